Background: an optimization exercise with open tools, aiming at small area, a short achievable clock period and few clock cycles. Do not read the settings as production practice. Where RTL was checked, it was by simulation tests only, not by an equivalence proof against the original. Order is by start time. A run may have started before the one above it ended, and the first run may already hold edits. The series may have gaps, and a smaller design here may also do less where the tests do not look. Function not checked in runs 16 to 19: the RTL went through the layout flow alone. Power is estimated from default activity; no workload was simulated.

==> design.v <==
module drift_score (
    input  wire [255:0] window,    
    output reg  [7:0]   score
);
    integer k, j;
    reg [7:0] diff;
    always @* begin
        score = 8'd0;
        for (k = 0; k < 16; k = k + 1) begin
            diff = window[8*k +: 8] ^ window[8*(k+16) +: 8];
            for (j = 0; j < 8; j = j + 1)
                score = score + {7'd0, diff[j]};
        end
    end
endmodule
module rle_encoder (
    input  wire       clk,
    input  wire       rst,
    input  wire       cmd_valid,
    output wire       cmd_ready,
    input  wire [1:0] cmd_op,
    input  wire [7:0] cmd_byte,
    output wire       out_valid,
    input  wire       out_ready,
    output wire [7:0] out_byte
);
    localparam [1:0] OP_BYTE = 2'b01, OP_FLUSH = 2'b10, OP_INIT = 2'b11;
    localparam [7:0] MARKER = 8'h7E;
    reg [7:0] win [0:31];
    reg [4:0] widx;         
    reg       full;         
    reg       supp;         
    reg [7:0] prev;
    reg [2:0] run;
    reg [7:0] obuf [0:2];
    reg [1:0] ocnt;
    reg [1:0] optr;
    reg       busy;
    assign cmd_ready = !busy;
    assign out_valid = busy;
    assign out_byte  = obuf[optr];
    wire acc = cmd_valid && !busy;
    reg [255:0] win_next;
    integer k;
    always @* begin
        for (k = 0; k < 32; k = k + 1)
            win_next[8*k +: 8] = (widx == k[4:0]) ? cmd_byte : win[k];
    end
    wire [7:0] score;
    drift_score u_score (.window(win_next), .score(score));
    wire now_full = full || (widx == 5'd31);
    wire mark     = now_full && (score > 8'd2) && !supp;
    wire [7:0] delta  = cmd_byte ^ prev;
    wire       absorb = (delta == 8'd0) && (run != 3'd7);
    wire       esc    = (delta >= 8'd31) || (run == 3'd3 && delta == 8'd30);
    wire [7:0] tok    = esc ? {run, 5'd31} : {run, delta[4:0]};
    reg [7:0] b0, b1, b2;
    reg [1:0] n;
    always @* begin
        b0 = 8'd0; b1 = 8'd0; b2 = 8'd0; n = 2'd0;
        if (mark) begin
            b0 = MARKER;
            if (!absorb) begin
                b1 = tok;
                b2 = delta;
                n  = esc ? 2'd3 : 2'd2;
            end else begin
                n  = 2'd1;
            end
        end else if (!absorb) begin
            b0 = tok;
            b1 = delta;
            n  = esc ? 2'd2 : 2'd1;
        end
    end
    integer i;
    always @(posedge clk) begin
        if (rst) begin
            for (i = 0; i < 32; i = i + 1) win[i] <= 8'd0;
            widx <= 5'd0;
            full <= 1'b0;
            supp <= 1'b0;
            prev <= 8'd0;
            run  <= 3'd0;
            busy <= 1'b0;
            ocnt <= 2'd0;
            optr <= 2'd0;
        end else if (busy) begin
            if (out_ready) begin
                if (optr == ocnt - 2'd1) begin
                    busy <= 1'b0;
                    optr <= 2'd0;
                end else begin
                    optr <= optr + 2'd1;
                end
            end
        end else if (acc) begin
            case (cmd_op)
                OP_BYTE: begin
                    win[widx] <= cmd_byte;
                    widx <= widx + 5'd1;
                    if (widx == 5'd31) full <= 1'b1;
                    if (now_full) supp <= mark;
                    if (absorb) begin
                        run <= run + 3'd1;
                    end else begin
                        prev <= cmd_byte;
                        run  <= 3'd0;
                    end
                    obuf[0] <= b0;
                    obuf[1] <= b1;
                    obuf[2] <= b2;
                    ocnt <= n;
                    optr <= 2'd0;
                    busy <= (n != 2'd0);
                end
                OP_FLUSH: begin
                    if (run != 3'd0) begin
                        obuf[0] <= {run - 3'd1, 5'd0};
                        ocnt <= 2'd1;
                        optr <= 2'd0;
                        busy <= 1'b1;
                    end
                    run <= 3'd0;
                end
                OP_INIT: begin
                    for (i = 0; i < 32; i = i + 1) win[i] <= 8'd0;
                    widx <= 5'd0;
                    full <= 1'b0;
                    supp <= 1'b0;
                    prev <= 8'd0;
                    run  <= 3'd0;
                end
                default: ;
            endcase
        end
    end
endmodule
module rle_decoder (
    input  wire        clk,
    input  wire        rst,
    input  wire        cmd_valid,
    output wire        cmd_ready,
    input  wire [1:0]  cmd_op,
    input  wire [7:0]  cmd_byte,
    input  wire [15:0] cmd_cap,
    output wire        out_valid,
    input  wire        out_ready,
    output wire [7:0]  out_byte,
    output wire [15:0] out_index,
    output wire        res_valid,
    output wire [1:0]  res_status,
    output wire [15:0] res_count
);
    localparam [1:0] OP_BYTE = 2'b01, OP_END = 2'b10, OP_INIT = 2'b11;
    localparam [1:0] ST_OK = 2'd0, ST_CAP = 2'd1, ST_TRUNC = 2'd2;
    localparam [7:0] MARKER = 8'h7E;
    reg [7:0]  prev;
    reg        esc_pending;
    reg [2:0]  esc_run;
    reg [15:0] out_count;
    reg [15:0] capacity;
    reg [1:0]  status;
    reg        busy;
    reg [3:0]  rem;         
    reg [7:0]  newv;
    reg        res_q;
    wire full = (out_count == capacity);
    assign cmd_ready  = !busy;
    assign out_valid  = busy && !full;
    assign out_byte   = (rem == 4'd1) ? newv : prev;
    assign out_index  = out_count;
    assign res_valid  = res_q;
    assign res_status = status;
    assign res_count  = out_count;
    wire acc = cmd_valid && !busy;
    reg       unit;
    reg [2:0] u_run;
    reg [7:0] u_delta;
    always @* begin
        unit = 1'b0; u_run = 3'd0; u_delta = 8'd0;
        if (status == ST_OK) begin
            if (esc_pending) begin
                unit = 1'b1; u_run = esc_run; u_delta = cmd_byte;
            end else if (cmd_byte != MARKER && cmd_byte[4:0] != 5'd31) begin
                unit = 1'b1; u_run = cmd_byte[7:5]; u_delta = {3'd0, cmd_byte[4:0]};
            end
        end
    end
    always @(posedge clk) begin
        res_q <= 1'b0;
        if (rst) begin
            prev        <= 8'd0;
            esc_pending <= 1'b0;
            esc_run     <= 3'd0;
            out_count   <= 16'd0;
            capacity    <= 16'd0;
            status      <= ST_OK;
            busy        <= 1'b0;
            rem         <= 4'd0;
            newv        <= 8'd0;
        end else if (busy) begin
            if (full) begin
                status <= ST_CAP;
                busy   <= 1'b0;
            end else if (out_ready) begin
                out_count <= out_count + 16'd1;
                rem       <= rem - 4'd1;
                if (rem == 4'd1) begin
                    prev <= newv;
                    busy <= 1'b0;
                end
            end
        end else if (acc) begin
            case (cmd_op)
                OP_BYTE: begin
                    if (status == ST_OK) begin
                        if (esc_pending)
                            esc_pending <= 1'b0;
                        else if (cmd_byte != MARKER && cmd_byte[4:0] == 5'd31) begin
                            esc_pending <= 1'b1;
                            esc_run     <= cmd_byte[7:5];
                        end
                    end
                    if (unit) begin
                        rem  <= {1'b0, u_run} + 4'd1;
                        newv <= prev ^ u_delta;
                        busy <= 1'b1;
                    end
                end
                OP_END: begin
                    if (status == ST_OK && esc_pending) status <= ST_TRUNC;
                    res_q <= 1'b1;
                end
                OP_INIT: begin
                    prev        <= 8'd0;
                    esc_pending <= 1'b0;
                    esc_run     <= 3'd0;
                    out_count   <= 16'd0;
                    capacity    <= cmd_cap;
                    status      <= ST_OK;
                end
                default: ;
            endcase
        end
    end
endmodule
module rle_codec (
    input  wire        clk,
    input  wire        rst,
    input  wire        enc_cmd_valid,
    output wire        enc_cmd_ready,
    input  wire [1:0]  enc_cmd_op,
    input  wire [7:0]  enc_cmd_byte,
    output wire        enc_out_valid,
    input  wire        enc_out_ready,
    output wire [7:0]  enc_out_byte,
    input  wire        dec_cmd_valid,
    output wire        dec_cmd_ready,
    input  wire [1:0]  dec_cmd_op,
    input  wire [7:0]  dec_cmd_byte,
    input  wire [15:0] dec_cmd_cap,
    output wire        dec_out_valid,
    input  wire        dec_out_ready,
    output wire [7:0]  dec_out_byte,
    output wire [15:0] dec_out_index,
    output wire        dec_res_valid,
    output wire [1:0]  dec_res_status,
    output wire [15:0] dec_res_count
);
    rle_encoder u_enc (
        .clk(clk), .rst(rst),
        .cmd_valid(enc_cmd_valid), .cmd_ready(enc_cmd_ready),
        .cmd_op(enc_cmd_op), .cmd_byte(enc_cmd_byte),
        .out_valid(enc_out_valid), .out_ready(enc_out_ready), .out_byte(enc_out_byte)
    );
    rle_decoder u_dec (
        .clk(clk), .rst(rst),
        .cmd_valid(dec_cmd_valid), .cmd_ready(dec_cmd_ready),
        .cmd_op(dec_cmd_op), .cmd_byte(dec_cmd_byte), .cmd_cap(dec_cmd_cap),
        .out_valid(dec_out_valid), .out_ready(dec_out_ready),
        .out_byte(dec_out_byte), .out_index(dec_out_index),
        .res_valid(dec_res_valid), .res_status(dec_res_status), .res_count(dec_res_count)
    );
endmodule
==> run.sh <==
#!/bin/bash
# synth_recipe.tcl (not shown) runs the flow's synth.tcl, then flattens the netlist and writes it again
# the make line also repeats each setting of config.mk as NAME=value (left out here)
make -C /OpenROAD-flow-scripts/flow DESIGN_CONFIG=/design/flow/config.mk WORK_HOME=/design/flow/orfs CLKGATE_MAP_FILE= SYNTH_SCRIPT=/design/flow/synth_recipe.tcl finish
==> config.mk <==
export PLATFORM = sky130hd
export DESIGN_NAME = rle_codec
export DESIGN_NICKNAME = rle_codec
export VERILOG_FILES = /design/flow/design.v
export SDC_FILE = /design/flow/constraint.sdc
export NUM_CORES = 4
export LEC_CHECK = 0
export CAP_MARGIN = 20
export CORE_MARGIN = 2
export CORE_UTILIZATION = 40
export SLEW_MARGIN = 20
==> constraint.sdc <==
create_clock -name core_clock -period 11.0 [get_ports {clk}]
set_input_delay 2.2000 -clock core_clock [delete_from_list [all_inputs] [get_ports {clk}]]
set_output_delay 2.2000 -clock core_clock [all_outputs]
set_load 0.01 [all_outputs]
==> load_flow_metrics.sql, run 1 <==
INSERT INTO impl_metrics (metric_group, metric, value, unit) VALUES
('run_status', 'status', 'finished clean', ''),
('min_path', 'holdPathStages', '2', ''),
('clocking', 'clock_sinks', '363', ''),
('worst_setup_path', 'critical_path_class', 'reg -> reg', ''),
('timing', 'final_min_period_over_clock_period', '0.9231', ''),
('logic_synthesis', 'synth_async_sr_flop_share', '0', ''),
('timing', 'max_clock_freq', '0.09849', 'GHz'),
('logic_synthesis', 'synth_enable_flop_cells', '280', ''),
('logic_synthesis', 'synth_area_leader_cell', 'sky130_fd_sc_hd__edfxtp_1', ''),
('logic_synthesis', 'yosys_warnings', '4', ''),
('route', 'route.detailed.vias_per_inst', '5.337', ''),
('grt', 'grt_pass1_wl', '96300', 'um'),
('clocking', 'clk_root_buffer_cell', 'sky130_fd_sc_hd__clkbuf_16', ''),
('logic_synthesis', 'synth_most_common_cell', 'sky130_fd_sc_hd__nor2_1', ''),
('timing', 'period_needed', '10.15', 'ns'),
('worst_setup_path', 'reg2regPathDepth', '27', ''),
('timing', 'report.final.hold_viol_count', '0', ''),
('die', 'ioPinCount', '97', ''),
('die', 'die_x', '244.4', 'um'),
('clocking', 'cts-buffers-inserted', '43', ''),
('clocking', 'worst_setup_hold_path_clk_slew', '0.06', 'ns'),
('worst_setup_path', 'critical_path.endpoint_type', 'flop', ''),
('clocking', 'cts_max_level', '2', ''),
('timing', 'final-setup-viol-count', '0', ''),
('worst_setup_path', 'regToRegEndpoint', 'u_enc.obuf[0][4]', ''),
('die', 'initial_core_utilization', '0.4029', ''),
('route', 'avgRoutedWirePerCell', '20.29', 'um'),
('route', 'dr_total_vias', '16540', ''),
('route', 'drtAntennaViolNets', '0', ''),
('route', 'detail_route.wirelength.met1', '27530', 'um'),
('timing', 'rsz0062_at_grt', 'false', ''),
('flow_run', 'maxCapViolations', '0', ''),
('timing', 'clock_skew', '0.02645', 'ns'),
('logic_synthesis', 'netlist_top_cells_count', 'sky130_fd_sc_hd__nor2_1 (291), sky130_fd_sc_hd__edfxtp_1 (280), sky130_fd_sc_hd__xnor2_1 (181)', ''),
('placement', 'dp_hpwl', '43790', 'um'),
('clocking', 'cts-root-to-sink-buffers', '3', ''),
('logic_synthesis', 'yosys_register_bits', '363', ''),
('worst_setup_path', 'crit_path_max_incr_delay', '0.61', 'ns'),
('logic_synthesis', 'syn_inst', '2241', ''),
('clocking', 'cts_tree', 'built', ''),
('min_path', 'min_from', 'u_dec.capacity[15]', ''),
('route', 'detail_route.drc_violations', '0', ''),
('placement', 'port_buffers', '96', ''),
('placement', 'globalplace.congestion', '0.9046', ''),
('final_layout', 'fill_cells', '5332', ''),
('die', 'fp.dieArea', '59720', 'um^2'),
('route', 'first_pass_iters', '5', ''),
('route', 'wl_met2', '30630', 'um'),
('worst_setup_path', 'crit_arrival', '10.46', 'ns'),
('worst_setup_path', 'crit_slowest_cell', 'sky130_fd_sc_hd__fa_1', ''),
('logic_synthesis', 'syn_area', '23110', 'um^2'),
('die', 'die-height', '244.4', 'um'),
('min_path', 'worstHoldEndpoint', 'u_dec.capacity[15]', ''),
('timing', 'drv_slew', '0', ''),
('min_path', 'worstHoldPathType', 'reg -> reg', ''),
('grt', 'grt-ovfl-total', '0', ''),
('logic_synthesis', 'ys_top_cells_by_area', 'sky130_fd_sc_hd__edfxtp_1 (36%), sky130_fd_sc_hd__fa_1 (10%), sky130_fd_sc_hd__dfxtp_1 (7.2%), sky130_fd_sc_hd__xnor2_1 (6.9%), sky130_fd_sc_hd__mux2i_1 (5.3%)', ''),
('logic_synthesis', 'synthesis.area_per_instance', '10.31', 'um^2'),
('route', 'wl_met3', '3212', 'um'),
('final_layout', 'insertedDiodeCount', '0', ''),
('worst_setup_path', 'largest_driver_fanout_on_the_critical_path', '17', ''),
('die', 'core_area', '57370', 'um^2'),
('logic_synthesis', 'synthDistinctLibCells', '62', ''),
('logic_synthesis', 'synth_nets', '2444', ''),
('logic_synthesis', 'synth-seq-area-share', '0.4357', ''),
('final_layout', 'drive_gt1_frac', '0.06598', ''),
('timing', 'worst_slew_margin_rel', '0.2222', ''),
('route', 'route.top_layer_used', 'met5', ''),
('clocking', 'cts_resized', '0', ''),
('route', 'drt-initial-drc-count', '1244', ''),
('grt', 'largest_net_degree_at_the_start_of_global_routing', '60', '');
-- per-stage QoR --
| stage | instance area [um^2] | hold slack [ns] | util | setup WS, ns | cells |
|---|---|---|---|---|---|
| global route | 26220 | 0.4821 | 0.4570 | 0.3974 | 3099 |
| global placement | 24820 | 0.4564 | 0.4326 | 0.5372 | 3019 |
| detailed placement | 24820 | 0.4602 | 0.4327 | 0.4550 | 3020 |
| CTS | 26200 | 0.4681 | 0.4567 | 0.8863 | 3098 |
| finish | 26220 | 0.4663 | 0.4570 | 0.8462 | 3099 |
| floorplan | 23110 | 0.4452 | - | 0.6613 | 2241 |
-- worst max-delay path, delay by kind of cell (launching register included) --
kind | cells | cell delay, ns
AO/OA/AOI/OAI | 4 | 0.58
adder cells (fa/ha/maj) | 14 | 6.73
buffers and inverters | 6 | 1.16
flip-flops | 1 | 0.43
AND/OR/NAND/NOR | 3 | 0.98
-- layout make-up --
cell class	instances	share of cell area
Clock buffer	49	0.04191
Timing Repair Buffer	151	0.05179
Sequential cell	363	0.3843
Inverter	117	0.01675
Clock inverter	29	0.01069
Tap cell	765	0.03651
Multi-Input combinational cell	1625	0.4581
-- worst max path at each step --
stage,slack [ns],start,cells past startpoint,end
final,0.85,u_enc.widx[0],27,u_enc.obuf[0][4]
after CTS,0.89,u_enc.widx[0],27,u_enc.obuf[0][4]
after global placement,0.54,enc_cmd_byte[5],27,u_enc.obuf[0][2]
after detailed placement,0.45,enc_cmd_byte[5],27,u_enc.obuf[0][4]
after floorplan,0.66,enc_cmd_byte[0],26,u_enc.obuf[1][6]
after global routing,0.40,u_enc.widx[0],27,u_enc.obuf[0][3]
-- flip-flops by register name (all words and copies together) (netlist names) --
signal / flops
u_enc.run: 3
u_dec.prev: 8
u_dec.esc_run: 3
u_enc.win: 256
u_enc.busy: 1
u_dec.status: 2
u_enc.optr: 2
u_enc.supp: 1
u_dec.esc_pending: 1
u_dec.busy: 1
u_dec.newv: 8
u_enc.ocnt: 2
u_enc.prev: 8
u_dec.out_count: 16
u_enc.widx: 5
u_dec.capacity: 16
u_enc.full: 1
u_dec.rem: 4
u_enc.obuf: 24
u_dec.res_q: 1
-- cell families (layout without fill, tap and decap cells) --
kind of cell,count (synthesis),in the layout,synth area share
AOI/OAI and AO/OA,336,336,0.08527
xor gates and xnor gates,294,294,0.1117
adders and majority gates,161,161,0.1245
buffers and inverters,253,346,0.04542
DFF,363,363,0.4357
muxes,130,130,0.05674
and+or+nand+nor,704,704,0.1406
-- placed cells by master (no fill, tap or decap), types with 10 or more instances in the layout --
master	count
sky130_fd_sc_hd__a211oi_1	15
sky130_fd_sc_hd__a21oi_1	150
sky130_fd_sc_hd__a22oi_1	21
sky130_fd_sc_hd__a32o_1	10
sky130_fd_sc_hd__and2_1	135
sky130_fd_sc_hd__buf_4	52
sky130_fd_sc_hd__clkbuf_16	43
sky130_fd_sc_hd__clkdlybuf4s50_1	87
sky130_fd_sc_hd__clkinv_1	12
sky130_fd_sc_hd__dfxtp_1	82
sky130_fd_sc_hd__edfxtp_1	280
sky130_fd_sc_hd__fa_1	115
sky130_fd_sc_hd__ha_1	46
sky130_fd_sc_hd__inv_1	115
sky130_fd_sc_hd__mux2i_1	122
sky130_fd_sc_hd__nand2_1	175
sky130_fd_sc_hd__nand3_1	18
sky130_fd_sc_hd__nand4_1	14
sky130_fd_sc_hd__nor2_1	290
sky130_fd_sc_hd__nor2b_1	13
sky130_fd_sc_hd__nor3_1	18
sky130_fd_sc_hd__o21ai_0	69
sky130_fd_sc_hd__o21ai_1	19
sky130_fd_sc_hd__o22ai_1	10
sky130_fd_sc_hd__xnor2_1	181
sky130_fd_sc_hd__xor2_1	112
-- routing by layer --
layer / GRT usage / up-vias
met2: 0.3523 / 471
li1: - / 7699
met1: 0.2831 / 8287
met4: 0.06187 / 4
met3: 0.02777 / 78
met5: 0 / -
Testbench counts, summed over its fixed seeds: cycles 47,680.
Power of run 1 is not shown: the default activity estimate is doubtful for this run.
==> run 2: changes to the inputs <==
==> design.v (replaced) <==
module drift_score (
    input  wire       clk,
    input  wire       shift,       
    input  wire [7:0] b,
    output wire       over         
);
    reg [127:0] r;
    reg [31:0]  p;
    wire [7:0] d = b ^ r[127:120];
    wire [3:0] pc = d[0] + d[1] + d[2] + d[3] + d[4] + d[5] + d[6] + d[7];
    wire [1:0] pn = (pc > 4'd2) ? 2'd3 : pc[1:0];
    integer k;
    reg [5:0] sum;
    always @* begin
        sum = 6'd0;
        for (k = 0; k < 15; k = k + 1)
            sum = sum + {4'd0, p[2*k +: 2]};
    end
    wire [1:0] keep = (sum > 6'd2) ? 2'd3 : sum[1:0];
    assign over = ({1'b0, keep} + {1'b0, pn}) > 3'd2;
    always @(posedge clk) begin
        if (shift) begin
            r <= {r[119:0], b};
            p <= {p[29:0], pn};
        end
    end
endmodule
module rle_encoder (
    input  wire       clk,
    input  wire       rst,
    input  wire       cmd_valid,
    output wire       cmd_ready,
    input  wire [1:0] cmd_op,
    input  wire [7:0] cmd_byte,
    output wire       out_valid,
    input  wire       out_ready,
    output wire [7:0] out_byte
);
    localparam [1:0] OP_BYTE = 2'b01, OP_FLUSH = 2'b10, OP_INIT = 2'b11;
    localparam [7:0] MARKER = 8'h7E;
    reg [4:0] widx;         
    reg       full;         
    reg       supp;         
    reg [7:0] prev;
    reg [2:0] run;
    reg       xm, xt, xe;
    reg [2:0] xr;
    reg [7:0] xd;
    reg       ym, yt, ye;
    reg [2:0] yr;
    reg [7:0] yd;
    wire xv = xm | xt | xe;
    wire yv = ym | yt | ye;
    assign cmd_ready = !yv;
    assign out_valid = xv;
    assign out_byte  = xm ? MARKER :
                       xt ? {xr, xe ? 5'd31 : xd[4:0]} : xd;
    wire acc   = cmd_valid && !yv;
    wire xlast = (xm + xt + xe) == 2'd1;
    wire xfree = !xv || (xlast && out_ready);    
    wire is_byte  = (cmd_op == OP_BYTE);
    wire is_flush = (cmd_op == OP_FLUSH);
    wire over;
    drift_score u_score (.clk(clk), .shift(acc && is_byte), .b(cmd_byte), .over(over));
    wire now_full = full || (widx == 5'd31);
    wire mark     = now_full && over && !supp;
    wire [7:0] delta  = cmd_byte ^ prev;
    wire       absorb = (delta == 8'd0) && (run != 3'd7);
    wire       esc    = (delta >= 8'd31) || (run == 3'd3 && delta == 8'd30);
    reg       nm, nt, ne;
    reg [2:0] nr;
    reg [7:0] nd;
    always @* begin
        nm = 1'b0; nt = 1'b0; ne = 1'b0; nr = run; nd = delta;
        if (is_byte) begin
            nm = mark;
            nt = !absorb;
            ne = !absorb && esc;
        end else if (is_flush) begin
            nt = (run != 3'd0);
            nr = run - 3'd1;
            nd = 8'd0;
        end
    end
    wire nv = acc && (nm | nt);
    always @(posedge clk) begin
        if (rst) begin
            widx <= 5'd0;
            full <= 1'b0;
            supp <= 1'b0;
            prev <= 8'd0;
            run  <= 3'd0;
            xm <= 1'b0; xt <= 1'b0; xe <= 1'b0;
            ym <= 1'b0; yt <= 1'b0; ye <= 1'b0;
        end else begin
            if (xfree) begin
                if (yv) begin
                    xm <= ym; xt <= yt; xe <= ye; xr <= yr; xd <= yd;
                    ym <= 1'b0; yt <= 1'b0; ye <= 1'b0;
                end else if (nv) begin
                    xm <= nm; xt <= nt; xe <= ne; xr <= nr; xd <= nd;
                end else begin
                    xm <= 1'b0; xt <= 1'b0; xe <= 1'b0;
                end
            end else begin
                if (out_ready) begin
                    if (xm)      xm <= 1'b0;
                    else if (xt) xt <= 1'b0;
                end
                if (nv) begin
                    ym <= nm; yt <= nt; ye <= ne; yr <= nr; yd <= nd;
                end
            end
            if (acc) begin
                case (cmd_op)
                    OP_BYTE: begin
                        widx <= widx + 5'd1;
                        if (widx == 5'd31) full <= 1'b1;
                        if (now_full) supp <= mark;
                        if (absorb) begin
                            run <= run + 3'd1;
                        end else begin
                            prev <= cmd_byte;
                            run  <= 3'd0;
                        end
                    end
                    OP_FLUSH: run <= 3'd0;
                    OP_INIT: begin
                        widx <= 5'd0;
                        full <= 1'b0;
                        supp <= 1'b0;
                        prev <= 8'd0;
                        run  <= 3'd0;
                    end
                    default: ;
                endcase
            end
        end
    end
endmodule
module rle_decoder (
    input  wire        clk,
    input  wire        rst,
    input  wire        cmd_valid,
    output wire        cmd_ready,
    input  wire [1:0]  cmd_op,
    input  wire [7:0]  cmd_byte,
    input  wire [15:0] cmd_cap,
    output wire        out_valid,
    input  wire        out_ready,
    output wire [7:0]  out_byte,
    output wire [15:0] out_index,
    output wire        res_valid,
    output wire [1:0]  res_status,
    output wire [15:0] res_count
);
    localparam [1:0] OP_BYTE = 2'b01, OP_END = 2'b10, OP_INIT = 2'b11;
    localparam [1:0] ST_OK = 2'd0, ST_CAP = 2'd1, ST_TRUNC = 2'd2;
    localparam [7:0] MARKER = 8'h7E;
    reg        esc_pending;
    reg [2:0]  esc_run;
    reg [15:0] room;        
    reg [1:0]  status;
    reg [7:0]  prev;
    reg [15:0] out_count;
    reg        xv, xh, yv, yh;
    reg [2:0]  xc, yc;
    reg [7:0]  xd, yd;
    wire xunit = xv && (xh || xc != 3'd0);
    wire xctl  = xv && !xh && xc == 3'd0;
    assign cmd_ready  = !yv;
    assign out_valid  = xunit;
    assign out_byte   = (xc != 3'd0) ? prev : prev ^ xd;
    assign out_index  = out_count;
    assign res_valid  = xctl && !xd[0];
    assign res_status = xd[2:1];
    assign res_count  = out_count;
    wire acc   = cmd_valid && !yv;
    wire xlast = xh ? (xc == 3'd0) : (xc == 3'd1);
    wire xfree = !xv || xctl || (xlast && out_ready);
    reg       unit;
    reg [2:0] u_run;
    reg [7:0] u_delta;
    always @* begin
        unit = 1'b0; u_run = 3'd0; u_delta = 8'd0;
        if (status == ST_OK) begin
            if (esc_pending) begin
                unit = 1'b1; u_run = esc_run; u_delta = cmd_byte;
            end else if (cmd_byte != MARKER && cmd_byte[4:0] != 5'd31) begin
                unit = 1'b1; u_run = cmd_byte[7:5]; u_delta = {3'd0, cmd_byte[4:0]};
            end
        end
    end
    wire [3:0]  need  = {1'b0, u_run} + 4'd1;
    wire        fits  = (room[15:3] != 13'd0) || (room[3:0] >= need);
    wire [15:0] room_left = room - {12'd0, need};
    reg       nv, nh;
    reg [2:0] nc;
    reg [7:0] nd;
    always @* begin
        nv = 1'b0; nh = 1'b0; nc = 3'd0; nd = u_delta;
        case (cmd_op)
            OP_BYTE: begin
                nv = unit && (fits || room[2:0] != 3'd0);
                nh = fits;
                nc = fits ? u_run : room[2:0];
            end
            OP_END: begin
                nv = 1'b1;
                nd = {5'd0, (status == ST_OK && esc_pending) ? ST_TRUNC : status, 1'b0};
            end
            OP_INIT: begin
                nv = 1'b1;
                nd = 8'd1;
            end
            default: ;
        endcase
        nv = nv && acc;
    end
    always @(posedge clk) begin
        if (rst) begin
            esc_pending <= 1'b0;
            esc_run     <= 3'd0;
            room        <= 16'd0;
            status      <= ST_OK;
            prev        <= 8'd0;
            out_count   <= 16'd0;
            xv <= 1'b0;
            yv <= 1'b0;
        end else begin
            if (xctl && xd[0]) begin
                prev      <= 8'd0;
                out_count <= 16'd0;
            end else if (xunit && out_ready) begin
                out_count <= out_count + 16'd1;
                if (xc != 3'd0) xc <= xc - 3'd1;
                else            prev <= prev ^ xd;
            end
            if (xfree) begin
                if (yv) begin
                    xv <= 1'b1; xh <= yh; xc <= yc; xd <= yd;
                    yv <= 1'b0;
                end else begin
                    xv <= nv; xh <= nh; xc <= nc; xd <= nd;
                end
            end else if (nv) begin
                yv <= 1'b1; yh <= nh; yc <= nc; yd <= nd;
            end
            if (acc) begin
                case (cmd_op)
                    OP_BYTE: begin
                        if (status == ST_OK) begin
                            if (esc_pending)
                                esc_pending <= 1'b0;
                            else if (cmd_byte != MARKER && cmd_byte[4:0] == 5'd31) begin
                                esc_pending <= 1'b1;
                                esc_run     <= cmd_byte[7:5];
                            end
                        end
                        if (unit) begin
                            if (fits) begin
                                room <= room_left;
                            end else begin
                                room   <= 16'd0;
                                status <= ST_CAP;
                            end
                        end
                    end
                    OP_END: begin
                        if (status == ST_OK && esc_pending) status <= ST_TRUNC;
                    end
                    OP_INIT: begin
                        esc_pending <= 1'b0;
                        esc_run     <= 3'd0;
                        room        <= cmd_cap;
                        status      <= ST_OK;
                    end
                    default: ;
                endcase
            end
        end
    end
endmodule
module rle_codec (
    input  wire        clk,
    input  wire        rst,
    input  wire        enc_cmd_valid,
    output wire        enc_cmd_ready,
    input  wire [1:0]  enc_cmd_op,
    input  wire [7:0]  enc_cmd_byte,
    output wire        enc_out_valid,
    input  wire        enc_out_ready,
    output wire [7:0]  enc_out_byte,
    input  wire        dec_cmd_valid,
    output wire        dec_cmd_ready,
    input  wire [1:0]  dec_cmd_op,
    input  wire [7:0]  dec_cmd_byte,
    input  wire [15:0] dec_cmd_cap,
    output wire        dec_out_valid,
    input  wire        dec_out_ready,
    output wire [7:0]  dec_out_byte,
    output wire [15:0] dec_out_index,
    output wire        dec_res_valid,
    output wire [1:0]  dec_res_status,
    output wire [15:0] dec_res_count
);
    rle_encoder u_enc (
        .clk(clk), .rst(rst),
        .cmd_valid(enc_cmd_valid), .cmd_ready(enc_cmd_ready),
        .cmd_op(enc_cmd_op), .cmd_byte(enc_cmd_byte),
        .out_valid(enc_out_valid), .out_ready(enc_out_ready), .out_byte(enc_out_byte)
    );
    rle_decoder u_dec (
        .clk(clk), .rst(rst),
        .cmd_valid(dec_cmd_valid), .cmd_ready(dec_cmd_ready),
        .cmd_op(dec_cmd_op), .cmd_byte(dec_cmd_byte), .cmd_cap(dec_cmd_cap),
        .out_valid(dec_out_valid), .out_ready(dec_out_ready),
        .out_byte(dec_out_byte), .out_index(dec_out_index),
        .res_valid(dec_res_valid), .res_status(dec_res_status), .res_count(dec_res_count)
    );
endmodule
==> run 2 against run 1 <==
Net effect:
- still clean on timing, DRC and antenna
- setup slack improved by 2.9 ns
- wire length fell by 62%
- global-route usage fell by 5.8 points
- cell count fell by 53%
- cell area fell by 45%
- synthesized cell count fell by 58%
- core utilization rose by 2.9 points
- clock skew fell by 0.018 ns
- sequential cell count fell by 87
- via count fell by 56%
- clock-buffer cell count fell by 10
- critical path depth fell by 7
- critical endpoint is now u_enc.xd[1]
==> load_flow_metrics.sql, run 2 <==
INSERT INTO impl_metrics (metric_group, metric, value, unit) VALUES
('worst_setup_path', 'crit_slowest_cell', 'sky130_fd_sc_hd__clkdlybuf4s50_1', ''),
('timing', 'max_clock_freq', '0.1370', 'GHz'),
('placement', 'port_buffers', '96', ''),
('timing', 'final_min_period_over_clock_period', '0.6636', ''),
('clocking', 'cts_resized', '0', ''),
('route', 'route.detailed.vias_per_inst', '5.048', ''),
('die', 'core_area', '29800', 'um^2'),
('power_and_ir_drop', 'post-layout-total-power', '2.671', 'mW'),
('final_layout', 'final_core_utilization', '0.4865', ''),
('logic_synthesis', 'yosys_warnings', '3', ''),
('route', 'drt-initial-drc-count', '493', ''),
('worst_setup_path', 'crit_arrival', '7.56', 'ns'),
('route', 'detail_route.drc_violations', '0', ''),
('logic_synthesis', 'synth_most_common_cell', 'sky130_fd_sc_hd__edfxtp_1', ''),
('timing', 'setup-tns-final', '0', 'ns'),
('clocking', 'cts_tree', 'built', ''),
('placement', 'dp_hpwl', '16360', 'um'),
('timing', 'clock_skew', '0.008502', 'ns'),
('worst_setup_path', 'largest_driver_fanout_on_the_critical_path', '11', ''),
('grt', 'largest_net_degree_at_the_start_of_global_routing', '84', ''),
('die', 'fp.dieArea', '31890', 'um^2'),
('logic_synthesis', 'synthesis.area_per_instance', '12.98', 'um^2'),
('final_layout', 'commonest_cells_after_routing_fill_and_taps_aside', 'sky130_fd_sc_hd__edfxtp_1 (204), sky130_fd_sc_hd__clkdlybuf4s50_1 (96), sky130_fd_sc_hd__inv_1 (73)', ''),
('logic_synthesis', 'synth_top_cell_area_share', '0.5026', ''),
('route', 'first_pass_iters', '5', ''),
('die', 'core.rowCount', '63', ''),
('die', 'ioPinCount', '97', ''),
('worst_setup_path', 'critical_path.most_common_cell', 'sky130_fd_sc_hd__fa_1', ''),
('logic_synthesis', 'synth_flop_cell', 'sky130_fd_sc_hd__edfxtp_1', ''),
('logic_synthesis', 'syn_area', '12190', 'um^2'),
('clocking', 'cts-root-to-sink-buffers', '3', ''),
('grt', 'global_route_usage_over_all_layers', '0.1518', ''),
('grt', 'first_global_vias', '7285', ''),
('power_and_ir_drop', 'max-vdd-ir-drop', '114.7', 'uV'),
('grt', 'antenna_found_initial', '1', ''),
('final_layout', 'area_growth', '18.92', '%'),
('route', 'drtAntennaViolNets', '0', ''),
('logic_synthesis', 'synth_enable_flop_cells', '204', ''),
('final_layout', 'leading_cell_type_in_the_layout_fill_and_taps_excluded', 'sky130_fd_sc_hd__edfxtp_1', ''),
('die', 'die-height', '178.6', 'um'),
('flow_run', 'maxCapViolations', '0', ''),
('timing', 'final-setup-viol-count', '0', ''),
('logic_synthesis', 'netlist_top_cells_count', 'sky130_fd_sc_hd__edfxtp_1 (204), sky130_fd_sc_hd__inv_1 (73), sky130_fd_sc_hd__dfxtp_1 (72)', ''),
('worst_setup_path', 'critical_path_class', 'in -> reg', ''),
('logic_synthesis', 'synthDistinctLibCells', '68', ''),
('min_path', 'worstHoldPathType', 'reg -> reg', ''),
('die', 'die_x', '178.6', 'um'),
('run_status', 'status', 'finished clean', ''),
('logic_synthesis', 'synth_nets', '1040', ''),
('timing', 'period_needed', '7.299', 'ns'),
('worst_setup_path', 'critical_path.endpoint_type', 'flop', ''),
('clocking', 'cts-buffers-inserted', '31', ''),
('logic_synthesis', 'synth_async_sr_flop_share', '0', ''),
('timing', 'report.final.hold_viol_count', '0', ''),
('placement', 'setup_slack_placement', '3.126', 'ns'),
('worst_setup_path', 'worst-endpoint-required', '11.26', 'ns'),
('power_and_ir_drop', 'cellLeakagePower', '5.126', 'nW'),
('worst_setup_path', 'path_cells', 'clkdlybuf4s50_1 > xnor2_1 > fa_1 > fa_1 > fa_1 > inv_1 > ha_1 > inv_1 > fa_1 > a2111oi_0 > a21o_1 > nand2b_1 > ha_1 > fa_1 > a21oi_1 > nor3_1 > or3_1 > o221ai_1 > a211oi_1 > buf_4', ''),
('clocking', 'worst_setup_hold_path_clk_slew', '0.06', 'ns'),
('clocking', 'cts_max_level', '1', ''),
('clocking', 'postCtsSetupBuffers', '0', ''),
('timing', 'hold_ws', '0.4169', 'ns'),
('timing', 'worst_pin_slew', '1.012', 'ns'),
('logic_synthesis', 'syn_inst', '939', ''),
('worst_setup_path', 'crit_path_max_incr_delay', '0.56', 'ns'),
('clocking', 'clkLatencyLatePin', '0.56', 'ns'),
('final_layout', 'drive_gt1_frac', '0.08499', ''),
('route', 'drt-total-wl', '23880', 'um'),
('clocking', 'clock_sinks', '276', ''),
('timing', 'worst_slew_margin_rel', '0.3255', ''),
('logic_synthesis', 'yosys_register_bits', '276', ''),
('die', 'initial_core_utilization', '0.4091', ''),
('clocking', 'cts-hold-fix-buffers', '0', ''),
('timing', 'setup_slack', '3.701', 'ns'),
('route', 'dr_total_vias', '7314', ''),
('logic_synthesis', 'synth_area_leader_cell', 'sky130_fd_sc_hd__edfxtp_1', ''),
('power_and_ir_drop', 'power.density', '184.3', 'nW/um^2'),
('route', 'avgRoutedWirePerCell', '16.48', 'um'),
('logic_synthesis', 'ys_top_cells_by_area', 'sky130_fd_sc_hd__edfxtp_1 (50%), sky130_fd_sc_hd__dfxtp_1 (12%), sky130_fd_sc_hd__fa_1 (5.3%), sky130_fd_sc_hd__ha_1 (2.8%), sky130_fd_sc_hd__xnor2_1 (2.4%)', ''),
('final_layout', 'insertedDiodeCount', '0', ''),
('final_layout', 'post_layout_net_count', '1136', ''),
('final_layout', 'fill_cells', '2622', ''),
('grt', 'grt_pass1_wl', '38370', 'um'),
('final_layout', 'largest_register_ff_count', '128', ''),
('grt', 'grt-ovfl-total', '0', ''),
('final_layout', 'registers.top_by_ff_count', 'u_enc.u_score.r', ''),
('worst_setup_path', 'crit_path_start_kind', 'input port', ''),
('timing', 'drv_slew', '0', ''),
('final_layout', 'reg_top3', 'u_enc.u_score.r x128, u_enc.u_score.p x30', ''),
('clocking', 'clk_root_buffer_cell', 'sky130_fd_sc_hd__clkbuf_16', ''),
('logic_synthesis', 'synth-seq-area-share', '0.6208', ''),
('placement', 'globalplace.congestion', '0.8301', ''),
('timing', 'rsz0062_at_grt', 'false', '');
[run 2: cells by family after synthesis]
logic type,Yosys count,synth area share
and+or+nand+nor,261,0.1088
AOI/OAI and AO/OA,136,0.07791
xor gates and xnor gates,52,0.03736
muxes,37,0.03244
adders and majority gates,59,0.08027
DFF,276,0.6208
buffers and inverters,118,0.04239
[run 2: power breakdown]
part / switching, mW / internal [mW] / leakage [nW] / total (mW)
sequential: 0.0266 / 1.16 / 2.46 / 1.19
combinational: 0.280 / 0.201 / 2.18 / 0.481
clock: 0.407 / 0.595 / 0.481 / 1.00
total: 0.714 / 1.96 / 5.13 / 2.67
[run 2: final timing paths]
path,startpoint,end,slack (ns),cells after the start
hold / removal,u_enc.u_score.r[73],u_enc.u_score.r[81],0.42,0
setup / recovery,enc_cmd_byte[1],u_enc.xd[1],3.70,20
hold reg to reg,u_enc.u_score.r[73],u_enc.u_score.r[81],0.42,0
setup reg to reg,u_enc.u_score.p[7],u_enc.xd[1],4.30,22
[run 2: critical path: cells and delay by family]
| family | cells | cell delay [ns] |
|---|---|---|
| buf+inv | 4 | 0.91 |
| xor+xnor | 1 | 0.17 |
| compound gates | 5 | 1.03 |
| simple gates | 3 | 0.51 |
| fa+ha+maj | 7 | 2.73 |
[run 2: area by class of cell]
cell class                 instances  area [um^2]  share of cell area
inverter                          74        277.8             0.01916
clock buffer                      39        815.8             0.05628
timing repair buffer             107         1044             0.07199
tap                              390        488.0             0.03366
multi-input combinational        545         4121              0.2843
sequential                       276         7567              0.5221
clock inverter                    18        181.4             0.01252
[run 2: through the flow]
step	std cells	cell area, um^2
floorplan	939	12190
global placement	1392	13490
detailed placement	1392	13490
CTS	1449	14490
global route	1449	14500
finish	1449	14500
[run 2: per-layer routing]
layer,track usage,up-vias,routed length [um]
li1,-,3577,-
met1,0.2272,3571,12010
met2,0.2280,135,10380
met3,0.02856,31,1108
met4,0.03659,0,382
met5,0,-,0
Testbench counts for the RTL of run 2, summed over its fixed seeds: cycles 31,571.
==> run 3: changes to the inputs <==
--- a/design.v
+++ b/design.v
@@ -2,22 +2,40 @@
     input  wire       clk,
     input  wire       shift,       
     input  wire [7:0] b,
+    output wire [7:0] last,        
     output wire       over         
 );
     reg [127:0] r;
     reg [31:0]  p;
+    assign last = r[7:0];
+    function [1:0] sat_add;
+        input [1:0] a, b;
+        begin
+            sat_add[1] = a[1] | b[1] | (a[0] & b[0]);
+            sat_add[0] = (a[0] ^ b[0]) | (a[1] & (b[1] | b[0])) | (b[1] & a[0]);
+        end
+    endfunction
+    function [1:0] pc2;
+        input [1:0] x;
+        pc2 = {x[1] & x[0], x[1] ^ x[0]};
+    endfunction
     wire [7:0] d = b ^ r[127:120];
-    wire [3:0] pc = d[0] + d[1] + d[2] + d[3] + d[4] + d[5] + d[6] + d[7];
-    wire [1:0] pn = (pc > 4'd2) ? 2'd3 : pc[1:0];
-    integer k;
-    reg [5:0] sum;
-    always @* begin
-        sum = 6'd0;
-        for (k = 0; k < 15; k = k + 1)
-            sum = sum + {4'd0, p[2*k +: 2]};
-    end
-    wire [1:0] keep = (sum > 6'd2) ? 2'd3 : sum[1:0];
-    assign over = ({1'b0, keep} + {1'b0, pn}) > 3'd2;
+    wire [1:0] q0 = sat_add(pc2(d[1:0]), pc2(d[3:2]));
+    wire [1:0] q1 = sat_add(pc2(d[5:4]), pc2(d[7:6]));
+    wire [1:0] pn = sat_add(q0, q1);
+    wire [1:0] s0 = sat_add(p[1:0],   p[3:2]);
+    wire [1:0] s1 = sat_add(p[5:4],   p[7:6]);
+    wire [1:0] s2 = sat_add(p[9:8],   p[11:10]);
+    wire [1:0] s3 = sat_add(p[13:12], p[15:14]);
+    wire [1:0] s4 = sat_add(p[17:16], p[19:18]);
+    wire [1:0] s5 = sat_add(p[21:20], p[23:22]);
+    wire [1:0] s6 = sat_add(p[25:24], p[27:26]);
+    wire [1:0] t0 = sat_add(s0, s1);
+    wire [1:0] t1 = sat_add(s2, s3);
+    wire [1:0] t2 = sat_add(s4, s5);
+    wire [1:0] t3 = sat_add(s6, p[29:28]);
+    wire [1:0] keep = sat_add(sat_add(t0, t1), sat_add(t2, t3));
+    assign over = sat_add(keep, pn) == 2'd3;
     always @(posedge clk) begin
         if (shift) begin
             r <= {r[119:0], b};
@@ -41,7 +59,6 @@
     reg [4:0] widx;         
     reg       full;         
     reg       supp;         
-    reg [7:0] prev;
     reg [2:0] run;
     reg       xm, xt, xe;
     reg [2:0] xr;
@@ -60,8 +77,10 @@
     wire xfree = !xv || (xlast && out_ready);    
     wire is_byte  = (cmd_op == OP_BYTE);
     wire is_flush = (cmd_op == OP_FLUSH);
+    wire [7:0] last;
     wire over;
-    drift_score u_score (.clk(clk), .shift(acc && is_byte), .b(cmd_byte), .over(over));
+    drift_score u_score (.clk(clk), .shift(acc && is_byte), .b(cmd_byte), .last(last), .over(over));
+    wire [7:0] prev = (full || widx != 5'd0) ? last : 8'd0;
     wire now_full = full || (widx == 5'd31);
     wire mark     = now_full && over && !supp;
     wire [7:0] delta  = cmd_byte ^ prev;
@@ -88,7 +107,6 @@
             widx <= 5'd0;
             full <= 1'b0;
             supp <= 1'b0;
-            prev <= 8'd0;
             run  <= 3'd0;
             xm <= 1'b0; xt <= 1'b0; xe <= 1'b0;
             ym <= 1'b0; yt <= 1'b0; ye <= 1'b0;
@@ -117,20 +135,14 @@
                         widx <= widx + 5'd1;
                         if (widx == 5'd31) full <= 1'b1;
                         if (now_full) supp <= mark;
-                        if (absorb) begin
-                            run <= run + 3'd1;
-                        end else begin
-                            prev <= cmd_byte;
-                            run  <= 3'd0;
-                        end
+                        run <= absorb ? run + 3'd1 : 3'd0;
                     end
                     OP_FLUSH: run <= 3'd0;
                     OP_INIT: begin
                         widx <= 5'd0;
                         full <= 1'b0;
                         supp <= 1'b0;
-                        prev <= 8'd0;
-                        run  <= 3'd0;
+                                    run  <= 3'd0;
                     end
                     default: ;
                 endcase
@@ -193,7 +205,9 @@
     end
     wire [3:0]  need  = {1'b0, u_run} + 4'd1;
     wire        fits  = (room[15:3] != 13'd0) || (room[3:0] >= need);
-    wire [15:0] room_left = room - {12'd0, need};
+    wire [4:0]  lo_left   = {1'b0, room[3:0]} - {1'b0, need};
+    wire [11:0] hi_dec    = room[15:4] - 12'd1;
+    wire [15:0] room_left = {lo_left[4] ? hi_dec : room[15:4], lo_left[3:0]};
     reg       nv, nh;
     reg [2:0] nc;
     reg [7:0] nd;
==> run 3 against run 2 <==
Net effect:
- power is 14% lower
- clock skew up 0.00068 ns
- cell count decreased by 0.83%
- sequential power fell by 4%
- wire length fell by 6.8%
- sequential cell count decreased by 8
- core utilization fell by 0.41 points
- critical path type unchanged
- critical endpoint is now u_enc.yd[6]
- first-iteration DRC count increased by 5.9%
- largest cell class unchanged
- worst hold slack lost 0.0035 ns
- synthesized area is 3.3% lower
- highest routed layer unchanged
==> load_flow_metrics.sql, run 3 <==
INSERT INTO impl_metrics (metric_group, metric, value, unit) VALUES
('run_status', 'status', 'finished clean', ''),
('worst_setup_path', 'crit_path_start_kind', 'input port', ''),
('power_and_ir_drop', 'comb_power_share', '0.102', ''),
('final_layout', 'post_layout_net_count', '1117', ''),
('grt', 'global_route_usage_over_all_layers', '0.1435', ''),
('route', 'dr_total_vias', '7179', ''),
('worst_setup_path', 'regToRegEndpoint', 'u_enc.yd[6]', ''),
('power_and_ir_drop', 'post-layout-total-power', '2.304', 'mW'),
('route', 'avgRoutedWirePerCell', '15.49', 'um'),
('power_and_ir_drop', 'internal_power', '1.771', 'mW'),
('worst_setup_path', 'critPathLaunch', 'enc_cmd_byte[2]', ''),
('power_and_ir_drop', 'clockPowerShare', '0.402', ''),
('worst_setup_path', 'crit_slowest_cell', 'sky130_fd_sc_hd__clkdlybuf4s50_1', ''),
('worst_setup_path', 'worst-endpoint-required', '11.15', 'ns'),
('final_layout', 'stdcell_count', '1437', ''),
('logic_synthesis', 'syn_inst', '953', ''),
('final_layout', 'registers.top_by_ff_count', 'u_enc.u_score.r', ''),
('timing', 'clock_skew', '0.009182', 'ns'),
('clocking', 'worst_setup_hold_path_clk_slew', '0.06', 'ns'),
('clocking', 'clk_root_buffer_cell', 'sky130_fd_sc_hd__clkbuf_16', ''),
('die', 'die-height', '175.7', 'um'),
('worst_setup_path', 'reg2regPathDepth', '13', ''),
('power_and_ir_drop', 'power.density', '165.5', 'nW/um^2'),
('grt', 'largest_net_degree_at_the_start_of_global_routing', '163', ''),
('timing', 'report.final.hold_viol_count', '0', ''),
('logic_synthesis', 'ys_top_cells_by_area', 'sky130_fd_sc_hd__edfxtp_1 (52%), sky130_fd_sc_hd__dfxtp_1 (11%), sky130_fd_sc_hd__ha_1 (4.5%), sky130_fd_sc_hd__nor2_1 (3.4%), sky130_fd_sc_hd__xor2_1 (2.8%)', ''),
('route', 'drt-total-wl', '22270', 'um'),
('final_layout', 'commonest_cells_after_routing_fill_and_taps_aside', 'sky130_fd_sc_hd__edfxtp_1 (204), sky130_fd_sc_hd__nor2_1 (106), sky130_fd_sc_hd__clkdlybuf4s50_1 (95)', ''),
('logic_synthesis', 'synth_nets', '1039', ''),
('worst_setup_path', 'path_cells', 'clkdlybuf4s50_1 > xor2_1 > ha_1 > ha_1 > a221o_1 > ha_1 > o21bai_1 > ha_1 > o311ai_0 > a41oi_1 > nor2_1 > nor2_1', ''),
('route', 'detail_route.drc_violations', '0', ''),
('route', 'first_pass_iters', '5', ''),
('final_layout', 'reg_top3', 'u_enc.u_score.r x128, u_enc.u_score.p x30', ''),
('final_layout', 'multiInputGateArea', '3978', 'um^2'),
('clocking', 'cts_max_level', '1', ''),
('logic_synthesis', 'syn_area', '11790', 'um^2'),
('worst_setup_path', 'largest_driver_fanout_on_the_critical_path', '11', ''),
('route', 'drtAntennaViolNets', '0', ''),
('placement', 'setup_slack_placement', '4.545', 'ns'),
('timing', 'period_needed', '5.886', 'ns'),
('grt', 'grt_pass1_wl', '36110', 'um'),
('power_and_ir_drop', 'cellLeakagePower', '4.843', 'nW'),
('clocking', 'cts-root-to-sink-buffers', '3', ''),
('logic_synthesis', 'synthesis.area_per_instance', '12.37', 'um^2'),
('worst_setup_path', 'critPathCapture', 'u_enc.yd[6]', ''),
('timing', 'final_min_period_over_clock_period', '0.5351', ''),
('final_layout', 'leading_cell_type_in_the_layout_fill_and_taps_excluded', 'sky130_fd_sc_hd__edfxtp_1', ''),
('logic_synthesis', 'synth_top_cell_area_share', '0.5197', ''),
('clocking', 'cts-hold-fix-buffers', '0', ''),
('timing', 'setup-tns-final', '0', 'ns'),
('final_layout', 'fill_cells', '2597', ''),
('die', 'core_area', '28860', 'um^2'),
('die', 'core.rowCount', '62', ''),
('power_and_ir_drop', 'max-vdd-ir-drop', '102.4', 'uV'),
('timing', 'max_clock_freq', '0.1699', 'GHz'),
('grt', 'grt-ovfl-total', '0', ''),
('placement', 'globalplace.congestion', '0.7748', ''),
('die', 'die_x', '175.7', 'um'),
('logic_synthesis', 'netlist_top_cells_count', 'sky130_fd_sc_hd__edfxtp_1 (204), sky130_fd_sc_hd__nor2_1 (106), sky130_fd_sc_hd__nand2_1 (82)', ''),
('final_layout', 'register_area', '7407', 'um^2'),
('worst_setup_path', 'critical_path_class', 'in -> reg', ''),
('min_path', 'worstHoldPathType', 'reg -> reg', ''),
('final_layout', 'largest_register_ff_count', '128', ''),
('logic_synthesis', 'synth_most_common_cell', 'sky130_fd_sc_hd__edfxtp_1', ''),
('grt', 'first_global_vias', '6760', ''),
('worst_setup_path', 'r2r_start', 'u_enc.u_score.p[10]', ''),
('clocking', 'cts-buffers-inserted', '28', ''),
('power_and_ir_drop', 'net-switching-power', '0.5333', 'mW'),
('timing', 'setup_slack', '5.114', 'ns'),
('timing', 'worst_pin_slew', '0.9537', 'ns'),
('logic_synthesis', 'synthDistinctLibCells', '72', ''),
('placement', 'placed_cells', '1385', ''),
('worst_setup_path', 'crit_arrival', '6.04', 'ns'),
('final_layout', 'drive_gt1_frac', '0.07882', ''),
('worst_setup_path', 'critical_path.endpoint_type', 'flop', ''),
('route', 'drt-initial-drc-count', '522', ''),
('logic_synthesis', 'synth_area_leader_cell', 'sky130_fd_sc_hd__edfxtp_1', ''),
('clocking', 'clock_sinks', '268', ''),
('logic_synthesis', 'yosys_warnings', '3', ''),
('clocking', 'cts_tree', 'built', ''),
('clocking', 'clkLatencyLatePin', '0.53', 'ns'),
('power_and_ir_drop', 'power_frac_seq', '0.496', ''),
('placement', 'placement.cell_area', '13010', 'um^2'),
('grt', 'antenna_found_initial', '0', ''),
('logic_synthesis', 'synth_enable_flop_cells', '204', ''),
('die', 'fp.dieArea', '30860', 'um^2'),
('route', 'route.detailed.vias_per_inst', '4.996', ''),
('placement', 'port_buffers', '96', ''),
('clocking', 'postCtsSetupBuffers', '0', ''),
('power_and_ir_drop', 'p_sw_frac', '0.2314', ''),
('timing', 'rsz0062_at_grt', 'false', ''),
('logic_synthesis', 'yosys_register_bits', '268', ''),
('logic_synthesis', 'synth_async_sr_flop_share', '0', ''),
('die', 'ioPinCount', '97', ''),
('final_layout', 'final_area', '13920', 'um^2'),
('clocking', 'cts_resized', '0', ''),
('logic_synthesis', 'synth-seq-area-share', '0.6284', ''),
('final_layout', 'area_growth', '18.09', '%'),
('logic_synthesis', 'synth_flop_cell', 'sky130_fd_sc_hd__edfxtp_1', ''),
('flow_run', 'maxCapViolations', '0', ''),
('placement', 'dp_hpwl', '14660', 'um'),
('worst_setup_path', 'critical_path.most_common_cell', 'sky130_fd_sc_hd__ha_1', ''),
('worst_setup_path', 'r2r_slack', '6.44', 'ns'),
('timing', 'drv_slew', '0', ''),
('timing', 'final-setup-viol-count', '0', ''),
('worst_setup_path', 'crit_path_max_incr_delay', '0.71', 'ns'),
('die', 'initial_core_utilization', '0.4085', ''),
('timing', 'worst_slew_margin_rel', '0.3629', ''),
('final_layout', 'insertedDiodeCount', '0', '');
run 3: cell count changes in the layout (fill, tap and decap cells not counted), sizes merged, moves of 8 or more:
cell    previous run  this run
nand2             59        82
and2              18         6
fa                32         2
dfxtp             72        64
nor2              66       108
mux2              20         8
ha                27        42
mux2i             17         7
o21bai             0        14
xor2              19        38
or3                2        14
inv               74        33
run 3: area by class of cell:
class	instances	area share
timing repair buffer	103	0.07335
inverter	33	0.008899
clock inverter	15	0.008899
sequential	268	0.5321
multi-input combinational	597	0.2858
tap	384	0.03452
clock buffer	37	0.05645
run 3: worst min-delay path by stage:
stage | start | end | cells after the start
finish | u_enc.u_score.r[32] | u_enc.u_score.r[40] | 0
global route | u_enc.u_score.r[50] | u_enc.u_score.r[58] | 0
CTS | u_enc.u_score.r[32] | u_enc.u_score.r[40] | 0
detailed placement | u_enc.u_score.r[98] | u_enc.u_score.r[106] | 0
global placement | u_enc.u_score.r[116] | u_enc.u_score.r[124] | 0
floorplan | u_enc.u_score.r[92] | u_enc.u_score.r[100] | 0
run 3: worst max-delay path, delay by kind of cell:
kind | cells | cell delay, ns
compound gates | 4 | 0.94
xor+xnor | 1 | 0.23
buf+inv | 1 | 0.71
fa+ha+maj | 4 | 1.15
simple gates | 2 | 0.80
run 3: per-stage QoR:
step	utilization	hold WS [ns]
after CTS	0.4823	0.4151
after global placement	0.4507	0.4014
after detailed placement	0.4507	0.4045
after global routing	0.4824	0.4208
final	0.4824	0.4133
after floorplan	-	0.4003
run 3: logic make-up after synthesis:
family	Yosys count	share of synthesized area
buf+inv	88	0.03545
simple gates	318	0.1320
fa+ha+maj	44	0.04798
flops	268	0.6284
compound gates	156	0.09500
xor+xnor	64	0.04755
mux	15	0.01359
run 3: power groups by stage:
stage               Combinational (mW)  Clock, mW  Sequential [mW]
floorplan                        0.169          0             1.16
global placement                 0.233          0             1.16
detailed placement               0.236          0             1.16
CTS                              0.237      0.953             1.14
global route                     0.265      0.997             1.15
finish                           0.235      0.927             1.14
run 3: layer usage:
| layer | up-vias | GRT usage | share of wire |
|---|---|---|---|
| li1 | 3615 | - | - |
| met1 | 3411 | 0.2138 | 0.50 |
| met5 | - | 0 | 0 |
| met3 | 29 | 0.02468 | 0.037 |
| met4 | 0 | 0.03099 | 0.017 |
| met2 | 124 | 0.2205 | 0.44 |
Testbench counts for the RTL of run 3, summed over its fixed seeds: cycles 31,571.
==> run 4: changes to the inputs <==
--- a/config.mk
+++ b/config.mk
@@ -8,4 +8,5 @@
 export CAP_MARGIN = 20
 export CORE_MARGIN = 2
 export CORE_UTILIZATION = 40
+export SETUP_SLACK_MARGIN = 5
 export SLEW_MARGIN = 20
==> run 4 against run 3 <==
Net effect:
- still clean
- global-route usage is 0.052 points lower
- combinational power hardly changed
- first-iteration DRC count is 32% lower
- cell count is 0.21% higher
- sequential cell count stayed put
- setup slack better by 0.13 ns
- clock power is 3.1% higher
- largest cell class unchanged
==> load_flow_metrics.sql, run 4 <==
INSERT INTO impl_metrics (metric_group, metric, value, unit) VALUES
('grt', 'global_route_usage_over_all_layers', '0.1430', ''),
('final_layout', 'area_growth', '18.45', '%'),
('worst_setup_path', 'critical_path.endpoint_type', 'flop', ''),
('worst_setup_path', 'worst-path-stages', '12', ''),
('worst_setup_path', 'cpLargestDelayFamily', 'compound AO/OA/AOI/OAI gates', ''),
('worst_setup_path', 'r2r_slack', '6.56', 'ns'),
('logic_synthesis', 'synth-seq-area-share', '0.6284', ''),
('worst_setup_path', 'r2r_start', 'u_enc.u_score.p[8]', ''),
('clocking', 'postCtsSetupBuffers', '0', ''),
('route', 'detail_route.drc_violations', '0', ''),
('final_layout', 'drive_gt1_frac', '0.07875', ''),
('power_and_ir_drop', 'max-vdd-ir-drop', '100.1', 'uV'),
('timing', 'rsz0062_at_grt', 'false', ''),
('die', 'fp.dieArea', '30860', 'um^2'),
('logic_synthesis', 'synth_flop_cell', 'sky130_fd_sc_hd__edfxtp_1', ''),
('worst_setup_path', 'crit_path_max_incr_delay', '0.70', 'ns'),
('clocking', 'cts-hold-fix-buffers', '0', ''),
('timing', 'final-setup-viol-count', '0', ''),
('logic_synthesis', 'synth_nets', '1039', ''),
('min_path', 'worstHoldPathType', 'reg -> reg', ''),
('route', 'route.detailed.vias_per_inst', '5.031', ''),
('die', 'ioPinCount', '97', ''),
('timing', 'drv_slew', '0', ''),
('die', 'initial_core_utilization', '0.4085', ''),
('placement', 'port_buffers', '96', ''),
('logic_synthesis', 'synth_area_leader_cell', 'sky130_fd_sc_hd__edfxtp_1', ''),
('placement', 'placed_cells', '1384', ''),
('logic_synthesis', 'synth_top_cell_area_share', '0.5197', ''),
('route', 'drt-total-wl', '22210', 'um'),
('grt', 'antenna_found_initial', '2', ''),
('placement', 'dp_hpwl', '14640', 'um'),
('route', 'first_pass_iters', '4', ''),
('clocking', 'clkLatencyLatePin', '0.56', 'ns'),
('worst_setup_path', 'critPathCapture', 'u_enc.xd[6]', ''),
('logic_synthesis', 'ys_top_cells_by_area', 'sky130_fd_sc_hd__edfxtp_1 (52%), sky130_fd_sc_hd__dfxtp_1 (11%), sky130_fd_sc_hd__ha_1 (4.5%), sky130_fd_sc_hd__nor2_1 (3.4%), sky130_fd_sc_hd__xor2_1 (2.8%)', ''),
('clocking', 'cts_resized', '0', ''),
('clocking', 'cts-root-to-sink-buffers', '3', ''),
('final_layout', 'largest_register_ff_count', '128', ''),
('final_layout', 'commonest_cells_after_routing_fill_and_taps_aside', 'sky130_fd_sc_hd__edfxtp_1 (204), sky130_fd_sc_hd__nor2_1 (104), sky130_fd_sc_hd__clkdlybuf4s50_1 (95)', ''),
('final_layout', 'registers.top_by_ff_count', 'u_enc.u_score.r', ''),
('logic_synthesis', 'synthDistinctLibCells', '72', ''),
('logic_synthesis', 'synth_enable_flop_cells', '204', ''),
('grt', 'first_global_vias', '7022', ''),
('clocking', 'worst_setup_hold_path_clk_slew', '0.06', 'ns'),
('logic_synthesis', 'yosys_warnings', '3', ''),
('flow_run', 'maxCapViolations', '0', ''),
('power_and_ir_drop', 'power.density', '167.1', 'nW/um^2'),
('worst_setup_path', 'crit_arrival', '5.95', 'ns'),
('timing', 'clock_skew', '0.02352', 'ns'),
('logic_synthesis', 'synth_async_sr_flop_share', '0', ''),
('logic_synthesis', 'syn_area', '11790', 'um^2'),
('timing', 'worst_pin_slew', '0.9970', 'ns'),
('timing', 'period_needed', '5.752', 'ns'),
('logic_synthesis', 'netlist_top_cells_count', 'sky130_fd_sc_hd__edfxtp_1 (204), sky130_fd_sc_hd__nor2_1 (106), sky130_fd_sc_hd__nand2_1 (82)', ''),
('worst_setup_path', 'critical_path.most_common_cell', 'sky130_fd_sc_hd__ha_1', ''),
('logic_synthesis', 'synthesis.area_per_instance', '12.37', 'um^2'),
('grt', 'largest_net_degree_at_the_start_of_global_routing', '83', ''),
('run_status', 'status', 'finished clean', ''),
('worst_setup_path', 'regToRegEndpoint', 'u_enc.xd[6]', ''),
('clocking', 'clock_sinks', '268', ''),
('worst_setup_path', 'path_cells', 'clkdlybuf4s50_1 > xor2_1 > ha_1 > ha_1 > a221o_1 > ha_1 > o21bai_1 > ha_1 > o311ai_0 > a41oi_1 > nor2_2 > a211oi_4', ''),
('timing', 'final_min_period_over_clock_period', '0.5229', ''),
('clocking', 'cts_tree', 'built', ''),
('timing', 'max_clock_freq', '0.1739', 'GHz'),
('power_and_ir_drop', 'cellLeakagePower', '4.851', 'nW'),
('worst_setup_path', 'critical_path.n_buffers_inverters', '1', ''),
('final_layout', 'register_area', '7407', 'um^2'),
('grt', 'grt-ovfl-total', '0', ''),
('timing', 'worst_slew_margin_rel', '0.3353', ''),
('grt', 'grt_pass1_wl', '36300', 'um'),
('route', 'drtAntennaViolNets', '0', ''),
('worst_setup_path', 'crit_slowest_cell', 'sky130_fd_sc_hd__clkdlybuf4s50_1', ''),
('final_layout', 'stdcell_count', '1440', ''),
('final_layout', 'multiInputGateArea', '4004', 'um^2'),
('worst_setup_path', 'critPathLaunch', 'enc_cmd_byte[3]', ''),
('clocking', 'cts-buffers-inserted', '29', ''),
('route', 'dr_total_vias', '7245', ''),
('logic_synthesis', 'syn_inst', '953', ''),
('die', 'core_area', '28860', 'um^2'),
('worst_setup_path', 'crit_path_start_kind', 'input port', ''),
('worst_setup_path', 'worst-endpoint-required', '11.19', 'ns'),
('final_layout', 'post_layout_net_count', '1117', ''),
('route', 'drt-initial-drc-count', '356', ''),
('worst_setup_path', 'largest_driver_fanout_on_the_critical_path', '11', ''),
('timing', 'setup-tns-final', '0', 'ns'),
('logic_synthesis', 'yosys_register_bits', '268', ''),
('final_layout', 'fill_cells', '2602', ''),
('clocking', 'clk_root_buffer_cell', 'sky130_fd_sc_hd__clkbuf_16', ''),
('die', 'core.rowCount', '62', ''),
('logic_synthesis', 'synth_most_common_cell', 'sky130_fd_sc_hd__edfxtp_1', ''),
('final_layout', 'leading_cell_type_in_the_layout_fill_and_taps_excluded', 'sky130_fd_sc_hd__edfxtp_1', ''),
('route', 'avgRoutedWirePerCell', '15.42', 'um'),
('worst_setup_path', 'reg2regPathDepth', '13', ''),
('timing', 'report.final.hold_viol_count', '0', ''),
('die', 'die-height', '175.7', 'um'),
('die', 'die_x', '175.7', 'um'),
('worst_setup_path', 'critical_path_class', 'in -> reg', ''),
('final_layout', 'reg_top3', 'u_enc.u_score.r x128, u_enc.u_score.p x30', ''),
('placement', 'globalplace.congestion', '0.8014', ''),
('clocking', 'cts_max_level', '1', '');
-- run 4: cell counts after synthesis --
Identical to the previous run, type by type.
-- run 4: report_power, final --
part | switching (mW) | leakage [nW] | internal, mW
logic | 0.132 | 2.01 | 0.102
registers | 0.0203 | 2.39 | 1.12
clock network | 0.385 | 0.453 | 0.571
total | 0.538 | 4.85 | 1.80
-- run 4: how the worst min path moves through the flow --
| stage | cells past startpoint | to | slack, ns | from |
|---|---|---|---|---|
| after floorplan | 0 | u_enc.u_score.r[100] | 0.40 | u_enc.u_score.r[92] |
| after global placement | 0 | u_enc.u_score.r[112] | 0.40 | u_enc.u_score.r[104] |
| after detailed placement | 0 | u_enc.u_score.r[100] | 0.40 | u_enc.u_score.r[92] |
| after CTS | 0 | u_enc.u_score.r[122] | 0.40 | u_enc.u_score.r[114] |
| after global routing | 0 | u_enc.u_score.r[122] | 0.42 | u_enc.u_score.r[114] |
| final | 0 | u_enc.u_score.r[122] | 0.41 | u_enc.u_score.r[114] |
-- run 4: metal layers --
| metal | up-vias | part of all wire | GRT usage |
|---|---|---|---|
| li1 | 3606 | - | - |
| met1 | 3467 | 0.50 | 0.2062 |
| met2 | 136 | 0.43 | 0.2198 |
| met3 | 36 | 0.045 | 0.02835 |
| met4 | 0 | 0.021 | 0.04063 |
| met5 | - | 0 | 0 |
-- run 4: cell families after synthesis --
kind of cell | share of synthesized area
compound gates | 0.09500
xor+xnor | 0.04755
fa+ha+maj | 0.04798
buf+inv | 0.03545
flops | 0.6284
mux | 0.01359
simple gates | 0.1320
-- run 4: layout make-up --
type,count,area share
timing repair buffer,102,0.07169
antenna,2,0.0003585
clock inverter,13,0.01075
multi-input combinational,597,0.2868
tap,384,0.03441
sequential,268,0.5305
clock buffer,41,0.05664
inverter,33,0.008872
-- run 4: stage by stage --
step	utilization	cell area (um^2)	setup WS, ns	power, mW	hold WS [ns]
finish	0.4838	13960	5.248	2.333	0.4094
CTS	0.4836	13950	5.301	2.368	0.3980
global route	0.4837	13960	5.017	2.438	0.4190
floorplan	-	11830	2.636	1.329	0.4003
detailed placement	0.4510	13010	4.699	1.399	0.4045
global placement	0.4509	13010	4.751	1.395	0.4014
==> run 5: changes to the inputs <==
--- a/design.v
+++ b/design.v
@@ -60,20 +60,18 @@
     reg       full;         
     reg       supp;         
     reg [2:0] run;
-    reg       xm, xt, xe;
+    reg       xv, xt, xe;
+    reg [7:0] ob;
     reg [2:0] xr;
     reg [7:0] xd;
-    reg       ym, yt, ye;
+    reg       yv, ym, yt, ye;
     reg [2:0] yr;
     reg [7:0] yd;
-    wire xv = xm | xt | xe;
-    wire yv = ym | yt | ye;
     assign cmd_ready = !yv;
     assign out_valid = xv;
-    assign out_byte  = xm ? MARKER :
-                       xt ? {xr, xe ? 5'd31 : xd[4:0]} : xd;
+    assign out_byte  = ob;
     wire acc   = cmd_valid && !yv;
-    wire xlast = (xm + xt + xe) == 2'd1;
+    wire xlast = !xt && !xe;
     wire xfree = !xv || (xlast && out_ready);    
     wire is_byte  = (cmd_op == OP_BYTE);
     wire is_flush = (cmd_op == OP_FLUSH);
@@ -102,30 +100,40 @@
         end
     end
     wire nv = acc && (nm | nt);
+    wire       lm = yv ? ym : nm;
+    wire       lt = yv ? yt : nt;
+    wire       le = yv ? ye : ne;
+    wire [2:0] lr = yv ? yr : nr;
+    wire [7:0] ld = yv ? yd : nd;
     always @(posedge clk) begin
         if (rst) begin
             widx <= 5'd0;
             full <= 1'b0;
             supp <= 1'b0;
             run  <= 3'd0;
-            xm <= 1'b0; xt <= 1'b0; xe <= 1'b0;
-            ym <= 1'b0; yt <= 1'b0; ye <= 1'b0;
+            xv <= 1'b0; xt <= 1'b0; xe <= 1'b0;
+            yv <= 1'b0;
         end else begin
             if (xfree) begin
-                if (yv) begin
-                    xm <= ym; xt <= yt; xe <= ye; xr <= yr; xd <= yd;
-                    ym <= 1'b0; yt <= 1'b0; ye <= 1'b0;
-                end else if (nv) begin
-                    xm <= nm; xt <= nt; xe <= ne; xr <= nr; xd <= nd;
-                end else begin
-                    xm <= 1'b0; xt <= 1'b0; xe <= 1'b0;
-                end
+                xv <= yv || nv;
+                xt <= lm && lt;
+                xe <= le;
+                xr <= lr;
+                xd <= ld;
+                ob <= lm ? MARKER : {lr, le ? 5'd31 : ld[4:0]};
+                yv <= 1'b0;
             end else begin
                 if (out_ready) begin
-                    if (xm)      xm <= 1'b0;
-                    else if (xt) xt <= 1'b0;
+                    if (xt) begin
+                        xt <= 1'b0;
+                        ob <= {xr, xe ? 5'd31 : xd[4:0]};
+                    end else begin
+                        xe <= 1'b0;
+                        ob <= xd;
+                    end
                 end
                 if (nv) begin
+                    yv <= 1'b1;
                     ym <= nm; yt <= nt; ye <= ne; yr <= nr; yd <= nd;
                 end
             end
@@ -142,7 +150,7 @@
                         widx <= 5'd0;
                         full <= 1'b0;
                         supp <= 1'b0;
-                                    run  <= 3'd0;
+                        run  <= 3'd0;
                     end
                     default: ;
                 endcase
@@ -175,21 +183,22 @@
     reg [1:0]  status;
     reg [7:0]  prev;
     reg [15:0] out_count;
-    reg        xv, xh, yv, yh;
-    reg [2:0]  xc, yc;
-    reg [7:0]  xd, yd;
-    wire xunit = xv && (xh || xc != 3'd0);
-    wire xctl  = xv && !xh && xc == 3'd0;
+    reg        xu, xend, xh;
+    reg [2:0]  xk;
+    reg [7:0]  xd;
+    reg        yv, yh;
+    reg [2:0]  yc;
+    reg [7:0]  yd;
     assign cmd_ready  = !yv;
-    assign out_valid  = xunit;
-    assign out_byte   = (xc != 3'd0) ? prev : prev ^ xd;
+    assign out_valid  = xu;
+    assign out_byte   = prev;
     assign out_index  = out_count;
-    assign res_valid  = xctl && !xd[0];
-    assign res_status = xd[2:1];
+    assign res_valid  = xend;
+    assign res_status = xd[1:0];
     assign res_count  = out_count;
     wire acc   = cmd_valid && !yv;
-    wire xlast = xh ? (xc == 3'd0) : (xc == 3'd1);
-    wire xfree = !xv || xctl || (xlast && out_ready);
+    wire xlast = (xk == 3'd0) || (xk == 3'd1 && !xh);
+    wire xfree = !xu || (xlast && out_ready);
     reg       unit;
     reg [2:0] u_run;
     reg [7:0] u_delta;
@@ -221,16 +230,22 @@
             end
             OP_END: begin
                 nv = 1'b1;
-                nd = {5'd0, (status == ST_OK && esc_pending) ? ST_TRUNC : status, 1'b0};
+                nd = {6'd0, (status == ST_OK && esc_pending) ? ST_TRUNC : status};
             end
             OP_INIT: begin
                 nv = 1'b1;
-                nd = 8'd1;
+                nd = 8'd4;
             end
             default: ;
         endcase
         nv = nv && acc;
     end
+    wire       lv = yv || nv;
+    wire       lh = yv ? yh : nh;
+    wire [2:0] lc = yv ? yc : nc;
+    wire [7:0] ld = yv ? yd : nd;
+    wire       lunit = lv && (lh || lc != 3'd0);
+    wire       lctl  = lv && !lh && lc == 3'd0;
     always @(posedge clk) begin
         if (rst) begin
             esc_pending <= 1'b0;
@@ -239,24 +254,30 @@
             status      <= ST_OK;
             prev        <= 8'd0;
             out_count   <= 16'd0;
-            xv <= 1'b0;
-            yv <= 1'b0;
+            xu   <= 1'b0;
+            xend <= 1'b0;
+            yv   <= 1'b0;
         end else begin
-            if (xctl && xd[0]) begin
-                prev      <= 8'd0;
-                out_count <= 16'd0;
-            end else if (xunit && out_ready) begin
+            if (xu && out_ready) begin
                 out_count <= out_count + 16'd1;
-                if (xc != 3'd0) xc <= xc - 3'd1;
-                else            prev <= prev ^ xd;
+                if (xk != 3'd0) xk <= xk - 3'd1;
+                if (xk == 3'd1 && xh) begin
+                    xh   <= 1'b0;
+                    prev <= prev ^ xd;
+                end
             end
             if (xfree) begin
-                if (yv) begin
-                    xv <= 1'b1; xh <= yh; xc <= yc; xd <= yd;
-                    yv <= 1'b0;
-                end else begin
-                    xv <= nv; xh <= nh; xc <= nc; xd <= nd;
+                xu   <= lunit;
+                xend <= lctl && !ld[2];
+                xh   <= lh && lc != 3'd0;
+                xk   <= lc;
+                xd   <= ld;
+                if (lunit && lc == 3'd0) prev <= prev ^ ld;
+                if (lctl && ld[2]) begin
+                    prev      <= 8'd0;
+                    out_count <= 16'd0;
                 end
+                yv <= 1'b0;
             end else if (nv) begin
                 yv <= 1'b1; yh <= nh; yc <= nc; yd <= nd;
             end
==> run 5 against run 4 <==
Net effect:
- still clean
- clock skew increased by 0.024 ns
- cell area increased by 6.6%
- non-clock buffer count increased by 5
- sequential power increased by 6%
- core utilization about the same
- setup slack got worse by 0.053 ns
- clock power increased by 11%
- register-to-register slack got worse by 0.43 ns
- largest cell class unchanged
- critical endpoint is now u_enc.ob[2]
- via count increased by 9.6%
- synthesized area increased by 6.5%
==> load_flow_metrics.sql, run 5 <==
INSERT INTO impl_metrics (metric_group, metric, value, unit) VALUES
('run_status', 'status', 'finished clean', ''),
('route', 'avgRoutedWirePerCell', '16.59', 'um'),
('worst_setup_path', 'critical_path.n_buffers_inverters', '1', ''),
('final_layout', 'largest_register_ff_count', '128', ''),
('logic_synthesis', 'yosys_register_bits', '278', ''),
('final_layout', 'reg_top3', 'u_enc.u_score.r x128, u_enc.u_score.p x30', ''),
('logic_synthesis', 'synthDistinctLibCells', '90', ''),
('final_layout', 'registers.top_by_ff_count', 'u_enc.u_score.r', ''),
('clocking', 'cts_max_level', '1', ''),
('route', 'route.detailed.vias_per_inst', '5.303', ''),
('worst_setup_path', 'crit_slowest_cell', 'sky130_fd_sc_hd__o41a_4', ''),
('worst_setup_path', 'critical_path.most_common_cell', 'sky130_fd_sc_hd__ha_1', ''),
('grt', 'global_route_usage_over_all_layers', '0.1514', ''),
('worst_setup_path', 'r2r_start', 'u_enc.u_score.p[0]', ''),
('worst_setup_path', 'cpLargestDelayFamily', 'compound AO/OA/AOI/OAI gates', ''),
('timing', 'period_needed', '5.805', 'ns'),
('clocking', 'clock_sinks', '278', ''),
('worst_setup_path', 'regToRegEndpoint', 'u_enc.ob[2]', ''),
('logic_synthesis', 'synth_most_common_cell', 'sky130_fd_sc_hd__edfxtp_1', ''),
('route', 'detail_route.drc_violations', '0', ''),
('worst_setup_path', 'crit_path_start_kind', 'input port', ''),
('die', 'fp.dieArea', '32820', 'um^2'),
('logic_synthesis', 'synth_enable_flop_cells', '215', ''),
('final_layout', 'leading_cell_type_in_the_layout_fill_and_taps_excluded', 'sky130_fd_sc_hd__edfxtp_1', ''),
('clocking', 'cts-hold-fix-buffers', '0', ''),
('route', 'drt-initial-drc-count', '556', ''),
('timing', 'final-setup-viol-count', '0', ''),
('final_layout', 'insertedDiodeCount', '0', ''),
('worst_setup_path', 'reg2regPathDepth', '16', ''),
('timing', 'max_clock_freq', '0.1723', 'GHz'),
('min_path', 'worstHoldEndpoint', 'u_enc.u_score.r[70]', ''),
('timing', 'final_min_period_over_clock_period', '0.5277', ''),
('worst_setup_path', 'crit_arrival', '6.14', 'ns'),
('grt', 'largest_net_degree_at_the_start_of_global_routing', '87', ''),
('logic_synthesis', 'syn_area', '12550', 'um^2'),
('logic_synthesis', 'synth_flop_cell', 'sky130_fd_sc_hd__edfxtp_1', ''),
('timing', 'report.final.hold_viol_count', '0', ''),
('min_path', 'holdPathStages', '0', ''),
('logic_synthesis', 'syn_inst', '996', ''),
('flow_run', 'maxCapViolations', '0', ''),
('route', 'drtAntennaViolNets', '0', ''),
('route', 'drt-total-wl', '24850', 'um'),
('logic_synthesis', 'synth_async_sr_flop_share', '0', ''),
('clocking', 'clkLatencyLatePin', '0.59', 'ns'),
('die', 'core.rowCount', '64', ''),
('logic_synthesis', 'yosys_warnings', '3', ''),
('logic_synthesis', 'synth_area_leader_cell', 'sky130_fd_sc_hd__edfxtp_1', ''),
('power_and_ir_drop', 'max-vdd-ir-drop', '109.9', 'uV'),
('power_and_ir_drop', 'power.density', '172.5', 'nW/um^2'),
('die', 'die-height', '181.2', 'um'),
('timing', 'drv_slew', '0', ''),
('logic_synthesis', 'synth-seq-area-share', '0.6147', ''),
('final_layout', 'area_growth', '18.56', '%'),
('timing', 'rsz0062_at_grt', 'false', ''),
('grt', 'grt_pass1_wl', '40780', 'um'),
('timing', 'worst_pin_slew', '1.072', 'ns'),
('timing', 'worst_slew_margin_rel', '0.2856', ''),
('clocking', 'cts_tree', 'built', ''),
('worst_setup_path', 'worst-endpoint-required', '11.34', 'ns'),
('die', 'initial_core_utilization', '0.4083', ''),
('clocking', 'clk_root_buffer_cell', 'sky130_fd_sc_hd__clkbuf_16', ''),
('timing', 'clock_skew', '0.04726', 'ns'),
('clocking', 'cts-buffers-inserted', '30', ''),
('logic_synthesis', 'ys_top_cells_by_area', 'sky130_fd_sc_hd__edfxtp_1 (51%), sky130_fd_sc_hd__dfxtp_1 (10%), sky130_fd_sc_hd__ha_1 (4.2%), sky130_fd_sc_hd__nor2_1 (2.3%), sky130_fd_sc_hd__xor2_1 (2.0%)', ''),
('placement', 'globalplace.congestion', '0.7547', ''),
('power_and_ir_drop', 'cellLeakagePower', '5.117', 'nW'),
('grt', 'antenna_found_initial', '0', ''),
('placement', 'placed_cells', '1438', ''),
('final_layout', 'stdcell_count', '1498', ''),
('worst_setup_path', 'largest_driver_fanout_on_the_critical_path', '8', ''),
('grt', 'grt-ovfl-total', '0', ''),
('route', 'first_pass_iters', '5', ''),
('final_layout', 'commonest_cells_after_routing_fill_and_taps_aside', 'sky130_fd_sc_hd__edfxtp_1 (215), sky130_fd_sc_hd__clkdlybuf4s50_1 (87), sky130_fd_sc_hd__nor2_1 (77)', ''),
('worst_setup_path', 'critical_path_class', 'in -> reg', ''),
('timing', 'setup-tns-final', '0', 'ns'),
('die', 'ioPinCount', '97', ''),
('logic_synthesis', 'synthesis.area_per_instance', '12.60', 'um^2'),
('final_layout', 'drive_gt1_frac', '0.09437', ''),
('final_layout', 'final_area', '14880', 'um^2'),
('worst_setup_path', 'path_cells', 'dlygate4sd2_1 > xor2_1 > ha_1 > ha_1 > a221o_1 > ha_1 > o21bai_1 > ha_1 > or4_1 > nor4_1 > a311oi_1 > nor2b_2 > o41a_4 > o22a_1', ''),
('die', 'core_area', '30750', 'um^2'),
('logic_synthesis', 'netlist_top_cells_count', 'sky130_fd_sc_hd__edfxtp_1 (215), sky130_fd_sc_hd__nor2_1 (78), sky130_fd_sc_hd__nand2_1 (65)', ''),
('placement', 'port_buffers', '96', ''),
('clocking', 'cts-root-to-sink-buffers', '3', ''),
('die', 'die_x', '181.2', 'um'),
('final_layout', 'fill_cells', '2765', ''),
('logic_synthesis', 'synth_top_cell_area_share', '0.5143', ''),
('worst_setup_path', 'r2r_slack', '6.13', 'ns'),
('logic_synthesis', 'synth_nets', '1081', ''),
('worst_setup_path', 'critical_path.endpoint_type', 'flop', ''),
('min_path', 'min_from', 'u_enc.u_score.r[62]', ''),
('placement', 'placement.cell_area', '13740', 'um^2'),
('clocking', 'worst_setup_hold_path_clk_slew', '0.06', 'ns'),
('placement', 'dp_hpwl', '16500', 'um'),
('min_path', 'worstHoldPathType', 'reg -> reg', ''),
('final_layout', 'post_layout_net_count', '1163', ''),
('route', 'dr_total_vias', '7944', ''),
('worst_setup_path', 'crit_path_max_incr_delay', '0.50', 'ns'),
('grt', 'first_global_vias', '7710', '');
-- run 5: cell types whose count changed after synthesis, moves of 5 or more --
cell                       delta
sky130_fd_sc_hd__nor3_2       -7
sky130_fd_sc_hd__edfxtp_1    +11
sky130_fd_sc_hd__o31ai_1     +10
sky130_fd_sc_hd__a21oi_1      +8
sky130_fd_sc_hd__nand2b_1    +10
sky130_fd_sc_hd__xnor2_1     -13
sky130_fd_sc_hd__a22oi_1      +6
sky130_fd_sc_hd__a32oi_1      +7
sky130_fd_sc_hd__and2_1       +7
sky130_fd_sc_hd__nor3_1       +5
sky130_fd_sc_hd__xor2_1      -10
sky130_fd_sc_hd__nor2_4       +9
sky130_fd_sc_hd__nor2_1      -28
sky130_fd_sc_hd__nand2_1     -17
-- run 5: stage by stage --
step             util  power [mW]  setup WS (ns)  hold WS (ns)
3_5_place_dp   0.4470       1.528          4.026        0.4045
5_1_grt        0.4840       2.687          5.012        0.4233
6_report       0.4840       2.568          5.195        0.4164
4_1_cts        0.4815       2.597          5.001        0.4170
2_1_floorplan       -       1.430          5.001        0.4003
3_3_place_gp   0.4470       1.521          4.179        0.4004
-- run 5: area by class of cell --
class	instances	area (um^2)	share of cell area
clock buffers	38	780.7	0.05245
clock inverters	18	259.0	0.01740
inverters	30	112.6	0.007566
multi-input cells	631	4433	0.2978
flip-flops and latches	278	7717	0.5185
well taps	396	495.5	0.03329
repair buffers	107	1086	0.07297
-- run 5: repair_timing --
item / CTS / global route
cloned: 0 / 0
pin swaps: 1 / 2
endpoints found under the setup margin: 18 / 57
setup buffers: 2 / 1
gates resized for setup: 5 / 8
-- run 5: power breakdown --
part	internal [mW]	switching (mW)
combinational	0.133	0.166
sequential	1.18	0.0308
clock	0.643	0.415
-- run 5: kinds of logic (layout without fill, tap and decap cells) --
logic type,after synthesis,count (layout),share of synthesized area
fa+ha+maj,43,43,0.04345
simple gates,313,313,0.1359
mux,18,18,0.01545
flops,278,278,0.6147
compound gates,216,216,0.1261
xor+xnor,41,41,0.02860
buf+inv,87,193,0.03578
-- run 5: routing by layer --
metal  vias up  global-route usage  wire length (um)
met4         0             0.04488               476
met2       162              0.2268             10810
li1       3894                   -                 -
met3        36             0.03064              1346
met1      3852              0.2219             12210
met5         -                   0                 0
-- run 5: worst max path at each step --
stage / endpoint / from / slack, ns / cells after the start
finish: u_enc.ob[2] / enc_cmd_byte[1] / 5.19 / 14
global route: u_enc.ob[3] / enc_cmd_byte[2] / 5.01 / 14
CTS: u_enc.ob[2] / enc_cmd_byte[0] / 5.00 / 14
detailed placement: u_enc.yd[3] / enc_cmd_byte[2] / 4.03 / 14
global placement: u_enc.yd[3] / enc_cmd_byte[1] / 4.18 / 13
floorplan: u_enc.ob[1] / enc_cmd_byte[2] / 5.00 / 15
-- run 5: worst reg2reg max path, stage by stage, from the launching register on --
cell and delay, ns:
sky130_fd_sc_hd__edfxtp_1 0.44, sky130_fd_sc_hd__ha_1 0.31, sky130_fd_sc_hd__o21bai_1 0.17, sky130_fd_sc_hd__ha_1 0.20, sky130_fd_sc_hd__nor4_1 0.45, sky130_fd_sc_hd__nand2b_1 0.14
sky130_fd_sc_hd__a211oi_1 0.26, sky130_fd_sc_hd__o21bai_1 0.17, sky130_fd_sc_hd__ha_1 0.34, sky130_fd_sc_hd__o21bai_1 0.18, sky130_fd_sc_hd__ha_1 0.21, sky130_fd_sc_hd__or4_1 0.49
sky130_fd_sc_hd__nor4_1 0.20, sky130_fd_sc_hd__a311oi_1 0.12, sky130_fd_sc_hd__nor2b_2 0.23, sky130_fd_sc_hd__o41a_4 0.50, sky130_fd_sc_hd__o22a_1 0.21
Testbench counts for the RTL of run 5, summed over its fixed seeds: cycles 31,571.
==> run 6: changes to the inputs <==
--- a/design.v
+++ b/design.v
@@ -7,39 +7,43 @@
 );
     reg [127:0] r;
     reg [31:0]  p;
+    reg [2:0]   kt;
     assign last = r[7:0];
-    function [1:0] sat_add;
-        input [1:0] a, b;
+    function [2:0] tadd;
+        input [2:0] a, b;
         begin
-            sat_add[1] = a[1] | b[1] | (a[0] & b[0]);
-            sat_add[0] = (a[0] ^ b[0]) | (a[1] & (b[1] | b[0])) | (b[1] & a[0]);
+            tadd[0] = a[0] | b[0];
+            tadd[1] = a[1] | b[1] | (a[0] & b[0]);
+            tadd[2] = a[2] | b[2] | (a[1] & b[0]) | (a[0] & b[1]);
         end
     endfunction
-    function [1:0] pc2;
+    function [2:0] therm;
         input [1:0] x;
-        pc2 = {x[1] & x[0], x[1] ^ x[0]};
+        therm = {x[1] & x[0], x[1], x[1] | x[0]};
     endfunction
-    wire [7:0] d = b ^ r[127:120];
-    wire [1:0] q0 = sat_add(pc2(d[1:0]), pc2(d[3:2]));
-    wire [1:0] q1 = sat_add(pc2(d[5:4]), pc2(d[7:6]));
-    wire [1:0] pn = sat_add(q0, q1);
-    wire [1:0] s0 = sat_add(p[1:0],   p[3:2]);
-    wire [1:0] s1 = sat_add(p[5:4],   p[7:6]);
-    wire [1:0] s2 = sat_add(p[9:8],   p[11:10]);
-    wire [1:0] s3 = sat_add(p[13:12], p[15:14]);
-    wire [1:0] s4 = sat_add(p[17:16], p[19:18]);
-    wire [1:0] s5 = sat_add(p[21:20], p[23:22]);
-    wire [1:0] s6 = sat_add(p[25:24], p[27:26]);
-    wire [1:0] t0 = sat_add(s0, s1);
-    wire [1:0] t1 = sat_add(s2, s3);
-    wire [1:0] t2 = sat_add(s4, s5);
-    wire [1:0] t3 = sat_add(s6, p[29:28]);
-    wire [1:0] keep = sat_add(sat_add(t0, t1), sat_add(t2, t3));
-    assign over = sat_add(keep, pn) == 2'd3;
+    function [2:0] ones2;
+        input [1:0] x;
+        ones2 = {1'b0, x[1] & x[0], x[1] | x[0]};
+    endfunction
+    wire [7:0] d  = b ^ r[127:120];
+    wire [2:0] nt = tadd(tadd(ones2(d[1:0]), ones2(d[3:2])),
+                         tadd(ones2(d[5:4]), ones2(d[7:6])));
+    wire [1:0] pn = {nt[1], (nt[0] & !nt[1]) | nt[2]};
+    wire [2:0] s0 = tadd(therm(p[1:0]),   therm(p[3:2]));
+    wire [2:0] s1 = tadd(therm(p[5:4]),   therm(p[7:6]));
+    wire [2:0] s2 = tadd(therm(p[9:8]),   therm(p[11:10]));
+    wire [2:0] s3 = tadd(therm(p[13:12]), therm(p[15:14]));
+    wire [2:0] s4 = tadd(therm(p[17:16]), therm(p[19:18]));
+    wire [2:0] s5 = tadd(therm(p[21:20]), therm(p[23:22]));
+    wire [2:0] s6 = tadd(therm(p[25:24]), therm(p[27:26]));
+    wire [2:0] k14 = tadd(tadd(tadd(s0, s1), tadd(s2, s3)), tadd(tadd(s4, s5), s6));
+    wire [2:0] sc = tadd(kt, nt);
+    assign over = sc[2];
     always @(posedge clk) begin
         if (shift) begin
-            r <= {r[119:0], b};
-            p <= {p[29:0], pn};
+            r  <= {r[119:0], b};
+            p  <= {p[29:0], pn};
+            kt <= tadd(k14, nt);
         end
     end
 endmodule
@@ -56,8 +60,12 @@
 );
     localparam [1:0] OP_BYTE = 2'b01, OP_FLUSH = 2'b10, OP_INIT = 2'b11;
     localparam [7:0] MARKER = 8'h7E;
+    reg       iv, rdy;
+    reg [1:0] iop;
+    reg [7:0] ib;
     reg [4:0] widx;         
     reg       full;         
+    reg       any;          
     reg       supp;         
     reg [2:0] run;
     reg       xv, xt, xe;
@@ -67,23 +75,25 @@
     reg       yv, ym, yt, ye;
     reg [2:0] yr;
     reg [7:0] yd;
-    assign cmd_ready = !yv;
+    assign cmd_ready = rdy;
     assign out_valid = xv;
     assign out_byte  = ob;
-    wire acc   = cmd_valid && !yv;
+    wire acc   = cmd_valid && rdy;
+    wire go    = iv && !yv;                      
     wire xlast = !xt && !xe;
     wire xfree = !xv || (xlast && out_ready);    
-    wire is_byte  = (cmd_op == OP_BYTE);
-    wire is_flush = (cmd_op == OP_FLUSH);
+    wire is_byte  = (iop == OP_BYTE);
+    wire is_flush = (iop == OP_FLUSH);
     wire [7:0] last;
     wire over;
-    drift_score u_score (.clk(clk), .shift(acc && is_byte), .b(cmd_byte), .last(last), .over(over));
-    wire [7:0] prev = (full || widx != 5'd0) ? last : 8'd0;
+    drift_score u_score (.clk(clk), .shift(go && is_byte), .b(ib), .last(last), .over(over));
+    wire [7:0] prev = any ? last : 8'd0;
     wire now_full = full || (widx == 5'd31);
     wire mark     = now_full && over && !supp;
-    wire [7:0] delta  = cmd_byte ^ prev;
+    wire [7:0] delta  = ib ^ prev;
     wire       absorb = (delta == 8'd0) && (run != 3'd7);
-    wire       esc    = (delta >= 8'd31) || (run == 3'd3 && delta == 8'd30);
+    wire       esc    = (delta[7:5] != 3'd0) || (delta[4:0] == 5'd31) ||
+                        (run == 3'd3 && delta == 8'd30);
     reg       nm, nt, ne;
     reg [2:0] nr;
     reg [7:0] nd;
@@ -99,21 +109,33 @@
             nd = 8'd0;
         end
     end
-    wire nv = acc && (nm | nt);
+    wire nv = go && (nm | nt);
     wire       lm = yv ? ym : nm;
     wire       lt = yv ? yt : nt;
     wire       le = yv ? ye : ne;
     wire [2:0] lr = yv ? yr : nr;
     wire [7:0] ld = yv ? yd : nd;
+    wire iv_next = acc || (iv && !go);
+    wire yv_next = !xfree && (yv || nv);
     always @(posedge clk) begin
         if (rst) begin
+            iv   <= 1'b0;
+            rdy  <= 1'b1;
             widx <= 5'd0;
             full <= 1'b0;
+            any  <= 1'b0;
             supp <= 1'b0;
             run  <= 3'd0;
             xv <= 1'b0; xt <= 1'b0; xe <= 1'b0;
             yv <= 1'b0;
         end else begin
+            if (acc) begin
+                iop <= cmd_op;
+                ib  <= cmd_byte;
+            end
+            iv  <= iv_next;
+            rdy <= !(iv_next && yv_next);
+            yv <= yv_next;
             if (xfree) begin
                 xv <= yv || nv;
                 xt <= lm && lt;
@@ -121,7 +143,6 @@
                 xr <= lr;
                 xd <= ld;
                 ob <= lm ? MARKER : {lr, le ? 5'd31 : ld[4:0]};
-                yv <= 1'b0;
             end else begin
                 if (out_ready) begin
                     if (xt) begin
@@ -133,15 +154,15 @@
                     end
                 end
                 if (nv) begin
-                    yv <= 1'b1;
                     ym <= nm; yt <= nt; ye <= ne; yr <= nr; yd <= nd;
                 end
             end
-            if (acc) begin
-                case (cmd_op)
+            if (go) begin
+                case (iop)
                     OP_BYTE: begin
                         widx <= widx + 5'd1;
                         if (widx == 5'd31) full <= 1'b1;
+                        any <= 1'b1;
                         if (now_full) supp <= mark;
                         run <= absorb ? run + 3'd1 : 3'd0;
                     end
@@ -149,6 +170,7 @@
                     OP_INIT: begin
                         widx <= 5'd0;
                         full <= 1'b0;
+                        any  <= 1'b0;
                         supp <= 1'b0;
                         run  <= 3'd0;
                     end
@@ -177,6 +199,9 @@
     localparam [1:0] OP_BYTE = 2'b01, OP_END = 2'b10, OP_INIT = 2'b11;
     localparam [1:0] ST_OK = 2'd0, ST_CAP = 2'd1, ST_TRUNC = 2'd2;
     localparam [7:0] MARKER = 8'h7E;
+    reg        iv, rdy;
+    reg [1:0]  iop;
+    reg [7:0]  ib;
     reg        esc_pending;
     reg [2:0]  esc_run;
     reg [15:0] room;        
@@ -189,14 +214,14 @@
     reg        yv, yh;
     reg [2:0]  yc;
     reg [7:0]  yd;
-    assign cmd_ready  = !yv;
+    assign cmd_ready  = rdy;
     assign out_valid  = xu;
     assign out_byte   = prev;
     assign out_index  = out_count;
     assign res_valid  = xend;
     assign res_status = xd[1:0];
     assign res_count  = out_count;
-    wire acc   = cmd_valid && !yv;
+    wire acc   = cmd_valid && rdy;
     wire xlast = (xk == 3'd0) || (xk == 3'd1 && !xh);
     wire xfree = !xu || (xlast && out_ready);
     reg       unit;
@@ -206,9 +231,9 @@
         unit = 1'b0; u_run = 3'd0; u_delta = 8'd0;
         if (status == ST_OK) begin
             if (esc_pending) begin
-                unit = 1'b1; u_run = esc_run; u_delta = cmd_byte;
-            end else if (cmd_byte != MARKER && cmd_byte[4:0] != 5'd31) begin
-                unit = 1'b1; u_run = cmd_byte[7:5]; u_delta = {3'd0, cmd_byte[4:0]};
+                unit = 1'b1; u_run = esc_run; u_delta = ib;
+            end else if (ib != MARKER && ib[4:0] != 5'd31) begin
+                unit = 1'b1; u_run = ib[7:5]; u_delta = {3'd0, ib[4:0]};
             end
         end
     end
@@ -222,7 +247,7 @@
     reg [7:0] nd;
     always @* begin
         nv = 1'b0; nh = 1'b0; nc = 3'd0; nd = u_delta;
-        case (cmd_op)
+        case (iop)
             OP_BYTE: begin
                 nv = unit && (fits || room[2:0] != 3'd0);
                 nh = fits;
@@ -238,14 +263,17 @@
             end
             default: ;
         endcase
-        nv = nv && acc;
     end
-    wire       lv = yv || nv;
+    wire go = iv && (!yv || !nv);            
+    wire       ln = go && nv;
+    wire       lv = yv || ln;
     wire       lh = yv ? yh : nh;
     wire [2:0] lc = yv ? yc : nc;
     wire [7:0] ld = yv ? yd : nd;
     wire       lunit = lv && (lh || lc != 3'd0);
     wire       lctl  = lv && !lh && lc == 3'd0;
+    wire iv_next = acc || (iv && !go);
+    wire yv_next = !xfree && (yv || ln);
     always @(posedge clk) begin
         if (rst) begin
             esc_pending <= 1'b0;
@@ -257,7 +285,15 @@
             xu   <= 1'b0;
             xend <= 1'b0;
             yv   <= 1'b0;
+            iv   <= 1'b0;
+            rdy  <= 1'b1;
         end else begin
+            if (acc) begin
+                iop <= cmd_op;
+                ib  <= cmd_byte;
+            end
+            iv  <= iv_next;
+            rdy <= !(iv_next && yv_next);
             if (xu && out_ready) begin
                 out_count <= out_count + 16'd1;
                 if (xk != 3'd0) xk <= xk - 3'd1;
@@ -277,19 +313,19 @@
                     prev      <= 8'd0;
                     out_count <= 16'd0;
                 end
-                yv <= 1'b0;
-            end else if (nv) begin
-                yv <= 1'b1; yh <= nh; yc <= nc; yd <= nd;
+            end else if (ln) begin
+                yh <= nh; yc <= nc; yd <= nd;
             end
-            if (acc) begin
-                case (cmd_op)
+            yv <= yv_next;
+            if (go) begin
+                case (iop)
                     OP_BYTE: begin
                         if (status == ST_OK) begin
                             if (esc_pending)
                                 esc_pending <= 1'b0;
-                            else if (cmd_byte != MARKER && cmd_byte[4:0] == 5'd31) begin
+                            else if (ib != MARKER && ib[4:0] == 5'd31) begin
                                 esc_pending <= 1'b1;
-                                esc_run     <= cmd_byte[7:5];
+                                esc_run     <= ib[7:5];
                             end
                         end
                         if (unit) begin
@@ -307,12 +343,12 @@
                     OP_INIT: begin
                         esc_pending <= 1'b0;
                         esc_run     <= 3'd0;
-                        room        <= cmd_cap;
                         status      <= ST_OK;
                     end
                     default: ;
                 endcase
             end
+            if (acc && cmd_op == OP_INIT) room <= cmd_cap;
         end
     end
 endmodule
==> run 6 against run 5 <==
Net effect:
- still clean
- core utilization is 0.44 points lower
- synthesized area rose by 5.2%
- non-clock buffer count fell by 1
- critical endpoint is now u_dec.out_count[9]
==> load_flow_metrics.sql, run 6 <==
INSERT INTO impl_metrics (metric_group, metric, value, unit) VALUES
('placement', 'port_buffers', '96', ''),
('clocking', 'cts-root-to-sink-buffers', '3', ''),
('worst_setup_path', 'critical_path.endpoint_type', 'flop', ''),
('logic_synthesis', 'ys_top_cells_by_area', 'sky130_fd_sc_hd__edfxtp_1 (54%), sky130_fd_sc_hd__dfxtp_1 (10%), sky130_fd_sc_hd__nor2_1 (3.0%), sky130_fd_sc_hd__nand2_1 (2.4%), sky130_fd_sc_hd__a21oi_1 (2.2%)', ''),
('logic_synthesis', 'synthDistinctLibCells', '81', ''),
('die', 'ioPinCount', '97', ''),
('logic_synthesis', 'synth_flop_cell', 'sky130_fd_sc_hd__edfxtp_1', ''),
('final_layout', 'drive_gt1_frac', '0.07401', ''),
('grt', 'antenna_found_initial', '1', ''),
('worst_setup_path', 'critical_path.n_buffers_inverters', '3', ''),
('logic_synthesis', 'synth-seq-area-share', '0.6395', ''),
('logic_synthesis', 'netlist_top_cells_count', 'sky130_fd_sc_hd__edfxtp_1 (236), sky130_fd_sc_hd__nor2_1 (107), sky130_fd_sc_hd__nand2_1 (84)', ''),
('logic_synthesis', 'synth_async_sr_flop_share', '0', ''),
('final_layout', 'reg_top3', 'u_enc.u_score.r x128, u_enc.u_score.p x28', ''),
('power_and_ir_drop', 'max-vdd-ir-drop', '95.60', 'uV'),
('logic_synthesis', 'muxShareOfSynthArea', '0.01316', ''),
('clocking', 'cts-hold-fix-buffers', '0', ''),
('final_layout', 'area_growth', '18.14', '%'),
('clocking', 'postCtsSetupBuffers', '0', ''),
('final_layout', 'insertedDiodeCount', '0', ''),
('die', 'die_x', '185.7', 'um'),
('timing', 'worst_slew_margin_rel', '0.2929', ''),
('final_layout', 'multiInputGateArea', '4300', 'um^2'),
('worst_setup_path', 'critical_path_class', 'reg -> reg', ''),
('clocking', 'clock_sinks', '304', ''),
('worst_setup_path', 'crit_path_start_kind', 'flop', ''),
('timing', 'final_min_period_over_clock_period', '0.4492', ''),
('clocking', 'clkLatencyLatePin', '0.51', 'ns'),
('route', 'dr_total_vias', '8680', ''),
('worst_setup_path', 'largest_driver_fanout_on_the_critical_path', '22', ''),
('route', 'route.detailed.vias_per_inst', '5.322', ''),
('clocking', 'cts-buffers-inserted', '35', ''),
('worst_setup_path', 'path_cells', 'nor2_1 > and3_1 > a32oi_1 > inv_1 > ha_1 > inv_1 > ha_1 > nor2b_1 > o31ai_1 > nand3_2 > a31oi_1 > nand4_2 > o21ai_1 > buf_4 > nor2_1', ''),
('flow_run', 'maxCapViolations', '0', ''),
('final_layout', 'registers.top_by_ff_count', 'u_enc.u_score.r', ''),
('route', 'detail_route.drc_violations', '0', ''),
('clocking', 'worst_setup_hold_path_clk_slew', '0.06', 'ns'),
('route', 'drt-total-wl', '26350', 'um'),
('logic_synthesis', 'synthSimpleGateAreaFrac', '0.1335', ''),
('logic_synthesis', 'syn_inst', '1083', ''),
('final_layout', 'largest_register_ff_count', '128', ''),
('grt', 'global_route_usage_over_all_layers', '0.1524', ''),
('final_layout', 'stdcell_count', '1631', ''),
('die', 'fp.dieArea', '34500', 'um^2'),
('logic_synthesis', 'yosys_register_bits', '304', ''),
('logic_synthesis', 'synth_area_leader_cell', 'sky130_fd_sc_hd__edfxtp_1', ''),
('grt', 'grt-ovfl-total', '0', ''),
('logic_synthesis', 'synth_enable_flop_cells', '236', ''),
('placement', 'dp_hpwl', '17340', 'um'),
('timing', 'max_clock_freq', '0.2024', 'GHz'),
('route', 'avgRoutedWirePerCell', '16.16', 'um'),
('final_layout', 'fill_cells', '2959', ''),
('logic_synthesis', 'synth_comb_area_leader', 'simple AND/OR/NAND/NOR gates', ''),
('grt', 'grt_pass1_wl', '42580', 'um'),
('logic_synthesis', 'yosys.area_share.xor_xnor', '0.02784', ''),
('clocking', 'clk_root_buffer_cell', 'sky130_fd_sc_hd__clkbuf_16', ''),
('placement', 'globalplace.congestion', '0.8594', ''),
('logic_synthesis', 'synth_most_common_cell', 'sky130_fd_sc_hd__edfxtp_1', ''),
('min_path', 'worstHoldPathType', 'reg -> reg', ''),
('route', 'first_pass_iters', '6', ''),
('worst_setup_path', 'crit_slowest_cell', 'sky130_fd_sc_hd__o21ai_1', ''),
('logic_synthesis', 'synthesis.area_per_instance', '12.20', 'um^2'),
('logic_synthesis', 'yosys_warnings', '3', ''),
('worst_setup_path', 'cpLargestDelayFamily', 'compound AO/OA/AOI/OAI gates', ''),
('timing', 'drv_slew', '0', ''),
('final_layout', 'post_layout_net_count', '1225', ''),
('timing', 'final-setup-viol-count', '0', ''),
('timing', 'report.final.hold_viol_count', '0', ''),
('route', 'drtAntennaViolNets', '0', ''),
('final_layout', 'register_area', '8448', 'um^2'),
('route', 'drt-initial-drc-count', '816', ''),
('logic_synthesis', 'syn_area', '13210', 'um^2'),
('final_layout', 'leading_cell_type_in_the_layout_fill_and_taps_excluded', 'sky130_fd_sc_hd__edfxtp_1', ''),
('logic_synthesis', 'synth-compound-area-share', '0.1276', ''),
('timing', 'period_needed', '4.941', 'ns'),
('power_and_ir_drop', 'cellLeakagePower', '5.178', 'nW'),
('logic_synthesis', 'synth_top_cell_area_share', '0.5364', ''),
('die', 'die-height', '185.7', 'um'),
('run_status', 'status', 'finished clean', ''),
('timing', 'setup-tns-final', '0', 'ns'),
('die', 'core_area', '32540', 'um^2'),
('logic_synthesis', 'synth_nets', '1143', ''),
('worst_setup_path', 'crit_arrival', '5.33', 'ns'),
('worst_setup_path', 'worst-endpoint-required', '11.39', 'ns'),
('power_and_ir_drop', 'power.density', '169.8', 'nW/um^2'),
('grt', 'largest_net_degree_at_the_start_of_global_routing', '157', ''),
('timing', 'worst_pin_slew', '1.057', 'ns'),
('worst_setup_path', 'crit_path_max_incr_delay', '0.74', 'ns'),
('timing', 'rsz0062_at_grt', 'false', ''),
('final_layout', 'commonest_cells_after_routing_fill_and_taps_aside', 'sky130_fd_sc_hd__edfxtp_1 (236), sky130_fd_sc_hd__nor2_1 (105), sky130_fd_sc_hd__clkdlybuf4s50_1 (95)', ''),
('die', 'core.rowCount', '66', ''),
('timing', 'clock_skew', '0.01622', 'ns'),
('clocking', 'cts_resized', '0', ''),
('clocking', 'cts_tree', 'built', ''),
('grt', 'first_global_vias', '8131', ''),
('placement', 'placed_cells', '1570', ''),
('clocking', 'cts_max_level', '2', ''),
('die', 'initial_core_utilization', '0.4061', ''),
('logic_synthesis', 'yosys.area_share.adder', '0.02216', '');
## run 6: cell types whose count changed in the layout (fill, tap and decap cells not counted), moves of 12 or more
cell                       change
sky130_fd_sc_hd__nor2_1       +28
sky130_fd_sc_hd__ha_1         -25
sky130_fd_sc_hd__edfxtp_1     +21
sky130_fd_sc_hd__o21ai_0      +21
sky130_fd_sc_hd__nand2_1      +19
sky130_fd_sc_hd__o21bai_1     -15
sky130_fd_sc_hd__inv_1        +14
sky130_fd_sc_hd__a41oi_1      +12
sky130_fd_sc_hd__nand2b_1     -12
## run 6: metal layers
layer	global-route usage	up-vias	wire, um
li1	-	4259	-
met1	0.2259	4190	12930
met2	0.2305	194	11600
met3	0.02837	35	1369
met4	0.03811	2	433
met5	0	-	13
## run 6: final cells by class
type / instances / area share
flip-flops and latches: 304 / 0.5413
multi-input cells: 675 / 0.2755
repair buffers: 106 / 0.06686
clock buffers: 46 / 0.06149
well taps: 442 / 0.03543
inverters: 43 / 0.01034
clock inverters: 15 / 0.009059
## run 6: final timing paths
check | start | end | slack (ns) | cells after the start
setup / recovery | u_dec.status[0] | u_dec.out_count[9] | 6.06 | 15
setup reg to reg | u_dec.status[0] | u_dec.out_count[9] | 6.06 | 15
hold / removal | u_enc.u_score.r[109] | u_enc.u_score.r[117] | 0.41 | 0
hold reg to reg | u_enc.u_score.r[109] | u_enc.u_score.r[117] | 0.41 | 0
## run 6: worst register-to-register path, stage by stage (launching register included)
cell and delay (ns):
sky130_fd_sc_hd__dfxtp_1 0.42, sky130_fd_sc_hd__nor2_1 0.18, sky130_fd_sc_hd__and3_1 0.22, sky130_fd_sc_hd__a32oi_1 0.34
sky130_fd_sc_hd__inv_1 0.13, sky130_fd_sc_hd__ha_1 0.35, sky130_fd_sc_hd__inv_1 0.05, sky130_fd_sc_hd__ha_1 0.29
sky130_fd_sc_hd__nor2b_1 0.15, sky130_fd_sc_hd__o31ai_1 0.46, sky130_fd_sc_hd__nand3_2 0.17, sky130_fd_sc_hd__a31oi_1 0.45
sky130_fd_sc_hd__nand4_2 0.52, sky130_fd_sc_hd__o21ai_1 0.74, sky130_fd_sc_hd__buf_4 0.28, sky130_fd_sc_hd__nor2_1 0.05
## run 6: power by group
| part | internal [mW] | leakage, nW | total [mW] | switching, mW |
|---|---|---|---|---|
| clock | 0.663 | 0.538 | 1.11 | 0.445 |
| combinational | 0.102 | 1.91 | 0.243 | 0.141 |
| sequential | 1.27 | 2.73 | 1.30 | 0.0287 |
| total | 2.03 | 5.18 | 2.65 | 0.615 |
## run 6: stage by stage
| step | hold WS (ns) | util | power [mW] | setup slack (ns) | area (um^2) |
|---|---|---|---|---|---|
| after detailed placement | 0.4051 | 0.4458 | 1.563 | 5.922 | 14500 |
| after CTS | 0.4047 | 0.4796 | 2.682 | 6.049 | 15610 |
| after floorplan | 0.4003 | - | 1.480 | 5.573 | 13210 |
| after global routing | 0.4161 | 0.4797 | 2.764 | 5.574 | 15610 |
| final | 0.4055 | 0.4797 | 2.650 | 6.059 | 15610 |
| after global placement | 0.4006 | 0.4455 | 1.559 | 6.021 | 14500 |
## run 6: logic make-up (layout without fill, tap and decap cells)
group / Yosys count / count (layout)
DFF: 304 / 304
buffers and inverters: 104 / 210
adders and majority gates: 24 / 24
muxes: 16 / 16
and+or+nand+nor: 351 / 351
AOI/OAI and AO/OA: 242 / 242
xor gates and xnor gates: 42 / 42
Testbench counts for the RTL of run 6, summed over its fixed seeds: cycles 31,396.
==> run 7: changes to the inputs <==
--- a/design.v
+++ b/design.v
@@ -208,7 +208,7 @@
     reg [1:0]  status;
     reg [7:0]  prev;
     reg [15:0] out_count;
-    reg        xu, xend, xh;
+    reg        xu, xend, xinit, xh;
     reg [2:0]  xk;
     reg [7:0]  xd;
     reg        yv, yh;
@@ -224,24 +224,19 @@
     wire acc   = cmd_valid && rdy;
     wire xlast = (xk == 3'd0) || (xk == 3'd1 && !xh);
     wire xfree = !xu || (xlast && out_ready);
-    reg       unit;
-    reg [2:0] u_run;
-    reg [7:0] u_delta;
-    always @* begin
-        unit = 1'b0; u_run = 3'd0; u_delta = 8'd0;
-        if (status == ST_OK) begin
-            if (esc_pending) begin
-                unit = 1'b1; u_run = esc_run; u_delta = ib;
-            end else if (ib != MARKER && ib[4:0] != 5'd31) begin
-                unit = 1'b1; u_run = ib[7:5]; u_delta = {3'd0, ib[4:0]};
-            end
-        end
-    end
-    wire [3:0]  need  = {1'b0, u_run} + 4'd1;
-    wire        fits  = (room[15:3] != 13'd0) || (room[3:0] >= need);
-    wire [4:0]  lo_left   = {1'b0, room[3:0]} - {1'b0, need};
+    wire xstep = xu && out_ready;
+    wire ok      = (status == ST_OK);
+    wire is_byte = (iop == OP_BYTE);
+    wire       plain   = (ib != MARKER) && (ib[4:0] != 5'd31);
+    wire       unit    = ok && (esc_pending || plain);
+    wire [2:0] u_run   = esc_pending ? esc_run : ib[7:5];
+    wire [7:0] u_delta = esc_pending ? ib : {3'd0, ib[4:0]};
+    wire       room_hi = (room[15:3] != 13'd0);
+    wire       room_nz = room_hi || (room[2:0] != 3'd0);
+    wire       fits    = room_hi || (room[2:0] > u_run);      
+    wire [4:0]  lo_left   = {1'b0, room[3:0]} + {2'b01, ~u_run};
     wire [11:0] hi_dec    = room[15:4] - 12'd1;
-    wire [15:0] room_left = {lo_left[4] ? hi_dec : room[15:4], lo_left[3:0]};
+    wire [15:0] room_left = {lo_left[4] ? room[15:4] : hi_dec, lo_left[3:0]};
     reg       nv, nh;
     reg [2:0] nc;
     reg [7:0] nd;
@@ -249,13 +244,13 @@
         nv = 1'b0; nh = 1'b0; nc = 3'd0; nd = u_delta;
         case (iop)
             OP_BYTE: begin
-                nv = unit && (fits || room[2:0] != 3'd0);
+                nv = unit && room_nz;
                 nh = fits;
                 nc = fits ? u_run : room[2:0];
             end
             OP_END: begin
                 nv = 1'b1;
-                nd = {6'd0, (status == ST_OK && esc_pending) ? ST_TRUNC : status};
+                nd = {6'd0, (ok && esc_pending) ? ST_TRUNC : status};
             end
             OP_INIT: begin
                 nv = 1'b1;
@@ -264,14 +259,15 @@
             default: ;
         endcase
     end
-    wire go = iv && (!yv || !nv);            
-    wire       ln = go && nv;
-    wire       lv = yv || ln;
+    wire n_c0 = is_byte && unit && room_nz && (u_run == 3'd0);
+    wire go   = iv && (!yv || !nv);            
+    wire ln   = iv && !yv && nv;               
     wire       lh = yv ? yh : nh;
     wire [2:0] lc = yv ? yc : nc;
     wire [7:0] ld = yv ? yd : nd;
-    wire       lunit = lv && (lh || lc != 3'd0);
-    wire       lctl  = lv && !lh && lc == 3'd0;
+    wire       lunit = yv ? (yh || yc != 3'd0) : (ln && (nh || nc != 3'd0));
+    wire       lctl  = yv ? (!yh && yc == 3'd0) : (ln && !nh && nc == 3'd0);
+    wire       l_c0  = yv ? (yh && yc == 3'd0) : (iv && n_c0);
     wire iv_next = acc || (iv && !go);
     wire yv_next = !xfree && (yv || ln);
     always @(posedge clk) begin
@@ -282,11 +278,12 @@
             status      <= ST_OK;
             prev        <= 8'd0;
             out_count   <= 16'd0;
-            xu   <= 1'b0;
-            xend <= 1'b0;
-            yv   <= 1'b0;
-            iv   <= 1'b0;
-            rdy  <= 1'b1;
+            xu    <= 1'b0;
+            xend  <= 1'b0;
+            xinit <= 1'b0;
+            yv    <= 1'b0;
+            iv    <= 1'b0;
+            rdy   <= 1'b1;
         end else begin
             if (acc) begin
                 iop <= cmd_op;
@@ -294,33 +291,35 @@
             end
             iv  <= iv_next;
             rdy <= !(iv_next && yv_next);
-            if (xu && out_ready) begin
+            if (xinit)
+                out_count <= 16'd0;
+            else if (xstep)
                 out_count <= out_count + 16'd1;
+            if (xfree && l_c0)
+                prev <= (xinit ? 8'd0 : prev) ^ ld;
+            else if (xinit)
+                prev <= 8'd0;
+            else if (xstep && xk == 3'd1 && xh)
+                prev <= prev ^ xd;
+            if (xfree) begin
+                xu    <= lunit;
+                xend  <= lctl && !ld[2];
+                xinit <= lctl && ld[2];
+                xh    <= lh && lc != 3'd0;
+                xk    <= lc;
+                xd    <= ld;
+            end else if (xstep) begin
                 if (xk != 3'd0) xk <= xk - 3'd1;
-                if (xk == 3'd1 && xh) begin
-                    xh   <= 1'b0;
-                    prev <= prev ^ xd;
-                end
+                if (xk == 3'd1) xh <= 1'b0;
             end
-            if (xfree) begin
-                xu   <= lunit;
-                xend <= lctl && !ld[2];
-                xh   <= lh && lc != 3'd0;
-                xk   <= lc;
-                xd   <= ld;
-                if (lunit && lc == 3'd0) prev <= prev ^ ld;
-                if (lctl && ld[2]) begin
-                    prev      <= 8'd0;
-                    out_count <= 16'd0;
-                end
-            end else if (ln) begin
+            if (!yv) begin
                 yh <= nh; yc <= nc; yd <= nd;
             end
             yv <= yv_next;
             if (go) begin
                 case (iop)
                     OP_BYTE: begin
-                        if (status == ST_OK) begin
+                        if (ok) begin
                             if (esc_pending)
                                 esc_pending <= 1'b0;
                             else if (ib != MARKER && ib[4:0] == 5'd31) begin
@@ -338,7 +337,7 @@
                         end
                     end
                     OP_END: begin
-                        if (status == ST_OK && esc_pending) status <= ST_TRUNC;
+                        if (ok && esc_pending) status <= ST_TRUNC;
                     end
                     OP_INIT: begin
                         esc_pending <= 1'b0;
==> flow/run.sh (new file) <==
#!/bin/bash
# Standard ORFS layout, with faster port buffers (buf_4 in place of the
# default delay-cell buffer) and a deeper setup repair. Each make run's
# full output goes to a log file of its own in this folder.
set -euo pipefail
bash standard.sh synth > synth.log 2>&1
bash standard.sh \
    BUFFER_PORTS_ARGS="-buffer_cell sky130_fd_sc_hd__buf_4" \
    SETUP_SLACK_MARGIN=${FLOW_SETUP_MARGIN:-7.5} \
    finish > layout.log 2>&1
==> standard.sh (new file) <==
#!/bin/bash
# synth_recipe.tcl (not shown) runs the flow's synth.tcl, then flattens the netlist and writes it again
# the make line also repeats each setting of config.mk as NAME=value (left out here)
make -C /OpenROAD-flow-scripts/flow DESIGN_CONFIG=/design/flow/config.mk WORK_HOME=/design/flow/orfs CLKGATE_MAP_FILE= SYNTH_SCRIPT=/design/flow/synth_recipe.tcl "${@:-finish}"
removed: run.sh
==> run 7 against run 6 <==
Net effect:
- still clean on timing, DRC and antenna
- clock power is essentially flat
- non-clock buffer count down 1
- clock-buffer cell count down 2
- synthesized area shrank 2.2%
- via count is 4.3% lower
- sequential power barely moved
- sequential cell count rose by 1
- cell area is 2.8% lower
- synthesized cell count fell by 4.4%
- register-to-register slack improved by 1.6 ns
- first-iteration DRC count decreased by 29%
==> load_flow_metrics.sql, run 7 <==
INSERT INTO impl_metrics (metric_group, metric, value, unit) VALUES
('final_layout', 'post_layout_net_count', '1175', ''),
('clocking', 'cts_max_level', '2', ''),
('clocking', 'worst_setup_hold_path_clk_slew', '0.06', 'ns'),
('placement', 'dp_hpwl', '16770', 'um'),
('worst_setup_path', 'critPathLaunch', 'u_dec.room[4]', ''),
('timing', 'worst_pin_slew', '1.045', 'ns'),
('logic_synthesis', 'netlist_top_cells_count', 'sky130_fd_sc_hd__edfxtp_1 (236), sky130_fd_sc_hd__nand2_1 (92), sky130_fd_sc_hd__nor2_1 (86)', ''),
('worst_setup_path', 'critical_path.endpoint_type', 'flop', ''),
('logic_synthesis', 'synth_most_common_cell', 'sky130_fd_sc_hd__edfxtp_1', ''),
('logic_synthesis', 'synth_nets', '1094', ''),
('power_and_ir_drop', 'max-vdd-ir-drop', '96.76', 'uV'),
('clocking', 'cts-buffers-inserted', '34', ''),
('worst_setup_path', 'r2r_start', 'u_dec.room[4]', ''),
('route', 'detail_route.drc_violations', '0', ''),
('route', 'dr_total_vias', '8307', ''),
('logic_synthesis', 'yosys_warnings', '3', ''),
('final_layout', 'fill_cells', '2822', ''),
('die', 'die-height', '183.8', 'um'),
('min_path', 'worstHoldPathType', 'reg -> reg', ''),
('worst_setup_path', 'crit_arrival', '3.62', 'ns'),
('grt', 'largest_net_degree_at_the_start_of_global_routing', '84', ''),
('timing', 'setup-tns-final', '0', 'ns'),
('logic_synthesis', 'ys_top_cells_by_area', 'sky130_fd_sc_hd__edfxtp_1 (55%), sky130_fd_sc_hd__dfxtp_1 (11%), sky130_fd_sc_hd__nand2_1 (2.7%), sky130_fd_sc_hd__nor2_1 (2.5%), sky130_fd_sc_hd__a21oi_1 (1.8%)', ''),
('worst_setup_path', 'critical_path_class', 'reg -> reg', ''),
('logic_synthesis', 'synth-seq-area-share', '0.6552', ''),
('logic_synthesis', 'synthDistinctLibCells', '76', ''),
('power_and_ir_drop', 'p_sw_frac', '0.2242', ''),
('route', 'drtAntennaViolNets', '0', ''),
('grt', 'antenna_found_initial', '0', ''),
('die', 'ioPinCount', '97', ''),
('worst_setup_path', 'r2r_slack', '7.64', 'ns'),
('final_layout', 'leading_cell_type_in_the_layout_fill_and_taps_excluded', 'sky130_fd_sc_hd__edfxtp_1', ''),
('worst_setup_path', 'largest_driver_fanout_on_the_critical_path', '6', ''),
('logic_synthesis', 'synth_flop_cell', 'sky130_fd_sc_hd__edfxtp_1', ''),
('power_and_ir_drop', 'net-switching-power', '0.5782', 'mW'),
('worst_setup_path', 'worst-endpoint-required', '11.26', 'ns'),
('placement', 'globalplace.congestion', '0.8017', ''),
('worst_setup_path', 'crit_path_max_incr_delay', '0.64', 'ns'),
('timing', 'worst_slew_margin_rel', '0.3033', ''),
('timing', 'drv_slew', '0', ''),
('route', 'route.detailed.vias_per_inst', '5.387', ''),
('timing', 'period_needed', '3.362', 'ns'),
('power_and_ir_drop', 'internal_power', '2.001', 'mW'),
('logic_synthesis', 'synthesis.area_per_instance', '12.49', 'um^2'),
('logic_synthesis', 'synth_enable_flop_cells', '236', ''),
('route', 'drt-initial-drc-count', '579', ''),
('timing', 'report.final.hold_viol_count', '0', ''),
('route', 'avgRoutedWirePerCell', '16.67', 'um'),
('placement', 'port_buffers', '96', ''),
('logic_synthesis', 'yosys_register_bits', '305', ''),
('die', 'die_x', '183.8', 'um'),
('logic_synthesis', 'syn_area', '12920', 'um^2'),
('grt', 'first_global_vias', '7822', ''),
('flow_run', 'maxCapViolations', '0', ''),
('final_layout', 'insertedDiodeCount', '0', ''),
('die', 'initial_core_utilization', '0.4075', ''),
('power_and_ir_drop', 'power.density', '170.0', 'nW/um^2'),
('worst_setup_path', 'path_cells', 'or4_1 > or3_4 > or4_1 > nor3_4 > mux2i_1 > o21ai_2 > o311a_1', ''),
('timing', 'max_clock_freq', '0.2975', 'GHz'),
('clocking', 'clock_sinks', '305', ''),
('route', 'drt-total-wl', '25700', 'um'),
('final_layout', 'reg_top3', 'u_enc.u_score.r x128, u_enc.u_score.p x28', ''),
('grt', 'global_route_usage_over_all_layers', '0.1519', ''),
('final_layout', 'area_growth', '17.37', '%'),
('timing', 'final_min_period_over_clock_period', '0.3056', ''),
('final_layout', 'final_area', '15170', 'um^2'),
('timing', 'clock_skew', '0.009686', 'ns'),
('route', 'first_pass_iters', '5', ''),
('placement', 'placement.cell_area', '13980', 'um^2'),
('power_and_ir_drop', 'power_frac_seq', '0.502', ''),
('die', 'core.rowCount', '65', ''),
('die', 'core_area', '31720', 'um^2'),
('grt', 'grt_pass1_wl', '41430', 'um'),
('final_layout', 'registers.top_by_ff_count', 'u_enc.u_score.r', ''),
('clocking', 'clkLatencyLatePin', '0.51', 'ns'),
('final_layout', 'largest_register_ff_count', '128', ''),
('logic_synthesis', 'synth_async_sr_flop_share', '0', ''),
('power_and_ir_drop', 'comb_power_share', '0.071', ''),
('worst_setup_path', 'crit_slowest_cell', 'sky130_fd_sc_hd__or4_1', ''),
('run_status', 'status', 'finished clean', ''),
('grt', 'grt-ovfl-total', '0', ''),
('clocking', 'cts-root-to-sink-buffers', '3', ''),
('power_and_ir_drop', 'clockPowerShare', '0.427', ''),
('final_layout', 'commonest_cells_after_routing_fill_and_taps_aside', 'sky130_fd_sc_hd__edfxtp_1 (236), sky130_fd_sc_hd__buf_4 (101), sky130_fd_sc_hd__nand2_1 (92)', ''),
('min_path', 'min_from', 'u_enc.u_score.r[50]', ''),
('logic_synthesis', 'synth_area_leader_cell', 'sky130_fd_sc_hd__edfxtp_1', ''),
('final_layout', 'drive_gt1_frac', '0.1816', ''),
('clocking', 'cts_tree', 'built', ''),
('timing', 'final-setup-viol-count', '0', ''),
('logic_synthesis', 'syn_inst', '1035', ''),
('logic_synthesis', 'synth_top_cell_area_share', '0.5483', ''),
('timing', 'rsz0062_at_grt', 'false', ''),
('worst_setup_path', 'crit_path_start_kind', 'flop', ''),
('power_and_ir_drop', 'cellLeakagePower', '5.215', 'nW'),
('clocking', 'clk_root_buffer_cell', 'sky130_fd_sc_hd__clkbuf_16', ''),
('die', 'fp.dieArea', '33770', 'um^2'),
('worst_setup_path', 'critical_path.most_common_cell', 'sky130_fd_sc_hd__or4_1', '');
[run 7: changes by cell type after synthesis, sizes merged, moves of 8 or more]
cell and change:
a41oi -11, nand3 -13, nor3 +16, inv -13
o31ai +8, nor2 -21, a21oi -11, o22ai +13
and3 -8, a32oi -14, a31oi -9, nand2 +8
[run 7: path summary, 6_finish.rpt]
check,end,depth (start not counted)
worst max-delay path,u_dec.xh,7
worst max register to register,u_dec.xh,7
worst min-delay path,u_enc.u_score.r[58],0
worst min register to register,u_enc.u_score.r[58],0
[run 7: power groups by stage]
stage                     combinational, mW  sequential [mW]  clock, mW
after CTS                             0.178             1.29       1.13
after global routing                  0.205             1.30       1.18
after detailed placement              0.177             1.32          0
after floorplan                       0.135             1.31          0
final                                 0.184             1.29       1.10
after global placement                0.174             1.32          0
[run 7: stage by stage]
stage               instances  hold slack (ns)  total power [mW]    util  setup WS, ns
floorplan                1035           0.4003             1.442       -         7.340
global placement         1478           0.4005             1.491  0.4407         6.410
detailed placement       1478           0.4045             1.494  0.4407         6.409
CTS                      1539           0.4166             2.605  0.4757         7.501
global route             1542           0.4207             2.678  0.4783         7.490
finish                   1542           0.4132             2.579  0.4783         7.638
[run 7: cells by family (layout without fill, tap and decap cells)]
kind of cell / Yosys count / count (layout) / synth area share
buffers and inverters: 91 / 196 / 0.03262
AO/OA/AOI/OAI: 236 / 236 / 0.1271
multiplexers: 21 / 21 / 0.01714
AND/OR/NAND/NOR: 321 / 321 / 0.1207
flip-flops: 305 / 305 / 0.6552
XOR/XNOR: 40 / 40 / 0.02711
adder cells (fa/ha/maj): 21 / 21 / 0.02014
[run 7: layer usage]
metal,global-route usage,wire length [um],vias up
li1,-,-,4055
met4,0.04352,461,0
met3,0.02892,1210,37
met5,0,0,-
met1,0.2347,13170,4050
met2,0.2163,10860,165
[run 7: worst max-delay path, delay by kind of cell (launching register included)]
kind	cells	cell delay [ns]
AND/OR/NAND/NOR	4	2.04
multiplexers	1	0.27
flip-flops	1	0.32
AO/OA/AOI/OAI	2	0.48
[run 7: what timing repair did]
item	CTS	global route
pin swaps	1	1
setup buffers	1	2
gates cloned	0	1
resized for setup	6	10
hold buffers	0	0
endpoints found under the setup margin	48	42
[run 7: area by class of cell]
type / instances / area [um^2] / area share
Tap cell: 402 / 503.0 / 0.03316
Clock buffer: 44 / 909.6 / 0.05996
Timing Repair Buffer: 105 / 805.8 / 0.05312
Clock inverter: 16 / 163.9 / 0.01081
Sequential cell: 305 / 8469 / 0.5583
Inverter: 31 / 125.1 / 0.008248
Multi-Input combinational cell: 639 / 4193 / 0.2764
Testbench counts for the RTL of run 7, summed over its fixed seeds: cycles 31,396.
==> run 8: changes to the inputs <==
--- a/config.mk
+++ b/config.mk
@@ -7,6 +7,8 @@
 export LEC_CHECK = 0
 export CAP_MARGIN = 20
 export CORE_MARGIN = 2
-export CORE_UTILIZATION = 40
+export CORE_UTILIZATION = 60
+export CTS_BUF_LIST = sky130_fd_sc_hd__clkbuf_8
+export CTS_CLUSTER_SIZE = 40
 export SETUP_SLACK_MARGIN = 5
 export SLEW_MARGIN = 20
==> run 8 against run 7 <==
Net effect:
- still clean on timing, DRC and antenna
- register-to-register slack about the same
- synthesized area unchanged
- combinational power about the same
- global-route usage increased by 6.1 points
- clock skew increased by 0.011 ns
- via count decreased by 0.73%
- setup slack got worse by 0.0035 ns
- sequential cell count unchanged
- power decreased by 7.2%
- cell area decreased by 2.2%
- critical path type unchanged
- largest cell class unchanged
==> load_flow_metrics.sql, run 8 <==
INSERT INTO impl_metrics (metric_group, metric, value, unit) VALUES
('final_layout', 'reg_top3', 'u_enc.u_score.r x128, u_enc.u_score.p x28', ''),
('clocking', 'clkLatencyLatePin', '0.56', 'ns'),
('min_path', 'worstHoldPathType', 'reg -> reg', ''),
('final_layout', 'post_layout_net_count', '1188', ''),
('worst_setup_path', 'critical_path.endpoint_type', 'flop', ''),
('timing', 'period_needed', '3.365', 'ns'),
('logic_synthesis', 'synth_async_sr_flop_share', '0', ''),
('clocking', 'clock_sinks', '305', ''),
('clocking', 'worst_setup_hold_path_clk_slew', '0.06', 'ns'),
('grt', 'grt-ovfl-total', '0', ''),
('final_layout', 'area_growth', '14.76', '%'),
('logic_synthesis', 'yosys_warnings', '3', ''),
('placement', 'placed_cells', '1351', ''),
('flow_run', 'maxCapViolations', '0', ''),
('route', 'route.detailed.vias_per_inst', '5.718', ''),
('clocking', 'cts_tree', 'built', ''),
('placement', 'placement.cell_area', '13820', 'um^2'),
('logic_synthesis', 'synth_enable_flop_cells', '236', ''),
('route', 'drt-initial-drc-count', '678', ''),
('grt', 'global_route_usage_over_all_layers', '0.2130', ''),
('route', 'drtAntennaViolNets', '0', ''),
('power_and_ir_drop', 'p_sw_frac', '0.2362', ''),
('power_and_ir_drop', 'clockPowerShare', '0.384', ''),
('placement', 'dp_hpwl', '15550', 'um'),
('timing', 'drv_slew', '0', ''),
('worst_setup_path', 'worst-endpoint-required', '11.30', 'ns'),
('route', 'avgRoutedWirePerCell', '16.68', 'um'),
('worst_setup_path', 'largest_driver_fanout_on_the_critical_path', '6', ''),
('worst_setup_path', 'crit_arrival', '3.66', 'ns'),
('worst_setup_path', 'crit_path_start_kind', 'flop', ''),
('power_and_ir_drop', 'power.density', '161.3', 'nW/um^2'),
('logic_synthesis', 'synth_nets', '1094', ''),
('grt', 'largest_net_degree_at_the_start_of_global_routing', '93', ''),
('run_status', 'status', 'finished clean', ''),
('die', 'initial_core_utilization', '0.6129', ''),
('logic_synthesis', 'synth_area_leader_cell', 'sky130_fd_sc_hd__edfxtp_1', ''),
('route', 'detail_route.drc_violations', '0', ''),
('placement', 'port_buffers', '96', ''),
('die', 'ioPinCount', '97', ''),
('die', 'die_x', '150.8', 'um'),
('clocking', 'cts_max_level', '2', ''),
('logic_synthesis', 'synth_most_common_cell', 'sky130_fd_sc_hd__edfxtp_1', ''),
('timing', 'max_clock_freq', '0.2971', 'GHz'),
('final_layout', 'insertedDiodeCount', '0', ''),
('timing', 'clock_skew', '0.02094', 'ns'),
('logic_synthesis', 'ys_top_cells_by_area', 'sky130_fd_sc_hd__edfxtp_1 (55%), sky130_fd_sc_hd__dfxtp_1 (11%), sky130_fd_sc_hd__nand2_1 (2.7%), sky130_fd_sc_hd__nor2_1 (2.5%), sky130_fd_sc_hd__a21oi_1 (1.8%)', ''),
('final_layout', 'commonest_cells_after_routing_fill_and_taps_aside', 'sky130_fd_sc_hd__edfxtp_1 (236), sky130_fd_sc_hd__buf_4 (103), sky130_fd_sc_hd__nand2_1 (92)', ''),
('final_layout', 'leading_cell_type_in_the_layout_fill_and_taps_excluded', 'sky130_fd_sc_hd__edfxtp_1', ''),
('logic_synthesis', 'synth_top_cell_area_share', '0.5483', ''),
('final_layout', 'registers.top_by_ff_count', 'u_enc.u_score.r', ''),
('clocking', 'cts-buffers-inserted', '47', ''),
('logic_synthesis', 'syn_inst', '1035', ''),
('logic_synthesis', 'yosys_register_bits', '305', ''),
('timing', 'setup-tns-final', '0', 'ns'),
('final_layout', 'final_core_utilization', '0.7034', ''),
('timing', 'rsz0062_at_grt', 'true', ''),
('final_layout', 'largest_register_ff_count', '128', ''),
('final_layout', 'stdcell_count', '1442', ''),
('route', 'dr_total_vias', '8246', ''),
('final_layout', 'final_area', '14830', 'um^2'),
('power_and_ir_drop', 'power_frac_seq', '0.540', ''),
('power_and_ir_drop', 'internal_power', '1.827', 'mW'),
('die', 'die-height', '150.8', 'um'),
('die', 'fp.dieArea', '22730', 'um^2'),
('logic_synthesis', 'synthesis.area_per_instance', '12.49', 'um^2'),
('power_and_ir_drop', 'cellLeakagePower', '5.198', 'nW'),
('timing', 'worst_pin_slew', '0.8961', 'ns'),
('route', 'first_pass_iters', '5', ''),
('die', 'core_area', '21090', 'um^2'),
('placement', 'globalplace.congestion', '0.8048', ''),
('clocking', 'cts-hold-fix-buffers', '0', ''),
('clocking', 'cts-root-to-sink-buffers', '3', ''),
('power_and_ir_drop', 'net-switching-power', '0.5650', 'mW'),
('worst_setup_path', 'critical_path_class', 'reg -> reg', ''),
('final_layout', 'drive_gt1_frac', '0.1962', ''),
('die', 'core.rowCount', '53', ''),
('logic_synthesis', 'syn_area', '12920', 'um^2'),
('logic_synthesis', 'netlist_top_cells_count', 'sky130_fd_sc_hd__edfxtp_1 (236), sky130_fd_sc_hd__nand2_1 (92), sky130_fd_sc_hd__nor2_1 (86)', ''),
('timing', 'final_min_period_over_clock_period', '0.3059', ''),
('power_and_ir_drop', 'comb_power_share', '0.076', ''),
('power_and_ir_drop', 'max-vdd-ir-drop', '110.0', 'uV'),
('timing', 'final-setup-viol-count', '0', ''),
('grt', 'grt_pass1_wl', '38310', 'um'),
('clocking', 'clk_root_buffer_cell', 'sky130_fd_sc_hd__clkbuf_8', ''),
('grt', 'first_global_vias', '7468', ''),
('timing', 'report.final.hold_viol_count', '0', ''),
('timing', 'worst_slew_margin_rel', '0.3971', ''),
('timing', 'hold_ws', '0.4119', 'ns'),
('logic_synthesis', 'synthDistinctLibCells', '76', ''),
('grt', 'antenna_found_initial', '0', ''),
('logic_synthesis', 'synth-seq-area-share', '0.6552', ''),
('route', 'drt-total-wl', '24060', 'um'),
('logic_synthesis', 'synth_flop_cell', 'sky130_fd_sc_hd__edfxtp_1', '');
## run 8: worst max-delay path: stages, from the launching register on
cell and delay [ns]:
sky130_fd_sc_hd__dfxtp_1 0.32, sky130_fd_sc_hd__or4_1 0.64, sky130_fd_sc_hd__or3_4 0.43, sky130_fd_sc_hd__or4_1 0.56
sky130_fd_sc_hd__nor3_4 0.37, sky130_fd_sc_hd__mux2i_1 0.31, sky130_fd_sc_hd__o21ai_2 0.11, sky130_fd_sc_hd__o311a_1 0.35
## run 8: kinds of logic (layout without fill, tap and decap cells)
logic type               count (synthesis)  count (layout)  synth area share
XOR/XNOR                                40              40           0.02711
AND/OR/NAND/NOR                        321             321            0.1207
buffers and inverters                   91             223           0.03262
AO/OA/AOI/OAI                          236             236            0.1271
multiplexers                            21              21           0.01714
adder cells (fa/ha/maj)                 21              21           0.02014
flip-flops                             305             305            0.6552
## run 8: final timing paths
check                           depth (start not counted)  slack (ns)              endpoint            startpoint
worst min register to register                          0        0.41  u_enc.u_score.r[117]  u_enc.u_score.r[109]
worst max register to register                          7        7.63              u_dec.xh         u_dec.room[4]
worst max-delay path                                    7        7.63              u_dec.xh         u_dec.room[4]
worst min-delay path                                    0        0.41  u_enc.u_score.r[117]  u_enc.u_score.r[109]
## run 8: metrics by stage
stage | power (mW) | worst slack [ns]
after CTS | 2.419 | 7.374
after floorplan | 1.442 | 7.340
after global placement | 1.489 | 6.442
final | 2.392 | 7.635
after global routing | 2.497 | 7.497
after detailed placement | 1.491 | 6.402
## run 8: power by group through the flow
stage / clock network (mW) / registers [mW] / logic, mW
6_report: 0.919 / 1.29 / 0.181
3_3_place_gp: 0 / 1.32 / 0.173
5_1_grt: 0.999 / 1.30 / 0.203
4_1_cts: 0.946 / 1.29 / 0.181
2_1_floorplan: 0 / 1.31 / 0.135
3_5_place_dp: 0 / 1.32 / 0.175
## run 8: area by class of cell
type | count | area (um^2)
clock buffers | 48 | 660.6
clock inverters | 39 | 264.0
fillers | 1507 | 6255
inverters | 31 | 125.1
multi-input cells | 639 | 4174
flip-flops and latches | 305 | 8469
well taps | 275 | 344.1
repair buffers | 105 | 795.8
## run 8: what timing repair did
action,in CTS,in global routing
resized for setup,4,8
setup buffers,4,0
pin swaps,2,1
endpoints found under the setup margin,52,38
## run 8: layer usage
metal  vias up  global-route usage  part of all wire
met2       214              0.3000              0.43
met4         0             0.06028             0.016
met1      3898              0.3408              0.50
li1       4095                   -                 -
met3        39             0.03795             0.054
met5         -                   0                 0
==> run 9: changes to the inputs <==
--- a/config.mk
+++ b/config.mk
@@ -7,8 +7,9 @@
 export LEC_CHECK = 0
 export CAP_MARGIN = 20
 export CORE_MARGIN = 2
-export CORE_UTILIZATION = 60
-export CTS_BUF_LIST = sky130_fd_sc_hd__clkbuf_8
-export CTS_CLUSTER_SIZE = 40
+export CORE_UTILIZATION = 70
+export CTS_BUF_LIST = sky130_fd_sc_hd__clkbuf_16
+export CTS_CLUSTER_DIAMETER = 150
+export CTS_CLUSTER_SIZE = 28
 export SETUP_SLACK_MARGIN = 5
 export SLEW_MARGIN = 20
==> run 9 against run 8 <==
Net effect:
- still clean on timing, DRC and antenna
- via count is 2.8% higher
- synthesized cell count did not move
- sequential cell count unchanged
- combinational power rose by 5%
- clock-buffer cell count shrank 33
- worst hold slack worse by 0.0074 ns
- power down 14%
- largest power group unchanged
- highest routed layer unchanged
==> load_flow_metrics.sql, run 9 <==
INSERT INTO impl_metrics (metric_group, metric, value, unit) VALUES
('power_and_ir_drop', 'max-vdd-ir-drop', '214.8', 'uV'),
('route', 'drt-total-wl', '25470', 'um'),
('worst_setup_path', 'crit_arrival', '3.67', 'ns'),
('placement', 'dp_hpwl', '16820', 'um'),
('timing', 'final_min_period_over_clock_period', '0.3111', ''),
('die', 'die-height', '139.9', 'um'),
('timing', 'setup_slack', '7.578', 'ns'),
('grt', 'first_global_vias', '7969', ''),
('worst_setup_path', 'largest_driver_fanout_on_the_critical_path', '6', ''),
('worst_setup_path', 'crit_path_start_kind', 'flop', ''),
('final_layout', 'largest_register_ff_count', '128', ''),
('final_layout', 'post_layout_net_count', '1158', ''),
('logic_synthesis', 'synth_top_cell_area_share', '0.5483', ''),
('final_layout', 'final_core_utilization', '0.7954', ''),
('timing', 'final-setup-viol-count', '0', ''),
('timing', 'max_clock_freq', '0.2922', 'GHz'),
('grt', 'grt-ovfl-total', '0', ''),
('logic_synthesis', 'synthDistinctLibCells', '76', ''),
('timing', 'report.final.hold_viol_count', '0', ''),
('route', 'detail_route.drc_violations', '0', ''),
('logic_synthesis', 'syn_inst', '1035', ''),
('route', 'drtAntennaViolNets', '0', ''),
('die', 'initial_core_utilization', '0.7171', ''),
('logic_synthesis', 'synth_area_leader_cell', 'sky130_fd_sc_hd__edfxtp_1', ''),
('timing', 'setup-tns-final', '0', 'ns'),
('placement', 'placement.cell_area', '13770', 'um^2'),
('worst_setup_path', 'r2r_start', 'u_dec.room[5]', ''),
('clocking', 'clk_root_buffer_cell', 'sky130_fd_sc_hd__clkbuf_16', ''),
('logic_synthesis', 'netlist_top_cells_count', 'sky130_fd_sc_hd__edfxtp_1 (236), sky130_fd_sc_hd__nand2_1 (92), sky130_fd_sc_hd__nor2_1 (86)', ''),
('clocking', 'cts_tree', 'built', ''),
('logic_synthesis', 'yosys_register_bits', '305', ''),
('final_layout', 'insertedDiodeCount', '0', ''),
('logic_synthesis', 'yosys_warnings', '3', ''),
('route', 'dr_total_vias', '8473', ''),
('timing', 'worst_pin_slew', '0.8917', 'ns'),
('logic_synthesis', 'syn_area', '12920', 'um^2'),
('logic_synthesis', 'synth_nets', '1094', ''),
('final_layout', 'area_growth', '10.93', '%'),
('worst_setup_path', 'critical_path_class', 'reg -> reg', ''),
('logic_synthesis', 'synth_most_common_cell', 'sky130_fd_sc_hd__edfxtp_1', ''),
('grt', 'antenna_found_initial', '0', ''),
('route', 'avgRoutedWirePerCell', '19.06', 'um'),
('placement', 'port_buffers', '96', ''),
('placement', 'setup_slack_placement', '6.423', 'ns'),
('timing', 'period_needed', '3.422', 'ns'),
('logic_synthesis', 'synth_enable_flop_cells', '236', ''),
('final_layout', 'reg_top3', 'u_enc.u_score.r x128, u_enc.u_score.p x28', ''),
('route', 'drt-initial-drc-count', '807', ''),
('timing', 'drv_slew', '0', ''),
('worst_setup_path', 'critPathLaunch', 'u_dec.room[5]', ''),
('flow_run', 'maxCapViolations', '0', ''),
('grt', 'grt_pass1_wl', '40850', 'um'),
('worst_setup_path', 'r2r_slack', '7.58', 'ns'),
('die', 'die_x', '139.9', 'um'),
('grt', 'largest_net_degree_at_the_start_of_global_routing', '91', ''),
('die', 'ioPinCount', '97', ''),
('placement', 'globalplace.congestion', '0.8575', ''),
('logic_synthesis', 'synth-seq-area-share', '0.6552', ''),
('min_path', 'worstHoldPathType', 'reg -> reg', ''),
('power_and_ir_drop', 'power.density', '144.0', 'nW/um^2'),
('min_path', 'min_from', 'u_enc.u_score.r[90]', ''),
('timing', 'rsz0062_at_grt', 'false', ''),
('clocking', 'cts-buffers-inserted', '14', ''),
('final_layout', 'registers.top_by_ff_count', 'u_enc.u_score.r', ''),
('final_layout', 'commonest_cells_after_routing_fill_and_taps_aside', 'sky130_fd_sc_hd__edfxtp_1 (236), sky130_fd_sc_hd__buf_4 (103), sky130_fd_sc_hd__nand2_1 (92)', ''),
('logic_synthesis', 'synth_flop_cell', 'sky130_fd_sc_hd__edfxtp_1', ''),
('route', 'route.detailed.vias_per_inst', '6.342', ''),
('clocking', 'cts-hold-fix-buffers', '0', ''),
('logic_synthesis', 'synthesis.area_per_instance', '12.49', 'um^2'),
('timing', 'clock_skew', '0.02013', 'ns'),
('die', 'core_area', '18020', 'um^2'),
('power_and_ir_drop', 'post-layout-total-power', '2.064', 'mW'),
('clocking', 'worst_setup_hold_path_clk_slew', '0.11', 'ns'),
('worst_setup_path', 'worst-endpoint-required', '11.25', 'ns'),
('route', 'first_pass_iters', '5', ''),
('final_layout', 'drive_gt1_frac', '0.1680', ''),
('final_layout', 'final_area', '14340', 'um^2'),
('worst_setup_path', 'critical_path.endpoint_type', 'flop', ''),
('clocking', 'cts-root-to-sink-buffers', '3', ''),
('grt', 'global_route_usage_over_all_layers', '0.2578', ''),
('logic_synthesis', 'ys_top_cells_by_area', 'sky130_fd_sc_hd__edfxtp_1 (55%), sky130_fd_sc_hd__dfxtp_1 (11%), sky130_fd_sc_hd__nand2_1 (2.7%), sky130_fd_sc_hd__nor2_1 (2.5%), sky130_fd_sc_hd__a21oi_1 (1.8%)', ''),
('clocking', 'clkLatencyLatePin', '0.49', 'ns'),
('clocking', 'cts_max_level', '1', ''),
('logic_synthesis', 'synth_async_sr_flop_share', '0', ''),
('die', 'core.rowCount', '49', ''),
('timing', 'worst_slew_margin_rel', '0.4033', ''),
('clocking', 'clock_sinks', '305', ''),
('final_layout', 'leading_cell_type_in_the_layout_fill_and_taps_excluded', 'sky130_fd_sc_hd__edfxtp_1', ''),
('die', 'fp.dieArea', '19570', 'um^2'),
('run_status', 'status', 'finished clean', ''),
('power_and_ir_drop', 'cellLeakagePower', '4.957', 'nW');
## run 9: layout make-up
type | count | area [um^2]
Sequential cell | 305 | 8469
Clock inverter | 9 | 35.03
Multi-Input combinational cell | 639 | 4198
Clock buffer | 15 | 375.4
Timing Repair Buffer | 108 | 848.3
Tap cell | 229 | 286.5
Inverter | 31 | 125.1
Fill cell | 1086 | 3687
## run 9: power breakdown
group | leakage (nW) | switching (mW) | internal (mW)
Clock | 0.231 | 0.332 | 0.251
Combinational | 1.97 | 0.111 | 0.0783
Sequential | 2.76 | 0.0259 | 1.27
Total | 4.96 | 0.469 | 1.59
## run 9: cell families after synthesis
group / Yosys count / synth area share
simple gates: 321 / 0.1207
flops: 305 / 0.6552
buf+inv: 91 / 0.03262
fa+ha+maj: 21 / 0.02014
compound gates: 236 / 0.1271
mux: 21 / 0.01714
xor+xnor: 40 / 0.02711
## run 9: stage by stage
stage | hold slack (ns) | cells
after floorplan | 0.4003 | 1035
after CTS | 0.4155 | 1333
after global routing | 0.4247 | 1336
final | 0.4045 | 1336
after global placement | 0.4011 | 1306
after detailed placement | 0.4045 | 1306
## run 9: per-layer routing
layer | vias to the layer above | track usage | routed length [um]
met5 | - | 0 | 0
met4 | 0 | 0.05105 | 391
met3 | 31 | 0.02994 | 1436
met2 | 314 | 0.4193 | 12350
met1 | 4141 | 0.3852 | 11290
li1 | 3987 | - | -
## run 9: final timing paths
path / end / depth (start not counted)
hold reg to reg: u_enc.u_score.r[98] / 0
hold / removal: u_enc.u_score.r[98] / 0
setup / recovery: u_dec.xh / 7
setup reg to reg: u_dec.xh / 7
## run 9: repair_timing
| item | 4_1_cts | 5_1_grt |
|---|---|---|
| endpoints found under the setup margin | 56 | 20 |
| gates cloned | 0 | 1 |
| setup buffers | 3 | 1 |
| hold endpoints to repair | 0 | 0 |
| resized for setup | 7 | 9 |
| pin swaps | 2 | 1 |
## run 9: critical path: stages, from the launching register on
cell and delay [ns]:
sky130_fd_sc_hd__dfxtp_1 0.35, sky130_fd_sc_hd__or4_1 0.63, sky130_fd_sc_hd__or3_4 0.43, sky130_fd_sc_hd__or4_1 0.57
sky130_fd_sc_hd__nor3_4 0.38, sky130_fd_sc_hd__mux2i_1 0.34, sky130_fd_sc_hd__o21ai_2 0.12, sky130_fd_sc_hd__o311a_1 0.35
==> run 10: changes to the inputs <==
--- a/config.mk
+++ b/config.mk
@@ -8,8 +8,8 @@
 export CAP_MARGIN = 20
 export CORE_MARGIN = 2
 export CORE_UTILIZATION = 70
-export CTS_BUF_LIST = sky130_fd_sc_hd__clkbuf_16
+export CTS_BUF_LIST = sky130_fd_sc_hd__clkbuf_8
 export CTS_CLUSTER_DIAMETER = 150
-export CTS_CLUSTER_SIZE = 28
+export CTS_CLUSTER_SIZE = 18
 export SETUP_SLACK_MARGIN = 5
 export SLEW_MARGIN = 20
==> run 10 against run 9 <==
Net effect:
- first-iteration DRC count is 4.8% lower
- non-clock buffer count is 1 lower
- synthesized area stayed put
- synthesized cell count stayed put
- cell area is 0.57% lower
- global-route usage is 0.33 points lower
- highest routed layer unchanged
==> load_flow_metrics.sql, run 10 <==
INSERT INTO impl_metrics (metric_group, metric, value, unit) VALUES
('logic_synthesis', 'synth_flop_cell', 'sky130_fd_sc_hd__edfxtp_1', ''),
('clocking', 'cts-buffers-inserted', '20', ''),
('worst_setup_path', 'critical_path.n_buffers_inverters', '0', ''),
('clocking', 'cts-hold-fix-buffers', '0', ''),
('logic_synthesis', 'synth_most_common_cell', 'sky130_fd_sc_hd__edfxtp_1', ''),
('logic_synthesis', 'synth_async_sr_flop_share', '0', ''),
('clocking', 'cts_max_level', '1', ''),
('final_layout', 'fill_cells', '1103', ''),
('placement', 'dp_hpwl', '16820', 'um'),
('power_and_ir_drop', 'clockPowerShare', '0.256', ''),
('clocking', 'cts_tree', 'built', ''),
('clocking', 'worst_setup_hold_path_clk_slew', '0.11', 'ns'),
('worst_setup_path', 'reg2regPathDepth', '7', ''),
('logic_synthesis', 'syn_inst', '1035', ''),
('logic_synthesis', 'synth_top_cell_area_share', '0.5483', ''),
('power_and_ir_drop', 'power_frac_seq', '0.650', ''),
('final_layout', 'registers.top_by_ff_count', 'u_enc.u_score.r', ''),
('placement', 'placed_cells', '1306', ''),
('final_layout', 'largest_register_ff_count', '128', ''),
('final_layout', 'post_layout_net_count', '1163', ''),
('final_layout', 'reg_top3', 'u_enc.u_score.r x128, u_enc.u_score.p x28', ''),
('placement', 'port_buffers', '96', ''),
('final_layout', 'insertedDiodeCount', '0', ''),
('die', 'die-height', '139.9', 'um'),
('timing', 'worst_slew_margin_rel', '0.3863', ''),
('worst_setup_path', 'regToRegEndpoint', 'u_dec.xh', ''),
('timing', 'period_needed', '3.389', 'ns'),
('logic_synthesis', 'synth_nets', '1094', ''),
('grt', 'global_route_usage_over_all_layers', '0.2545', ''),
('power_and_ir_drop', 'comb_power_share', '0.095', ''),
('timing', 'setup-tns-final', '0', 'ns'),
('clocking', 'clkLatencyLatePin', '0.55', 'ns'),
('worst_setup_path', 'path_cells', 'or4_1 > or3_4 > or4_1 > nor3_4 > mux2i_1 > o21ai_2 > o311a_1', ''),
('power_and_ir_drop', 'net-switching-power', '0.4705', 'mW'),
('grt', 'antenna_found_initial', '0', ''),
('worst_setup_path', 'crit_arrival', '3.69', 'ns'),
('die', 'initial_core_utilization', '0.7171', ''),
('die', 'ioPinCount', '97', ''),
('final_layout', 'area_growth', '10.30', '%'),
('timing', 'hold_ws', '0.4107', 'ns'),
('grt', 'first_global_vias', '8021', ''),
('grt', 'grt_pass1_wl', '40460', 'um'),
('worst_setup_path', 'worst-endpoint-required', '11.30', 'ns'),
('timing', 'max_clock_freq', '0.2951', 'GHz'),
('route', 'detail_route.drc_violations', '0', ''),
('logic_synthesis', 'synth_enable_flop_cells', '236', ''),
('power_and_ir_drop', 'power.density', '139.4', 'nW/um^2'),
('logic_synthesis', 'yosys_register_bits', '305', ''),
('final_layout', 'leading_cell_type_in_the_layout_fill_and_taps_excluded', 'sky130_fd_sc_hd__edfxtp_1', ''),
('run_status', 'status', 'finished clean', ''),
('worst_setup_path', 'crit_slowest_cell', 'sky130_fd_sc_hd__or4_1', ''),
('power_and_ir_drop', 'cellLeakagePower', '4.944', 'nW'),
('worst_setup_path', 'r2r_start', 'u_dec.room[4]', ''),
('die', 'fp.dieArea', '19570', 'um^2'),
('timing', 'final_min_period_over_clock_period', '0.3081', ''),
('route', 'drt-initial-drc-count', '768', ''),
('worst_setup_path', 'r2r_slack', '7.61', 'ns'),
('worst_setup_path', 'crit_path_max_incr_delay', '0.64', 'ns'),
('placement', 'globalplace.congestion', '0.8575', ''),
('grt', 'grt-ovfl-total', '0', ''),
('route', 'first_pass_iters', '5', ''),
('timing', 'worst_pin_slew', '0.9122', 'ns'),
('final_layout', 'commonest_cells_after_routing_fill_and_taps_aside', 'sky130_fd_sc_hd__edfxtp_1 (236), sky130_fd_sc_hd__buf_4 (103), sky130_fd_sc_hd__nand2_1 (92)', ''),
('final_layout', 'final_core_utilization', '0.7909', ''),
('die', 'die_x', '139.9', 'um'),
('clocking', 'clock_sinks', '305', ''),
('logic_synthesis', 'syn_area', '12920', 'um^2'),
('route', 'drt-total-wl', '25170', 'um'),
('final_layout', 'multiInputGateArea', '4195', 'um^2'),
('route', 'route.detailed.vias_per_inst', '6.290', ''),
('route', 'dr_total_vias', '8466', ''),
('grt', 'largest_net_degree_at_the_start_of_global_routing', '91', ''),
('logic_synthesis', 'netlist_top_cells_count', 'sky130_fd_sc_hd__edfxtp_1 (236), sky130_fd_sc_hd__nand2_1 (92), sky130_fd_sc_hd__nor2_1 (86)', ''),
('power_and_ir_drop', 'post-layout-total-power', '1.988', 'mW'),
('power_and_ir_drop', 'internal_power', '1.517', 'mW'),
('logic_synthesis', 'synth-seq-area-share', '0.6552', ''),
('final_layout', 'register_area', '8469', 'um^2'),
('timing', 'drv_slew', '0', ''),
('timing', 'clock_skew', '0.01896', 'ns'),
('worst_setup_path', 'critical_path.most_common_cell', 'sky130_fd_sc_hd__or4_1', ''),
('logic_synthesis', 'synth_area_leader_cell', 'sky130_fd_sc_hd__edfxtp_1', ''),
('logic_synthesis', 'yosys_warnings', '3', ''),
('final_layout', 'drive_gt1_frac', '0.1692', ''),
('power_and_ir_drop', 'max-vdd-ir-drop', '133.4', 'uV'),
('min_path', 'holdPathStages', '0', ''),
('route', 'avgRoutedWirePerCell', '18.70', 'um'),
('worst_setup_path', 'crit_path_start_kind', 'flop', ''),
('die', 'core_area', '18020', 'um^2'),
('route', 'drtAntennaViolNets', '0', ''),
('worst_setup_path', 'critical_path_class', 'reg -> reg', ''),
('flow_run', 'maxCapViolations', '0', ''),
('min_path', 'worstHoldPathType', 'reg -> reg', ''),
('die', 'core.rowCount', '49', ''),
('worst_setup_path', 'cpLargestDelayFamily', 'simple AND/OR/NAND/NOR gates', ''),
('logic_synthesis', 'synthDistinctLibCells', '76', ''),
('worst_setup_path', 'critical_path.endpoint_type', 'flop', ''),
('min_path', 'min_from', 'u_enc.u_score.r[90]', ''),
('power_and_ir_drop', 'p_sw_frac', '0.2367', ''),
('timing', 'rsz0062_at_grt', 'false', ''),
('worst_setup_path', 'largest_driver_fanout_on_the_critical_path', '6', ''),
('clocking', 'cts-root-to-sink-buffers', '3', ''),
('timing', 'final-setup-viol-count', '0', ''),
('min_path', 'worstHoldEndpoint', 'u_enc.u_score.r[98]', ''),
('logic_synthesis', 'synthesis.area_per_instance', '12.49', 'um^2'),
('timing', 'report.final.hold_viol_count', '0', ''),
('logic_synthesis', 'ys_top_cells_by_area', 'sky130_fd_sc_hd__edfxtp_1 (55%), sky130_fd_sc_hd__dfxtp_1 (11%), sky130_fd_sc_hd__nand2_1 (2.7%), sky130_fd_sc_hd__nor2_1 (2.5%), sky130_fd_sc_hd__a21oi_1 (1.8%)', ''),
('clocking', 'clk_root_buffer_cell', 'sky130_fd_sc_hd__clkbuf_8', ''),
('final_layout', 'stdcell_count', '1346', '');
run 10: what timing repair did:
action	4_1_cts	5_1_grt
pin swaps	2	1
endpoints found under the setup margin	53	17
setup buffers	3	1
gates resized for setup	7	8
endpoints found under the hold margin	0	0
run 10: cell families after synthesis:
logic type      Yosys count  share of synthesized area
buf+inv                  91                    0.03262
compound gates          236                     0.1271
flops                   305                     0.6552
fa+ha+maj                21                    0.02014
xor+xnor                 40                    0.02711
mux                      21                    0.01714
simple gates            321                     0.1207
run 10: worst max path at each step:
stage,to,cells after the start,from,slack [ns]
final,u_dec.xh,7,u_dec.room[4],7.61
after global routing,u_dec.xh,7,u_dec.room[8],7.51
after CTS,u_enc.rdy,6,rst,7.53
after detailed placement,u_enc.rdy,6,rst,6.42
after global placement,u_enc.rdy,6,rst,6.52
after floorplan,u_dec.prev[0],8,dec_out_ready,7.34
run 10: cell type report:
cell class / count / share of cell area
sequential: 305 / 0.5941
multi-input combinational: 639 / 0.2943
timing repair buffer: 107 / 0.05915
tap: 229 / 0.02010
clock buffer: 20 / 0.01931
inverter: 31 / 0.008777
clock inverter: 15 / 0.004301
run 10: power groups by stage:
stage                     Combinational (mW)  Sequential (mW)  Clock [mW]
after floorplan                        0.135             1.31           0
after detailed placement               0.177             1.32           0
after global routing                   0.207             1.30       0.560
after CTS                              0.183             1.29       0.521
final                                  0.188             1.29       0.508
after global placement                 0.170             1.32           0
run 10: per-stage QoR:
stage | instance area, um^2 | setup slack, ns
2_1_floorplan | 13060 | 7.340
3_3_place_gp | 13770 | 6.518
3_5_place_dp | 13770 | 6.423
4_1_cts | 14160 | 7.529
5_1_grt | 14260 | 7.509
6_report | 14260 | 7.611
run 10: layer usage:
metal	track usage	up-vias	wire [um]
li1	-	4006	-
met1	0.3822	4114	11360
met2	0.4036	309	11910
met3	0.03166	37	1465
met4	0.06368	0	433
met5	0	-	0
==> run 11: changes to the inputs <==
--- a/config.mk
+++ b/config.mk
@@ -5,6 +5,7 @@
 export SDC_FILE = /design/flow/constraint.sdc
 export NUM_CORES = 4
 export LEC_CHECK = 0
+export ABC_AREA = 1
 export CAP_MARGIN = 20
 export CORE_MARGIN = 2
 export CORE_UTILIZATION = 70
==> run 11 against run 10 <==
Net effect:
- sequential cell count stayed put
- sequential share of layout area is 0.37 points lower
- still clean
- clock-buffer cell count stayed put
- worst hold slack better by 0.0054 ns
- cell area is 0.61% higher
- wire length is 5.7% lower
- largest power group unchanged
- synthesized area is 2.0% higher
- power is 3.5% higher
- highest routed layer is now met5
- core utilization is 1.9 points lower
- global-route usage is 2.0 points lower
- via count is 4.6% higher
==> load_flow_metrics.sql, run 11 <==
INSERT INTO impl_metrics (metric_group, metric, value, unit) VALUES
('worst_setup_path', 'path_cells', 'buf_4', ''),
('timing', 'worst_pin_slew', '0.9065', 'ns'),
('clocking', 'cts-root-to-sink-buffers', '3', ''),
('timing', 'drv_slew', '0', ''),
('route', 'drt-initial-drc-count', '829', ''),
('logic_synthesis', 'synth_most_common_cell', 'sky130_fd_sc_hd__nand2_1', ''),
('worst_setup_path', 'worst-path-stages', '1', ''),
('final_layout', 'drive_gt1_frac', '0.1149', ''),
('worst_setup_path', 'r2r_start', 'u_dec.esc_pending', ''),
('grt', 'first_global_vias', '8031', ''),
('logic_synthesis', 'synth_enable_flop_cells', '236', ''),
('worst_setup_path', 'crit_path_max_incr_delay', '0.45', 'ns'),
('placement', 'dp_hpwl', '16160', 'um'),
('route', 'drt-total-wl', '23730', 'um'),
('final_layout', 'largest_register_ff_count', '128', ''),
('placement', 'placed_cells', '1565', ''),
('worst_setup_path', 'crit_slowest_cell', 'sky130_fd_sc_hd__dfxtp_1', ''),
('timing', 'final_min_period_over_clock_period', '0.3056', ''),
('power_and_ir_drop', 'post-layout-total-power', '2.058', 'mW'),
('clocking', 'cts_tree', 'built', ''),
('worst_setup_path', 'cpLargestDelayFamily', 'flip-flops', ''),
('worst_setup_path', 'critPathLaunch', 'u_enc.xv', ''),
('final_layout', 'leading_cell_type_in_the_layout_fill_and_taps_excluded', 'sky130_fd_sc_hd__nand2_1', ''),
('placement', 'placement.cell_area', '13970', 'um^2'),
('final_layout', 'final_core_utilization', '0.7720', ''),
('worst_setup_path', 'crit_path_start_kind', 'flop', ''),
('clocking', 'postCtsSetupBuffers', '0', ''),
('final_layout', 'insertedDiodeCount', '0', ''),
('placement', 'port_buffers', '96', ''),
('route', 'drtAntennaViolNets', '0', ''),
('die', 'die-height', '141.2', 'um'),
('die', 'core.rowCount', '50', ''),
('worst_setup_path', 'critical_path_class', 'reg -> out', ''),
('worst_setup_path', 'reg2regPathDepth', '14', ''),
('route', 'detail_route.drc_violations', '0', ''),
('clocking', 'clkLatencyLatePin', '0.57', 'ns'),
('min_path', 'min_from', 'u_enc.u_score.r[85]', ''),
('worst_setup_path', 'r2r_slack', '8.16', 'ns'),
('flow_run', 'maxCapViolations', '0', ''),
('logic_synthesis', 'ys_top_cells_by_area', 'sky130_fd_sc_hd__edfxtp_1 (54%), sky130_fd_sc_hd__dfxtp_1 (10%), sky130_fd_sc_hd__nand2_1 (8.3%), sky130_fd_sc_hd__inv_1 (3.9%), sky130_fd_sc_hd__nor2_1 (3.9%)', ''),
('route', 'route.detailed.vias_per_inst', '5.530', ''),
('final_layout', 'commonest_cells_after_routing_fill_and_taps_aside', 'sky130_fd_sc_hd__nand2_1 (292), sky130_fd_sc_hd__edfxtp_1 (236), sky130_fd_sc_hd__inv_1 (151)', ''),
('final_layout', 'reg_top3', 'u_enc.u_score.r x128, u_enc.u_score.p x28', ''),
('min_path', 'worstHoldPathType', 'reg -> reg', ''),
('logic_synthesis', 'synthDistinctLibCells', '53', ''),
('logic_synthesis', 'syn_inst', '1276', ''),
('timing', 'setup_slack', '7.639', 'ns'),
('clocking', 'clock_sinks', '305', ''),
('power_and_ir_drop', 'power.density', '143.5', 'nW/um^2'),
('clocking', 'cts_max_level', '1', ''),
('timing', 'report.final.hold_viol_count', '0', ''),
('worst_setup_path', 'regToRegEndpoint', 'u_dec.room[8]', ''),
('min_path', 'holdPathStages', '0', ''),
('timing', 'setup-tns-final', '0', 'ns'),
('logic_synthesis', 'synth_flop_cell', 'sky130_fd_sc_hd__edfxtp_1', ''),
('logic_synthesis', 'synth_nets', '1335', ''),
('timing', 'clock_skew', '0.02780', 'ns'),
('logic_synthesis', 'synth_async_sr_flop_share', '0', ''),
('logic_synthesis', 'yosys_register_bits', '305', ''),
('timing', 'period_needed', '3.361', 'ns'),
('worst_setup_path', 'critical_path.endpoint_type', 'primary output', ''),
('logic_synthesis', 'synth_top_cell_area_share', '0.5376', ''),
('logic_synthesis', 'yosys_warnings', '3', ''),
('worst_setup_path', 'largest_driver_fanout_on_the_critical_path', '5', ''),
('die', 'die_x', '141.2', 'um'),
('placement', 'setup_slack_placement', '6.639', 'ns'),
('grt', 'antenna_found_initial', '1', ''),
('final_layout', 'final_area', '14340', 'um^2'),
('die', 'fp.dieArea', '19940', 'um^2'),
('worst_setup_path', 'critPathCapture', 'enc_out_valid', ''),
('die', 'ioPinCount', '97', ''),
('final_layout', 'stdcell_count', '1601', ''),
('grt', 'grt-ovfl-total', '0', ''),
('route', 'avgRoutedWirePerCell', '14.82', 'um'),
('logic_synthesis', 'syn_area', '13180', 'um^2'),
('grt', 'global_route_usage_over_all_layers', '0.2350', ''),
('placement', 'globalplace.congestion', '0.8868', ''),
('timing', 'final-setup-viol-count', '0', ''),
('clocking', 'worst_setup_hold_path_clk_slew', '0.12', 'ns'),
('die', 'initial_core_utilization', '0.7094', ''),
('worst_setup_path', 'critical_path.n_buffers_inverters', '1', ''),
('clocking', 'cts-buffers-inserted', '20', ''),
('timing', 'rsz0062_at_grt', 'false', ''),
('final_layout', 'area_growth', '8.819', '%'),
('timing', 'worst_slew_margin_rel', '0.3934', ''),
('logic_synthesis', 'netlist_top_cells_count', 'sky130_fd_sc_hd__nand2_1 (293), sky130_fd_sc_hd__edfxtp_1 (236), sky130_fd_sc_hd__inv_1 (136), sky130_fd_sc_hd__nor2_1 (136), sky130_fd_sc_hd__nand3_1 (75)', ''),
('timing', 'max_clock_freq', '0.2975', 'GHz'),
('worst_setup_path', 'crit_arrival', '1.16', 'ns'),
('die', 'core_area', '18580', 'um^2'),
('logic_synthesis', 'synthesis.area_per_instance', '10.33', 'um^2'),
('route', 'first_pass_iters', '5', ''),
('final_layout', 'post_layout_net_count', '1412', ''),
('clocking', 'cts-hold-fix-buffers', '0', ''),
('clocking', 'cts_resized', '1', ''),
('run_status', 'status', 'finished clean', ''),
('power_and_ir_drop', 'max-vdd-ir-drop', '135.2', 'uV'),
('worst_setup_path', 'worst-endpoint-required', '8.80', 'ns'),
('logic_synthesis', 'synth_area_leader_cell', 'sky130_fd_sc_hd__edfxtp_1', ''),
('route', 'dr_total_vias', '8854', ''),
('grt', 'largest_net_degree_at_the_start_of_global_routing', '96', ''),
('clocking', 'clk_root_buffer_cell', 'sky130_fd_sc_hd__clkbuf_8', ''),
('logic_synthesis', 'synth-seq-area-share', '0.6424', ''),
('timing', 'hold_ws', '0.4162', 'ns'),
('grt', 'grt_pass1_wl', '38050', 'um'),
('power_and_ir_drop', 'cellLeakagePower', '5.786', 'nW'),
('final_layout', 'registers.top_by_ff_count', 'u_enc.u_score.r', '');
==> run 11: cell types whose count changed in the layout (fill, tap and decap cells not counted), moves of 22 or more <==
cell,before,now
sky130_fd_sc_hd__o21ai_0,37,64
sky130_fd_sc_hd__nor3_1,34,12
sky130_fd_sc_hd__nor2_1,85,133
sky130_fd_sc_hd__nand3_1,17,75
sky130_fd_sc_hd__inv_1,43,151
sky130_fd_sc_hd__nand2_1,92,292
==> run 11: report_power, final <==
group	switching [mW]	internal [mW]
clock	0.336	0.175
combinational	0.157	0.0925
sequential	0.0256	1.27
==> run 11: routing by layer <==
layer	track usage	vias up	routed length, um
met4	0.06684	2	468
met2	0.3643	282	10680
met1	0.3528	4091	11050
li1	-	4435	-
met5	0	-	13
met3	0.03431	44	1513
==> run 11: kinds of logic (layout without fill, tap and decap cells) <==
group | after synthesis | in the layout | synth area share
xor+xnor | 33 | 33 | 0.02193
fa+ha+maj | 17 | 17 | 0.01671
simple gates | 574 | 574 | 0.1883
compound gates | 162 | 162 | 0.06929
flops | 305 | 305 | 0.6424
buf+inv | 185 | 276 | 0.06132
==> run 11: worst min-delay path by stage <==
stage / end / slack [ns]
after global routing: u_enc.u_score.r[65] / 0.43
final: u_enc.u_score.r[93] / 0.42
after global placement: u_enc.u_score.r[31] / 0.40
after floorplan: u_enc.u_score.r[100] / 0.40
after detailed placement: u_enc.u_score.r[45] / 0.40
after CTS: u_enc.u_score.r[28] / 0.42
==> run 11: area by class of cell <==
class / count / area [um^2]
clock buffer: 20 / 275.3
timing repair buffer: 98 / 739.5
multi-input combinational: 786 / 3961
tap: 234 / 292.8
sequential: 305 / 8468
fill: 1217 / 4237
clock inverter: 16 / 72.57
inverter: 142 / 534.3
==> run 12: changes to the inputs <==
--- a/flow/run.sh
+++ b/flow/run.sh
@@ -5,6 +5,6 @@
 set -euo pipefail
 bash standard.sh synth > synth.log 2>&1
 bash standard.sh \
-    BUFFER_PORTS_ARGS="-buffer_cell sky130_fd_sc_hd__buf_4" \
+    BUFFER_PORTS_ARGS="-buffer_cell sky130_fd_sc_hd__buf_2" \
     SETUP_SLACK_MARGIN=${FLOW_SETUP_MARGIN:-7.5} \
     finish > layout.log 2>&1
--- a/config.mk
+++ b/config.mk
@@ -8,7 +8,7 @@
 export ABC_AREA = 1
 export CAP_MARGIN = 20
 export CORE_MARGIN = 2
-export CORE_UTILIZATION = 70
+export CORE_UTILIZATION = 80
 export CTS_BUF_LIST = sky130_fd_sc_hd__clkbuf_8
 export CTS_CLUSTER_DIAMETER = 150
 export CTS_CLUSTER_SIZE = 18
==> run 12 against run 11 <==
Net effect:
- clock-buffer cell count up 1
- sequential power about the same
- global-route usage up 6.9 points
- die area down 12%
- largest cell class unchanged
- sequential cell count unchanged
- clock skew down 0.011 ns
- still clean on timing, DRC and antenna
- cell count down 1.1%
- clock power about the same
==> load_flow_metrics.sql, run 12 <==
INSERT INTO impl_metrics (metric_group, metric, value, unit) VALUES
('run_status', 'status', 'finished clean', ''),
('die', 'initial_core_utilization', '0.8238', ''),
('die', 'core_area', '16000', 'um^2'),
('worst_setup_path', 'worst-endpoint-required', '11.28', 'ns'),
('logic_synthesis', 'syn_area', '13180', 'um^2'),
('logic_synthesis', 'synth_nets', '1335', ''),
('clocking', 'cts-buffers-inserted', '20', ''),
('placement', 'dp_hpwl', '18420', 'um'),
('worst_setup_path', 'critical_path_class', 'in -> reg', ''),
('clocking', 'clk_root_buffer_cell', 'sky130_fd_sc_hd__clkbuf_8', ''),
('logic_synthesis', 'synthDistinctLibCells', '53', ''),
('route', 'route.detailed.vias_per_inst', '5.970', ''),
('final_layout', 'largest_register_ff_count', '128', ''),
('final_layout', 'commonest_cells_after_routing_fill_and_taps_aside', 'sky130_fd_sc_hd__nand2_1 (292), sky130_fd_sc_hd__edfxtp_1 (236), sky130_fd_sc_hd__inv_1 (151)', ''),
('timing', 'final_min_period_over_clock_period', '0.3086', ''),
('die', 'die_x', '132.4', 'um'),
('clocking', 'postCtsSetupBuffers', '0', ''),
('power_and_ir_drop', 'cellLeakagePower', '5.743', 'nW'),
('logic_synthesis', 'ys_top_cells_by_area', 'sky130_fd_sc_hd__edfxtp_1 (54%), sky130_fd_sc_hd__dfxtp_1 (10%), sky130_fd_sc_hd__nand2_1 (8.3%), sky130_fd_sc_hd__inv_1 (3.9%), sky130_fd_sc_hd__nor2_1 (3.9%)', ''),
('final_layout', 'drive_gt1_frac', '0.1141', ''),
('placement', 'placement.cell_area', '13710', 'um^2'),
('logic_synthesis', 'synth_area_leader_cell', 'sky130_fd_sc_hd__edfxtp_1', ''),
('worst_setup_path', 'reg2regPathDepth', '7', ''),
('clocking', 'worst_setup_hold_path_clk_slew', '0.11', 'ns'),
('logic_synthesis', 'synth_async_sr_flop_share', '0', ''),
('timing', 'worst_slew_margin_rel', '0.3227', ''),
('route', 'drtAntennaViolNets', '0', ''),
('timing', 'rsz0062_at_grt', 'true', ''),
('worst_setup_path', 'cpLargestDelayFamily', 'buffers and inverters', ''),
('grt', 'grt-ovfl-total', '0', ''),
('timing', 'worst_pin_slew', '1.016', 'ns'),
('worst_setup_path', 'path_cells', 'buf_2 > clkinv_4 > nand2_1 > a21oi_4', ''),
('final_layout', 'insertedDiodeCount', '0', ''),
('logic_synthesis', 'synth_top_cell_area_share', '0.5376', ''),
('clocking', 'cts_max_level', '1', ''),
('placement', 'port_buffers', '96', ''),
('logic_synthesis', 'synth_flop_cell', 'sky130_fd_sc_hd__edfxtp_1', ''),
('grt', 'first_global_vias', '8762', ''),
('die', 'die-height', '132.4', 'um'),
('route', 'drt-initial-drc-count', '1046', ''),
('timing', 'setup-tns-final', '0', 'ns'),
('logic_synthesis', 'yosys_register_bits', '305', ''),
('timing', 'report.final.hold_viol_count', '0', ''),
('route', 'first_pass_iters', '6', ''),
('min_path', 'holdPathStages', '0', ''),
('worst_setup_path', 'crit_path_max_incr_delay', '0.65', 'ns'),
('placement', 'globalplace.congestion', '0.9158', ''),
('final_layout', 'reg_top3', 'u_enc.u_score.r x128, u_enc.u_score.p x28', ''),
('grt', 'antenna_found_initial', '0', ''),
('final_layout', 'registers.top_by_ff_count', 'u_enc.u_score.r', ''),
('grt', 'largest_net_degree_at_the_start_of_global_routing', '84', ''),
('worst_setup_path', 'crit_path_start_kind', 'input port', ''),
('worst_setup_path', 'largest_driver_fanout_on_the_critical_path', '40', ''),
('worst_setup_path', 'critical_path.endpoint_type', 'flop', ''),
('worst_setup_path', 'crit_arrival', '3.67', 'ns'),
('timing', 'final-setup-viol-count', '0', ''),
('timing', 'clock_skew', '0.01703', 'ns'),
('logic_synthesis', 'netlist_top_cells_count', 'sky130_fd_sc_hd__nand2_1 (293), sky130_fd_sc_hd__edfxtp_1 (236), sky130_fd_sc_hd__inv_1 (136), sky130_fd_sc_hd__nor2_1 (136), sky130_fd_sc_hd__nand3_1 (75)', ''),
('timing', 'drv_slew', '0', ''),
('logic_synthesis', 'synthesis.area_per_instance', '10.33', 'um^2'),
('route', 'dr_total_vias', '9450', ''),
('worst_setup_path', 'crit_slowest_cell', 'sky130_fd_sc_hd__buf_2', ''),
('logic_synthesis', 'synth_most_common_cell', 'sky130_fd_sc_hd__nand2_1', ''),
('grt', 'global_route_usage_over_all_layers', '0.3043', ''),
('logic_synthesis', 'yosys_warnings', '3', ''),
('route', 'drt-total-wl', '26840', 'um'),
('route', 'avgRoutedWirePerCell', '16.95', 'um'),
('final_layout', 'area_growth', '6.787', '%'),
('clocking', 'clkLatencyLatePin', '0.54', 'ns'),
('clocking', 'clock_sinks', '305', ''),
('worst_setup_path', 'worst-path-stages', '4', ''),
('logic_synthesis', 'synth_enable_flop_cells', '236', ''),
('final_layout', 'leading_cell_type_in_the_layout_fill_and_taps_excluded', 'sky130_fd_sc_hd__nand2_1', ''),
('route', 'detail_route.drc_violations', '0', ''),
('flow_run', 'maxCapViolations', '0', ''),
('timing', 'period_needed', '3.395', 'ns'),
('clocking', 'cts_tree', 'built', ''),
('timing', 'max_clock_freq', '0.2946', 'GHz'),
('final_layout', 'post_layout_net_count', '1412', ''),
('die', 'ioPinCount', '97', ''),
('worst_setup_path', 'critical_path.n_buffers_inverters', '2', ''),
('logic_synthesis', 'syn_inst', '1276', ''),
('final_layout', 'final_area', '14080', 'um^2'),
('power_and_ir_drop', 'power.density', '146.9', 'nW/um^2'),
('clocking', 'cts-root-to-sink-buffers', '3', ''),
('logic_synthesis', 'synth-seq-area-share', '0.6424', ''),
('die', 'fp.dieArea', '17520', 'um^2'),
('power_and_ir_drop', 'max-vdd-ir-drop', '137.2', 'uV'),
('die', 'core.rowCount', '46', ''),
('min_path', 'worstHoldPathType', 'reg -> reg', ''),
('grt', 'grt_pass1_wl', '42930', 'um');
==> run 12: cell type report <==
type	instances	area, um^2
tap	216	270.3
multi-input combinational	786	3959
fill	765	1924
clock buffer	21	289.0
timing repair buffer	98	495.5
clock inverter	15	56.30
inverter	142	538.0
sequential	305	8468
==> run 12: cell families after synthesis <==
| logic type | count (synthesis) | synth area share |
|---|---|---|
| simple gates | 574 | 0.1883 |
| flops | 305 | 0.6424 |
| buf+inv | 185 | 0.06132 |
| compound gates | 162 | 0.06929 |
| xor+xnor | 33 | 0.02193 |
| fa+ha+maj | 17 | 0.01671 |
==> run 12: stage by stage <==
stage / setup WS, ns / std cells / hold slack [ns] / power [mW] / util
2_1_floorplan: 6.437 / 1276 / 0.4003 / 1.507 / -
3_3_place_gp: 6.315 / 1547 / 0.4005 / 1.552 / 0.8569
3_5_place_dp: 6.296 / 1547 / 0.4045 / 1.574 / 0.8569
4_1_cts: 7.514 / 1583 / 0.4240 / 2.068 / 0.8788
5_1_grt: 7.497 / 1583 / 0.4248 / 2.140 / 0.8797
6_report: 7.605 / 1583 / 0.4210 / 2.068 / 0.8797
==> run 12: report_power, final <==
group          total [mW]  internal, mW  leakage, nW  switching (mW)
Combinational       0.260        0.0857         2.75           0.174
Sequential           1.30          1.27         2.76          0.0269
Clock               0.508         0.179        0.231           0.329
==> run 12: metal layers <==
metal  global-route usage  share of wire  up-vias
li1                     -              -     4431
met1               0.4131           0.40     4424
met2               0.5199           0.49      511
met3              0.04537          0.082       84
met4              0.08662          0.028        0
met5                    0              0        -
==> run 12: worst register-to-register path, cell delays in order (launching register included) <==
cell	delay (ns)
sky130_fd_sc_hd__dfxtp_1	0.52
sky130_fd_sc_hd__nor2_4	0.27
sky130_fd_sc_hd__nand2_4	0.12
sky130_fd_sc_hd__nor2_4	0.13
sky130_fd_sc_hd__buf_4	0.77
sky130_fd_sc_hd__buf_4	0.90
sky130_fd_sc_hd__nand2_1	0.18
sky130_fd_sc_hd__a21oi_1	0.19
==> run 12: timing repair <==
action                     CTS  global route
hold buffers                 0             0
cloned                       0             0
setup endpoints to repair   45            39
gates resized for setup      2             3
==> run 12: worst paths after layout <==
path / startpoint / slack, ns / endpoint
hold / removal: u_enc.u_score.r[67] / 0.42 / u_enc.u_score.r[75]
setup / recovery: rst / 7.61 / u_enc.yd[4]
hold reg to reg: u_enc.u_score.r[67] / 0.42 / u_enc.u_score.r[75]
setup reg to reg: u_enc.yv / 7.84 / u_enc.widx[4]
==> run 13: changes to the inputs <==
--- a/flow/run.sh
+++ b/flow/run.sh
@@ -5,6 +5,6 @@
 set -euo pipefail
 bash standard.sh synth > synth.log 2>&1
 bash standard.sh \
-    BUFFER_PORTS_ARGS="-buffer_cell sky130_fd_sc_hd__buf_2" \
-    SETUP_SLACK_MARGIN=${FLOW_SETUP_MARGIN:-7.5} \
+    BUFFER_PORTS_ARGS="-buffer_cell sky130_fd_sc_hd__buf_4" \
+    SETUP_SLACK_MARGIN=${FLOW_SETUP_MARGIN:-7.8} \
     finish > layout.log 2>&1
--- a/config.mk
+++ b/config.mk
@@ -8,7 +8,7 @@
 export ABC_AREA = 1
 export CAP_MARGIN = 20
 export CORE_MARGIN = 2
-export CORE_UTILIZATION = 80
+export CORE_UTILIZATION = 70
 export CTS_BUF_LIST = sky130_fd_sc_hd__clkbuf_8
 export CTS_CLUSTER_DIAMETER = 150
 export CTS_CLUSTER_SIZE = 18
==> run 13 against run 12 <==
Net effect:
- sequential power barely moved
- via count fell by 4.1%
- worst hold slack got worse by 0.0061 ns
- sequential cell count did not move
- clock-buffer cell count did not move
- wire length fell by 4.5%
- synthesized cell count did not move
- critical endpoint is now dec_res_status[0]
==> load_flow_metrics.sql, run 13 <==
INSERT INTO impl_metrics (metric_group, metric, value, unit) VALUES
('run_status', 'status', 'finished clean', ''),
('die', 'initial_core_utilization', '0.7094', ''),
('grt', 'grt-ovfl-total', '0', ''),
('min_path', 'worstHoldEndpoint', 'u_enc.u_score.r[96]', ''),
('final_layout', 'commonest_cells_after_routing_fill_and_taps_aside', 'sky130_fd_sc_hd__nand2_1 (288), sky130_fd_sc_hd__edfxtp_1 (236), sky130_fd_sc_hd__inv_1 (148)', ''),
('timing', 'setup-tns-final', '0', 'ns'),
('clocking', 'cts_tree', 'built', ''),
('power_and_ir_drop', 'net-switching-power', '0.5265', 'mW'),
('logic_synthesis', 'yosys_warnings', '3', ''),
('final_layout', 'registers.top_by_ff_count', 'u_enc.u_score.r', ''),
('final_layout', 'fill_cells', '1086', ''),
('die', 'fp.dieArea', '19940', 'um^2'),
('power_and_ir_drop', 'power.density', '138.0', 'nW/um^2'),
('logic_synthesis', 'syn_area', '13180', 'um^2'),
('logic_synthesis', 'netlist_top_cells_count', 'sky130_fd_sc_hd__nand2_1 (293), sky130_fd_sc_hd__edfxtp_1 (236), sky130_fd_sc_hd__inv_1 (136), sky130_fd_sc_hd__nor2_1 (136), sky130_fd_sc_hd__nand3_1 (75)', ''),
('worst_setup_path', 'crit_path_start_kind', 'flop', ''),
('worst_setup_path', 'worst-endpoint-required', '8.80', 'ns'),
('worst_setup_path', 'crit_arrival', '1.12', 'ns'),
('clocking', 'cts-hold-fix-buffers', '0', ''),
('final_layout', 'drive_gt1_frac', '0.1769', ''),
('logic_synthesis', 'syn_inst', '1276', ''),
('clocking', 'clk_root_buffer_cell', 'sky130_fd_sc_hd__clkbuf_8', ''),
('route', 'detail_route.drc_violations', '0', ''),
('timing', 'final-setup-viol-count', '0', ''),
('worst_setup_path', 'largest_driver_fanout_on_the_critical_path', '2', ''),
('route', 'route.detailed.vias_per_inst', '5.540', ''),
('final_layout', 'area_growth', '14.35', '%'),
('timing', 'period_needed', '3.325', 'ns'),
('logic_synthesis', 'synth_enable_flop_cells', '236', ''),
('power_and_ir_drop', 'clockPowerShare', '0.246', ''),
('logic_synthesis', 'synth_area_leader_cell', 'sky130_fd_sc_hd__edfxtp_1', ''),
('worst_setup_path', 'crit_slowest_cell', 'sky130_fd_sc_hd__edfxtp_1', ''),
('logic_synthesis', 'yosys_register_bits', '305', ''),
('power_and_ir_drop', 'post-layout-total-power', '2.080', 'mW'),
('logic_synthesis', 'synthesis.area_per_instance', '10.33', 'um^2'),
('placement', 'globalplace.congestion', '0.8899', ''),
('logic_synthesis', 'synth_flop_cell', 'sky130_fd_sc_hd__edfxtp_1', ''),
('worst_setup_path', 'crit_path_max_incr_delay', '0.44', 'ns'),
('worst_setup_path', 'path_cells', 'buf_6', ''),
('worst_setup_path', 'critPathLaunch', 'u_dec.xd[0]', ''),
('power_and_ir_drop', 'power_frac_seq', '0.623', ''),
('logic_synthesis', 'synth_most_common_cell', 'sky130_fd_sc_hd__nand2_1', ''),
('die', 'core_area', '18580', 'um^2'),
('logic_synthesis', 'synth_async_sr_flop_share', '0', ''),
('route', 'first_pass_iters', '5', ''),
('timing', 'worst_pin_slew', '1.040', 'ns'),
('min_path', 'min_from', 'u_enc.u_score.r[88]', ''),
('timing', 'rsz0062_at_grt', 'true', ''),
('clocking', 'clock_sinks', '305', ''),
('route', 'drt-initial-drc-count', '692', ''),
('die', 'die-height', '141.2', 'um'),
('final_layout', 'post_layout_net_count', '1447', ''),
('power_and_ir_drop', 'internal_power', '1.554', 'mW'),
('worst_setup_path', 'regToRegEndpoint', 'u_enc.u_score.r[12]', ''),
('route', 'drtAntennaViolNets', '0', ''),
('timing', 'drv_slew', '0', ''),
('worst_setup_path', 'critical_path_class', 'reg -> out', ''),
('final_layout', 'reg_top3', 'u_enc.u_score.r x128, u_enc.u_score.p x28', ''),
('final_layout', 'insertedDiodeCount', '0', ''),
('worst_setup_path', 'critical_path.endpoint_type', 'primary output', ''),
('timing', 'report.final.hold_viol_count', '0', ''),
('die', 'ioPinCount', '97', ''),
('timing', 'final_min_period_over_clock_period', '0.3022', ''),
('route', 'avgRoutedWirePerCell', '15.66', 'um'),
('grt', 'first_global_vias', '8487', ''),
('route', 'dr_total_vias', '9064', ''),
('logic_synthesis', 'synth-seq-area-share', '0.6424', ''),
('power_and_ir_drop', 'max-vdd-ir-drop', '145.5', 'uV'),
('worst_setup_path', 'reg2regPathDepth', '5', ''),
('placement', 'placed_cells', '1565', ''),
('clocking', 'cts-buffers-inserted', '20', ''),
('grt', 'largest_net_degree_at_the_start_of_global_routing', '88', ''),
('grt', 'antenna_found_initial', '0', ''),
('route', 'drt-total-wl', '25620', 'um'),
('timing', 'max_clock_freq', '0.3008', 'GHz'),
('flow_run', 'maxCapViolations', '0', ''),
('grt', 'global_route_usage_over_all_layers', '0.2500', ''),
('die', 'die_x', '141.2', 'um'),
('placement', 'dp_hpwl', '15840', 'um'),
('clocking', 'cts-root-to-sink-buffers', '3', ''),
('min_path', 'holdPathStages', '0', ''),
('placement', 'port_buffers', '96', ''),
('clocking', 'worst_setup_hold_path_clk_slew', '0.12', 'ns'),
('clocking', 'cts_max_level', '1', ''),
('timing', 'clock_skew', '0.02038', 'ns'),
('worst_setup_path', 'cpLargestDelayFamily', 'flip-flops', ''),
('final_layout', 'stdcell_count', '1636', ''),
('power_and_ir_drop', 'cellLeakagePower', '6.110', 'nW'),
('logic_synthesis', 'ys_top_cells_by_area', 'sky130_fd_sc_hd__edfxtp_1 (54%), sky130_fd_sc_hd__dfxtp_1 (10%), sky130_fd_sc_hd__nand2_1 (8.3%), sky130_fd_sc_hd__inv_1 (3.9%), sky130_fd_sc_hd__nor2_1 (3.9%)', ''),
('power_and_ir_drop', 'comb_power_share', '0.131', ''),
('power_and_ir_drop', 'p_sw_frac', '0.2531', ''),
('logic_synthesis', 'synthDistinctLibCells', '53', ''),
('clocking', 'clkLatencyLatePin', '0.54', 'ns'),
('final_layout', 'leading_cell_type_in_the_layout_fill_and_taps_excluded', 'sky130_fd_sc_hd__nand2_1', ''),
('final_layout', 'final_core_utilization', '0.8112', ''),
('logic_synthesis', 'synth_top_cell_area_share', '0.5376', ''),
('worst_setup_path', 'r2r_slack', '8.14', 'ns'),
('final_layout', 'largest_register_ff_count', '128', ''),
('die', 'core.rowCount', '50', ''),
('worst_setup_path', 'critical_path.n_buffers_inverters', '1', ''),
('timing', 'worst_slew_margin_rel', '0.3066', ''),
('grt', 'grt_pass1_wl', '40480', 'um'),
('logic_synthesis', 'synth_nets', '1335', ''),
('min_path', 'worstHoldPathType', 'reg -> reg', ''),
('worst_setup_path', 'r2r_start', 'u_enc.yv', '');
-- run 13: cell counts after synthesis --
Identical to the previous run, type by type.
-- run 13: per-layer routing --
metal	vias up	share of wire	GRT usage
met5	-	0	0
met4	0	0.023	0.06368
met3	44	0.050	0.03091
met2	278	0.47	0.4047
met1	4230	0.46	0.3669
li1	4512	-	-
-- run 13: how the worst max path moves through the flow --
stage | end | cells after the start
detailed placement | u_enc.yd[7] | 4
floorplan | u_enc.yd[0] | 6
CTS | dec_res_status[0] | 1
finish | dec_res_status[0] | 1
global placement | u_enc.yd[2] | 4
global route | u_dec.out_count[13] | 11
-- run 13: logic make-up after synthesis --
| kind of cell | Yosys count | synth area share |
|---|---|---|
| and+or+nand+nor | 574 | 0.1883 |
| DFF | 305 | 0.6424 |
| buffers and inverters | 185 | 0.06132 |
| AOI/OAI and AO/OA | 162 | 0.06929 |
| xor gates and xnor gates | 33 | 0.02193 |
| adders and majority gates | 17 | 0.01671 |
-- run 13: timing repair --
item / 4_1_cts / 5_1_grt
setup endpoints to repair: 109 / 156
endpoints found under the hold margin: 0 / 0
setup buffers: 28 / 7
resized for setup: 93 / 13
pin swaps: 1 / 5
-- run 13: per-stage QoR --
stage	setup slack (ns)	area [um^2]	hold slack, ns
2_1_floorplan	6.438	13440	0.4003
3_3_place_gp	6.481	14160	0.4008
3_5_place_dp	6.469	14160	0.4045
4_1_cts	7.673	14980	0.4164
5_1_grt	7.605	15070	0.4319
6_report	7.675	15070	0.4149
-- run 13: cell type report --
class	count	area, um^2	share of cell area
Clock inverter	15	56.30	0.003735
Inverter	142	548.0	0.03636
Timing Repair Buffer	133	1212	0.08043
Multi-Input combinational cell	786	4138	0.2745
Sequential cell	305	8537	0.5664
Tap cell	234	292.8	0.01942
Clock buffer	21	289.0	0.01917
-- run 13: power groups by stage --
| stage | sequential, mW | clock, mW | combinational (mW) |
|---|---|---|---|
| after CTS | 1.30 | 0.526 | 0.270 |
| after global placement | 1.32 | 0 | 0.251 |
| after floorplan | 1.32 | 0 | 0.203 |
| after global routing | 1.30 | 0.564 | 0.306 |
| after detailed placement | 1.32 | 0 | 0.258 |
| final | 1.30 | 0.511 | 0.273 |
==> run 14: changes to the inputs <==
--- a/flow/run.sh
+++ b/flow/run.sh
@@ -6,5 +6,5 @@
 bash standard.sh synth > synth.log 2>&1
 bash standard.sh \
     BUFFER_PORTS_ARGS="-buffer_cell sky130_fd_sc_hd__buf_4" \
-    SETUP_SLACK_MARGIN=${FLOW_SETUP_MARGIN:-7.8} \
+    SETUP_SLACK_MARGIN=${FLOW_SETUP_MARGIN:-7.2} \
     finish > layout.log 2>&1
==> run 14 against run 13 <==
Net effect:
- power is 1.2% lower
- cell count decreased by 2.1%
- cell area is 5.0% lower
- critical path type is now in -> reg
- critical endpoint is now u_enc.xd[2]
- largest power group unchanged
- highest routed layer unchanged
==> load_flow_metrics.sql, run 14 <==
INSERT INTO impl_metrics (metric_group, metric, value, unit) VALUES
('run_status', 'status', 'finished clean', ''),
('logic_synthesis', 'netlist_top_cells_count', 'sky130_fd_sc_hd__nand2_1 (293), sky130_fd_sc_hd__edfxtp_1 (236), sky130_fd_sc_hd__inv_1 (136), sky130_fd_sc_hd__nor2_1 (136), sky130_fd_sc_hd__nand3_1 (75)', ''),
('final_layout', 'area_growth', '8.628', '%'),
('die', 'ioPinCount', '97', ''),
('final_layout', 'reg_top3', 'u_enc.u_score.r x128, u_enc.u_score.p x28', ''),
('timing', 'drv_slew', '0', ''),
('final_layout', 'registers.top_by_ff_count', 'u_enc.u_score.r', ''),
('worst_setup_path', 'r2r_start', 'u_dec.esc_pending', ''),
('die', 'core.rowCount', '50', ''),
('die', 'fp.dieArea', '19940', 'um^2'),
('final_layout', 'leading_cell_type_in_the_layout_fill_and_taps_excluded', 'sky130_fd_sc_hd__nand2_1', ''),
('logic_synthesis', 'synth-seq-area-share', '0.6424', ''),
('clocking', 'clkLatencyLatePin', '0.54', 'ns'),
('logic_synthesis', 'synthesis.area_per_instance', '10.33', 'um^2'),
('logic_synthesis', 'syn_inst', '1276', ''),
('route', 'drt-initial-drc-count', '610', ''),
('route', 'dr_total_vias', '8870', ''),
('timing', 'clock_skew', '0.02326', 'ns'),
('placement', 'globalplace.congestion', '0.8800', ''),
('logic_synthesis', 'synth_comb_area_leader', 'simple AND/OR/NAND/NOR gates', ''),
('worst_setup_path', 'regToRegEndpoint', 'u_dec.room[5]', ''),
('logic_synthesis', 'synthSimpleGateAreaFrac', '0.1883', ''),
('placement', 'setup_slack_placement', '6.587', 'ns'),
('worst_setup_path', 'critPathLaunch', 'enc_out_ready', ''),
('worst_setup_path', 'worst-endpoint-required', '11.18', 'ns'),
('route', 'route.detailed.vias_per_inst', '5.540', ''),
('worst_setup_path', 'critical_path_class', 'in -> reg', ''),
('timing', 'worst_slew_margin_rel', '0.3171', ''),
('grt', 'largest_net_degree_at_the_start_of_global_routing', '94', ''),
('worst_setup_path', 'reg2regPathDepth', '14', ''),
('power_and_ir_drop', 'max-vdd-ir-drop', '138.7', 'uV'),
('final_layout', 'insertedDiodeCount', '0', ''),
('clocking', 'postCtsSetupBuffers', '0', ''),
('clocking', 'cts-buffers-inserted', '20', ''),
('grt', 'first_global_vias', '8173', ''),
('clocking', 'clock_sinks', '305', ''),
('logic_synthesis', 'synthDistinctLibCells', '53', ''),
('flow_run', 'maxCapViolations', '0', ''),
('route', 'first_pass_iters', '5', ''),
('timing', 'worst_pin_slew', '1.021', 'ns'),
('logic_synthesis', 'yosys_register_bits', '305', ''),
('logic_synthesis', 'yosys_warnings', '3', ''),
('route', 'detail_route.drc_violations', '0', ''),
('min_path', 'worstHoldPathType', 'reg -> reg', ''),
('route', 'avgRoutedWirePerCell', '14.91', 'um'),
('timing', 'rsz0062_at_grt', 'false', ''),
('clocking', 'clk_root_buffer_cell', 'sky130_fd_sc_hd__clkbuf_8', ''),
('power_and_ir_drop', 'cellLeakagePower', '5.784', 'nW'),
('placement', 'port_buffers', '96', ''),
('die', 'initial_core_utilization', '0.7094', ''),
('die', 'die_x', '141.2', 'um'),
('clocking', 'worst_setup_hold_path_clk_slew', '0.11', 'ns'),
('grt', 'global_route_usage_over_all_layers', '0.2414', ''),
('route', 'drt-total-wl', '23880', 'um'),
('die', 'die-height', '141.2', 'um'),
('power_and_ir_drop', 'power.density', '143.5', 'nW/um^2'),
('logic_synthesis', 'muxShareOfSynthArea', '0', ''),
('logic_synthesis', 'ys_top_cells_by_area', 'sky130_fd_sc_hd__edfxtp_1 (54%), sky130_fd_sc_hd__dfxtp_1 (10%), sky130_fd_sc_hd__nand2_1 (8.3%), sky130_fd_sc_hd__inv_1 (3.9%), sky130_fd_sc_hd__nor2_1 (3.9%)', ''),
('logic_synthesis', 'yosys.area_share.adder', '0.01671', ''),
('worst_setup_path', 'critical_path.endpoint_type', 'flop', ''),
('timing', 'final-setup-viol-count', '0', ''),
('logic_synthesis', 'yosys.area_share.xor_xnor', '0.02193', ''),
('grt', 'antenna_found_initial', '0', ''),
('logic_synthesis', 'synth-compound-area-share', '0.06929', ''),
('timing', 'final_min_period_over_clock_period', '0.3289', ''),
('final_layout', 'post_layout_net_count', '1412', ''),
('worst_setup_path', 'critPathCapture', 'u_enc.xd[2]', ''),
('worst_setup_path', 'r2r_slack', '8.12', 'ns'),
('logic_synthesis', 'synth_async_sr_flop_share', '0', ''),
('placement', 'dp_hpwl', '16280', 'um'),
('logic_synthesis', 'synth_flop_cell', 'sky130_fd_sc_hd__edfxtp_1', ''),
('worst_setup_path', 'crit_path_start_kind', 'input port', ''),
('die', 'core_area', '18580', 'um^2'),
('final_layout', 'commonest_cells_after_routing_fill_and_taps_aside', 'sky130_fd_sc_hd__nand2_1 (292), sky130_fd_sc_hd__edfxtp_1 (236), sky130_fd_sc_hd__inv_1 (151)', ''),
('route', 'drtAntennaViolNets', '0', ''),
('logic_synthesis', 'synth_nets', '1335', ''),
('logic_synthesis', 'syn_area', '13180', 'um^2'),
('clocking', 'cts_max_level', '1', ''),
('grt', 'grt_pass1_wl', '38960', 'um'),
('timing', 'setup-tns-final', '0', 'ns'),
('clocking', 'cts-root-to-sink-buffers', '3', ''),
('timing', 'setup_slack', '7.382', 'ns'),
('clocking', 'cts_tree', 'built', ''),
('grt', 'grt-ovfl-total', '0', ''),
('final_layout', 'drive_gt1_frac', '0.1119', ''),
('timing', 'max_clock_freq', '0.2764', 'GHz'),
('logic_synthesis', 'synth_enable_flop_cells', '236', ''),
('timing', 'report.final.hold_viol_count', '0', ''),
('worst_setup_path', 'largest_driver_fanout_on_the_critical_path', '13', ''),
('logic_synthesis', 'synth_most_common_cell', 'sky130_fd_sc_hd__nand2_1', ''),
('worst_setup_path', 'crit_arrival', '3.80', 'ns'),
('final_layout', 'largest_register_ff_count', '128', ''),
('logic_synthesis', 'synth_top_cell_area_share', '0.5376', ''),
('logic_synthesis', 'synth_area_leader_cell', 'sky130_fd_sc_hd__edfxtp_1', ''),
('timing', 'period_needed', '3.618', 'ns');
==> run 14: changes by cell type in the layout (fill, tap and decap cells not counted), sizes merged <==
cell	previous run	this run
buf	133	98
==> run 14: critical path: stages <==
cell and delay, ns:
sky130_fd_sc_hd__buf_4 0.09, sky130_fd_sc_hd__nand2_1 0.06, sky130_fd_sc_hd__o21ai_1 0.54, sky130_fd_sc_hd__inv_1 0.39, sky130_fd_sc_hd__nor2_2 0.52
==> run 14: cell type report <==
type                    count  area [um^2]
fillers                  1227         4262
clock inverters            15        56.30
clock buffers              21        289.0
well taps                 234        292.8
inverters                 142        534.3
flip-flops and latches    305         8468
repair buffers             98        739.5
multi-input cells         786         3939
==> run 14: worst min path at each step <==
stage                               startpoint  cells past startpoint                    to
after floorplan            u_enc.u_score.r[92]                      0  u_enc.u_score.r[100]
after global placement     u_enc.u_score.r[15]                      0   u_enc.u_score.r[23]
after detailed placement  u_enc.u_score.r[116]                      0  u_enc.u_score.r[124]
after CTS                 u_enc.u_score.r[105]                      0  u_enc.u_score.r[113]
after global routing       u_enc.u_score.r[77]                      0   u_enc.u_score.r[85]
final                      u_enc.u_score.r[77]                      0   u_enc.u_score.r[85]
==> run 14: metal layers <==
layer  track usage  up-vias  share of wire
met5             0        -              0
met4       0.05842        0          0.020
met3       0.03567       36          0.063
met2        0.3804      285           0.45
met1        0.3611     4129           0.46
li1              -     4420              -
==> run 14: cell families after synthesis <==
kind of cell | count (synthesis)
DFF | 305
and+or+nand+nor | 574
xor gates and xnor gates | 33
buffers and inverters | 185
AOI/OAI and AO/OA | 162
adders and majority gates | 17
==> run 14: repair_timing <==
| item | 4_1_cts | 5_1_grt |
|---|---|---|
| endpoints found under the setup margin | 25 | 0 |
| endpoints found under the hold margin | 0 | 0 |
| hold buffers | 0 | 0 |
| resized for setup | 2 | 0 |
==> run 14: where the power goes <==
group | internal [mW] | total (mW) | leakage, nW | switching (mW)
logic | 0.0921 | 0.250 | 2.79 | 0.158
registers | 1.27 | 1.30 | 2.76 | 0.0256
clock network | 0.179 | 0.507 | 0.231 | 0.328
==> run 14: metrics by stage <==
step / power, mW / cell area, um^2 / hold slack (ns) / instances / util
floorplan: 1.507 / 13220 / 0.4003 / 1276 / -
global placement: 1.562 / 13970 / 0.4011 / 1565 / 0.7517
detailed placement: 1.570 / 13970 / 0.4045 / 1565 / 0.7517
CTS: 2.070 / 14320 / 0.4224 / 1601 / 0.7704
global route: 2.148 / 14320 / 0.4278 / 1601 / 0.7706
finish: 2.055 / 14320 / 0.4189 / 1601 / 0.7706
==> run 15: changes to the inputs <==
--- a/flow/run.sh
+++ b/flow/run.sh
@@ -6,5 +6,5 @@
 bash standard.sh synth > synth.log 2>&1
 bash standard.sh \
     BUFFER_PORTS_ARGS="-buffer_cell sky130_fd_sc_hd__buf_4" \
-    SETUP_SLACK_MARGIN=${FLOW_SETUP_MARGIN:-7.2} \
+    SETUP_SLACK_MARGIN=${FLOW_SETUP_MARGIN:-6.8} \
     finish > layout.log 2>&1
==> run 15 against run 14 <==
Net effect:
- fmax decreased by 4.8%
- critical path depth is the same
- clock-buffer cell count is 1 lower
- synthesized cell count is the same
- sequential share of layout area shrank 0.078 points
- core utilization up 0.10 points
- synthesized area is the same
- die area stayed put
- via count up 0.35%
- largest cell class unchanged
- largest power group unchanged
==> load_flow_metrics.sql, run 15 <==
INSERT INTO impl_metrics (metric_group, metric, value, unit) VALUES
('route', 'first_pass_iters', '5', ''),
('route', 'detail_route.drc_violations', '0', ''),
('logic_synthesis', 'synth_nets', '1335', ''),
('power_and_ir_drop', 'power.density', '143.4', 'nW/um^2'),
('grt', 'global_route_usage_over_all_layers', '0.2389', ''),
('final_layout', 'leading_cell_type_in_the_layout_fill_and_taps_excluded', 'sky130_fd_sc_hd__nand2_1', ''),
('clocking', 'cts-root-to-sink-buffers', '3', ''),
('logic_synthesis', 'syn_area', '13180', 'um^2'),
('clocking', 'cts-hold-fix-buffers', '0', ''),
('power_and_ir_drop', 'max-vdd-ir-drop', '129.5', 'uV'),
('die', 'core_area', '18580', 'um^2'),
('clocking', 'worst_setup_hold_path_clk_slew', '0.11', 'ns'),
('final_layout', 'commonest_cells_after_routing_fill_and_taps_aside', 'sky130_fd_sc_hd__nand2_1 (292), sky130_fd_sc_hd__edfxtp_1 (236), sky130_fd_sc_hd__inv_1 (151)', ''),
('route', 'dr_total_vias', '8901', ''),
('power_and_ir_drop', 'net-switching-power', '0.5173', 'mW'),
('power_and_ir_drop', 'cellLeakagePower', '5.791', 'nW'),
('die', 'ioPinCount', '97', ''),
('clocking', 'clock_sinks', '305', ''),
('timing', 'worst_pin_slew', '0.9568', 'ns'),
('route', 'drt-initial-drc-count', '693', ''),
('logic_synthesis', 'synthDistinctLibCells', '53', ''),
('die', 'die-height', '141.2', 'um'),
('final_layout', 'registers.top_by_ff_count', 'u_enc.u_score.r', ''),
('timing', 'final_min_period_over_clock_period', '0.3456', ''),
('placement', 'port_buffers', '96', ''),
('worst_setup_path', 'critical_path_class', 'in -> reg', ''),
('placement', 'globalplace.congestion', '0.8586', ''),
('grt', 'largest_net_degree_at_the_start_of_global_routing', '93', ''),
('final_layout', 'insertedDiodeCount', '0', ''),
('power_and_ir_drop', 'p_sw_frac', '0.2516', ''),
('final_layout', 'area_growth', '8.771', '%'),
('clocking', 'cts_max_level', '1', ''),
('worst_setup_path', 'largest_driver_fanout_on_the_critical_path', '13', ''),
('power_and_ir_drop', 'clockPowerShare', '0.246', ''),
('worst_setup_path', 'critPathLaunch', 'enc_out_ready', ''),
('worst_setup_path', 'r2r_start', 'u_enc.yv', ''),
('worst_setup_path', 'crit_arrival', '3.99', 'ns'),
('route', 'route.detailed.vias_per_inst', '5.556', ''),
('placement', 'setup_slack_placement', '6.537', 'ns'),
('timing', 'setup-tns-final', '0', 'ns'),
('worst_setup_path', 'critical_path.endpoint_type', 'flop', ''),
('logic_synthesis', 'synthesis.area_per_instance', '10.33', 'um^2'),
('logic_synthesis', 'synth_flop_cell', 'sky130_fd_sc_hd__edfxtp_1', ''),
('route', 'avgRoutedWirePerCell', '15.10', 'um'),
('final_layout', 'largest_register_ff_count', '128', ''),
('logic_synthesis', 'syn_inst', '1276', ''),
('timing', 'report.final.hold_viol_count', '0', ''),
('logic_synthesis', 'netlist_top_cells_count', 'sky130_fd_sc_hd__nand2_1 (293), sky130_fd_sc_hd__edfxtp_1 (236), sky130_fd_sc_hd__inv_1 (136), sky130_fd_sc_hd__nor2_1 (136), sky130_fd_sc_hd__nand3_1 (75)', ''),
('grt', 'grt_pass1_wl', '38520', 'um'),
('logic_synthesis', 'synth_async_sr_flop_share', '0', ''),
('die', 'core.rowCount', '50', ''),
('run_status', 'status', 'finished clean', ''),
('logic_synthesis', 'ys_top_cells_by_area', 'sky130_fd_sc_hd__edfxtp_1 (54%), sky130_fd_sc_hd__dfxtp_1 (10%), sky130_fd_sc_hd__nand2_1 (8.3%), sky130_fd_sc_hd__inv_1 (3.9%), sky130_fd_sc_hd__nor2_1 (3.9%)', ''),
('clocking', 'cts_resized', '0', ''),
('die', 'die_x', '141.2', 'um'),
('clocking', 'cts-buffers-inserted', '20', ''),
('final_layout', 'post_layout_net_count', '1413', ''),
('placement', 'dp_hpwl', '16280', 'um'),
('clocking', 'clk_root_buffer_cell', 'sky130_fd_sc_hd__clkbuf_8', ''),
('timing', 'max_clock_freq', '0.2630', 'GHz'),
('logic_synthesis', 'yosys_register_bits', '305', ''),
('min_path', 'worstHoldPathType', 'reg -> reg', ''),
('logic_synthesis', 'synth_enable_flop_cells', '236', ''),
('flow_run', 'maxCapViolations', '0', ''),
('die', 'fp.dieArea', '19940', 'um^2'),
('timing', 'clock_skew', '0.01677', 'ns'),
('clocking', 'postCtsSetupBuffers', '0', ''),
('clocking', 'clkLatencyLatePin', '0.55', 'ns'),
('timing', 'period_needed', '3.802', 'ns'),
('power_and_ir_drop', 'internal_power', '1.539', 'mW'),
('clocking', 'cts_tree', 'built', ''),
('timing', 'rsz0062_at_grt', 'false', ''),
('grt', 'antenna_found_initial', '0', ''),
('power_and_ir_drop', 'power_frac_seq', '0.631', ''),
('min_path', 'min_from', 'u_enc.u_score.r[38]', ''),
('logic_synthesis', 'synth_top_cell_area_share', '0.5376', ''),
('worst_setup_path', 'worst-endpoint-required', '11.19', 'ns'),
('die', 'initial_core_utilization', '0.7094', ''),
('timing', 'drv_slew', '0', ''),
('worst_setup_path', 'crit_path_start_kind', 'input port', ''),
('timing', 'final-setup-viol-count', '0', ''),
('timing', 'setup_slack', '7.198', 'ns'),
('route', 'drtAntennaViolNets', '0', ''),
('final_layout', 'reg_top3', 'u_enc.u_score.r x128, u_enc.u_score.p x28', ''),
('logic_synthesis', 'synth_most_common_cell', 'sky130_fd_sc_hd__nand2_1', ''),
('logic_synthesis', 'synth_area_leader_cell', 'sky130_fd_sc_hd__edfxtp_1', ''),
('logic_synthesis', 'synth-seq-area-share', '0.6424', ''),
('route', 'drt-total-wl', '24190', 'um'),
('timing', 'worst_slew_margin_rel', '0.3598', ''),
('logic_synthesis', 'yosys_warnings', '3', ''),
('grt', 'grt-ovfl-total', '0', ''),
('grt', 'first_global_vias', '8107', ''),
('power_and_ir_drop', 'comb_power_share', '0.123', ''),
('final_layout', 'drive_gt1_frac', '0.1111', '');
-- run 15: power groups by stage --
stage / registers, mW / logic (mW) / clock network [mW]
finish: 1.30 / 0.253 / 0.505
global route: 1.30 / 0.283 / 0.561
CTS: 1.30 / 0.250 / 0.521
detailed placement: 1.32 / 0.248 / 0
global placement: 1.32 / 0.239 / 0
floorplan: 1.32 / 0.189 / 0
-- run 15: area by class of cell --
type	instances	area (um^2)
Multi-Input combinational cell	786	3936
Inverter	142	533.0
Timing Repair Buffer	99	767.0
Clock inverter	16	65.06
Tap cell	234	292.8
Clock buffer	20	275.3
Fill cell	1219	4243
Sequential cell	305	8468
-- run 15: routing by layer --
metal | GRT usage | wire length, um
met1 | 0.3587 | 11120
met2 | 0.3738 | 11160
met3 | 0.03499 | 1553
met4 | 0.06105 | 362
met5 | 0 | 0
-- run 15: worst paths after layout --
kind	slack [ns]	depth (start not counted)	end
setup reg to reg	8.12	5	u_enc.u_score.r[113]
hold reg to reg	0.42	0	u_enc.u_score.r[46]
setup / recovery	7.20	5	u_enc.xd[6]
hold / removal	0.42	0	u_enc.u_score.r[46]
-- run 15: cells by family (layout without fill, tap and decap cells) --
logic type,Yosys count,after routing,share of synthesized area
AOI/OAI and AO/OA,162,162,0.06929
buffers and inverters,185,277,0.06132
DFF,305,305,0.6424
adders and majority gates,17,17,0.01671
xor gates and xnor gates,33,33,0.02193
and+or+nand+nor,574,574,0.1883
-- run 15: stage by stage --
stage / instance area, um^2 / util / instances / hold WS [ns] / power [mW]
final: 14340 / 0.7717 / 1602 / 0.4170 / 2.057
after CTS: 14310 / 0.7700 / 1601 / 0.4237 / 2.069
after global placement: 13970 / 0.7517 / 1565 / 0.4018 / 1.561
after floorplan: 13220 / - / 1276 / 0.4003 / 1.507
after detailed placement: 13970 / 0.7517 / 1565 / 0.4045 / 1.572
after global routing: 14340 / 0.7717 / 1602 / 0.4290 / 2.147
-- run 15: critical path, stage by stage --
cell	delay [ns]
sky130_fd_sc_hd__buf_4	0.09
sky130_fd_sc_hd__nand2_1	0.06
sky130_fd_sc_hd__o21ai_1	0.52
sky130_fd_sc_hd__inv_1	0.37
sky130_fd_sc_hd__nor2_1	0.75
==> run 16: changes to the inputs <==
--- a/design.v
+++ b/design.v
@@ -270,6 +270,13 @@
     wire       l_c0  = yv ? (yh && yc == 3'd0) : (iv && n_c0);
     wire iv_next = acc || (iv && !go);
     wire yv_next = !xfree && (yv || ln);
+    wire esc_next = (go && iop == OP_INIT) ? 1'b0 :
+                    (go && is_byte && ok) ? (!esc_pending && ib != MARKER && ib[4:0] == 5'd31) :
+                    esc_pending;
+    wire st_bad  = !ok && !(go && iop == OP_INIT);
+    wire quiet   = (cmd_op == 2'b00) ||
+                   (cmd_op == OP_BYTE && (st_bad || (!esc_next &&
+                    (cmd_byte == MARKER || cmd_byte[4:0] == 5'd31))));
     always @(posedge clk) begin
         if (rst) begin
             esc_pending <= 1'b0;
@@ -290,7 +297,7 @@
                 ib  <= cmd_byte;
             end
             iv  <= iv_next;
-            rdy <= !(iv_next && yv_next);
+            rdy <= !(iv_next && yv_next && !(acc && quiet));
             if (xinit)
                 out_count <= 16'd0;
             else if (xstep)
@@ -319,14 +326,8 @@
             if (go) begin
                 case (iop)
                     OP_BYTE: begin
-                        if (ok) begin
-                            if (esc_pending)
-                                esc_pending <= 1'b0;
-                            else if (ib != MARKER && ib[4:0] == 5'd31) begin
-                                esc_pending <= 1'b1;
-                                esc_run     <= ib[7:5];
-                            end
-                        end
+                        if (ok && !esc_pending && ib != MARKER && ib[4:0] == 5'd31)
+                            esc_run <= ib[7:5];
                         if (unit) begin
                             if (fits) begin
                                 room <= room_left;
@@ -340,7 +341,6 @@
                         if (ok && esc_pending) status <= ST_TRUNC;
                     end
                     OP_INIT: begin
-                        esc_pending <= 1'b0;
                         esc_run     <= 3'd0;
                         status      <= ST_OK;
                     end
@@ -348,6 +348,7 @@
                 endcase
             end
             if (acc && cmd_op == OP_INIT) room <= cmd_cap;
+            esc_pending <= esc_next;
         end
     end
 endmodule
--- a/flow/run.sh
+++ b/flow/run.sh
@@ -6,5 +6,5 @@
 bash standard.sh synth > synth.log 2>&1
 bash standard.sh \
     BUFFER_PORTS_ARGS="-buffer_cell sky130_fd_sc_hd__buf_4" \
-    SETUP_SLACK_MARGIN=${FLOW_SETUP_MARGIN:-6.8} \
+    SETUP_SLACK_MARGIN=${FLOW_SETUP_MARGIN:-7.5} \
     finish > layout.log 2>&1
==> run 16 against run 15 <==
Net effect:
- fmax grew 11%
- first-iteration DRC count shrank 6.9%
- die area shrank 0.90%
- core utilization grew 1.7 points
- still clean
- sequential power is essentially flat
- synthesized cell count shrank 2.6%
- non-clock buffer count is the same
- cell count shrank 2.0%
- cell area shrank 0.23%
- largest power group unchanged
- sequential cell count is the same
- via count shrank 3.8%
- critical path depth shrank 4
- highest routed layer unchanged
==> load_flow_metrics.sql, run 16 <==
INSERT INTO impl_metrics (metric_group, metric, value, unit) VALUES
('run_status', 'status', 'finished clean', ''),
('timing', 'rsz0062_at_grt', 'false', ''),
('die', 'initial_core_utilization', '0.7197', ''),
('die', 'fp.dieArea', '19770', 'um^2'),
('logic_synthesis', 'syn_inst', '1243', ''),
('timing', 'clock_skew', '0.01935', 'ns'),
('worst_setup_path', 'r2r_slack', '8.24', 'ns'),
('logic_synthesis', 'synth-seq-area-share', '0.6484', ''),
('final_layout', 'registers.top_by_ff_count', 'u_enc.u_score.r', ''),
('die', 'die-height', '140.6', 'um'),
('clocking', 'clock_sinks', '305', ''),
('flow_run', 'maxCapViolations', '0', ''),
('logic_synthesis', 'synth_enable_flop_cells', '236', ''),
('final_layout', 'insertedDiodeCount', '0', ''),
('logic_synthesis', 'synth_top_cell_area_share', '0.5426', ''),
('final_layout', 'stdcell_count', '1570', ''),
('placement', 'dp_hpwl', '16260', 'um'),
('logic_synthesis', 'synth_most_common_cell', 'sky130_fd_sc_hd__nand2_1', ''),
('placement', 'placed_cells', '1534', ''),
('logic_synthesis', 'synth_area_leader_cell', 'sky130_fd_sc_hd__edfxtp_1', ''),
('final_layout', 'largest_register_ff_count', '128', ''),
('final_layout', 'register_area', '8471', 'um^2'),
('die', 'core_area', '18150', 'um^2'),
('die', 'core.rowCount', '49', ''),
('final_layout', 'area_growth', '9.533', '%'),
('clocking', 'cts_max_level', '1', ''),
('logic_synthesis', 'syn_area', '13060', 'um^2'),
('clocking', 'cts-root-to-sink-buffers', '3', ''),
('power_and_ir_drop', 'max-vdd-ir-drop', '139.2', 'uV'),
('logic_synthesis', 'yosys_register_bits', '305', ''),
('min_path', 'worstHoldPathType', 'reg -> reg', ''),
('worst_setup_path', 'crit_path_max_incr_delay', '0.50', 'ns'),
('logic_synthesis', 'synth_nets', '1302', ''),
('final_layout', 'leading_cell_type_in_the_layout_fill_and_taps_excluded', 'sky130_fd_sc_hd__nand2_1', ''),
('final_layout', 'drive_gt1_frac', '0.1223', ''),
('grt', 'grt-ovfl-total', '0', ''),
('clocking', 'cts-hold-fix-buffers', '0', ''),
('worst_setup_path', 'r2r_start', 'u_dec.esc_pending', ''),
('worst_setup_path', 'crit_arrival', '1.23', 'ns'),
('worst_setup_path', 'critical_path_class', 'reg -> out', ''),
('min_path', 'holdPathStages', '0', ''),
('route', 'drtAntennaViolNets', '0', ''),
('placement', 'port_buffers', '96', ''),
('die', 'ioPinCount', '97', ''),
('final_layout', 'fill_cells', '1185', ''),
('timing', 'drv_slew', '0', ''),
('worst_setup_path', 'largest_driver_fanout_on_the_critical_path', '3', ''),
('grt', 'largest_net_degree_at_the_start_of_global_routing', '99', ''),
('worst_setup_path', 'critical_path.n_buffers_inverters', '1', ''),
('worst_setup_path', 'critPathLaunch', 'u_dec.xu', ''),
('grt', 'global_route_usage_over_all_layers', '0.2371', ''),
('worst_setup_path', 'worst-endpoint-required', '8.80', 'ns'),
('timing', 'setup-tns-final', '0', 'ns'),
('final_layout', 'multiInputGateArea', '3899', 'um^2'),
('worst_setup_path', 'crit_path_start_kind', 'flop', ''),
('power_and_ir_drop', 'power.density', '137.7', 'nW/um^2'),
('route', 'detail_route.drc_violations', '0', ''),
('logic_synthesis', 'synth_flop_cell', 'sky130_fd_sc_hd__edfxtp_1', ''),
('final_layout', 'post_layout_net_count', '1386', ''),
('worst_setup_path', 'crit_slowest_cell', 'sky130_fd_sc_hd__dfxtp_1', ''),
('route', 'avgRoutedWirePerCell', '14.97', 'um'),
('clocking', 'clkLatencyLatePin', '0.55', 'ns'),
('route', 'route.detailed.vias_per_inst', '5.457', ''),
('power_and_ir_drop', 'cellLeakagePower', '5.797', 'nW'),
('final_layout', 'reg_top3', 'u_enc.u_score.r x128, u_enc.u_score.p x28', ''),
('timing', 'period_needed', '3.427', 'ns'),
('route', 'drt-initial-drc-count', '645', ''),
('timing', 'report.final.hold_viol_count', '0', ''),
('worst_setup_path', 'reg2regPathDepth', '13', ''),
('clocking', 'worst_setup_hold_path_clk_slew', '0.11', 'ns'),
('worst_setup_path', 'critical_path.endpoint_type', 'primary output', ''),
('logic_synthesis', 'synthesis.area_per_instance', '10.51', 'um^2'),
('min_path', 'min_from', 'u_enc.u_score.r[108]', ''),
('route', 'drt-total-wl', '23500', 'um'),
('clocking', 'cts_tree', 'built', ''),
('worst_setup_path', 'regToRegEndpoint', 'u_dec.room[5]', ''),
('min_path', 'worstHoldEndpoint', 'u_enc.u_score.r[116]', ''),
('worst_setup_path', 'path_cells', 'buf_4', ''),
('timing', 'final-setup-viol-count', '0', ''),
('route', 'dr_total_vias', '8567', ''),
('route', 'first_pass_iters', '5', ''),
('placement', 'globalplace.congestion', '0.8221', ''),
('logic_synthesis', 'netlist_top_cells_count', 'sky130_fd_sc_hd__nand2_1 (271), sky130_fd_sc_hd__edfxtp_1 (236), sky130_fd_sc_hd__nor2_1 (148)', ''),
('final_layout', 'commonest_cells_after_routing_fill_and_taps_aside', 'sky130_fd_sc_hd__nand2_1 (268), sky130_fd_sc_hd__edfxtp_1 (236), sky130_fd_sc_hd__inv_1 (151)', ''),
('grt', 'first_global_vias', '7985', ''),
('logic_synthesis', 'synthDistinctLibCells', '51', ''),
('die', 'die_x', '140.6', 'um'),
('grt', 'antenna_found_initial', '0', ''),
('worst_setup_path', 'cpLargestDelayFamily', 'flip-flops', ''),
('timing', 'worst_slew_margin_rel', '0.3224', ''),
('grt', 'grt_pass1_wl', '38220', 'um'),
('timing', 'final_min_period_over_clock_period', '0.3116', ''),
('logic_synthesis', 'yosys_warnings', '3', ''),
('logic_synthesis', 'synth_async_sr_flop_share', '0', ''),
('timing', 'worst_pin_slew', '1.013', 'ns'),
('logic_synthesis', 'ys_top_cells_by_area', 'sky130_fd_sc_hd__edfxtp_1 (54%), sky130_fd_sc_hd__dfxtp_1 (11%), sky130_fd_sc_hd__nand2_1 (7.8%), sky130_fd_sc_hd__nor2_1 (4.3%), sky130_fd_sc_hd__inv_1 (4.0%)', ''),
('timing', 'max_clock_freq', '0.2918', 'GHz'),
('clocking', 'clk_root_buffer_cell', 'sky130_fd_sc_hd__clkbuf_8', ''),
('clocking', 'cts-buffers-inserted', '20', '');
==> run 16: worst max-delay path by stage <==
| stage | cells after the start | slack (ns) | to |
|---|---|---|---|
| 6_report | 1 | 7.57 | dec_out_valid |
| 2_1_floorplan | 7 | 7.36 | u_enc.run[2] |
| 5_1_grt | 1 | 7.52 | dec_out_valid |
| 3_3_place_gp | 5 | 7.16 | u_enc.xd[5] |
| 4_1_cts | 1 | 7.55 | dec_out_valid |
| 3_5_place_dp | 7 | 7.08 | u_dec.prev[7] |
==> run 16: timing repair <==
item,in CTS,in global routing
resized for setup,0,1
setup buffers,0,0
endpoints found under the setup margin,0,4
==> run 16: cells by family (layout without fill, tap and decap cells) <==
family                     Yosys count  in the layout  synth area share
and+or+nand+nor                    544            544            0.1792
DFF                                305            305            0.6484
AOI/OAI and AO/OA                  151            151           0.06802
adders and majority gates           17             17           0.01686
xor gates and xnor gates            42             42           0.02817
buffers and inverters              184            282           0.05940
==> run 16: per-layer routing <==
layer	up-vias	GRT usage	wire, um
met5	-	0	0
met4	0	0.05842	485
met3	36	0.03397	1185
met2	223	0.3780	10800
met1	3994	0.3530	11030
li1	4314	-	-
==> run 16: cell type report <==
| cell class | count | share of cell area |
|---|---|---|
| multi-input cells | 754 | 0.2725 |
| well taps | 229 | 0.02003 |
| repair buffers | 99 | 0.05222 |
| flip-flops and latches | 305 | 0.5921 |
| clock inverters | 15 | 0.003936 |
| inverters | 147 | 0.03892 |
| clock buffers | 21 | 0.02020 |
==> run 16: through the flow <==
step | power (mW) | util | hold slack, ns | instance area (um^2) | setup slack (ns)
floorplan | 1.434 | - | 0.4003 | 13150 | 7.359
detailed placement | 1.487 | 0.7688 | 0.4045 | 13950 | 7.080
finish | 1.970 | 0.7883 | 0.4185 | 14310 | 7.573
global placement | 1.479 | 0.7688 | 0.4004 | 13950 | 7.163
CTS | 1.983 | 0.7878 | 0.4191 | 14300 | 7.547
global route | 2.043 | 0.7883 | 0.4203 | 14310 | 7.523
==> run 16: where the power goes <==
group          internal, mW  switching, mW
registers              1.27         0.0202
logic                0.0652          0.110
clock network         0.179          0.328
total                  1.51          0.459
==> run 16: worst reg2reg max path, cell delays in order, from the launching register on <==
cell and delay (ns):
sky130_fd_sc_hd__dfxtp_1 0.57, sky130_fd_sc_hd__o21ai_1 0.20, sky130_fd_sc_hd__ha_1 0.39, sky130_fd_sc_hd__a21oi_1 0.18, sky130_fd_sc_hd__o21ai_1 0.09, sky130_fd_sc_hd__o21ai_1 0.09, sky130_fd_sc_hd__nand3_2 0.19, sky130_fd_sc_hd__nand2_2 0.23
sky130_fd_sc_hd__inv_2 0.12, sky130_fd_sc_hd__o31ai_4 0.15, sky130_fd_sc_hd__nand2_4 0.20, sky130_fd_sc_hd__inv_2 0.14, sky130_fd_sc_hd__nor2_1 0.05, sky130_fd_sc_hd__nor2_1 0.11
==> run 17: changes to the inputs <==
--- a/flow/run.sh
+++ b/flow/run.sh
@@ -5,6 +5,6 @@
 set -euo pipefail
 bash standard.sh synth > synth.log 2>&1
 bash standard.sh \
-    BUFFER_PORTS_ARGS="-buffer_cell sky130_fd_sc_hd__buf_4" \
+    BUFFER_PORTS_ARGS="-buffer_cell sky130_fd_sc_hd__buf_2" \
     SETUP_SLACK_MARGIN=${FLOW_SETUP_MARGIN:-7.5} \
     finish > layout.log 2>&1
--- a/config.mk
+++ b/config.mk
@@ -8,7 +8,7 @@
 export ABC_AREA = 1
 export CAP_MARGIN = 20
 export CORE_MARGIN = 2
-export CORE_UTILIZATION = 70
+export CORE_UTILIZATION = 80
 export CTS_BUF_LIST = sky130_fd_sc_hd__clkbuf_8
 export CTS_CLUSTER_DIAMETER = 150
 export CTS_CLUSTER_SIZE = 18
==> run 17 against run 16 <==
Net effect:
- setup slack better by 0.018 ns
- non-clock buffer count grew 1
- clock power hardly changed
- register-to-register slack lost 0.23 ns
- synthesized area did not move
- via count grew 7.7%
- die area down 12%
- fmax is 0.51% higher
- cell count decreased by 0.76%
- worst hold slack better by 0.00077 ns
- critical path type is now in -> reg
- critical endpoint is now u_dec.room[8]
- largest power group unchanged
==> load_flow_metrics.sql, run 17 <==
INSERT INTO impl_metrics (metric_group, metric, value, unit) VALUES
('run_status', 'status', 'finished clean', ''),
('die', 'ioPinCount', '97', ''),
('final_layout', 'post_layout_net_count', '1387', ''),
('timing', 'setup-tns-final', '0', 'ns'),
('timing', 'report.final.hold_viol_count', '0', ''),
('final_layout', 'leading_cell_type_in_the_layout_fill_and_taps_excluded', 'sky130_fd_sc_hd__nand2_1', ''),
('logic_synthesis', 'syn_inst', '1243', ''),
('worst_setup_path', 'critical_path.n_buffers_inverters', '3', ''),
('min_path', 'worstHoldPathType', 'reg -> reg', ''),
('logic_synthesis', 'synth_flop_cell', 'sky130_fd_sc_hd__edfxtp_1', ''),
('timing', 'final_min_period_over_clock_period', '0.3100', ''),
('grt', 'first_global_vias', '8725', ''),
('power_and_ir_drop', 'net-switching-power', '0.4746', 'mW'),
('final_layout', 'drive_gt1_frac', '0.1237', ''),
('die', 'die-height', '131.8', 'um'),
('logic_synthesis', 'synth_most_common_cell', 'sky130_fd_sc_hd__nand2_1', ''),
('logic_synthesis', 'netlist_top_cells_count', 'sky130_fd_sc_hd__nand2_1 (271), sky130_fd_sc_hd__edfxtp_1 (236), sky130_fd_sc_hd__nor2_1 (148)', ''),
('final_layout', 'stdcell_count', '1558', ''),
('final_layout', 'reg_top3', 'u_enc.u_score.r x128, u_enc.u_score.p x28', ''),
('power_and_ir_drop', 'comb_power_share', '0.092', ''),
('worst_setup_path', 'crit_path_start_kind', 'input port', ''),
('worst_setup_path', 'crit_path_max_incr_delay', '0.57', 'ns'),
('timing', 'drv_slew', '0', ''),
('timing', 'hold_ws', '0.4193', 'ns'),
('clocking', 'cts-hold-fix-buffers', '0', ''),
('placement', 'globalplace.congestion', '0.8705', ''),
('grt', 'largest_net_degree_at_the_start_of_global_routing', '98', ''),
('timing', 'period_needed', '3.410', 'ns'),
('logic_synthesis', 'synthesis.area_per_instance', '10.51', 'um^2'),
('timing', 'clock_skew', '0.01751', 'ns'),
('route', 'first_pass_iters', '7', ''),
('worst_setup_path', 'cpLargestDelayFamily', 'simple AND/OR/NAND/NOR gates', ''),
('power_and_ir_drop', 'internal_power', '1.506', 'mW'),
('worst_setup_path', 'crit_slowest_cell', 'sky130_fd_sc_hd__inv_1', ''),
('route', 'detail_route.drc_violations', '0', ''),
('timing', 'final-setup-viol-count', '0', ''),
('worst_setup_path', 'worst-endpoint-required', '11.48', 'ns'),
('grt', 'grt_pass1_wl', '42150', 'um'),
('logic_synthesis', 'synth_top_cell_area_share', '0.5426', ''),
('clocking', 'clock_sinks', '305', ''),
('logic_synthesis', 'syn_area', '13060', 'um^2'),
('final_layout', 'largest_register_ff_count', '128', ''),
('worst_setup_path', 'critical_path.endpoint_type', 'flop', ''),
('route', 'drt-initial-drc-count', '1043', ''),
('worst_setup_path', 'largest_driver_fanout_on_the_critical_path', '16', ''),
('logic_synthesis', 'synth_enable_flop_cells', '236', ''),
('grt', 'global_route_usage_over_all_layers', '0.3029', ''),
('logic_synthesis', 'synth-seq-area-share', '0.6484', ''),
('logic_synthesis', 'synth_area_leader_cell', 'sky130_fd_sc_hd__edfxtp_1', ''),
('logic_synthesis', 'yosys_warnings', '3', ''),
('final_layout', 'commonest_cells_after_routing_fill_and_taps_aside', 'sky130_fd_sc_hd__nand2_1 (268), sky130_fd_sc_hd__edfxtp_1 (236), sky130_fd_sc_hd__inv_1 (151)', ''),
('flow_run', 'maxCapViolations', '0', ''),
('clocking', 'cts_max_level', '1', ''),
('power_and_ir_drop', 'clockPowerShare', '0.257', ''),
('logic_synthesis', 'yosys_register_bits', '305', ''),
('worst_setup_path', 'crit_arrival', '3.89', 'ns'),
('final_layout', 'fill_cells', '749', ''),
('clocking', 'cts-buffers-inserted', '20', ''),
('final_layout', 'registers.top_by_ff_count', 'u_enc.u_score.r', ''),
('route', 'dr_total_vias', '9223', ''),
('clocking', 'cts_tree', 'built', ''),
('timing', 'max_clock_freq', '0.2933', 'GHz'),
('route', 'avgRoutedWirePerCell', '17.16', 'um'),
('final_layout', 'insertedDiodeCount', '0', ''),
('logic_synthesis', 'ys_top_cells_by_area', 'sky130_fd_sc_hd__edfxtp_1 (54%), sky130_fd_sc_hd__dfxtp_1 (11%), sky130_fd_sc_hd__nand2_1 (7.8%), sky130_fd_sc_hd__nor2_1 (4.3%), sky130_fd_sc_hd__inv_1 (4.0%)', ''),
('die', 'fp.dieArea', '17360', 'um^2'),
('power_and_ir_drop', 'power.density', '140.6', 'nW/um^2'),
('route', 'drtAntennaViolNets', '0', ''),
('final_layout', 'area_growth', '7.856', '%'),
('power_and_ir_drop', 'max-vdd-ir-drop', '143.3', 'uV'),
('route', 'route.detailed.vias_per_inst', '5.920', ''),
('clocking', 'clk_root_buffer_cell', 'sky130_fd_sc_hd__clkbuf_8', ''),
('power_and_ir_drop', 'power_frac_seq', '0.650', ''),
('clocking', 'cts-root-to-sink-buffers', '3', ''),
('die', 'core.rowCount', '46', ''),
('grt', 'antenna_found_initial', '0', ''),
('worst_setup_path', 'critical_path_class', 'in -> reg', ''),
('placement', 'port_buffers', '96', ''),
('worst_setup_path', 'path_cells', 'buf_2 > nand4_1 > inv_1 > nand2_1 > o21ai_0 > inv_1 > nand3_1 > nand2_1 > nor2_1', ''),
('die', 'initial_core_utilization', '0.8192', ''),
('logic_synthesis', 'synth_nets', '1302', ''),
('clocking', 'worst_setup_hold_path_clk_slew', '0.11', 'ns'),
('power_and_ir_drop', 'p_sw_frac', '0.2396', ''),
('clocking', 'clkLatencyLatePin', '0.54', 'ns'),
('power_and_ir_drop', 'cellLeakagePower', '5.768', 'nW'),
('die', 'core_area', '15940', 'um^2'),
('logic_synthesis', 'synthDistinctLibCells', '51', ''),
('die', 'die_x', '131.8', 'um'),
('timing', 'worst_pin_slew', '1.079', 'ns'),
('timing', 'worst_slew_margin_rel', '0.2780', ''),
('route', 'drt-total-wl', '26730', 'um'),
('logic_synthesis', 'synth_async_sr_flop_share', '0', ''),
('placement', 'placed_cells', '1521', ''),
('placement', 'dp_hpwl', '18110', 'um'),
('timing', 'rsz0062_at_grt', 'true', ''),
('grt', 'grt-ovfl-total', '0', '');
-- run 17: metal layers --
layer | GRT usage | part of all wire | up-vias
met5 | 0 | 0 | -
met2 | 0.5049 | 0.48 | 505
met3 | 0.04729 | 0.083 | 95
li1 | - | - | 4317
met1 | 0.4146 | 0.40 | 4306
met4 | 0.1063 | 0.036 | 0
-- run 17: worst register-to-register path: stages (launching register included) --
cell	delay, ns
sky130_fd_sc_hd__dfxtp_1	0.60
sky130_fd_sc_hd__o21ai_1	0.20
sky130_fd_sc_hd__ha_1	0.41
sky130_fd_sc_hd__a21oi_1	0.23
sky130_fd_sc_hd__o21ai_1	0.11
sky130_fd_sc_hd__o21ai_1	0.11
sky130_fd_sc_hd__nand3_2	0.22
sky130_fd_sc_hd__nand2_4	0.21
sky130_fd_sc_hd__inv_2	0.12
sky130_fd_sc_hd__o31ai_4	0.15
sky130_fd_sc_hd__nand2_4	0.21
sky130_fd_sc_hd__inv_2	0.16
sky130_fd_sc_hd__nor2_1	0.05
sky130_fd_sc_hd__nor2_1	0.13
-- run 17: cell type report --
class                           count  area (um^2)  area share
Inverter                          147        558.0     0.03962
Clock buffer                       21        289.0     0.02052
Sequential cell                   305         8471      0.6014
Clock inverter                     15        56.30    0.003997
Tap cell                          216        270.3     0.01919
Multi-Input combinational cell    754         3913      0.2778
Timing Repair Buffer              100        529.3     0.03757
-- run 17: cells by family (layout without fill, tap and decap cells) --
group,Yosys count,count (layout),share of synthesized area
and+or+nand+nor,544,544,0.1792
DFF,305,305,0.6484
buffers and inverters,184,283,0.05940
AOI/OAI and AO/OA,151,151,0.06802
xor gates and xnor gates,42,42,0.02817
adders and majority gates,17,17,0.01686
-- run 17: per-stage QoR --
| stage | util | power, mW | cell area (um^2) | worst slack (ns) |
|---|---|---|---|---|
| CTS | 0.8821 | 1.976 | 14060 | 7.546 |
| detailed placement | 0.8590 | 1.485 | 13690 | 6.736 |
| global route | 0.8835 | 2.045 | 14090 | 7.496 |
| finish | 0.8835 | 1.981 | 14090 | 7.590 |
| floorplan | - | 1.434 | 13150 | 7.359 |
| global placement | 0.8590 | 1.472 | 13690 | 6.806 |
-- run 17: worst paths after layout --
path / from / to / slack, ns / cells after the start
worst max register to register: u_dec.esc_pending / u_dec.room[5] / 8.01 / 13
worst min-delay path: u_enc.u_score.r[103] / u_enc.u_score.r[111] / 0.42 / 0
worst max-delay path: dec_cmd_op[0] / u_dec.room[8] / 7.59 / 9
worst min register to register: u_enc.u_score.r[103] / u_enc.u_score.r[111] / 0.42 / 0
-- run 17: power groups by stage --
stage          Sequential [mW]  Combinational, mW  Clock, mW
2_1_floorplan             1.31              0.126          0
5_1_grt                   1.29              0.200      0.554
3_3_place_gp              1.31              0.160          0
6_report                  1.29              0.183      0.510
4_1_cts                   1.29              0.176      0.513
3_5_place_dp              1.31              0.172          0
-- run 17: repair_timing --
item	4_1_cts	5_1_grt
setup buffers	1	0
setup endpoints to repair	17	20
resized for setup	2	3
==> run 18: changes to the inputs <==
--- a/flow/run.sh
+++ b/flow/run.sh
@@ -5,6 +5,6 @@
 set -euo pipefail
 bash standard.sh synth > synth.log 2>&1
 bash standard.sh \
-    BUFFER_PORTS_ARGS="-buffer_cell sky130_fd_sc_hd__buf_2" \
+    BUFFER_PORTS_ARGS="-buffer_cell sky130_fd_sc_hd__buf_4" \
     SETUP_SLACK_MARGIN=${FLOW_SETUP_MARGIN:-7.5} \
     finish > layout.log 2>&1
--- a/config.mk
+++ b/config.mk
@@ -5,10 +5,11 @@
 export SDC_FILE = /design/flow/constraint.sdc
 export NUM_CORES = 4
 export LEC_CHECK = 0
-export ABC_AREA = 1
+export ABC_AREA = 0
+export ABC_CLOCK_PERIOD_IN_PS = 3000
 export CAP_MARGIN = 20
 export CORE_MARGIN = 2
-export CORE_UTILIZATION = 80
+export CORE_UTILIZATION = 70
 export CTS_BUF_LIST = sky130_fd_sc_hd__clkbuf_8
 export CTS_CLUSTER_DIAMETER = 150
 export CTS_CLUSTER_SIZE = 18
==> run 18 against run 17 <==
Net effect:
- still clean
- setup slack better by 0.021 ns
- clock skew is 0.012 ns higher
- register-to-register slack worse by 0.24 ns
- core utilization is 11 points lower
- combinational power hardly changed
- critical path type unchanged
- largest cell class unchanged
- largest power group unchanged
==> load_flow_metrics.sql, run 18 <==
INSERT INTO impl_metrics (metric_group, metric, value, unit) VALUES
('run_status', 'status', 'finished clean', ''),
('logic_synthesis', 'synth_top_cell_area_share', '0.5384', ''),
('min_path', 'worstHoldPathType', 'reg -> reg', ''),
('final_layout', 'commonest_cells_after_routing_fill_and_taps_aside', 'sky130_fd_sc_hd__edfxtp_1 (236), sky130_fd_sc_hd__buf_4 (103), sky130_fd_sc_hd__nor2_1 (102)', ''),
('logic_synthesis', 'synth_most_common_cell', 'sky130_fd_sc_hd__edfxtp_1', ''),
('grt', 'grt_pass1_wl', '39190', 'um'),
('worst_setup_path', 'reg2regPathDepth', '5', ''),
('logic_synthesis', 'synth-compound-area-share', '0.1289', ''),
('worst_setup_path', 'critical_path_class', 'in -> reg', ''),
('worst_setup_path', 'worst-endpoint-required', '11.51', 'ns'),
('route', 'dr_total_vias', '8469', ''),
('timing', 'drv_slew', '0', ''),
('clocking', 'cts-hold-fix-buffers', '0', ''),
('final_layout', 'leading_cell_type_in_the_layout_fill_and_taps_excluded', 'sky130_fd_sc_hd__edfxtp_1', ''),
('logic_synthesis', 'synth_nets', '1134', ''),
('timing', 'setup_slack', '7.612', 'ns'),
('final_layout', 'final_area', '14320', 'um^2'),
('die', 'core.rowCount', '50', ''),
('logic_synthesis', 'synthDistinctLibCells', '89', ''),
('logic_synthesis', 'synth-seq-area-share', '0.6433', ''),
('timing', 'rsz0062_at_grt', 'false', ''),
('logic_synthesis', 'synth_flop_cell', 'sky130_fd_sc_hd__edfxtp_1', ''),
('clocking', 'cts_max_level', '1', ''),
('timing', 'worst_pin_slew', '1.005', 'ns'),
('placement', 'setup_slack_placement', '6.533', 'ns'),
('placement', 'port_buffers', '96', ''),
('grt', 'grt-ovfl-total', '0', ''),
('route', 'drtAntennaViolNets', '0', ''),
('worst_setup_path', 'critPathLaunch', 'rst', ''),
('route', 'first_pass_iters', '5', ''),
('logic_synthesis', 'yosys_register_bits', '305', ''),
('timing', 'max_clock_freq', '0.2951', 'GHz'),
('clocking', 'cts_tree', 'built', ''),
('placement', 'globalplace.congestion', '0.9033', ''),
('power_and_ir_drop', 'post-layout-total-power', '1.988', 'mW'),
('die', 'die-height', '141.1', 'um'),
('route', 'drt-total-wl', '24690', 'um'),
('worst_setup_path', 'r2r_start', 'u_enc.yv', ''),
('die', 'core_area', '18580', 'um^2'),
('final_layout', 'fill_cells', '1197', ''),
('flow_run', 'maxCapViolations', '0', ''),
('logic_synthesis', 'yosys.area_share.xor_xnor', '0.03013', ''),
('timing', 'period_needed', '3.388', 'ns'),
('die', 'fp.dieArea', '19920', 'um^2'),
('grt', 'first_global_vias', '7678', ''),
('logic_synthesis', 'syn_inst', '1075', ''),
('timing', 'final-setup-viol-count', '0', ''),
('placement', 'placement.cell_area', '13920', 'um^2'),
('die', 'ioPinCount', '97', ''),
('final_layout', 'insertedDiodeCount', '0', ''),
('clocking', 'cts-root-to-sink-buffers', '3', ''),
('grt', 'largest_net_degree_at_the_start_of_global_routing', '93', ''),
('logic_synthesis', 'synth_comb_area_leader', 'simple AND/OR/NAND/NOR gates', ''),
('final_layout', 'post_layout_net_count', '1201', ''),
('logic_synthesis', 'synthesis.area_per_instance', '12.24', 'um^2'),
('logic_synthesis', 'synth_async_sr_flop_share', '0', ''),
('timing', 'final_min_period_over_clock_period', '0.3080', ''),
('final_layout', 'drive_gt1_frac', '0.1471', ''),
('grt', 'global_route_usage_over_all_layers', '0.2467', ''),
('timing', 'hold_ws', '0.4154', 'ns'),
('grt', 'antenna_found_initial', '0', ''),
('route', 'route.detailed.vias_per_inst', '6.093', ''),
('worst_setup_path', 'largest_driver_fanout_on_the_critical_path', '50', ''),
('worst_setup_path', 'crit_path_start_kind', 'input port', ''),
('logic_synthesis', 'ys_top_cells_by_area', 'sky130_fd_sc_hd__edfxtp_1 (54%), sky130_fd_sc_hd__dfxtp_1 (10%), sky130_fd_sc_hd__nor2_1 (3.0%), sky130_fd_sc_hd__a21oi_1 (2.5%), sky130_fd_sc_hd__nand2_1 (2.4%)', ''),
('placement', 'dp_hpwl', '16600', 'um'),
('worst_setup_path', 'crit_arrival', '3.90', 'ns'),
('timing', 'setup-tns-final', '0', 'ns'),
('power_and_ir_drop', 'power.density', '138.8', 'nW/um^2'),
('clocking', 'worst_setup_hold_path_clk_slew', '0.11', 'ns'),
('logic_synthesis', 'yosys.area_share.adder', '0.01987', ''),
('power_and_ir_drop', 'max-vdd-ir-drop', '128.4', 'uV'),
('final_layout', 'largest_register_ff_count', '128', ''),
('die', 'initial_core_utilization', '0.7084', ''),
('logic_synthesis', 'syn_area', '13160', 'um^2'),
('logic_synthesis', 'synthSimpleGateAreaFrac', '0.1324', ''),
('timing', 'worst_slew_margin_rel', '0.3297', ''),
('logic_synthesis', 'netlist_top_cells_count', 'sky130_fd_sc_hd__edfxtp_1 (236), sky130_fd_sc_hd__nor2_1 (105), sky130_fd_sc_hd__nand2_1 (84)', ''),
('final_layout', 'reg_top3', 'u_enc.u_score.r x128, u_enc.u_score.p x28', ''),
('logic_synthesis', 'yosys_warnings', '3', ''),
('logic_synthesis', 'synth_area_leader_cell', 'sky130_fd_sc_hd__edfxtp_1', ''),
('worst_setup_path', 'critical_path.endpoint_type', 'flop', ''),
('logic_synthesis', 'synth_enable_flop_cells', '236', ''),
('logic_synthesis', 'muxShareOfSynthArea', '0.01198', ''),
('clocking', 'clk_root_buffer_cell', 'sky130_fd_sc_hd__clkbuf_8', ''),
('min_path', 'holdPathStages', '0', ''),
('route', 'drt-initial-drc-count', '775', ''),
('die', 'die_x', '141.1', 'um'),
('final_layout', 'area_growth', '8.802', '%'),
('clocking', 'cts-buffers-inserted', '20', ''),
('clocking', 'clock_sinks', '305', ''),
('clocking', 'clkLatencyLatePin', '0.58', 'ns'),
('route', 'avgRoutedWirePerCell', '17.76', 'um'),
('final_layout', 'registers.top_by_ff_count', 'u_enc.u_score.r', ''),
('power_and_ir_drop', 'cellLeakagePower', '4.940', 'nW'),
('route', 'detail_route.drc_violations', '0', ''),
('timing', 'report.final.hold_viol_count', '0', ''),
('min_path', 'min_from', 'u_enc.u_score.r[87]', ''),
('timing', 'clock_skew', '0.02993', 'ns');
-- run 18: per-stage QoR --
stage	instances	util
2_1_floorplan	1075	-
3_5_place_dp	1350	0.7492
5_1_grt	1390	0.7708
6_report	1390	0.7708
4_1_cts	1387	0.7686
3_3_place_gp	1350	0.7489
-- run 18: path summary, 6_finish.rpt --
path	slack, ns	to
worst min-delay path	0.42	u_enc.u_score.r[95]
worst max register to register	7.77	u_enc.u_score.p[24]
worst max-delay path	7.61	u_enc.rdy
worst min register to register	0.42	u_enc.u_score.r[95]
-- run 18: cell families after synthesis --
logic type / count (synthesis)
compound gates: 256
flops: 305
mux: 15
simple gates: 348
fa+ha+maj: 21
buf+inv: 92
xor+xnor: 38
-- run 18: timing repair --
action                                  in CTS  in global routing
gates resized for setup                      2                  3
setup buffers                                0                  3
gates cloned                                 1                  0
endpoints found under the setup margin      34                 13
-- run 18: cell type report --
class	instances	area, um^2	area share
timing repair inverter	1	5.005	0.0003495
inverter	32	123.9	0.008649
timing repair buffer	104	784.5	0.05478
sequential	305	8468	0.5913
multi-input combinational	678	4299	0.3002
clock inverter	16	72.57	0.005067
clock buffer	20	275.3	0.01922
tap	234	292.8	0.02044
-- run 18: metal layers --
| layer | track usage | up-vias | routed length [um] | part of all wire |
|---|---|---|---|---|
| li1 | - | 4133 | - | - |
| met1 | 0.3817 | 4048 | 11580 | 0.47 |
| met2 | 0.3774 | 265 | 11300 | 0.46 |
| met3 | 0.03431 | 23 | 1456 | 0.059 |
| met4 | 0.05842 | 0 | 344 | 0.014 |
| met5 | 0 | - | 0 | 0 |
-- run 18: power by group --
group          internal [mW]  switching (mW)
clock                  0.175           0.339
combinational         0.0717           0.111
sequential              1.27          0.0263
total                   1.51           0.476
-- run 18: critical path, cell delays in order --
cell and delay (ns):
sky130_fd_sc_hd__buf_4 0.49, sky130_fd_sc_hd__clkinvlp_4 0.32, sky130_fd_sc_hd__and3_1 0.40, sky130_fd_sc_hd__a31o_2 0.31, sky130_fd_sc_hd__nand2_1 0.06, sky130_fd_sc_hd__a21o_1 0.08
==> run 19: changes to the inputs <==
--- a/config.mk
+++ b/config.mk
@@ -5,13 +5,13 @@
 export SDC_FILE = /design/flow/constraint.sdc
 export NUM_CORES = 4
 export LEC_CHECK = 0
-export ABC_AREA = 0
-export ABC_CLOCK_PERIOD_IN_PS = 3000
+export ABC_AREA = 1
 export CAP_MARGIN = 20
 export CORE_MARGIN = 2
 export CORE_UTILIZATION = 70
 export CTS_BUF_LIST = sky130_fd_sc_hd__clkbuf_8
 export CTS_CLUSTER_DIAMETER = 150
 export CTS_CLUSTER_SIZE = 18
+export GPL_TIMING_DRIVEN = 1
 export SETUP_SLACK_MARGIN = 5
 export SLEW_MARGIN = 20
==> run 19 against run 18 <==
Net effect:
- synthesized area down 0.78%
- die area decreased by 0.76%
- clock power shrank 1%
- cell count increased by 13%
- largest power group unchanged
- still clean on timing, DRC and antenna
==> load_flow_metrics.sql, run 19 <==
INSERT INTO impl_metrics (metric_group, metric, value, unit) VALUES
('worst_setup_path', 'critical_path.n_buffers_inverters', '1', ''),
('final_layout', 'post_layout_net_count', '1386', ''),
('grt', 'grt-ovfl-total', '0', ''),
('clocking', 'cts-buffers-inserted', '20', ''),
('grt', 'grt_pass1_wl', '38220', 'um'),
('timing', 'period_needed', '3.427', 'ns'),
('worst_setup_path', 'worst-endpoint-required', '8.80', 'ns'),
('clocking', 'worst_setup_hold_path_clk_slew', '0.11', 'ns'),
('placement', 'globalplace.congestion', '0.8221', ''),
('logic_synthesis', 'synth_area_leader_cell', 'sky130_fd_sc_hd__edfxtp_1', ''),
('worst_setup_path', 'path_cells', 'buf_4', ''),
('grt', 'largest_net_degree_at_the_start_of_global_routing', '99', ''),
('logic_synthesis', 'synth-seq-area-share', '0.6484', ''),
('logic_synthesis', 'synthDistinctLibCells', '51', ''),
('route', 'route.detailed.vias_per_inst', '5.457', ''),
('timing', 'clock_skew', '0.01935', 'ns'),
('timing', 'final_min_period_over_clock_period', '0.3116', ''),
('timing', 'rsz0062_at_grt', 'false', ''),
('logic_synthesis', 'syn_inst', '1243', ''),
('power_and_ir_drop', 'comb_power_share', '0.089', ''),
('logic_synthesis', 'syn_area', '13060', 'um^2'),
('placement', 'port_buffers', '96', ''),
('timing', 'worst_pin_slew', '1.013', 'ns'),
('route', 'detail_route.drc_violations', '0', ''),
('grt', 'first_global_vias', '7985', ''),
('grt', 'antenna_found_initial', '0', ''),
('die', 'core_area', '18150', 'um^2'),
('timing', 'report.final.hold_viol_count', '0', ''),
('logic_synthesis', 'yosys_warnings', '3', ''),
('final_layout', 'reg_top3', 'u_enc.u_score.r x128, u_enc.u_score.p x28', ''),
('power_and_ir_drop', 'p_sw_frac', '0.2328', ''),
('logic_synthesis', 'synth_nets', '1302', ''),
('route', 'avgRoutedWirePerCell', '14.97', 'um'),
('placement', 'dp_hpwl', '16260', 'um'),
('min_path', 'worstHoldPathType', 'reg -> reg', ''),
('logic_synthesis', 'synth_flop_cell', 'sky130_fd_sc_hd__edfxtp_1', ''),
('final_layout', 'final_core_utilization', '0.7883', ''),
('final_layout', 'fill_cells', '1185', ''),
('clocking', 'clk_root_buffer_cell', 'sky130_fd_sc_hd__clkbuf_8', ''),
('timing', 'drv_slew', '0', ''),
('die', 'core.rowCount', '49', ''),
('grt', 'global_route_usage_over_all_layers', '0.2371', ''),
('worst_setup_path', 'largest_driver_fanout_on_the_critical_path', '3', ''),
('route', 'dr_total_vias', '8567', ''),
('min_path', 'holdPathStages', '0', ''),
('worst_setup_path', 'crit_arrival', '1.23', 'ns'),
('flow_run', 'maxCapViolations', '0', ''),
('logic_synthesis', 'synth_most_common_cell', 'sky130_fd_sc_hd__nand2_1', ''),
('route', 'drt-total-wl', '23500', 'um'),
('timing', 'final-setup-viol-count', '0', ''),
('final_layout', 'drive_gt1_frac', '0.1223', ''),
('power_and_ir_drop', 'max-vdd-ir-drop', '139.2', 'uV'),
('worst_setup_path', 'critical_path.endpoint_type', 'primary output', ''),
('clocking', 'cts-root-to-sink-buffers', '3', ''),
('logic_synthesis', 'synth_async_sr_flop_share', '0', ''),
('clocking', 'clkLatencyLatePin', '0.55', 'ns'),
('power_and_ir_drop', 'power_frac_seq', '0.653', ''),
('clocking', 'cts_tree', 'built', ''),
('worst_setup_path', 'worst-path-stages', '1', ''),
('worst_setup_path', 'reg2regPathDepth', '13', ''),
('route', 'drtAntennaViolNets', '0', ''),
('power_and_ir_drop', 'internal_power', '1.511', 'mW'),
('clocking', 'cts-hold-fix-buffers', '0', ''),
('clocking', 'clock_sinks', '305', ''),
('clocking', 'cts_max_level', '1', ''),
('run_status', 'status', 'finished clean', ''),
('worst_setup_path', 'crit_path_start_kind', 'flop', ''),
('die', 'fp.dieArea', '19770', 'um^2'),
('logic_synthesis', 'ys_top_cells_by_area', 'sky130_fd_sc_hd__edfxtp_1 (54%), sky130_fd_sc_hd__dfxtp_1 (11%), sky130_fd_sc_hd__nand2_1 (7.8%), sky130_fd_sc_hd__nor2_1 (4.3%), sky130_fd_sc_hd__inv_1 (4.0%)', ''),
('worst_setup_path', 'crit_slowest_cell', 'sky130_fd_sc_hd__dfxtp_1', ''),
('final_layout', 'leading_cell_type_in_the_layout_fill_and_taps_excluded', 'sky130_fd_sc_hd__nand2_1', ''),
('worst_setup_path', 'cpLargestDelayFamily', 'flip-flops', ''),
('final_layout', 'area_growth', '9.533', '%'),
('logic_synthesis', 'synthesis.area_per_instance', '10.51', 'um^2'),
('timing', 'max_clock_freq', '0.2918', 'GHz'),
('die', 'die-height', '140.6', 'um'),
('timing', 'setup-tns-final', '0', 'ns'),
('logic_synthesis', 'netlist_top_cells_count', 'sky130_fd_sc_hd__nand2_1 (271), sky130_fd_sc_hd__edfxtp_1 (236), sky130_fd_sc_hd__nor2_1 (148)', ''),
('die', 'initial_core_utilization', '0.7197', ''),
('die', 'die_x', '140.6', 'um'),
('final_layout', 'insertedDiodeCount', '0', ''),
('route', 'drt-initial-drc-count', '645', ''),
('route', 'first_pass_iters', '5', ''),
('worst_setup_path', 'critical_path_class', 'reg -> out', ''),
('power_and_ir_drop', 'clockPowerShare', '0.258', ''),
('timing', 'worst_slew_margin_rel', '0.3224', ''),
('worst_setup_path', 'crit_path_max_incr_delay', '0.50', 'ns'),
('final_layout', 'registers.top_by_ff_count', 'u_enc.u_score.r', ''),
('logic_synthesis', 'yosys_register_bits', '305', ''),
('die', 'ioPinCount', '97', ''),
('final_layout', 'commonest_cells_after_routing_fill_and_taps_aside', 'sky130_fd_sc_hd__nand2_1 (268), sky130_fd_sc_hd__edfxtp_1 (236), sky130_fd_sc_hd__inv_1 (151)', ''),
('power_and_ir_drop', 'net-switching-power', '0.4586', 'mW'),
('power_and_ir_drop', 'power.density', '137.7', 'nW/um^2'),
('logic_synthesis', 'synth_top_cell_area_share', '0.5426', ''),
('final_layout', 'largest_register_ff_count', '128', ''),
('power_and_ir_drop', 'cellLeakagePower', '5.797', 'nW'),
('logic_synthesis', 'synth_enable_flop_cells', '236', '');
==> run 19: stage by stage <==
stage	total power [mW]	instance area, um^2	cells	setup WS (ns)	hold WS (ns)
after floorplan	1.434	13150	1243	7.359	0.4003
after global placement	1.479	13950	1534	7.163	0.4004
after detailed placement	1.487	13950	1534	7.080	0.4045
after CTS	1.983	14300	1570	7.547	0.4191
after global routing	2.043	14310	1570	7.523	0.4203
final	1.970	14310	1570	7.573	0.4185
==> run 19: area by class of cell <==
class,instances,area [um^2],share of cell area
multi-input combinational,754,3899,0.2725
clock buffer,21,289.0,0.02020
inverter,147,556.8,0.03892
timing repair buffer,99,747.0,0.05222
sequential,305,8471,0.5921
tap,229,286.5,0.02003
clock inverter,15,56.30,0.003936
==> run 19: cell families after synthesis <==
family                     share of synthesized area
buffers and inverters                        0.05940
adders and majority gates                    0.01686
DFF                                           0.6484
AOI/OAI and AO/OA                            0.06802
xor gates and xnor gates                     0.02817
and+or+nand+nor                               0.1792
==> run 19: power groups by stage <==
stage | clock network [mW] | logic (mW) | registers, mW
6_report | 0.507 | 0.175 | 1.29
3_5_place_dp | 0 | 0.173 | 1.31
4_1_cts | 0.522 | 0.174 | 1.29
2_1_floorplan | 0 | 0.126 | 1.31
3_3_place_gp | 0 | 0.168 | 1.31
5_1_grt | 0.554 | 0.199 | 1.29
==> run 19: worst paths after layout <==
kind / startpoint / end / slack, ns
min reg2reg: u_enc.u_score.r[108] / u_enc.u_score.r[116] / 0.42
max: u_dec.xu / dec_out_valid / 7.57
max reg2reg: u_dec.esc_pending / u_dec.room[5] / 8.24
min: u_enc.u_score.r[108] / u_enc.u_score.r[116] / 0.42
==> run 19: repair_timing <==
item,in CTS,in global routing
resized for setup,0,1
setup buffers,0,0
endpoints found under the setup margin,0,4
==> run 19: routing by layer <==
metal,share of wire,vias up,GRT usage
met5,0,-,0
met4,0.021,0,0.05842
met1,0.47,3994,0.3530
li1,-,4314,-
met3,0.050,36,0.03397
met2,0.46,223,0.3780
==> run 20: changes to the inputs <==
--- a/design.v
+++ b/design.v
@@ -280,14 +280,11 @@
     always @(posedge clk) begin
         if (rst) begin
             esc_pending <= 1'b0;
-            esc_run     <= 3'd0;
             room        <= 16'd0;
             status      <= ST_OK;
-            prev        <= 8'd0;
-            out_count   <= 16'd0;
             xu    <= 1'b0;
             xend  <= 1'b0;
-            xinit <= 1'b0;
+            xinit <= 1'b1;       
             yv    <= 1'b0;
             iv    <= 1'b0;
             rdy   <= 1'b1;
@@ -329,21 +326,14 @@
                         if (ok && !esc_pending && ib != MARKER && ib[4:0] == 5'd31)
                             esc_run <= ib[7:5];
                         if (unit) begin
-                            if (fits) begin
-                                room <= room_left;
-                            end else begin
-                                room   <= 16'd0;
-                                status <= ST_CAP;
-                            end
+                            room <= room_left;
+                            if (!fits) status <= ST_CAP;
                         end
                     end
                     OP_END: begin
                         if (ok && esc_pending) status <= ST_TRUNC;
                     end
-                    OP_INIT: begin
-                        esc_run     <= 3'd0;
-                        status      <= ST_OK;
-                    end
+                    OP_INIT: status <= ST_OK;
                     default: ;
                 endcase
             end
--- a/config.mk
+++ b/config.mk
@@ -12,6 +12,5 @@
 export CTS_BUF_LIST = sky130_fd_sc_hd__clkbuf_8
 export CTS_CLUSTER_DIAMETER = 150
 export CTS_CLUSTER_SIZE = 18
-export GPL_TIMING_DRIVEN = 1
 export SETUP_SLACK_MARGIN = 5
 export SLEW_MARGIN = 20
==> run 20 against run 19 <==
Net effect:
- global-route usage barely moved
- cell area fell by 0.37%
- setup slack got worse by 0.0096 ns
- fmax fell by 0.28%
- die area fell by 0.11%
- sequential share of layout area rose by 2.1 points
- clock-buffer cell count did not move
- power rose by 1.5%
- wire length rose by 0.20%
- sequential cell count did not move
- cell count fell by 5.1%
- register-to-register slack got worse by 0.42 ns
==> load_flow_metrics.sql, run 20 <==
INSERT INTO impl_metrics (metric_group, metric, value, unit) VALUES
('run_status', 'status', 'finished clean', ''),
('worst_setup_path', 'critical_path.endpoint_type', 'primary output', ''),
('power_and_ir_drop', 'cellLeakagePower', '5.584', 'nW'),
('worst_setup_path', 'critical_path_class', 'reg -> out', ''),
('timing', 'rsz0062_at_grt', 'false', ''),
('logic_synthesis', 'synth-compound-area-share', '0.07769', ''),
('timing', 'period_needed', '3.437', 'ns'),
('route', 'dr_total_vias', '8381', ''),
('power_and_ir_drop', 'post-layout-total-power', '1.999', 'mW'),
('logic_synthesis', 'synthSimpleGateAreaFrac', '0.1572', ''),
('clocking', 'cts-root-to-sink-buffers', '3', ''),
('final_layout', 'register_area', '8740', 'um^2'),
('route', 'first_pass_iters', '5', ''),
('placement', 'placement.cell_area', '13870', 'um^2'),
('clocking', 'worst_setup_hold_path_clk_slew', '0.11', 'ns'),
('logic_synthesis', 'synth_enable_flop_cells', '263', ''),
('logic_synthesis', 'yosys.area_share.xor_xnor', '0.02350', ''),
('die', 'core_area', '18150', 'um^2'),
('flow_run', 'maxCapViolations', '0', ''),
('logic_synthesis', 'yosys.area_share.adder', '0.01688', ''),
('route', 'drtAntennaViolNets', '0', ''),
('timing', 'report.final.hold_viol_count', '0', ''),
('die', 'die_x', '140.5', 'um'),
('route', 'drt-total-wl', '23550', 'um'),
('power_and_ir_drop', 'max-vdd-ir-drop', '129.8', 'uV'),
('die', 'core.rowCount', '49', ''),
('power_and_ir_drop', 'comb_power_share', '0.088', ''),
('placement', 'port_buffers', '96', ''),
('clocking', 'cts-hold-fix-buffers', '0', ''),
('clocking', 'cts-buffers-inserted', '20', ''),
('die', 'die-height', '140.5', 'um'),
('timing', 'drv_slew', '0', ''),
('timing', 'max_clock_freq', '0.2910', 'GHz'),
('power_and_ir_drop', 'power_frac_seq', '0.658', ''),
('logic_synthesis', 'ys_top_cells_by_area', 'sky130_fd_sc_hd__edfxtp_1 (61%), sky130_fd_sc_hd__dfxtp_1 (6.4%), sky130_fd_sc_hd__nand2_1 (6.1%), sky130_fd_sc_hd__nor2_1 (4.1%), sky130_fd_sc_hd__inv_1 (3.3%)', ''),
('grt', 'first_global_vias', '7832', ''),
('timing', 'worst_slew_margin_rel', '0.3851', ''),
('logic_synthesis', 'syn_area', '13050', 'um^2'),
('power_and_ir_drop', 'p_sw_frac', '0.2309', ''),
('timing', 'clock_skew', '0.01523', 'ns'),
('final_layout', 'drive_gt1_frac', '0.1316', ''),
('clocking', 'clkLatencyLatePin', '0.54', 'ns'),
('final_layout', 'final_area', '14250', 'um^2'),
('route', 'avgRoutedWirePerCell', '15.80', 'um'),
('final_layout', 'multiInputGateArea', '3665', 'um^2'),
('timing', 'worst_pin_slew', '0.9214', 'ns'),
('logic_synthesis', 'synth-seq-area-share', '0.6699', ''),
('clocking', 'cts_max_level', '1', ''),
('worst_setup_path', 'crit_path_start_kind', 'flop', ''),
('power_and_ir_drop', 'clockPowerShare', '0.254', ''),
('clocking', 'clock_sinks', '305', ''),
('placement', 'globalplace.congestion', '0.9161', ''),
('logic_synthesis', 'synth_async_sr_flop_share', '0', ''),
('timing', 'final_min_period_over_clock_period', '0.3124', ''),
('logic_synthesis', 'synth_nets', '1222', ''),
('final_layout', 'post_layout_net_count', '1306', ''),
('final_layout', 'reg_top3', 'u_enc.u_score.r x128, u_enc.u_score.p x28', ''),
('logic_synthesis', 'yosys_warnings', '3', ''),
('grt', 'global_route_usage_over_all_layers', '0.2373', ''),
('worst_setup_path', 'worst-endpoint-required', '8.80', 'ns'),
('worst_setup_path', 'critical_path.n_buffers_inverters', '1', ''),
('final_layout', 'insertedDiodeCount', '0', ''),
('grt', 'grt_pass1_wl', '37980', 'um'),
('power_and_ir_drop', 'power.density', '140.2', 'nW/um^2'),
('worst_setup_path', 'largest_driver_fanout_on_the_critical_path', '6', ''),
('route', 'detail_route.drc_violations', '0', ''),
('placement', 'setup_slack_placement', '6.707', 'ns'),
('die', 'initial_core_utilization', '0.7188', ''),
('logic_synthesis', 'synth_flop_cell', 'sky130_fd_sc_hd__edfxtp_1', ''),
('logic_synthesis', 'synthesis.area_per_instance', '11.22', 'um^2'),
('logic_synthesis', 'yosys_register_bits', '305', ''),
('logic_synthesis', 'synth_area_leader_cell', 'sky130_fd_sc_hd__edfxtp_1', ''),
('worst_setup_path', 'cpLargestDelayFamily', 'flip-flops', ''),
('worst_setup_path', 'path_cells', 'buf_4', ''),
('final_layout', 'final_core_utilization', '0.7854', ''),
('route', 'drt-initial-drc-count', '682', ''),
('min_path', 'worstHoldPathType', 'reg -> reg', ''),
('final_layout', 'area_growth', '9.256', '%'),
('logic_synthesis', 'synth_top_cell_area_share', '0.6054', ''),
('final_layout', 'commonest_cells_after_routing_fill_and_taps_aside', 'sky130_fd_sc_hd__edfxtp_1 (263), sky130_fd_sc_hd__nand2_1 (211), sky130_fd_sc_hd__nor2_1 (140)', ''),
('final_layout', 'largest_register_ff_count', '128', ''),
('final_layout', 'leading_cell_type_in_the_layout_fill_and_taps_excluded', 'sky130_fd_sc_hd__edfxtp_1', ''),
('final_layout', 'registers.top_by_ff_count', 'u_enc.u_score.r', ''),
('worst_setup_path', 'crit_slowest_cell', 'sky130_fd_sc_hd__edfxtp_1', ''),
('timing', 'setup_slack', '7.563', 'ns'),
('grt', 'grt-ovfl-total', '0', ''),
('final_layout', 'fill_cells', '1173', ''),
('logic_synthesis', 'muxShareOfSynthArea', '0.0007673', ''),
('timing', 'setup-tns-final', '0', 'ns'),
('logic_synthesis', 'synth_most_common_cell', 'sky130_fd_sc_hd__edfxtp_1', ''),
('clocking', 'cts_tree', 'built', ''),
('logic_synthesis', 'netlist_top_cells_count', 'sky130_fd_sc_hd__edfxtp_1 (263), sky130_fd_sc_hd__nand2_1 (213), sky130_fd_sc_hd__nor2_1 (143)', ''),
('clocking', 'clk_root_buffer_cell', 'sky130_fd_sc_hd__clkbuf_8', ''),
('grt', 'largest_net_degree_at_the_start_of_global_routing', '70', ''),
('timing', 'final-setup-viol-count', '0', ''),
('worst_setup_path', 'crit_arrival', '1.24', 'ns'),
('worst_setup_path', 'crit_path_max_incr_delay', '0.51', 'ns'),
('logic_synthesis', 'syn_inst', '1163', ''),
('grt', 'antenna_found_initial', '0', ''),
('power_and_ir_drop', 'net-switching-power', '0.4615', 'mW'),
('power_and_ir_drop', 'internal_power', '1.537', 'mW'),
('placement', 'dp_hpwl', '15970', 'um'),
('route', 'route.detailed.vias_per_inst', '5.625', ''),
('logic_synthesis', 'synthDistinctLibCells', '56', ''),
('die', 'ioPinCount', '97', ''),
('die', 'fp.dieArea', '19740', 'um^2'),
('logic_synthesis', 'synth_comb_area_leader', 'simple AND/OR/NAND/NOR gates', '');
[run 20: final cells by class]
cell class / instances / share of cell area
repair buffers: 100 / 0.05267
clock buffers: 21 / 0.02028
multi-input cells: 697 / 0.2571
flip-flops and latches: 305 / 0.6132
inverters: 123 / 0.03266
clock inverters: 15 / 0.003950
well taps: 229 / 0.02010
[run 20: worst paths after layout]
| path | start | endpoint | slack (ns) | depth (start not counted) |
|---|---|---|---|---|
| worst min-delay path | u_enc.u_score.r[50] | u_enc.u_score.r[58] | 0.42 | 0 |
| worst max register to register | u_enc.yv | u_enc.u_score.p[15] | 7.82 | 5 |
| worst max-delay path | u_dec.out_count[11] | dec_out_index[11] | 7.56 | 1 |
| worst min register to register | u_enc.u_score.r[50] | u_enc.u_score.r[58] | 0.42 | 0 |
[run 20: routing by layer]
| metal | vias up | GRT usage | share of wire |
|---|---|---|---|
| met4 | 0 | 0.04947 | 0.015 |
| met1 | 3951 | 0.3648 | 0.48 |
| met5 | - | 0 | 0 |
| met3 | 32 | 0.02940 | 0.052 |
| met2 | 255 | 0.3744 | 0.46 |
| li1 | 4143 | - | - |
[run 20: cell families (layout without fill, tap and decap cells)]
| group | Yosys count | count (layout) |
|---|---|---|
| simple gates | 470 | 471 |
| flops | 305 | 305 |
| compound gates | 173 | 173 |
| buf+inv | 162 | 259 |
| xor+xnor | 35 | 35 |
| fa+ha+maj | 17 | 17 |
| mux | 1 | 1 |
[run 20: timing repair]
action,in CTS,in global routing
cloned,1,0
endpoints found under the setup margin,90,40
setup buffers,0,0
pin swaps,1,0
gates resized for setup,2,4
[run 20: metrics by stage]
stage,hold WS [ns],instances
5_1_grt,0.4333,1490
3_5_place_dp,0.4045,1452
2_1_floorplan,0.4003,1163
4_1_cts,0.4247,1489
6_report,0.4218,1490
3_3_place_gp,0.4007,1452
[run 20: power by group through the flow]
stage | registers, mW | clock network [mW] | logic [mW]
4_1_cts | 1.31 | 0.521 | 0.175
6_report | 1.32 | 0.508 | 0.176
3_5_place_dp | 1.34 | 0 | 0.174
5_1_grt | 1.32 | 0.557 | 0.198
3_3_place_gp | 1.34 | 0 | 0.168
2_1_floorplan | 1.34 | 0 | 0.121
Testbench counts for the RTL of run 20, summed over its fixed seeds: cycles 31,223.
==> run 21: changes to the inputs <==
--- a/config.mk
+++ b/config.mk
@@ -8,9 +8,9 @@
 export ABC_AREA = 1
 export CAP_MARGIN = 20
 export CORE_MARGIN = 2
-export CORE_UTILIZATION = 70
+export CORE_UTILIZATION = 75
 export CTS_BUF_LIST = sky130_fd_sc_hd__clkbuf_8
 export CTS_CLUSTER_DIAMETER = 150
-export CTS_CLUSTER_SIZE = 18
+export CTS_CLUSTER_SIZE = 16
 export SETUP_SLACK_MARGIN = 5
 export SLEW_MARGIN = 20
==> run 21 against run 20 <==
Net effect:
- wire length is 5.5% higher
- register-to-register slack better by 0.15 ns
- sequential share of layout area shrank 0.20 points
- critical path type unchanged
- critical path depth unchanged
- clock skew grew 0.013 ns
- synthesized cell count did not move
- clock power increased by 8.1%
- critical endpoint is now dec_res_count[7]
- cell area is 0.33% higher
- die area is 6.5% lower
==> load_flow_metrics.sql, run 21 <==
INSERT INTO impl_metrics (metric_group, metric, value, unit) VALUES
('final_layout', 'post_layout_net_count', '1307', ''),
('route', 'drtAntennaViolNets', '0', ''),
('route', 'route.detailed.vias_per_inst', '5.791', ''),
('clocking', 'clock_sinks', '305', ''),
('route', 'drt-initial-drc-count', '741', ''),
('die', 'initial_core_utilization', '0.7595', ''),
('die', 'die-height', '135.9', 'um'),
('power_and_ir_drop', 'max-vdd-ir-drop', '134.8', 'uV'),
('logic_synthesis', 'synthesis.area_per_instance', '11.22', 'um^2'),
('flow_run', 'maxCapViolations', '0', ''),
('timing', 'worst_pin_slew', '0.8863', 'ns'),
('final_layout', 'registers.top_by_ff_count', 'u_enc.u_score.r', ''),
('timing', 'period_needed', '3.442', 'ns'),
('clocking', 'cts_max_level', '1', ''),
('worst_setup_path', 'critical_path_class', 'reg -> out', ''),
('grt', 'global_route_usage_over_all_layers', '0.2698', ''),
('final_layout', 'insertedDiodeCount', '0', ''),
('timing', 'setup_slack', '7.558', 'ns'),
('logic_synthesis', 'synth_flop_cell', 'sky130_fd_sc_hd__edfxtp_1', ''),
('worst_setup_path', 'crit_path_start_kind', 'flop', ''),
('placement', 'dp_hpwl', '17090', 'um'),
('worst_setup_path', 'path_cells', 'buf_4', ''),
('logic_synthesis', 'syn_area', '13050', 'um^2'),
('grt', 'antenna_found_initial', '0', ''),
('final_layout', 'leading_cell_type_in_the_layout_fill_and_taps_excluded', 'sky130_fd_sc_hd__edfxtp_1', ''),
('route', 'first_pass_iters', '5', ''),
('run_status', 'status', 'finished clean', ''),
('worst_setup_path', 'worst-endpoint-required', '8.80', 'ns'),
('power_and_ir_drop', 'post-layout-total-power', '2.043', 'mW'),
('logic_synthesis', 'synthDistinctLibCells', '56', ''),
('power_and_ir_drop', 'clockPowerShare', '0.269', ''),
('die', 'core_area', '17180', 'um^2'),
('timing', 'clock_skew', '0.02837', 'ns'),
('route', 'drt-total-wl', '24830', 'um'),
('timing', 'final-setup-viol-count', '0', ''),
('final_layout', 'drive_gt1_frac', '0.1328', ''),
('logic_synthesis', 'synth_nets', '1222', ''),
('grt', 'grt-ovfl-total', '0', ''),
('logic_synthesis', 'synth_area_leader_cell', 'sky130_fd_sc_hd__edfxtp_1', ''),
('die', 'ioPinCount', '97', ''),
('power_and_ir_drop', 'p_sw_frac', '0.2367', ''),
('logic_synthesis', 'synth_enable_flop_cells', '263', ''),
('clocking', 'cts-buffers-inserted', '23', ''),
('logic_synthesis', 'synth_async_sr_flop_share', '0', ''),
('logic_synthesis', 'netlist_top_cells_count', 'sky130_fd_sc_hd__edfxtp_1 (263), sky130_fd_sc_hd__nand2_1 (213), sky130_fd_sc_hd__nor2_1 (143)', ''),
('power_and_ir_drop', 'net-switching-power', '0.4836', 'mW'),
('logic_synthesis', 'synth_most_common_cell', 'sky130_fd_sc_hd__edfxtp_1', ''),
('grt', 'grt_pass1_wl', '39210', 'um'),
('final_layout', 'multiInputGateArea', '3659', 'um^2'),
('clocking', 'worst_setup_hold_path_clk_slew', '0.10', 'ns'),
('placement', 'port_buffers', '96', ''),
('timing', 'final_min_period_over_clock_period', '0.3129', ''),
('final_layout', 'reg_top3', 'u_enc.u_score.r x128, u_enc.u_score.p x28', ''),
('final_layout', 'final_core_utilization', '0.8325', ''),
('placement', 'globalplace.congestion', '0.8856', ''),
('worst_setup_path', 'crit_slowest_cell', 'sky130_fd_sc_hd__edfxtp_1', ''),
('route', 'avgRoutedWirePerCell', '16.67', 'um'),
('final_layout', 'register_area', '8740', 'um^2'),
('final_layout', 'fill_cells', '988', ''),
('final_layout', 'commonest_cells_after_routing_fill_and_taps_aside', 'sky130_fd_sc_hd__edfxtp_1 (263), sky130_fd_sc_hd__nand2_1 (212), sky130_fd_sc_hd__nor2_1 (139)', ''),
('power_and_ir_drop', 'internal_power', '1.559', 'mW'),
('grt', 'first_global_vias', '8035', ''),
('clocking', 'clkLatencyLatePin', '0.56', 'ns'),
('worst_setup_path', 'cpLargestDelayFamily', 'flip-flops', ''),
('die', 'core.rowCount', '48', ''),
('timing', 'drv_slew', '0', ''),
('logic_synthesis', 'yosys_warnings', '3', ''),
('timing', 'rsz0062_at_grt', 'false', ''),
('clocking', 'clk_root_buffer_cell', 'sky130_fd_sc_hd__clkbuf_8', ''),
('timing', 'max_clock_freq', '0.2905', 'GHz'),
('route', 'detail_route.drc_violations', '0', ''),
('worst_setup_path', 'critical_path.endpoint_type', 'primary output', ''),
('worst_setup_path', 'crit_path_max_incr_delay', '0.49', 'ns'),
('logic_synthesis', 'synth_top_cell_area_share', '0.6054', ''),
('logic_synthesis', 'ys_top_cells_by_area', 'sky130_fd_sc_hd__edfxtp_1 (61%), sky130_fd_sc_hd__dfxtp_1 (6.4%), sky130_fd_sc_hd__nand2_1 (6.1%), sky130_fd_sc_hd__nor2_1 (4.1%), sky130_fd_sc_hd__inv_1 (3.3%)', ''),
('logic_synthesis', 'synth-seq-area-share', '0.6699', ''),
('worst_setup_path', 'crit_arrival', '1.24', 'ns'),
('logic_synthesis', 'syn_inst', '1163', ''),
('die', 'die_x', '135.9', 'um'),
('power_and_ir_drop', 'cellLeakagePower', '5.610', 'nW'),
('min_path', 'worstHoldPathType', 'reg -> reg', ''),
('timing', 'setup-tns-final', '0', 'ns'),
('power_and_ir_drop', 'power.density', '142.8', 'nW/um^2'),
('worst_setup_path', 'critical_path.n_buffers_inverters', '1', ''),
('power_and_ir_drop', 'power_frac_seq', '0.644', ''),
('timing', 'report.final.hold_viol_count', '0', ''),
('clocking', 'cts_tree', 'built', ''),
('logic_synthesis', 'yosys_register_bits', '305', ''),
('timing', 'worst_slew_margin_rel', '0.4070', ''),
('final_layout', 'largest_register_ff_count', '128', ''),
('placement', 'setup_slack_placement', '6.678', 'ns'),
('final_layout', 'area_growth', '9.620', '%'),
('grt', 'largest_net_degree_at_the_start_of_global_routing', '72', ''),
('clocking', 'cts-root-to-sink-buffers', '3', ''),
('die', 'fp.dieArea', '18460', 'um^2'),
('power_and_ir_drop', 'comb_power_share', '0.087', ''),
('worst_setup_path', 'largest_driver_fanout_on_the_critical_path', '6', ''),
('route', 'dr_total_vias', '8628', '');
run 21: cell families (layout without fill, tap and decap cells):
| family | Yosys count | after routing | share of synthesized area |
|---|---|---|---|
| compound gates | 173 | 173 | 0.07769 |
| flops | 305 | 305 | 0.6699 |
| simple gates | 470 | 470 | 0.1572 |
| fa+ha+maj | 17 | 17 | 0.01688 |
| mux | 1 | 1 | 0.0007673 |
| xor+xnor | 35 | 35 | 0.02350 |
| buf+inv | 162 | 264 | 0.05409 |
run 21: metrics by stage:
stage | instance area [um^2] | hold WS [ns] | instances
finish | 14300 | 0.4154 | 1490
CTS | 14280 | 0.4131 | 1490
global route | 14300 | 0.4186 | 1490
floorplan | 13090 | 0.4003 | 1163
global placement | 13870 | 0.4015 | 1448
detailed placement | 13870 | 0.4045 | 1448
run 21: layout make-up:
class	count	share of cell area
Sequential cell	305	0.6112
Multi-Input combinational cell	696	0.2558
Clock inverter	19	0.006125
Timing Repair Buffer	99	0.05250
Inverter	123	0.03255
Clock buffer	23	0.02214
Tap cell	225	0.01969
run 21: worst paths after layout:
path | startpoint | end | slack [ns] | depth (start not counted)
hold / removal | u_enc.u_score.r[115] | u_enc.u_score.r[123] | 0.42 | 0
setup reg to reg | u_enc.yv | u_enc.u_score.r[64] | 7.97 | 5
setup / recovery | u_dec.out_count[7] | dec_res_count[7] | 7.56 | 1
hold reg to reg | u_enc.u_score.r[115] | u_enc.u_score.r[123] | 0.42 | 0
run 21: power by group through the flow:
| stage | Sequential [mW] | Clock, mW | Combinational [mW] |
|---|---|---|---|
| finish | 1.32 | 0.549 | 0.178 |
| global route | 1.32 | 0.600 | 0.200 |
| CTS | 1.32 | 0.562 | 0.177 |
| detailed placement | 1.34 | 0 | 0.175 |
| global placement | 1.34 | 0 | 0.167 |
| floorplan | 1.34 | 0 | 0.121 |
run 21: what timing repair did:
item | CTS | global route
resized for setup | 2 | 5
setup endpoints to repair | 19 | 92
setup buffers | 0 | 0
pin swaps | 0 | 0
hold buffers | 0 | 0
run 21: routing by layer:
layer | track usage | vias to the layer above | wire (um)
li1 | - | 4142 | -
met1 | 0.3920 | 4095 | 10680
met2 | 0.4458 | 344 | 12010
met3 | 0.03691 | 47 | 1724
met4 | 0.05845 | 0 | 420
met5 | 0 | - | 0

## afterwards: timing with drivers on the ports
Ports are ideal in the flow. The routed layouts listed here were re-timed in OpenROAD. Step 1 assumes that a clkbuf_16 drives the clock port and a buf_2 every other input. Step 2 times the ports against the registers' clock, not the clock port: input delays grow and output delays shrink by t, the midpoint of the rising clock arrivals with the driver on. Three values: ideal, step 1, step 2; two values: the first two.
| run | t (ns) | setup slack, ns | worst data-port slew with drivers (ns) | cell pins on the clock port's net |
|---|---|---|---|---|
| run 1 | 0.637 | 0.846 / 0.846 / 0.421 | 0.06 | 1 |
| run 2 | 0.603 | 3.701 / 3.717 / 3.114 | 0.07 | 1 |
| run 3 | 0.573 | 5.114 / 5.131 / 4.559 | 0.08 | 1 |
| run 4 | 0.594 | 5.248 / 5.257 / 4.663 | 0.10 | 1 |
| run 5 | 0.616 | 5.195 / 5.216 / 4.600 | 0.06 | 1 |
| run 6 | 0.555 | 6.059 / 6.059 / 5.860 | 0.07 | 1 |
| run 7 | 0.556 | 7.638 / 7.598 / 7.134 | 0.05 | 1 |
| run 8 | 0.597 | 7.635 / 7.591 / 7.068 | 0.04 | 1 |
| run 9 | 0.524 | 7.578 / 7.578 / 7.106 | 0.05 | 1 |
| run 10 | 0.585 | 7.611 / 7.572 / 7.075 | 0.05 | 1 |
| run 11 | 0.595 | 7.639 / 7.595 / 7.089 | 0.06 | 1 |
| run 12 | 0.577 | 7.605 / 7.592 / 7.038 | 0.05 | 1 |
| run 13 | 0.575 | 7.675 / 7.635 / 7.102 | 0.07 | 1 |
| run 14 | 0.568 | 7.382 / 7.392 / 6.824 | 0.05 | 1 |
| run 15 | 0.589 | 7.198 / 7.202 / 6.613 | 0.06 | 1 |
| run 16 | 0.579 | 7.573 / 7.531 / 7.068 | 0.05 | 1 |
| run 17 | 0.569 | 7.590 / 7.559 / 7.041 | 0.04 | 1 |
| run 18 | 0.603 | 7.612 / 7.575 / 7.027 | 0.06 | 1 |
| run 19 | 0.579 | 7.573 / 7.531 / 7.068 | 0.05 | 1 |
| run 20 | 0.571 | 7.563 / 7.523 / 7.092 | 0.04 | 1 |
| run 21 | 0.587 | 7.558 / 7.516 / 7.080 | 0.06 | 1 |
After both steps setup and hold are still met in every run listed. For run 5, which loses most, drivers alone change the setup slack by +0.021 ns; drivers and shift together by -0.595 ns.
